What follows belongs to an exercise in optimizing a design on an open flow for small area, a short achievable clock period and few clock cycles; a production flow would make more cautious choices. The RTL was checked by simulation tests, not by an equivalence proof against the original design. The runs stand in the order in which they began. Some may have run side by side, so a run need not build on the results above it, and the first need not be the original design. Some runs may be left out. An edit can pass the tests and still lose a function that they never use. Power figures rest on the tool's default switching activity, not on a simulated workload.

[flow/config.mk]
export PLATFORM = sky130hd
export DESIGN_NAME = x16rp_rle
export DESIGN_NICKNAME = x16rp_rle
export VERILOG_FILES = /design/flow/design.v
export SDC_FILE = /design/flow/constraint.sdc
export NUM_CORES = 4
export LEC_CHECK = 0
export CAP_MARGIN = 20
export CORE_MARGIN = 2
export CORE_UTILIZATION = 40
export PLACE_DENSITY = 0.6
export SLEW_MARGIN = 20
[flow/constraint.sdc]
create_clock -name core_clock -period 12.0 [get_ports {clk}]
set_input_delay 2.4000 -clock core_clock [delete_from_list [all_inputs] [get_ports {clk}]]
set_output_delay 2.4000 -clock core_clock [all_outputs]
set_load 0.01 [all_outputs]
[flow/design.v]
module x16rp_rle (
    input  wire        clk,
    input  wire        rst,
    input  wire        reg_we,
    input  wire [5:0]  reg_addr,
    input  wire [31:0] reg_wdata,
    output reg  [31:0] reg_rdata,
    output reg         mem_req,
    output reg         mem_we,
    output reg  [15:0] mem_addr,
    output reg  [7:0]  mem_wdata,
    input  wire        mem_ready,
    input  wire [7:0]  mem_rdata,
    output wire        irq
);
    localparam [32:0] MEM_SIZE = 33'd65536;
    localparam [5:0] A_IDENT = 6'h00, A_CTRL = 6'h01, A_CMD = 6'h02, A_STATUS = 6'h03,
                     A_SRC_BASE = 6'h04, A_SRC_LEN = 6'h05, A_DST_BASE = 6'h06,
                     A_DST_CAP = 6'h07, A_IDX_BASE = 6'h08, A_IDX_CAP = 6'h09,
                     A_PAL_BASE = 6'h0A, A_PAL_COUNT = 6'h0B, A_MAGIC = 6'h0C,
                     A_IN_COUNT = 6'h0D, A_OUT_COUNT = 6'h0E, A_IDX_COUNT = 6'h0F,
                     A_TILE_COUNT = 6'h10, A_ERR_INFO = 6'h11;
    localparam [1:0] OP_LIN = 2'd1, OP_TILE = 2'd2, OP_RLE = 2'd3;
    localparam [3:0] E_CMD = 4'd1, E_WINDOW = 4'd2, E_LEN = 4'd3, E_GEOM = 4'd4,
                     E_DSTOVF = 4'd6, E_IDXOVF = 4'd7, E_ABORT = 4'd8;
    localparam [4:0] S_IDLE     = 5'd0,
                     S_GEOM     = 5'd1,
                     S_PRE      = 5'd2,
                     S_FETCH    = 5'd3,
                     S_RDATA    = 5'd4,
                     S_IDXW     = 5'd5,
                     S_PIX      = 5'd6,
                     S_WR       = 5'd7,
                     S_FINAL    = 5'd8,
                     S_HDR      = 5'd9,
                     S_PAL_RD   = 5'd10,
                     S_PAL_RDAT = 5'd11,
                     S_PAL_W0   = 5'd12,
                     S_PAL_W1   = 5'd13,
                     S_RLE_RD   = 5'd14,
                     S_RLE_DATA = 5'd15,
                     S_EMIT0    = 5'd16,
                     S_EMIT1    = 5'd17;
    reg [31:0] ctrl;
    reg [31:0] src_base, src_len, dst_base, dst_cap;
    reg [31:0] idx_base, idx_cap, pal_base, pal_count, magic;
    reg        st_done, st_err, st_rej, st_padded;
    reg [3:0]  st_errcode;
    reg [31:0] in_cnt, out_cnt, idx_cnt, tile_cnt, err_info;
    reg [1:0]  lop;
    reg [31:0] l_ctrl;
    reg [31:0] l_src_base, l_src_len, l_dst_base, l_dst_cap;
    reg [31:0] l_idx_base, l_idx_cap, l_pal_base, l_pal_count, l_magic;
    reg        abort_req;
    reg [4:0]  state;
    wire       busy = (state != S_IDLE);
    wire [1:0] bin_sel  = l_ctrl[1:0];
    wire [1:0] bout_sel = l_ctrl[3:2];
    wire       tw_sel   = l_ctrl[4];
    wire       th_sel   = l_ctrl[5];
    wire       idx_en   = l_ctrl[6];
    wire       pad_mode = l_ctrl[7];
    wire       hdr_en   = l_ctrl[8];
    wire       pal_en   = l_ctrl[9];
    wire [5:0] mapw_m1  = l_ctrl[21:16];
    wire [3:0] bin      = 4'd1 << bin_sel;
    wire [3:0] bout     = 4'd1 << bout_sel;
    wire [3:0] p_in     = 4'd8 >> bin_sel;
    wire [3:0] p_out    = 4'd8 >> bout_sel;
    wire [7:0] mask_out = (8'd1 << bout) - 8'd1;
    wire [7:0] mask_in  = (8'd1 << bin) - 8'd1;
    wire [3:0] tileb_sh  = 4'd3 + {3'd0, tw_sel} + {3'd0, th_sel} + {2'd0, bin_sel};
    wire [3:0] tileob_sh = 4'd3 + {3'd0, tw_sel} + {3'd0, th_sel} + {2'd0, bout_sel};
    wire [2:0] twb_sh    = {2'd0, tw_sel} + {1'd0, bin_sel};
    wire [3:0] th_m1     = th_sel ? 4'd15 : 4'd7;
    wire [3:0] twb_m1    = (4'd1 << twb_sh) - 4'd1;
    reg [7:0]  in_sr;
    reg [3:0]  in_left;
    reg [7:0]  acc;
    reg [3:0]  acc_n;
    reg [5:0]  t_col;        
    reg [3:0]  t_line;       
    reg [3:0]  t_xb;         
    reg [31:0] t_rowbase;    
    reg [16:0] g_rem;
    reg [5:0]  g_cnt;
    reg [2:0]  hdr_i;
    reg [31:0] pal_i;
    reg [31:0] pal_ptr;
    reg [1:0]  pal_k;
    reg [7:0]  pal_r, pal_g, pal_b;
    reg        run_active;
    reg [3:0]  run_color;
    reg [7:0]  run_rep;
    reg [3:0]  next_color;
    reg        flushing;
    function [7:0] rol8;
        input [7:0] x;
        input [3:0] s;
        begin
            case (s)
                4'd1:    rol8 = {x[6:0], x[7]};
                4'd2:    rol8 = {x[5:0], x[7:6]};
                4'd4:    rol8 = {x[3:0], x[7:4]};
                default: rol8 = x;
            endcase
        end
    endfunction
    function [3:0] q4;
        input [7:0] n;
        reg [11:0] t;
        begin
            t  = {4'd0, n} * 12'd15 + 12'd135;
            q4 = t[11:8];
        end
    endfunction
    wire        w_idx_act = (lop == OP_TILE) && idx_en;
    wire        w_pal_act = (lop == OP_RLE) && pal_en;
    wire [33:0] pal_len   = {2'd0, l_pal_count} + {1'd0, l_pal_count, 1'b0};
    wire [34:0] src_end = {3'd0, l_src_base} + {3'd0, l_src_len};
    wire [34:0] dst_end = {3'd0, l_dst_base} + {3'd0, l_dst_cap};
    wire [34:0] idx_end = {3'd0, l_idx_base} + {3'd0, l_idx_cap};
    wire [34:0] pal_end = {3'd0, l_pal_base} + {1'd0, pal_len};
    wire src_oob = src_end > {2'd0, MEM_SIZE};
    wire dst_oob = dst_end > {2'd0, MEM_SIZE};
    wire idx_oob = w_idx_act && (idx_end > {2'd0, MEM_SIZE});
    wire pal_oob = w_pal_act && (pal_end > {2'd0, MEM_SIZE});
    wire src_nz = (l_src_len != 32'd0);
    wire dst_nz = (l_dst_cap != 32'd0);
    wire idx_nz = (l_idx_cap != 32'd0);
    wire pal_nz = (pal_len != 34'd0);
    wire ov_src_dst = src_nz && dst_nz &&
                      ({3'd0, l_src_base} < dst_end) && ({3'd0, l_dst_base} < src_end);
    wire ov_src_idx = w_idx_act && src_nz && idx_nz &&
                      ({3'd0, l_src_base} < idx_end) && ({3'd0, l_idx_base} < src_end);
    wire ov_dst_idx = w_idx_act && dst_nz && idx_nz &&
                      ({3'd0, l_dst_base} < idx_end) && ({3'd0, l_idx_base} < dst_end);
    wire ov_dst_pal = w_pal_act && dst_nz && pal_nz &&
                      ({3'd0, l_dst_base} < pal_end) && ({3'd0, l_pal_base} < dst_end);
    wire [2:0] p_low   = l_src_len[2:0] << (2'd3 - bin_sel);
    wire [2:0] len_rem = p_low & (p_out[2:0] - 3'd1);
    wire [16:0] geom_div = ({11'd0, mapw_m1} + 17'd1) << tileb_sh;
    wire [31:0] tile_off = t_rowbase
                         + (({28'd0, t_line} * ({26'd0, mapw_m1} + 32'd1)) << twb_sh)
                         + ({26'd0, t_col} << twb_sh)
                         + {28'd0, t_xb};
    wire [31:0] src_off  = (lop == OP_LIN) ? in_cnt : tile_off;
    wire        tile_first = (t_line == 4'd0) && (t_xb == 4'd0);
    wire [7:0]  sr_rot   = rol8(in_sr, bin);
    wire [7:0]  pix      = sr_rot & mask_in;
    wire [7:0]  acc_next = rol8(acc, bout) | (pix & mask_out);
    wire [3:0]  pad_sh   = (p_out - acc_n) << bout_sel;
    wire [7:0]  acc_pad  = acc << pad_sh;
    wire [15:0] tileob_mask = (16'd1 << tileob_sh) - 16'd1;
    wire [31:0] out_cnt_inc = out_cnt + 32'd1;
    wire [15:0] pal_word = {4'd0, q4(pal_r), q4(pal_g), q4(pal_b)};
    wire [7:0]  emit_b0  = (run_rep < 8'd15) ? {run_rep[3:0], run_color} : {4'hF, run_color};
    wire [7:0]  emit_b1  = run_rep - 8'd15;
    wire dst_full = (out_cnt == l_dst_cap);
    wire idx_full = (idx_cnt == l_idx_cap);
    always @(*) begin
        mem_req   = 1'b0;
        mem_we    = 1'b0;
        mem_addr  = 16'd0;
        mem_wdata = 8'd0;
        if (!abort_req) begin
            case (state)
                S_FETCH: if (in_cnt != l_src_len) begin
                    mem_req  = 1'b1;
                    mem_addr = l_src_base[15:0] + src_off[15:0];
                end
                S_IDXW: if (!idx_full) begin
                    mem_req   = 1'b1;
                    mem_we    = 1'b1;
                    mem_addr  = l_idx_base[15:0] + idx_cnt[15:0];
                    mem_wdata = {4'd0, in_sr[7:4]};
                end
                S_WR: if (!dst_full) begin
                    mem_req   = 1'b1;
                    mem_we    = 1'b1;
                    mem_addr  = l_dst_base[15:0] + out_cnt[15:0];
                    mem_wdata = acc;
                end
                S_FINAL: if (acc_n != 4'd0 && !dst_full) begin
                    mem_req   = 1'b1;
                    mem_we    = 1'b1;
                    mem_addr  = l_dst_base[15:0] + out_cnt[15:0];
                    mem_wdata = acc_pad;
                end
                S_HDR: if (!dst_full) begin
                    mem_req   = 1'b1;
                    mem_we    = 1'b1;
                    mem_addr  = l_dst_base[15:0] + out_cnt[15:0];
                    mem_wdata = l_magic[8*hdr_i[1:0] +: 8];
                end
                S_PAL_RD: begin
                    mem_req  = 1'b1;
                    mem_addr = pal_ptr[15:0];
                end
                S_PAL_W0: if (!dst_full) begin
                    mem_req   = 1'b1;
                    mem_we    = 1'b1;
                    mem_addr  = l_dst_base[15:0] + out_cnt[15:0];
                    mem_wdata = pal_word[7:0];
                end
                S_PAL_W1: if (!dst_full) begin
                    mem_req   = 1'b1;
                    mem_we    = 1'b1;
                    mem_addr  = l_dst_base[15:0] + out_cnt[15:0];
                    mem_wdata = pal_word[15:8];
                end
                S_RLE_RD: if (in_cnt != l_src_len) begin
                    mem_req  = 1'b1;
                    mem_addr = l_src_base[15:0] + in_cnt[15:0];
                end
                S_EMIT0: if (!dst_full) begin
                    mem_req   = 1'b1;
                    mem_we    = 1'b1;
                    mem_addr  = l_dst_base[15:0] + out_cnt[15:0];
                    mem_wdata = emit_b0;
                end
                S_EMIT1: if (!dst_full) begin
                    mem_req   = 1'b1;
                    mem_we    = 1'b1;
                    mem_addr  = l_dst_base[15:0] + out_cnt[15:0];
                    mem_wdata = emit_b1;
                end
                default: ;
            endcase
        end
    end
    wire mem_go = mem_req && mem_ready;
    always @(*) begin
        case (reg_addr)
            A_IDENT:      reg_rdata = 32'h0000_0001;
            A_CTRL:       reg_rdata = ctrl;
            A_STATUS:     reg_rdata = {23'd0, st_padded, st_errcode, st_rej, st_err, st_done, busy};
            A_SRC_BASE:   reg_rdata = src_base;
            A_SRC_LEN:    reg_rdata = src_len;
            A_DST_BASE:   reg_rdata = dst_base;
            A_DST_CAP:    reg_rdata = dst_cap;
            A_IDX_BASE:   reg_rdata = idx_base;
            A_IDX_CAP:    reg_rdata = idx_cap;
            A_PAL_BASE:   reg_rdata = pal_base;
            A_PAL_COUNT:  reg_rdata = pal_count;
            A_MAGIC:      reg_rdata = magic;
            A_IN_COUNT:   reg_rdata = in_cnt;
            A_OUT_COUNT:  reg_rdata = out_cnt;
            A_IDX_COUNT:  reg_rdata = idx_cnt;
            A_TILE_COUNT: reg_rdata = tile_cnt;
            A_ERR_INFO:   reg_rdata = err_info;
            default:      reg_rdata = 32'd0;
        endcase
    end
    assign irq = ctrl[10] & (st_done | st_err);
    wire cmd_wr = reg_we && (reg_addr == A_CMD);
    task finish_ok;
        begin
            state     <= S_IDLE;
            abort_req <= 1'b0;
            st_done   <= 1'b1;
            st_errcode <= 4'd0;
        end
    endtask
    task finish_err;
        input [3:0]  code;
        input [31:0] info;
        begin
            state      <= S_IDLE;
            abort_req  <= 1'b0;
            st_err     <= 1'b1;
            st_errcode <= code;
            err_info   <= info;
        end
    endtask
    always @(posedge clk) begin
        if (rst) begin
            ctrl <= 32'd0;
            src_base <= 32'd0; src_len <= 32'd0; dst_base <= 32'd0; dst_cap <= 32'd0;
            idx_base <= 32'd0; idx_cap <= 32'd0; pal_base <= 32'd0; pal_count <= 32'd0;
            magic <= 32'd0;
            st_done <= 1'b0; st_err <= 1'b0; st_rej <= 1'b0; st_padded <= 1'b0;
            st_errcode <= 4'd0;
            in_cnt <= 32'd0; out_cnt <= 32'd0; idx_cnt <= 32'd0; tile_cnt <= 32'd0;
            err_info <= 32'd0;
            lop <= 2'd0;
            l_ctrl <= 32'd0;
            l_src_base <= 32'd0; l_src_len <= 32'd0; l_dst_base <= 32'd0; l_dst_cap <= 32'd0;
            l_idx_base <= 32'd0; l_idx_cap <= 32'd0; l_pal_base <= 32'd0; l_pal_count <= 32'd0;
            l_magic <= 32'd0;
            abort_req <= 1'b0;
            state <= S_IDLE;
            in_sr <= 8'd0; in_left <= 4'd0; acc <= 8'd0; acc_n <= 4'd0;
            t_col <= 6'd0; t_line <= 4'd0; t_xb <= 4'd0; t_rowbase <= 32'd0;
            g_rem <= 17'd0; g_cnt <= 6'd0;
            hdr_i <= 3'd0; pal_i <= 32'd0; pal_ptr <= 32'd0; pal_k <= 2'd0;
            pal_r <= 8'd0; pal_g <= 8'd0; pal_b <= 8'd0;
            run_active <= 1'b0; run_color <= 4'd0; run_rep <= 8'd0;
            next_color <= 4'd0; flushing <= 1'b0;
        end else begin
            if (reg_we) begin
                case (reg_addr)
                    A_CTRL:      ctrl      <= reg_wdata & 32'h003F_07FF;
                    A_SRC_BASE:  src_base  <= reg_wdata;
                    A_SRC_LEN:   src_len   <= reg_wdata;
                    A_DST_BASE:  dst_base  <= reg_wdata;
                    A_DST_CAP:   dst_cap   <= reg_wdata;
                    A_IDX_BASE:  idx_base  <= reg_wdata;
                    A_IDX_CAP:   idx_cap   <= reg_wdata;
                    A_PAL_BASE:  pal_base  <= reg_wdata;
                    A_PAL_COUNT: pal_count <= reg_wdata;
                    A_MAGIC:     magic     <= reg_wdata;
                    A_STATUS: begin
                        if (reg_wdata[1]) st_done <= 1'b0;
                        if (reg_wdata[2]) st_err  <= 1'b0;
                        if (reg_wdata[3]) st_rej  <= 1'b0;
                    end
                    default: ;
                endcase
            end
            if (cmd_wr) begin
                if (!busy) begin
                    if (reg_wdata == 32'd1 || reg_wdata == 32'd2 || reg_wdata == 32'd3) begin
                        st_done <= 1'b0; st_err <= 1'b0; st_errcode <= 4'd0; st_padded <= 1'b0;
                        err_info <= 32'd0;
                        in_cnt <= 32'd0; out_cnt <= 32'd0; idx_cnt <= 32'd0; tile_cnt <= 32'd0;
                        lop <= reg_wdata[1:0];
                        l_ctrl <= ctrl;
                        l_src_base <= src_base; l_src_len <= src_len;
                        l_dst_base <= dst_base; l_dst_cap <= dst_cap;
                        l_idx_base <= idx_base; l_idx_cap <= idx_cap;
                        l_pal_base <= pal_base; l_pal_count <= pal_count;
                        l_magic <= magic;
                        abort_req <= 1'b0;
                        in_sr <= 8'd0; in_left <= 4'd0; acc <= 8'd0; acc_n <= 4'd0;
                        t_col <= 6'd0; t_line <= 4'd0; t_xb <= 4'd0; t_rowbase <= 32'd0;
                        g_rem <= 17'd0; g_cnt <= 6'd0;
                        hdr_i <= 3'd0; pal_i <= 32'd0; pal_ptr <= pal_base; pal_k <= 2'd0;
                        run_active <= 1'b0; run_color <= 4'd0; run_rep <= 8'd0;
                        flushing <= 1'b0;
                        state <= (reg_wdata[1:0] == OP_TILE) ? S_GEOM : S_PRE;
                    end else if (reg_wdata != 32'd0 && reg_wdata != 32'd8) begin
                        st_done <= 1'b0; st_padded <= 1'b0;
                        in_cnt <= 32'd0; out_cnt <= 32'd0; idx_cnt <= 32'd0; tile_cnt <= 32'd0;
                        st_err <= 1'b1; st_errcode <= E_CMD; err_info <= reg_wdata;
                    end
                end else begin
                    if (reg_wdata == 32'd8)
                        abort_req <= 1'b1;
                    else if (reg_wdata != 32'd0)
                        st_rej <= 1'b1;
                end
            end
            if (busy && abort_req) begin
                finish_err(E_ABORT, 32'd0);
            end else begin
                case (state)
                    S_GEOM: begin
                        if (g_cnt == 6'd32) begin
                            state <= S_PRE;
                        end else begin
                            if ({g_rem[15:0], l_src_len[31 - g_cnt[4:0]]} >= geom_div)
                                g_rem <= {g_rem[15:0], l_src_len[31 - g_cnt[4:0]]} - geom_div;
                            else
                                g_rem <= {g_rem[15:0], l_src_len[31 - g_cnt[4:0]]};
                            g_cnt <= g_cnt + 6'd1;
                        end
                    end
                    S_PRE: begin
                        if (src_oob)
                            finish_err(E_WINDOW, 32'h1);
                        else if (dst_oob)
                            finish_err(E_WINDOW, 32'h2);
                        else if (idx_oob)
                            finish_err(E_WINDOW, 32'h3);
                        else if (pal_oob)
                            finish_err(E_WINDOW, 32'h4);
                        else if (ov_src_dst)
                            finish_err(E_WINDOW, 32'h21);
                        else if (ov_src_idx)
                            finish_err(E_WINDOW, 32'h31);
                        else if (ov_dst_idx)
                            finish_err(E_WINDOW, 32'h32);
                        else if (ov_dst_pal)
                            finish_err(E_WINDOW, 32'h42);
                        else if (lop == OP_LIN && len_rem != 3'd0 && !pad_mode)
                            finish_err(E_LEN, {29'd0, len_rem});
                        else if (lop == OP_TILE && g_rem != 17'd0)
                            finish_err(E_GEOM, {15'd0, g_rem});
                        else if (lop == OP_RLE)
                            state <= hdr_en ? S_HDR :
                                     (pal_en && l_pal_count != 32'd0) ? S_PAL_RD : S_RLE_RD;
                        else
                            state <= S_FETCH;
                    end
                    S_FETCH: begin
                        if (in_cnt == l_src_len) begin
                            state <= S_FINAL;
                        end else if (mem_go) begin
                            in_cnt <= in_cnt + 32'd1;
                            state  <= S_RDATA;
                        end
                    end
                    S_RDATA: begin
                        in_sr   <= mem_rdata;
                        in_left <= p_in;
                        if (lop == OP_TILE && tile_first && idx_en)
                            state <= S_IDXW;
                        else
                            state <= S_PIX;
                        if (lop == OP_TILE) begin
                            if (t_xb == twb_m1) begin
                                t_xb <= 4'd0;
                                if (t_line == th_m1) begin
                                    t_line <= 4'd0;
                                    if (t_col == mapw_m1) begin
                                        t_col     <= 6'd0;
                                        t_rowbase <= t_rowbase + {15'd0, geom_div};
                                    end else begin
                                        t_col <= t_col + 6'd1;
                                    end
                                end else begin
                                    t_line <= t_line + 4'd1;
                                end
                            end else begin
                                t_xb <= t_xb + 4'd1;
                            end
                        end
                    end
                    S_IDXW: begin
                        if (idx_full)
                            finish_err(E_IDXOVF, idx_cnt);
                        else if (mem_go) begin
                            idx_cnt <= idx_cnt + 32'd1;
                            state   <= S_PIX;
                        end
                    end
                    S_PIX: begin
                        in_sr   <= sr_rot;
                        in_left <= in_left - 4'd1;
                        acc     <= acc_next;
                        acc_n   <= acc_n + 4'd1;
                        if (acc_n + 4'd1 == p_out)
                            state <= S_WR;
                        else if (in_left == 4'd1)
                            state <= S_FETCH;
                    end
                    S_WR: begin
                        if (dst_full)
                            finish_err(E_DSTOVF, out_cnt);
                        else if (mem_go) begin
                            out_cnt <= out_cnt_inc;
                            acc     <= 8'd0;
                            acc_n   <= 4'd0;
                            if (lop == OP_TILE && (out_cnt_inc[15:0] & tileob_mask) == 16'd0)
                                tile_cnt <= tile_cnt + 32'd1;
                            state <= (in_left == 4'd0) ? S_FETCH : S_PIX;
                        end
                    end
                    S_FINAL: begin
                        if (acc_n == 4'd0)
                            finish_ok();
                        else if (dst_full)
                            finish_err(E_DSTOVF, out_cnt);
                        else if (mem_go) begin
                            out_cnt   <= out_cnt_inc;
                            acc       <= 8'd0;
                            acc_n     <= 4'd0;
                            st_padded <= 1'b1;
                            finish_ok();
                        end
                    end
                    S_HDR: begin
                        if (dst_full)
                            finish_err(E_DSTOVF, out_cnt);
                        else if (mem_go) begin
                            out_cnt <= out_cnt_inc;
                            hdr_i   <= hdr_i + 3'd1;
                            if (hdr_i == 3'd3)
                                state <= (pal_en && l_pal_count != 32'd0) ? S_PAL_RD : S_RLE_RD;
                        end
                    end
                    S_PAL_RD: begin
                        if (mem_go) begin
                            pal_ptr <= pal_ptr + 32'd1;
                            state   <= S_PAL_RDAT;
                        end
                    end
                    S_PAL_RDAT: begin
                        case (pal_k)
                            2'd0:    pal_r <= mem_rdata;
                            2'd1:    pal_g <= mem_rdata;
                            default: pal_b <= mem_rdata;
                        endcase
                        if (pal_k == 2'd2) begin
                            pal_k <= 2'd0;
                            state <= S_PAL_W0;
                        end else begin
                            pal_k <= pal_k + 2'd1;
                            state <= S_PAL_RD;
                        end
                    end
                    S_PAL_W0: begin
                        if (dst_full)
                            finish_err(E_DSTOVF, out_cnt);
                        else if (mem_go) begin
                            out_cnt <= out_cnt_inc;
                            state   <= S_PAL_W1;
                        end
                    end
                    S_PAL_W1: begin
                        if (dst_full)
                            finish_err(E_DSTOVF, out_cnt);
                        else if (mem_go) begin
                            out_cnt <= out_cnt_inc;
                            pal_i   <= pal_i + 32'd1;
                            state   <= (pal_i + 32'd1 == l_pal_count) ? S_RLE_RD : S_PAL_RD;
                        end
                    end
                    S_RLE_RD: begin
                        if (in_cnt == l_src_len) begin
                            if (run_active) begin
                                flushing <= 1'b1;
                                state    <= S_EMIT0;
                            end else begin
                                finish_ok();
                            end
                        end else if (mem_go) begin
                            in_cnt <= in_cnt + 32'd1;
                            state  <= S_RLE_DATA;
                        end
                    end
                    S_RLE_DATA: begin
                        if (!run_active) begin
                            run_active <= 1'b1;
                            run_color  <= mem_rdata[3:0];
                            run_rep    <= 8'd0;
                            state      <= S_RLE_RD;
                        end else if (mem_rdata[3:0] == run_color && run_rep != 8'd255) begin
                            run_rep <= run_rep + 8'd1;
                            state   <= S_RLE_RD;
                        end else begin
                            next_color <= mem_rdata[3:0];
                            state      <= S_EMIT0;
                        end
                    end
                    S_EMIT0: begin
                        if (dst_full)
                            finish_err(E_DSTOVF, out_cnt);
                        else if (mem_go) begin
                            out_cnt <= out_cnt_inc;
                            if (run_rep >= 8'd15)
                                state <= S_EMIT1;
                            else if (flushing) begin
                                run_active <= 1'b0;
                                finish_ok();
                            end else begin
                                run_color <= next_color;
                                run_rep   <= 8'd0;
                                state     <= S_RLE_RD;
                            end
                        end
                    end
                    S_EMIT1: begin
                        if (dst_full)
                            finish_err(E_DSTOVF, out_cnt);
                        else if (mem_go) begin
                            out_cnt <= out_cnt_inc;
                            if (flushing) begin
                                run_active <= 1'b0;
                                finish_ok();
                            end else begin
                                run_color <= next_color;
                                run_rep   <= 8'd0;
                                state     <= S_RLE_RD;
                            end
                        end
                    end
                    default: ;
                endcase
            end
        end
    end
endmodule
[flow/run.sh]
#!/bin/bash
# synth_recipe.tcl (not shown) runs the flow's synth.tcl, then flattens the netlist and writes it again
# the make line also repeats each setting of config.mk as NAME=value (left out here)
make -C /OpenROAD-flow-scripts/flow DESIGN_CONFIG=/design/flow/config.mk WORK_HOME=/design/flow/orfs CLKGATE_MAP_FILE= SYNTH_SCRIPT=/design/flow/synth_recipe.tcl finish
==> metrics.csv, run 1 <==
stage,metric,value,unit
pwr,Seq pwr share,0.430,
cells_and_area,Final Cell Area,80400,um2
critical_path,Worst Path Buf+Inv,2,
die,Core Region,179000,um2
synth,Mapped Avg Cell Area,7.57,um2
critical_path,CP Depth,32,
pwr,switching portion of total power,0.275,
cells_and_area,share of cells above drive strength 1,0.0698,
clocking,Clock Tree Root,clkbuf_16,
synth,ys flop type,dfxtp_1,
die,row count,155,
critical_path,Critical Path End Type,output pin,
timing,Final Skew,128,ps
timing,Slew @ Worst Pin,1250,ps
clocking,# H-tree levels,3,
timing,max_slew headroom,0.164,
critical_path,max incr delay on CP,610,ps
global_route,first-pass GRT wire length,539000,um
die,Ports,109,
synth,sequential-to-total area share from yosys stat,0.266,
synth,yosys warns,1,
die,DIE HEIGHT,429,um
synth,async set-reset flop share out of synthesis,0,
critical_path,crit path max fanout,6,
cells_and_area,nets,10231,
pwr,Leakage,0.0320,uW
run_status,status,finished clean,
route,Pre-Repair DR Iteration Count,9,
worst_hold_path,HP Class,flip-flop to flip-flop,
die,die width,429,um
global_route,total track usage,0.408,
route,DRC,0,
route,remaining antenna violation count after routing,0,
clocking,Sink Count,957,
cells_and_area,Filler Cells Inserted,18052,
synth,count of cell types in the netlist,103,
timing,Fin. Hold Viols,0,
clocking,"Clk Latency, worst-skew pair",860,ps
pwr,power per standard cell area,93.2,nW/um2
synth,Syn Inst Count,9528,
critical_path,WP data arrival,9220,ps
critical_path,worst reg-to-reg path cell count,29,
synth,number of flops mapped to enable cells by yosys,0,
placed_design,port bufs,108,
route,Post-Route WL,393000,um
synth,Netlist Area Pre-Place,72200,um2
timing,max-slew violations,0,
cells_and_area,Register Area,19200,um2
pwr,Clk network pwr share,0.498,
timing,Max Fclk,0.0860,GHz
critical_path,CP Data Required Time,9600,ps
cells_and_area,area of the multi-input gates,50200,um2
critical_path,CP max stage cell,fa_1,
pwr,VDD IR max,137,uV
global_route,pin count of the biggest net entering global routing,137,
critical_path,Worst Setup Start Kind,flip-flop,
clocking,Num CTS Buffers,114,
clocking,"Reg clk slew, reported paths",60,ps
route,DR vias,78295,
clocking,CTS max path bufs,3,
critical_path,WS Path Type,flip-flop to output pin,
global_route,initial antenna violation count,33,
timing,final worst path period need,11620,ps
placed_design,dpl hpwl,298000,um
pwr,switching pwr,2060,uW
clocking,# hold bufs at CTS,0,
route,Routed wire per std cell,33.0,um
route,initial DRC count,12101,
pwr,power share of the combinational group,0.072,
clocking,Post-CTS Setup Bufs,0,
timing,setup violators final,0,
die,Initial Utilization,0.404,
clocking,CTS tree,built,
global_route,vias in the first global route,70250,
worst_hold_path,WHS Path Cells,2,
run,count of max-cap constraint violations,0,
placed_design,routability cong.,1.10,
die,Die Area,184000,um2
global_route,grt ovf,0,
pwr,Int Power,5430,uW
critical_path,Crit path max-delay family,adder cells,
placed_design,Area after DPL,76300,um2
cells_and_area,Syn-to-layout area delta,11.4,%
synth,"FF+latch count, synth",957,
timing,worst hold margin,452,ps
timing,period utilisation layout,0.969,
route,Via density,6.57,
==> placed cells by master (no fill, tap or decap), drive strengths merged, types with 31 or more instances in the layout <==
cell	instances
nand2	1778
a21oi	1210
dfxtp	957
ha	664
nor2	580
o21ai	444
inv	272
nand3	256
buf	255
xnor2	250
a21o	199
xor2	173
clkbuf	164
and3	154
nor3	148
mux2i	124
a22oi	123
nand4	122
clkdlybuf4s50	107
nor4	94
or3	85
a221oi	84
fa	77
a31oi	69
a211oi	69
o211ai	66
nand2b	64
nor2b	58
a22o	57
mux2	54
nand3b	51
o21a	51
and2	51
a222oi	48
o21bai	41
o22ai	31
mux4	31
and4	31
==> path summary, 6_finish.rpt <==
| check | start | end | slack, ps |
|---|---|---|---|
| setup / recovery | l_ctrl[17]$_SDFFE_PP0P_ | mem_addr[15] | 380 |
| setup reg to reg | l_pal_count[0]$_SDFFE_PP0P_ | err_info[22]$_SDFF_PP0_ | 3080 |
| hold reg to reg | l_magic[20]$_SDFFE_PP0P_ | l_magic[20]$_SDFFE_PP0P_ | 450 |
| hold / removal | l_magic[20]$_SDFFE_PP0P_ | l_magic[20]$_SDFFE_PP0P_ | 450 |
==> metrics by stage <==
step | cells | util | power, uW | setup TNS (ps) | setup WS, ps
floorplan | 9528 | - | 3550 | 0 | 2670
global placement | 11677 | 0.426 | 3790 | 0 | 693
detailed placement | 11677 | 0.427 | 3790 | 0 | 718
CTS | 11880 | 0.449 | 7450 | 0 | 73.6
global route | 11885 | 0.449 | 7610 | -7.16 | -7.16
finish | 11910 | 0.449 | 7490 | 0 | 377
==> per-layer routing <==
layer | vias up | wire, um | global-route usage
met5 | - | 351 | 0
met4 | 16 | 33500 | 0.286
met3 | 1216 | 49600 | 0.131
met2 | 5030 | 157000 | 0.575
met1 | 37848 | 152000 | 0.522
li1 | 34185 | - | -
==> synth_stat cells (67+ instances only) <==
cell type  count  area share
clkbuf_1     523       0.027
nand3_1      256       0.018
nor2_1       579       0.030
mux2i_1      124       0.017
inv_1        269       0.014
a21o_1       199       0.021
a31oi_1       69      0.0060
xnor2_1      250       0.030
or3_1         85      0.0074
a211oi_1      67      0.0070
nand2_1     1778       0.092
nor3_1       147       0.010
a21oi_1     1208       0.084
a22oi_1      123       0.013
dfxtp_1      957        0.27
o21ai_0      405       0.028
xor2_1       173       0.021
and3_1       154       0.013
nand4_1      122       0.011
a221oi_1      84       0.010
ha_1         664        0.12
nor4_1        92      0.0080
fa_1          77       0.021
==> what timing repair did <==
action                                  CTS  global route
pin swaps                                 0             1
gates resized for setup                   2            14
endpoints found under the setup margin    1             3
==> cell type report <==
type,count,share of cell area
Multi-Input combinational cell,7732,0.625
Inverter,272,0.0127
Clock buffer,163,0.0409
Antenna cell,28,0.000872
Tap cell,2355,0.0367
Timing Repair Buffer,363,0.0378
Sequential cell,957,0.238
Clock inverter,40,0.00792
==> power by group through the flow <==
stage | clock, uW | combinational (uW) | sequential (uW)
floorplan | 0 | 280 | 3270
global placement | 0 | 496 | 3290
detailed placement | 0 | 497 | 3290
CTS | 3740 | 499 | 3220
global route | 3860 | 538 | 3220
finish | 3730 | 537 | 3220
==> worst min-delay path, cell delays in order, from the launching register on <==
cell     delay [ps]
dfxtp_1         300
nand2_1          50
a21oi_1          50
==> cell families after synthesis <==
logic type / count (synthesis) / share of synthesized area
AND/OR/NAND/NOR: 3587 / 0.227
AO/OA/AOI/OAI: 2771 / 0.240
flip-flops: 957 / 0.266
buffers and inverters: 839 / 0.0439
adder cells (fa/ha/maj): 742 / 0.137
XOR/XNOR: 423 / 0.0513
multiplexers: 209 / 0.0353
Testbench counts, summed over its fixed seeds: cycles 388,628.
==> inputs of run 2 (changes only) <==
==> flow/design.v (replaced) <==
module x16rp_rle (
    input  wire        clk,
    input  wire        rst,
    input  wire        reg_we,
    input  wire [5:0]  reg_addr,
    input  wire [31:0] reg_wdata,
    output reg  [31:0] reg_rdata,
    output reg         mem_req,
    output reg         mem_we,
    output reg  [15:0] mem_addr,
    output reg  [7:0]  mem_wdata,
    input  wire        mem_ready,
    input  wire [7:0]  mem_rdata,
    output wire        irq
);
    localparam [5:0] A_IDENT = 6'h00, A_CTRL = 6'h01, A_CMD = 6'h02, A_STATUS = 6'h03,
                     A_SRC_BASE = 6'h04, A_SRC_LEN = 6'h05, A_DST_BASE = 6'h06,
                     A_DST_CAP = 6'h07, A_IDX_BASE = 6'h08, A_IDX_CAP = 6'h09,
                     A_PAL_BASE = 6'h0A, A_PAL_COUNT = 6'h0B, A_MAGIC = 6'h0C,
                     A_IN_COUNT = 6'h0D, A_OUT_COUNT = 6'h0E, A_IDX_COUNT = 6'h0F,
                     A_TILE_COUNT = 6'h10, A_ERR_INFO = 6'h11;
    localparam [1:0] OP_LIN = 2'd1, OP_TILE = 2'd2, OP_RLE = 2'd3;
    localparam [3:0] E_CMD = 4'd1, E_WINDOW = 4'd2, E_LEN = 4'd3, E_GEOM = 4'd4,
                     E_DSTOVF = 4'd6, E_IDXOVF = 4'd7, E_ABORT = 4'd8;
    localparam [2:0] S_IDLE = 3'd0, S_GEOM = 3'd1, S_REP = 3'd2,
                     S_HDR = 3'd3, S_PAL = 3'd4, S_RLE = 3'd5;
    reg [10:0] ctrl_lo;
    reg [5:0]  ctrl_mw;
    wire [31:0] ctrl = {10'd0, ctrl_mw, 5'd0, ctrl_lo};
    reg [31:0] src_base, src_len, dst_base, dst_cap;
    reg [31:0] idx_base, idx_cap, pal_base, pal_count, magic;
    reg        st_done, st_err, st_rej, st_padded;
    reg [3:0]  st_errcode;
    reg [31:0] err_info;
    reg [16:0] in_cnt, out_cnt, idx_cnt;
    reg [1:0]  lop;           
    reg [2:0]  tob;           
    reg [2:0]  state;
    wire       busy = (state != S_IDLE);
    reg [1:0]  c_bin, c_bout;
    reg        c_tw, c_th, c_idx, c_pad, c_hdr, c_pal;
    reg [5:0]  c_mw;
    reg [16:0] rem;           
    reg [15:0] src_ptr;
    reg [15:0] dst_ptr;
    reg [16:0] dcap;
    reg [15:0] aux_ptr;       
    reg [16:0] aux_cap;       
    reg [31:0] lmag;
    reg        rf, rf_first;            
    reg [7:0]  cur;  reg cv, cur_idx;   
    reg [2:0]  jx;
    reg [7:0]  nxt;  reg nv, nxt_first;  
    reg [7:0]  acc;  reg [2:0] acc_n;
    reg [3:0]  t_xb, t_ln;  reg [5:0] t_col;
    reg        run_act;  reg [3:0] run_col;  reg [7:0] run_rep;
    reg        tv, tph;  reg [3:0] tcol;     reg [7:0] trep;
    reg        pv;       reg [3:0] pcol;
    reg        dfr;
    reg [1:0]  hcnt;
    reg [2:0]  pst;
    reg [3:0]  qr, qg, qb;
    reg [4:0]  d_idx;
    reg [5:0]  d_rem;
    reg        d_f;
    function [3:0] q4;
        input [7:0] n;
        reg [11:0] t;
        begin
            t  = {4'd0, n} * 12'd15 + 12'd135;
            q4 = t[11:8];
        end
    endfunction
    function [7:0] spread;
        input [7:0] x;
        input [1:0] bi, bo;
        begin
            case ({bi, bo})
                4'b00_01: spread = {1'b0, x[7], 1'b0, x[6], 1'b0, x[5], 1'b0, x[4]};
                4'b00_10: spread = {3'b0, x[7], 3'b0, x[6]};
                4'b00_11: spread = {7'b0, x[7]};
                4'b01_10: spread = {2'b0, x[7:6], 2'b0, x[5:4]};
                4'b01_11: spread = {6'b0, x[7:6]};
                4'b10_11: spread = {4'b0, x[7:4]};
                default:  spread = x;
            endcase
        end
    endfunction
    function [3:0] chunk;
        input [7:0] x;
        input [1:0] bi, bo;
        begin
            case ({bi, bo})
                4'b01_00: chunk = {x[6], x[4], x[2], x[0]};
                4'b10_00: chunk = {2'b0, x[4], x[0]};
                4'b10_01: chunk = {x[5:4], x[1:0]};
                4'b11_00: chunk = {3'b0, x[0]};
                4'b11_01: chunk = {2'b0, x[1:0]};
                default:  chunk = x[3:0];
            endcase
        end
    endfunction
    wire [1:0]  w_op   = reg_wdata[1:0];
    wire        w_tile = (w_op == OP_TILE);
    wire        w_rle  = (w_op == OP_RLE);
    wire        idx_act = w_tile && ctrl_lo[6];
    wire        pal_act = w_rle && ctrl_lo[9];
    wire [17:0] s_end = {1'b0, src_base[16:0]} + {1'b0, src_len[16:0]};
    wire [17:0] d_end = {1'b0, dst_base[16:0]} + {1'b0, dst_cap[16:0]};
    wire [17:0] i_end = {1'b0, idx_base[16:0]} + {1'b0, idx_cap[16:0]};
    wire [16:0] p_len = {2'b0, pal_count[14:0]} + {1'b0, pal_count[14:0], 1'b0};
    wire [17:0] p_end = {1'b0, pal_base[16:0]} + {1'b0, p_len};
    wire src_oob = (|src_base[31:17]) | (|src_len[31:17]) | (s_end > 18'd65536);
    wire dst_oob = (|dst_base[31:17]) | (|dst_cap[31:17]) | (d_end > 18'd65536);
    wire idx_oob = idx_act & ((|idx_base[31:17]) | (|idx_cap[31:17]) | (i_end > 18'd65536));
    wire pal_oob = pal_act & ((|pal_base[31:17]) | (|pal_count[31:15]) | (p_end > 18'd65536));
    wire s_nz = |src_len[16:0];
    wire d_nz = |dst_cap[16:0];
    wire i_nz = |idx_cap[16:0];
    wire p_nz = |pal_count[14:0];
    wire ov_sd = s_nz & d_nz & (src_base[16:0] < d_end[16:0]) & (dst_base[16:0] < s_end[16:0]);
    wire ov_si = idx_act & s_nz & i_nz & (src_base[16:0] < i_end[16:0]) & (idx_base[16:0] < s_end[16:0]);
    wire ov_di = idx_act & d_nz & i_nz & (dst_base[16:0] < i_end[16:0]) & (idx_base[16:0] < d_end[16:0]);
    wire ov_dp = pal_act & d_nz & p_nz & (dst_base[16:0] < p_end[16:0]) & (pal_base[16:0] < d_end[16:0]);
    wire       win_err = src_oob | dst_oob | idx_oob | pal_oob | ov_sd | ov_si | ov_di | ov_dp;
    wire [7:0] win_info = src_oob ? 8'h01 : dst_oob ? 8'h02 : idx_oob ? 8'h03 : pal_oob ? 8'h04 :
                          ov_sd ? 8'h21 : ov_si ? 8'h31 : ov_di ? 8'h32 : 8'h42;
    wire [2:0] len_msk = (ctrl_lo[3:2] == 2'd0) ? 3'd7 : (ctrl_lo[3:2] == 2'd1) ? 3'd3 :
                         (ctrl_lo[3:2] == 2'd2) ? 3'd1 : 3'd0;
    wire [2:0] elen_r  = (src_len[2:0] << (2'd3 - ctrl_lo[1:0])) & len_msk;
    wire       len_err = (w_op == OP_LIN) && !ctrl_lo[7] && (elen_r != 3'd0);
    wire [3:0] g_sh   = 4'd3 + {3'd0, c_tw} + {3'd0, c_th} + {2'd0, c_bin};
    wire [6:0] g_mapw = {1'b0, c_mw} + 7'd1;
    wire [6:0] g_t    = {d_rem, rem[d_idx]};
    wire       g_ge   = (g_t >= g_mapw);
    wire       g_done = !d_f && ({1'b0, d_idx} < {1'b0, g_sh});
    wire [7:0] g_lowm = (8'd1 << g_sh[2:0]) - 8'd1;    
    wire [7:0] g_low  = rem[7:0] & ((g_sh == 4'd8) ? 8'hFF : g_lowm);
    wire [16:0] g_info = ({11'd0, d_rem} << g_sh) | {9'd0, g_low};
    wire       g_err  = (d_rem != 6'd0) || (g_low != 8'd0);
    wire        is_tile  = (lop == OP_TILE);
    wire        idx_on   = is_tile && c_idx;
    wire        expm     = (c_bout >= c_bin);
    wire [1:0]  dd_e     = c_bout - c_bin;      
    wire [1:0]  dd_c     = c_bin - c_bout;      
    wire [2:0]  r_m1     = (3'd1 << dd_e) - 3'd1;
    wire [2:0]  rc_m1    = (3'd1 << dd_c) - 3'd1;
    wire        rd_left  = (rem != 17'd0);
    wire        dst_full = (out_cnt == dcap);
    wire        idx_full = (idx_cnt == aux_cap);
    wire [2:0]  twb_sh   = {2'b0, c_tw} + {1'b0, c_bin};
    wire [3:0]  twb_m1   = (5'd1 << twb_sh) - 5'd1;                     
    wire [3:0]  th_m1    = c_th ? 4'd15 : 4'd7;
    wire [15:0] rowb     = ({10'd0, c_mw} + 16'd1) << twb_sh;
    wire [15:0] twb      = {12'd0, twb_m1} + 16'd1;
    wire [15:0] d_line   = rowb - twb + 16'd1;
    wire [15:0] d_tile   = 16'd1 + rowb - (rowb << (c_th ? 3'd4 : 3'd3));
    wire        xb_end   = (t_xb == twb_m1);
    wire        ln_end   = (t_ln == th_m1);
    wire        col_end  = (t_col == c_mw);
    wire [15:0] src_step = !is_tile || !xb_end ? 16'd1 :
                           !ln_end ? d_line :
                           !col_end ? d_tile : 16'd1;
    wire        t_first  = (t_xb == 4'd0) && (t_ln == 4'd0);
    wire [7:0]  tok_b0   = (trep < 8'd15) ? {trep[3:0], tcol} : {4'hF, tcol};
    wire [7:0]  tok_b1   = trep - 8'd15;
    wire [15:0] pal_word = {4'd0, qr, qg, qb};
    wire [3:0]  pad_used = {1'b0, acc_n} << (2'd3 - dd_c);
    wire [3:0]  pad_sh   = 4'd8 - pad_used;
    wire [7:0]  acc_pad  = acc << pad_sh;
    reg do_rd, do_wr, w_idx, do_pad;
    reg [7:0] w_data;
    always @(*) begin
        do_rd = 1'b0; do_wr = 1'b0; w_idx = 1'b0; do_pad = 1'b0;
        w_data = 8'd0;
        case (state)
            S_REP: begin
                if (expm) begin
                    if (rd_left && (cv ? (cur_idx == 1'b0 && jx == r_m1 && !rf && !nv) : 1'b1))
                        do_rd = 1'b1;
                    else if (cv) begin
                        do_wr = 1'b1;
                        w_idx = cur_idx;
                    end
                    w_data = cur_idx ? {4'd0, cur[7:4]} : spread(cur, c_bin, c_bout);
                end else begin
                    if (cv) begin
                        do_wr = 1'b1;
                        w_data = cur;
                    end else if (nv) begin
                        do_wr = 1'b1;
                        w_idx = 1'b1;
                        w_data = {4'd0, nxt[3:0]};
                    end else if (rd_left) begin
                        do_rd = !(rf && rf_first && idx_on);
                    end else if (!rf && acc_n != 3'd0) begin
                        do_wr = 1'b1;
                        do_pad = 1'b1;
                        w_data = acc_pad;
                    end
                end
            end
            S_HDR: begin
                do_wr = 1'b1;
                w_data = lmag[7:0];
            end
            S_PAL: begin
                do_rd  = (pst <= 3'd2);
                do_wr  = (pst >= 3'd4);
                w_data = (pst == 3'd4) ? pal_word[7:0] : pal_word[15:8];
            end
            S_RLE: begin
                if (tv) begin
                    do_wr = 1'b1;
                    w_data = tph ? tok_b1 : tok_b0;
                end else if (!pv && rd_left)
                    do_rd = 1'b1;
            end
            default: ;
        endcase
    end
    wire full_err = do_wr && (w_idx ? idx_full : dst_full);
    always @(*) begin
        mem_req   = (do_rd | do_wr) & ~full_err;
        mem_we    = do_wr;
        mem_wdata = w_data;
        mem_addr  = do_rd ? ((state == S_PAL) ? aux_ptr : src_ptr) :
                    (w_idx ? aux_ptr : dst_ptr);
    end
    wire rd_go = do_rd && mem_ready;
    wire wr_go = do_wr && !full_err && mem_ready;
    wire [3:0]  tob_sh   = {1'b0, tob} + 4'd3;
    wire [16:0] tile_cnt = (lop == OP_TILE) ? (out_cnt >> tob_sh) : 17'd0;
    always @(*) begin
        case (reg_addr)
            A_IDENT:      reg_rdata = 32'h0000_0001;
            A_CTRL:       reg_rdata = ctrl;
            A_STATUS:     reg_rdata = {23'd0, st_padded, st_errcode, st_rej, st_err, st_done, busy};
            A_SRC_BASE:   reg_rdata = src_base;
            A_SRC_LEN:    reg_rdata = src_len;
            A_DST_BASE:   reg_rdata = dst_base;
            A_DST_CAP:    reg_rdata = dst_cap;
            A_IDX_BASE:   reg_rdata = idx_base;
            A_IDX_CAP:    reg_rdata = idx_cap;
            A_PAL_BASE:   reg_rdata = pal_base;
            A_PAL_COUNT:  reg_rdata = pal_count;
            A_MAGIC:      reg_rdata = magic;
            A_IN_COUNT:   reg_rdata = {15'd0, in_cnt};
            A_OUT_COUNT:  reg_rdata = {15'd0, out_cnt};
            A_IDX_COUNT:  reg_rdata = {15'd0, idx_cnt};
            A_TILE_COUNT: reg_rdata = {15'd0, tile_cnt};
            A_ERR_INFO:   reg_rdata = err_info;
            default:      reg_rdata = 32'd0;
        endcase
    end
    assign irq = ctrl_lo[10] & (st_done | st_err);
    wire cmd_wr   = reg_we && (reg_addr == A_CMD);
    wire w_valid  = (reg_wdata[31:2] == 30'd0) && (w_op != 2'd0);
    wire w_nop    = (reg_wdata == 32'd0) || (reg_wdata == 32'd8);
    wire start    = cmd_wr && !busy && w_valid;
    wire e_cur_done = wr_go && !cur_idx && (jx == r_m1);
    wire e_cur_free = !cv || e_cur_done;
    wire [7:0] c_acc_new = (acc << (4'd8 >> dd_c)) | {4'd0, chunk(mem_rdata, c_bin, c_bout)};
    wire r_tok_done = tv && wr_go && (tph || !(trep >= 8'd15));
    wire r_tok_free = !tv || r_tok_done;
    wire [3:0] r_x   = pv ? pcol : mem_rdata[3:0];
    wire       r_xv  = pv || rf;
    wire       r_brk = run_act && !(r_x == run_col && run_rep != 8'd255);
    reg fin_ok, fin_err;
    reg [3:0]  fin_code;
    always @(*) begin
        fin_ok = 1'b0; fin_err = 1'b0; fin_code = E_DSTOVF;
        if (full_err) begin
            fin_err = 1'b1;
            fin_code = w_idx ? E_IDXOVF : E_DSTOVF;
        end else case (state)
            S_REP:
                if (expm)
                    fin_ok = !rd_left && !rf && !nv && e_cur_free;
                else
                    fin_ok = !rd_left && !rf && !nv && (acc_n == 3'd0 ? (!cv || wr_go) : (do_pad && wr_go));
            S_RLE:
                fin_ok = !rd_left && !rf && !pv && !run_act && r_tok_free;
            default: ;
        endcase
    end
    always @(posedge clk) begin
        if (!busy) begin
            c_bin <= ctrl_lo[1:0]; c_bout <= ctrl_lo[3:2];
            c_tw <= ctrl_lo[4]; c_th <= ctrl_lo[5]; c_idx <= ctrl_lo[6];
            c_pad <= ctrl_lo[7]; c_hdr <= ctrl_lo[8]; c_pal <= ctrl_lo[9];
            c_mw <= ctrl_mw;
            rem <= src_len[16:0];
            src_ptr <= src_base[15:0];
            dst_ptr <= dst_base[15:0];
            dcap <= dst_cap[16:0];
            aux_ptr <= reg_wdata[0] ? pal_base[15:0] : idx_base[15:0];
            aux_cap <= reg_wdata[0] ? {2'd0, pal_count[14:0]} : idx_cap[16:0];
            lmag <= magic;
            t_xb <= 4'd0; t_ln <= 4'd0; t_col <= 6'd0;
            rf <= 1'b0; cv <= 1'b0; nv <= 1'b0; acc_n <= 3'd0; jx <= 3'd0;
            run_act <= 1'b0; tv <= 1'b0; pv <= 1'b0; dfr <= 1'b0;
            hcnt <= 2'd0; pst <= 3'd0;
        end
        d_f <= (!busy && reg_we && (reg_addr == A_CTRL || reg_addr == A_SRC_LEN)) ||
               (busy && state != S_GEOM);
        if (d_f) begin
            d_idx <= 5'd16;
            d_rem <= 6'd0;
        end else if (!g_done) begin
            d_idx <= d_idx - 5'd1;
            d_rem <= g_ge ? (g_t - g_mapw) : g_t[5:0];
        end
        if (busy && !fin_err) begin
            rf <= rd_go;
            if (rd_go && state != S_PAL) begin
                rem <= rem - 17'd1;
                src_ptr <= src_ptr + src_step;
                rf_first <= t_first;
                if (is_tile) begin
                    if (xb_end) begin
                        t_xb <= 4'd0;
                        if (ln_end) begin
                            t_ln <= 4'd0;
                            t_col <= col_end ? 6'd0 : t_col + 6'd1;
                        end else
                            t_ln <= t_ln + 4'd1;
                    end else
                        t_xb <= t_xb + 4'd1;
                end
            end
            if (wr_go) begin
                if (w_idx) begin
                    idx_cnt <= idx_cnt + 17'd1;
                    aux_ptr <= aux_ptr + 16'd1;
                end else begin
                    out_cnt <= out_cnt + 17'd1;
                    dst_ptr <= dst_ptr + 16'd1;
                end
            end
            case (state)
                S_GEOM: ;
                S_REP: begin
                    if (expm) begin
                        if (wr_go) begin
                            if (cur_idx)
                                cur_idx <= 1'b0;
                            else begin
                                jx  <= (jx == r_m1) ? 3'd0 : jx + 3'd1;
                                cur <= cur << (4'd8 >> dd_e);
                            end
                        end
                        if (e_cur_free) begin
                            if (nv) begin
                                cur <= nxt; cv <= 1'b1; cur_idx <= nxt_first && idx_on;
                                nv <= 1'b0;
                                in_cnt <= in_cnt + 17'd1;
                            end else if (rf) begin
                                cur <= mem_rdata; cv <= 1'b1; cur_idx <= rf_first && idx_on;
                                in_cnt <= in_cnt + 17'd1;
                            end else
                                cv <= 1'b0;
                        end else if (rf) begin
                            nxt <= mem_rdata; nv <= 1'b1; nxt_first <= rf_first;
                        end
                    end else begin
                        if (wr_go) begin
                            if (do_pad) begin
                                st_padded <= 1'b1;
                                acc_n <= 3'd0;
                            end else if (cv)
                                cv <= 1'b0;
                            else
                                nv <= 1'b0;
                        end
                        if (rf) begin
                            in_cnt <= in_cnt + 17'd1;
                            if (acc_n == rc_m1) begin
                                cur <= c_acc_new; cv <= 1'b1; acc_n <= 3'd0;
                            end else begin
                                acc <= c_acc_new; acc_n <= acc_n + 3'd1;
                            end
                            if (rf_first && idx_on) begin
                                nv <= 1'b1; nxt[3:0] <= mem_rdata[7:4];
                            end
                        end
                    end
                end
                S_HDR: if (wr_go) begin
                    lmag <= {8'd0, lmag[31:8]};
                    hcnt <= hcnt + 2'd1;
                    if (hcnt == 2'd3)
                        state <= (c_pal && aux_cap != 17'd0) ? S_PAL : S_RLE;
                end
                S_PAL: begin
                    if (rf) case (pst)
                        3'd1: qr <= q4(mem_rdata);
                        3'd2: qg <= q4(mem_rdata);
                        default: qb <= q4(mem_rdata);
                    endcase
                    if (rd_go) begin
                        aux_ptr <= aux_ptr + 16'd1;
                        pst <= pst + 3'd1;
                    end
                    if (pst == 3'd3)
                        pst <= 3'd4;
                    if (wr_go) begin
                        if (pst == 3'd4)
                            pst <= 3'd5;
                        else begin
                            pst <= 3'd0;
                            aux_cap <= aux_cap - 17'd1;
                            if (aux_cap == 17'd1)
                                state <= S_RLE;
                        end
                    end
                end
                S_RLE: begin
                    if (wr_go) begin
                        if (tph || !(trep >= 8'd15)) tv <= 1'b0;
                        else tph <= 1'b1;
                    end
                    if (rf && !(tv && !r_tok_done))
                        in_cnt <= in_cnt + 17'd1;
                    else if (dfr && r_tok_done)
                        in_cnt <= in_cnt + 17'd1;
                    if (rf && tv && !r_tok_done)
                        dfr <= 1'b1;
                    else if (r_tok_done)
                        dfr <= 1'b0;
                    if (r_xv) begin
                        if (!run_act) begin
                            run_act <= 1'b1; run_col <= r_x; run_rep <= 8'd0;
                        end else if (!r_brk) begin
                            run_rep <= run_rep + 8'd1;
                        end else if (r_tok_free) begin
                            tv <= 1'b1; tph <= 1'b0; tcol <= run_col; trep <= run_rep;
                            run_col <= r_x; run_rep <= 8'd0;
                        end
                        if (r_brk && !r_tok_free) begin
                            pv <= 1'b1; pcol <= r_x;
                        end else
                            pv <= 1'b0;
                    end else if (!rd_left && !rf && run_act && r_tok_free) begin
                        tv <= 1'b1; tph <= 1'b0; tcol <= run_col; trep <= run_rep;
                        run_act <= 1'b0;
                    end
                end
                default: ;
            endcase
        end
        if (reg_we) begin
            case (reg_addr)
                A_CTRL:      begin ctrl_lo <= reg_wdata[10:0]; ctrl_mw <= reg_wdata[21:16]; end
                A_SRC_BASE:  src_base  <= reg_wdata;
                A_SRC_LEN:   src_len   <= reg_wdata;
                A_DST_BASE:  dst_base  <= reg_wdata;
                A_DST_CAP:   dst_cap   <= reg_wdata;
                A_IDX_BASE:  idx_base  <= reg_wdata;
                A_IDX_CAP:   idx_cap   <= reg_wdata;
                A_PAL_BASE:  pal_base  <= reg_wdata;
                A_PAL_COUNT: pal_count <= reg_wdata;
                A_MAGIC:     magic     <= reg_wdata;
                A_STATUS: begin
                    if (reg_wdata[1]) st_done <= 1'b0;
                    if (reg_wdata[2]) st_err  <= 1'b0;
                    if (reg_wdata[3]) st_rej  <= 1'b0;
                end
                default: ;
            endcase
        end
        if (busy) begin
            if (state == S_GEOM && g_done && g_err) begin
                state <= S_IDLE; st_err <= 1'b1; st_errcode <= E_GEOM;
                err_info <= {15'd0, g_info};
            end else if (fin_err) begin
                state <= S_IDLE; st_err <= 1'b1; st_errcode <= fin_code;
                err_info <= {15'd0, (fin_code == E_IDXOVF) ? idx_cnt : out_cnt};
            end else if (fin_ok) begin
                state <= S_IDLE; st_done <= 1'b1;
            end else if (cmd_wr && reg_wdata == 32'd8) begin
                state <= S_IDLE; st_err <= 1'b1; st_errcode <= E_ABORT;
                err_info <= 32'd0;
            end else if (state == S_GEOM && g_done)
                state <= S_REP;
            if (cmd_wr && reg_wdata != 32'd0 && reg_wdata != 32'd8)
                st_rej <= 1'b1;
        end else if (cmd_wr && !w_nop) begin
            st_done <= 1'b0; st_padded <= 1'b0;
            in_cnt <= 17'd0; out_cnt <= 17'd0; idx_cnt <= 17'd0;
            if (w_valid) begin
                lop <= w_op;
                tob <= {2'd0, ctrl_lo[4]} + {2'd0, ctrl_lo[5]} + {1'b0, ctrl_lo[3:2]};
                if (win_err) begin
                    st_err <= 1'b1; st_errcode <= E_WINDOW; err_info <= {24'd0, win_info};
                end else if (len_err) begin
                    st_err <= 1'b1; st_errcode <= E_LEN; err_info <= {29'd0, elen_r};
                end else begin
                    st_err <= 1'b0; st_errcode <= 4'd0; err_info <= 32'd0;
                    if (w_tile) begin
                        if (!g_done)
                            state <= S_GEOM;
                        else if (g_err) begin
                            st_err <= 1'b1; st_errcode <= E_GEOM; err_info <= {15'd0, g_info};
                        end else
                            state <= S_REP;
                    end
                    else if (w_rle)
                        state <= ctrl_lo[8] ? S_HDR : (ctrl_lo[9] && p_nz) ? S_PAL : S_RLE;
                    else
                        state <= S_REP;
                end
            end else begin
                st_err <= 1'b1; st_errcode <= E_CMD; err_info <= reg_wdata;
            end
        end
        if (rst) begin
            ctrl_lo <= 11'd0; ctrl_mw <= 6'd0;
            src_base <= 32'd0; src_len <= 32'd0; dst_base <= 32'd0; dst_cap <= 32'd0;
            idx_base <= 32'd0; idx_cap <= 32'd0; pal_base <= 32'd0; pal_count <= 32'd0;
            magic <= 32'd0;
            st_done <= 1'b0; st_err <= 1'b0; st_rej <= 1'b0; st_padded <= 1'b0;
            st_errcode <= 4'd0; err_info <= 32'd0;
            in_cnt <= 17'd0; out_cnt <= 17'd0; idx_cnt <= 17'd0;
            state <= S_IDLE;
            lop <= 2'd0;
            d_f <= 1'b1;
        end
    end
endmodule
==> metrics.csv, run 2 <==
stage,metric,value,unit,change
run_status,status,finished clean,,
worst_hold_path,HP Class,flip-flop to flip-flop,,
clocking,Post-CTS Setup Bufs,0,,unchanged
global_route,first-pass GRT wire length,299000,um,-45%
run,count of max-cap constraint violations,0,,unchanged
timing,Max Fclk,0.115,GHz,+33%
clocking,post-CTS resize count,0,,-2
critical_path,CP max stage cell,and2_1,,
synth,synth top area cells,"dfxtp_1 (25%), ha_1 (8.9%), nand2_1 (8.3%), edfxtp_1 (6.9%), a21oi_1 (6.7%)",,
die,DIE HEIGHT,339,um,-21%
global_route,grt ovf,0,,unchanged
synth,async set-reset flop share out of synthesis,0,,unchanged
timing,RSZ-0062 raised after global routing,no,,
timing,TNS Setup,0,ps,unchanged
synth,most common cell in the synthesized netlist,nand2_1,,
critical_path,Critical Path End Type,output pin,,
route,Via density,6.40,,-2.7%
global_route,vias in the first global route,41572,,-41%
clocking,"Reg clk slew, reported paths",60,ps,about the same
clocking,CTS max path bufs,3,,unchanged
clocking,# H-tree levels,3,,unchanged
critical_path,Worst Setup Start Kind,input port,,
synth,number of flops mapped to enable cells by yosys,103,,+103
cells_and_area,most frequent cells in the layout,"nand2_1 (987), a21oi_1 (603), dfxtp_1 (558)",,
clocking,Clock Tree Root,clkbuf_16,,
synth,yosys warns,1,,unchanged
synth,Netlist Area Pre-Place,44800,um2,-38%
timing,Slew @ Worst Pin,1230,ps,-21.6 ps
placed_design,port bufs,108,,unchanged
synth,"FF+latch count, synth",661,,-31%
synth,Mapped Avg Cell Area,7.89,um2,+4.2%
die,row count,122,,-21%
cells_and_area,share of cells above drive strength 1,0.0657,,-0.00414
pwr,Leakage,0.0189,uW,-41%
placed_design,Area after DPL,47200,um2,-38%
synth,count of cell types in the netlist,102,,-0.97%
clocking,Sink Count,661,,-31%
placed_design,routability cong.,1.02,,-7.2%
synth,cell taking the most area after synthesis,dfxtp_1,,
critical_path,max incr delay on CP,960,ps,+350 ps
route,DRC,0,,unchanged
die,die width,339,um,-21%
route,Routed wire per std cell,29.3,um,-11%
timing,max-slew violations,0,,unchanged
die,Ports,109,,unchanged
cells_and_area,"most common cell after layout, fill and taps aside",nand2_1,,
route,Post-Route WL,210000,um,-47%
die,Initial Utilization,0.404,,about the same
cells_and_area,Final Cell Area,50100,um2,-38%
synth,commonest cells in the netlist,"nand2_1 (990), a21oi_1 (603), dfxtp_1 (558)",,
clocking,CTS tree,built,,
route,Pre-Repair DR Iteration Count,11,,+2
route,remaining antenna violation count after routing,0,,unchanged
timing,period utilisation layout,0.726,,-0.242
pwr,power per standard cell area,109,nW/um2,+17%
timing,final worst path period need,8720,ps,-2910 ps
critical_path,most frequent CP cell,clkdlybuf4s50_1,,
global_route,pin count of the biggest net entering global routing,217,,+58%
synth,Syn Inst Count,5670,,-40%
critical_path,WP data arrival,6320,ps,-2900 ps
die,Core Region,111000,um2,-38%
critical_path,CP Data Required Time,9600,ps,about the same
timing,Fin. Hold Viols,0,,unchanged
critical_path,crit path max fanout,20,,+14
critical_path,CP cell instances,clkdlybuf4s50_1 > nand2b_1 > or3_1 > nor2_1 > and2_1 > a22oi_1 > and3_1 > nand4_1 > clkdlybuf4s50_1,,
timing,setup violators final,0,,unchanged
clocking,# hold bufs at CTS,0,,unchanged
cells_and_area,Syn-to-layout area delta,11.9,%,
critical_path,WS Path Type,input port to output pin,,
synth,area share of the largest cell type after synthesis,0.250,,-0.0160
pwr,VDD IR max,99.7,uV,-27%
cells_and_area,nets,6002,,-41%
placed_design,dpl hpwl,154000,um,-48%
global_route,total track usage,0.352,,-0.0556
synth,ys flop type,dfxtp_1,,
clocking,Num CTS Buffers,81,,-29%
synth,sequential-to-total area share from yosys stat,0.319,,+0.0531
clocking,"Clk Latency, worst-skew pair",690,ps,-170 ps
timing,Final Skew,36.2,ps,-91.6 ps
route,DR vias,45761,,-42%
timing,max_slew headroom,0.174,,+0.0104
global_route,initial antenna violation count,14,,-58%
route,initial DRC count,6662,,-45%
die,Die Area,115000,um2,-38%
==> run 2: cell count changes in the layout (fill, tap and decap cells not counted), sizes merged, moves of 121 or more <==
| cell | before | now |
|---|---|---|
| xnor2 | 250 | 101 |
| ha | 664 | 318 |
| nor2 | 580 | 433 |
| buf | 255 | 109 |
| dfxtp | 957 | 558 |
| a21o | 199 | 56 |
| inv | 272 | 151 |
| o21ai | 444 | 279 |
| nand2 | 1778 | 992 |
| a21oi | 1210 | 603 |
==> run 2: worst paths after layout <==
kind,cells past startpoint,end,from,slack [ps]
min reg2reg,2,lmag[20]$_DFF_P_,lmag[28]$_DFF_P_,450
max reg2reg,25,src_ptr[15]$_DFF_P_,c_bin[0]$_DFFE_PP_,4820
max,9,reg_rdata[6],reg_addr[1],3280
min,2,lmag[20]$_DFF_P_,lmag[28]$_DFF_P_,450
==> run 2: power by group <==
part	leakage (uW)	internal [uW]	switching, uW	total, uW
Combinational	0.0120	185	319	505
Sequential	0.00554	2280	48.3	2320
Clock	0.00137	1540	1100	2640
==> run 2: layout make-up <==
class / instances / area (um2)
clock buffer: 116 / 2330
fill: 11077 / 60800
clock inverter: 34 / 487
timing repair buffer: 214 / 1900
sequential: 661 / 14300
antenna: 1 / 2.50
multi-input combinational: 4490 / 28700
tap: 1488 / 1860
inverter: 150 / 571
==> run 2: logic make-up (layout without fill, tap and decap cells) <==
| logic type | after synthesis | count (layout) | share of synthesized area |
|---|---|---|---|
| compound gates | 1589 | 1589 | 0.226 |
| xor+xnor | 191 | 191 | 0.0377 |
| fa+ha+maj | 354 | 354 | 0.105 |
| buf+inv | 520 | 514 | 0.0442 |
| flops | 661 | 661 | 0.319 |
| mux | 193 | 193 | 0.0477 |
| other cells | 2 | 4 | 0.000168 |
| simple gates | 2160 | 2160 | 0.220 |
==> run 2: per-layer routing <==
| layer | part of all wire | global-route usage |
|---|---|---|
| met1 | 0.42 | 0.487 |
| met2 | 0.42 | 0.518 |
| met3 | 0.11 | 0.0787 |
| met4 | 0.054 | 0.166 |
| met5 | 0.00074 | 0 |
==> run 2: worst max-delay path, delay by kind of cell <==
kind,cells,cell delay [ps]
and+or+nand+nor,6,2560
buffers and inverters,2,1150
AOI/OAI and AO/OA,1,200
==> run 2: through the flow <==
step | util | total power (uW) | hold WS (ps) | cells | setup slack, ps
6_report | 0.452 | 5470 | 449 | 7154 | 3280
5_1_grt | 0.452 | 5620 | 475 | 7153 | 3170
4_1_cts | 0.451 | 5470 | 452 | 7152 | 3450
3_5_place_dp | 0.426 | 2860 | 440 | 7002 | 3470
3_3_place_gp | 0.426 | 2850 | 433 | 7002 | 3470
2_1_floorplan | - | 2680 | 406 | 5671 | 5340
Testbench counts for the RTL of run 2, summed over its fixed seeds: cycles 149,953.
==> inputs of run 3 (changes only) <==
==> flow/design.v (replaced) <==
module x16rp_rle (
    input  wire        clk,
    input  wire        rst,
    input  wire        reg_we,
    input  wire [5:0]  reg_addr,
    input  wire [31:0] reg_wdata,
    output reg  [31:0] reg_rdata,
    output wire        mem_req,
    output wire        mem_we,
    output wire [15:0] mem_addr,
    output wire [7:0]  mem_wdata,
    input  wire        mem_ready,
    input  wire [7:0]  mem_rdata,
    output wire        irq
);
    localparam [5:0] A_IDENT = 6'h00, A_CTRL = 6'h01, A_CMD = 6'h02, A_STATUS = 6'h03,
                     A_SRC_BASE = 6'h04, A_SRC_LEN = 6'h05, A_DST_BASE = 6'h06,
                     A_DST_CAP = 6'h07, A_IDX_BASE = 6'h08, A_IDX_CAP = 6'h09,
                     A_PAL_BASE = 6'h0A, A_PAL_COUNT = 6'h0B, A_MAGIC = 6'h0C,
                     A_IN_COUNT = 6'h0D, A_OUT_COUNT = 6'h0E, A_IDX_COUNT = 6'h0F,
                     A_TILE_COUNT = 6'h10, A_ERR_INFO = 6'h11;
    localparam [1:0] OP_LIN = 2'd1, OP_TILE = 2'd2, OP_RLE = 2'd3;
    localparam [3:0] E_CMD = 4'd1, E_WINDOW = 4'd2, E_LEN = 4'd3, E_GEOM = 4'd4,
                     E_DSTOVF = 4'd6, E_IDXOVF = 4'd7, E_ABORT = 4'd8;
    localparam [3:0] S_IDLE = 4'd8, S_GEOM = 4'd9, S_REP = 4'd10, S_HDR = 4'd11, S_RLE = 4'd12;
    reg [10:0] ctrl_lo;
    reg [5:0]  ctrl_mw;
    reg [31:0] src_base, src_len, dst_base, dst_cap;
    reg [31:0] idx_base, idx_cap, pal_base, pal_count, magic;
    reg        st_done, st_err, st_rej, st_padded;
    reg [3:0]  st_errcode;
    reg [31:0] err_info;
    reg [16:0] in_cnt, out_cnt, idx_cnt;
    reg [1:0]  lop;           
    reg [2:0]  tob;           
    reg [3:0]  state;
    wire       busy = (state != S_IDLE);
    reg [1:0]  c_bin, c_bout;
    reg        c_tw, c_th, c_idx, c_pad, c_hdr, c_pal;
    reg [5:0]  c_mw;
    reg [16:0] rem;           
    reg [15:0] src_ptr;
    reg [15:0] dst_ptr;
    reg [16:0] dcap;
    reg [15:0] aux_ptr;       
    reg [16:0] aux_cap;       
    reg        sbig, dbig, abig;
    reg        rf, rf_first;      
    reg [7:0]  cur, nxt, acc;
    reg        cv, cur_idx, nv, nxt_first;
    reg [2:0]  jx, acc_n;
    reg [3:0]  t_xb, t_ln;
    reg [5:0]  t_col;
    reg [4:0]  d_idx;
    reg [5:0]  d_rem;
    reg        d_f;
    function [3:0] q4;
        input [7:0] n;
        reg [11:0] t;
        begin
            t  = {4'd0, n} * 12'd15 + 12'd135;
            q4 = t[11:8];
        end
    endfunction
    function [7:0] spread;
        input [7:0] x;
        input [1:0] bi, bo;
        begin
            case ({bi, bo})
                4'b00_01: spread = {1'b0, x[7], 1'b0, x[6], 1'b0, x[5], 1'b0, x[4]};
                4'b00_10: spread = {3'b0, x[7], 3'b0, x[6]};
                4'b00_11: spread = {7'b0, x[7]};
                4'b01_10: spread = {2'b0, x[7:6], 2'b0, x[5:4]};
                4'b01_11: spread = {6'b0, x[7:6]};
                4'b10_11: spread = {4'b0, x[7:4]};
                default:  spread = x;
            endcase
        end
    endfunction
    function [3:0] chunk;
        input [7:0] x;
        input [1:0] bi, bo;
        begin
            case ({bi, bo})
                4'b01_00: chunk = {x[6], x[4], x[2], x[0]};
                4'b10_00: chunk = {2'b0, x[4], x[0]};
                4'b10_01: chunk = {x[5:4], x[1:0]};
                4'b11_00: chunk = {3'b0, x[0]};
                4'b11_01: chunk = {2'b0, x[1:0]};
                default:  chunk = x[3:0];
            endcase
        end
    endfunction
    wire        cmd_wr   = reg_we && (reg_addr == A_CMD);
    wire [1:0]  w_op     = reg_wdata[1:0];
    wire        w_valid  = (reg_wdata[31:2] == 30'd0) && (w_op != 2'd0);
    wire        w_nop    = (reg_wdata == 32'd0) || (reg_wdata == 32'd8);
    wire        ev_start = cmd_wr && !busy && w_valid;
    wire        ev_ecmd  = cmd_wr && !busy && !w_valid && !w_nop;
    wire        ev_abort = cmd_wr && busy && (reg_wdata == 32'd8);
    wire        w1c      = reg_we && (reg_addr == A_STATUS);
    wire sbig_w = (|src_base[31:17]) | (|src_len[31:17]) |
                  (src_base[16] & ((|src_base[15:0]) | (|src_len[16:0])));
    wire dbig_w = (|dst_base[31:17]) | (|dst_cap[31:17]) |
                  (dst_base[16] & ((|dst_base[15:0]) | (|dst_cap[16:0])));
    wire ibig_w = (|idx_base[31:17]) | (|idx_cap[31:17]) |
                  (idx_base[16] & ((|idx_base[15:0]) | (|idx_cap[16:0])));
    wire pbig_w = (|pal_base[31:17]) | (|pal_count[31:15]) |
                  (pal_base[16] & ((|pal_base[15:0]) | (|pal_count[14:0])));
    wire        st_pre   = !state[3];
    wire        st_geom  = (state == S_GEOM);
    wire        st_rep   = (state == S_REP);
    wire        st_hdr   = (state == S_HDR);
    wire        st_rle   = (state == S_RLE);
    wire [2:0]  pk       = state[2:0];
    wire        is_tile  = (lop == OP_TILE);
    wire        idx_on   = is_tile && c_idx;
    wire        has_pal  = (lop == OP_RLE) && c_pal;
    wire        expm     = (c_bout >= c_bin);
    wire [1:0]  dd_e     = c_bout - c_bin;      
    wire [1:0]  dd_c     = c_bin - c_bout;      
    wire [2:0]  r_m1     = (3'd1 << dd_e) - 3'd1;
    wire [2:0]  rc_m1    = (3'd1 << dd_c) - 3'd1;
    wire        rd_left  = (rem != 17'd0);
    wire        pal_left = has_pal && (aux_cap != 17'd0);
    wire        dst_full = (out_cnt == dcap);
    wire        idx_full = (idx_cnt == aux_cap);
    reg  [16:0] pa, pb;
    always @(*) begin
        case (pk)
            3'd0:    begin pa = {1'b0, src_ptr}; pb = rem;  end
            3'd1:    begin pa = {1'b0, dst_ptr}; pb = dcap; end
            3'd2:    begin pa = aux_cap;         pb = {aux_cap[15:0], 1'b0}; end
            default: begin pa = {1'b0, aux_ptr}; pb = has_pal ? idx_cnt : aux_cap; end
        endcase
    end
    wire [17:0] psum  = {1'b0, pa} + {1'b0, pb};
    wire        p_gt  = psum[17] | (psum[16] & (|psum[15:0]));
    wire        s_nz  = (rem != 17'd0);
    wire        d_nz  = (dcap != 17'd0);
    wire        a_nz  = (aux_cap != 17'd0);
    wire [16:0] ca_l  = {1'b0, (pk == 3'd6) ? dst_ptr : src_ptr};
    wire [16:0] ca_r  = (pk == 3'd4) ? out_cnt : idx_cnt;
    wire [16:0] cb_l  = {1'b0, (pk == 3'd4) ? dst_ptr : aux_ptr};
    wire [16:0] cb_r  = (pk == 3'd6) ? out_cnt : in_cnt;
    wire        p_nz2 = (pk == 3'd4) ? (s_nz & d_nz) : (pk == 3'd5) ? (s_nz & a_nz) : (d_nz & a_nz);
    wire        p_ov  = p_nz2 & (ca_l < ca_r) & (cb_l < cb_r);
    wire        p_last = (pk == 3'd6) || (pk == 3'd4 && !idx_on && !has_pal);
    wire        pre_fail = st_pre && ((pk == 3'd0 && (sbig | p_gt)) || (pk == 3'd1 && (dbig | p_gt)) ||
                                      (pk == 3'd3 && (abig | p_gt)) || (pk >= 3'd4 && p_ov));
    wire [7:0]  pre_info = (pk == 3'd0) ? 8'h01 : (pk == 3'd1) ? 8'h02 :
                           (pk == 3'd3) ? (idx_on ? 8'h03 : 8'h04) :
                           (pk == 3'd4) ? 8'h21 : (pk == 3'd5) ? 8'h31 :
                           (idx_on ? 8'h32 : 8'h42);
    wire        pre_ok   = st_pre && p_last && !pre_fail;
    wire        pre_exit = st_pre && (pre_fail || p_last);
    wire [2:0]  len_msk  = (c_bout == 2'd0) ? 3'd7 : (c_bout == 2'd1) ? 3'd3 :
                           (c_bout == 2'd2) ? 3'd1 : 3'd0;
    wire [2:0]  elen_r   = (rem[2:0] << (2'd3 - c_bin)) & len_msk;
    wire        elen_fail = pre_ok && (lop == OP_LIN) && !c_pad && (elen_r != 3'd0);
    wire [3:0]  g_sh   = 4'd3 + {3'd0, c_tw} + {3'd0, c_th} + {2'd0, c_bin};
    wire [6:0]  g_mapw = {1'b0, c_mw} + 7'd1;
    wire [6:0]  g_t    = {d_rem, rem[d_idx]};
    wire        g_ge   = (g_t >= g_mapw);
    wire [6:0]  g_sub  = g_t - g_mapw;
    wire        g_done = !d_f && (d_idx < {1'b0, g_sh});
    wire [7:0]  g_low  = rem[7:0] & ~(8'hFF << g_sh);
    wire [16:0] g_info = ({11'd0, d_rem} << g_sh) | {9'd0, g_low};
    wire        g_err  = (d_rem != 6'd0) || (g_low != 8'd0);
    wire        geom_fail = ((pre_ok && is_tile) || st_geom) && g_done && g_err;
    wire [2:0]  twb_sh   = {2'b0, c_tw} + {1'b0, c_bin};
    wire [3:0]  twb_m1   = ~(4'hF << twb_sh);                    
    wire [3:0]  th_m1    = {c_th, 3'b111};
    wire [15:0] rowb_f   = {9'd0, g_mapw} << twb_sh;             
    wire [15:0] d_line   = rowb_f - {12'd0, twb_m1};
    wire [15:0] d_tile   = 16'd1 + rowb_f - (rowb_f << (c_th ? 3'd4 : 3'd3));
    wire        xb_end   = (t_xb == twb_m1);
    wire        ln_end   = (t_ln == th_m1);
    wire        col_end  = (t_col == c_mw);
    wire [15:0] src_step = (!is_tile || !xb_end) ? 16'd1 :
                           !ln_end ? d_line :
                           !col_end ? d_tile : 16'd1;
    wire        t_first  = (t_xb == 4'd0) && (t_ln == 4'd0);
    wire        e_last = !cur_idx && (jx == r_m1);
    wire        e_rd   = rd_left && (cv ? (e_last && !rf && !nv) : 1'b1);
    wire        e_wr   = cv && !e_rd;
    wire        c_padw = !cv && !nv && !rd_left && !rf && (acc_n != 3'd0);
    wire        c_rd   = !cv && !nv && rd_left && !(rf && rf_first && idx_on);
    wire        c_wr   = cv || nv || c_padw;
    wire        tokp   = cv || cur_idx;
    wire        r_rd   = !tokp && !nv && (pal_left || rd_left);
    wire        rd_req = st_rep ? (expm ? e_rd : c_rd) : (st_rle && r_rd);
    wire        wr_req = st_rep ? (expm ? e_wr : c_wr) : (st_hdr || (st_rle && tokp));
    wire        wr_idx = st_rep && (expm ? cur_idx : (!cv && nv));
    wire        rd_pal = st_rle && pal_left;
    wire [3:0]  pad_sh  = 4'd8 - ({1'b0, acc_n} << (2'd3 - dd_c));
    wire [7:0]  acc_pad = acc << pad_sh;
    wire sel_spread = st_rep && expm && !cur_idx;
    wire sel_idxn   = st_rep && expm && cur_idx;
    wire sel_cur    = st_hdr || (!(st_rep && expm) && cv);
    wire sel_nxt    = !st_hdr && !(st_rep && expm) && !cv && (st_rle || nv);
    wire sel_pad    = st_rep && !expm && !cv && !nv;
    assign mem_wdata = ({8{sel_spread}} & spread(cur, c_bin, c_bout)) |
                       ({8{sel_idxn}}   & {4'd0, cur[7:4]}) |
                       ({8{sel_cur}}    & cur) |
                       ({8{sel_nxt}}    & nxt) |
                       ({8{sel_pad}}    & acc_pad);
    wire full_err = wr_req && (wr_idx ? idx_full : dst_full);
    assign mem_req  = (rd_req | wr_req) & ~full_err;
    assign mem_we   = wr_req;
    assign mem_addr = ((rd_req && rd_pal) || (wr_req && wr_idx)) ? aux_ptr :
                      rd_req ? src_ptr : dst_ptr;
    wire rd_go     = rd_req && mem_ready;
    wire wr_go     = wr_req && !full_err && mem_ready;
    wire src_go    = rd_go && !rd_pal;
    wire pal_go    = rd_go && rd_pal;
    wire dst_go    = wr_go && !wr_idx;
    wire idx_go    = wr_go && wr_idx;
    wire [7:0] acc_new = (acc << (4'd8 >> dd_c)) | {4'd0, chunk(mem_rdata, c_bin, c_bout)};
    wire       e_free  = !cv || (wr_go && e_last);
    wire       tok_done = wr_go && !(cv && cur_idx);
    wire       tok_free = !tokp || tok_done;
    wire       src_arr  = rf && !rf_first;
    wire [3:0] r_x      = nv ? t_xb : mem_rdata[3:0];
    wire       r_xv     = nv || src_arr;
    wire       run_act  = jx[0];
    wire       r_brk    = run_act && !(r_x == t_ln && acc != 8'd255);
    wire       r_flush  = !r_xv && !rd_left && !pal_left && !rf && run_act && tok_free;
    wire       r_tok    = (r_xv && r_brk && tok_free) || r_flush;
    wire [7:0] tok_b0   = (acc < 8'd15) ? {acc[3:0], t_ln} : {4'hF, t_ln};
    wire [7:0] tok_b1   = acc - 8'd15;
    wire [3:0] q4_rd    = q4(mem_rdata);
    wire       pal_arr  = rf && rf_first;
    wire e_ok   = !rd_left && !rf && !nv && e_free;
    wire c_ok   = !rd_left && !rf && !nv && ((acc_n == 3'd0) ? (!cv || wr_go) : (c_padw && wr_go));
    wire r_ok   = !rd_left && !pal_left && !rf && !nv && !run_act && tok_free;
    wire eng_ok = !full_err && ((st_rep && (expm ? e_ok : c_ok)) || (st_rle && r_ok));
    wire eng_err_nab = pre_fail || elen_fail || geom_fail || full_err;
    wire abort_now = ev_abort && !eng_err_nab && !eng_ok;
    wire eng_err = eng_err_nab || abort_now;
    wire [3:0]  eng_code = pre_fail ? E_WINDOW : elen_fail ? E_LEN : geom_fail ? E_GEOM :
                           full_err ? (wr_idx ? E_IDXOVF : E_DSTOVF) : E_ABORT;
    wire [16:0] eng_info = pre_fail ? {9'd0, pre_info} : elen_fail ? {14'd0, elen_r} :
                           geom_fail ? g_info : full_err ? (wr_idx ? idx_cnt : out_cnt) : 17'd0;
    wire act_rep = st_rep && !full_err;
    wire act_rle = st_rle && !full_err;
    wire in_inc = (act_rep && (expm ? (e_free && (nv || rf)) : rf)) ||
                  (act_rle && ((src_arr && (!tokp || tok_done)) || (nxt_first && tok_done)));
    wire [3:0]  tob_sh   = {1'b0, tob} + 4'd3;
    wire [16:0] tile_cnt = (lop == OP_TILE) ? (out_cnt >> tob_sh) : 17'd0;
    always @(*) begin
        case (reg_addr)
            A_IDENT:      reg_rdata = 32'h0000_0001;
            A_CTRL:       reg_rdata = {10'd0, ctrl_mw, 5'd0, ctrl_lo};
            A_STATUS:     reg_rdata = {23'd0, st_padded, st_errcode, st_rej, st_err, st_done, busy};
            A_SRC_BASE:   reg_rdata = src_base;
            A_SRC_LEN:    reg_rdata = src_len;
            A_DST_BASE:   reg_rdata = dst_base;
            A_DST_CAP:    reg_rdata = dst_cap;
            A_IDX_BASE:   reg_rdata = idx_base;
            A_IDX_CAP:    reg_rdata = idx_cap;
            A_PAL_BASE:   reg_rdata = pal_base;
            A_PAL_COUNT:  reg_rdata = pal_count;
            A_MAGIC:      reg_rdata = magic;
            A_IN_COUNT:   reg_rdata = {15'd0, in_cnt};
            A_OUT_COUNT:  reg_rdata = {15'd0, out_cnt};
            A_IDX_COUNT:  reg_rdata = {15'd0, idx_cnt};
            A_TILE_COUNT: reg_rdata = {15'd0, tile_cnt};
            A_ERR_INFO:   reg_rdata = err_info;
            default:      reg_rdata = 32'd0;
        endcase
    end
    assign irq = ctrl_lo[10] & (st_done | st_err);
    wire [31:0] wd_r = reg_wdata & {32{~rst}};
    always @(posedge clk) begin
        if ((reg_we && reg_addr == A_CTRL) || rst) begin
            ctrl_lo <= wd_r[10:0]; ctrl_mw <= wd_r[21:16];
        end
        if ((reg_we && reg_addr == A_SRC_BASE)  || rst) src_base  <= wd_r;
        if ((reg_we && reg_addr == A_SRC_LEN)   || rst) src_len   <= wd_r;
        if ((reg_we && reg_addr == A_DST_BASE)  || rst) dst_base  <= wd_r;
        if ((reg_we && reg_addr == A_DST_CAP)   || rst) dst_cap   <= wd_r;
        if ((reg_we && reg_addr == A_IDX_BASE)  || rst) idx_base  <= wd_r;
        if ((reg_we && reg_addr == A_IDX_CAP)   || rst) idx_cap   <= wd_r;
        if ((reg_we && reg_addr == A_PAL_BASE)  || rst) pal_base  <= wd_r;
        if ((reg_we && reg_addr == A_PAL_COUNT) || rst) pal_count <= wd_r;
        if ((reg_we && reg_addr == A_MAGIC)     || rst) magic     <= wd_r;
    end
    wire ev_err   = busy && eng_err;
    wire ev_ok    = busy && eng_ok;
    wire cnt_clr  = rst || ev_ecmd || pre_exit;
    wire pad_done = act_rep && !expm && c_padw && wr_go;
    always @(posedge clk) begin
        st_done <= !rst && (ev_ok || (st_done && !(w1c && reg_wdata[1]) && !ev_start && !ev_ecmd));
        st_err  <= !rst && (ev_err || ev_ecmd || (st_err && !(w1c && reg_wdata[2]) && !ev_start));
        st_rej  <= !rst && ((cmd_wr && busy && !w_nop) || (st_rej && !(w1c && reg_wdata[3])));
        st_padded <= !rst && (pad_done || (st_padded && !ev_start && !ev_ecmd));
        if (rst || ev_start || ev_ecmd || ev_err) begin
            st_errcode <= (rst || ev_start) ? 4'd0 : ev_ecmd ? E_CMD : eng_code;
            err_info   <= (rst || ev_start) ? 32'd0 : ev_ecmd ? reg_wdata : {15'd0, eng_info};
        end
        if (cnt_clr || (st_pre && pk == 3'd0) || in_inc)
            in_cnt <= cnt_clr ? 17'd0 : (st_pre ? psum[16:0] : in_cnt + 17'd1);
        if (cnt_clr || (st_pre && pk == 3'd1) || dst_go)
            out_cnt <= cnt_clr ? 17'd0 : (st_pre ? psum[16:0] : out_cnt + 17'd1);
        if (cnt_clr || (st_pre && (pk == 3'd2 || pk == 3'd3)) || idx_go)
            idx_cnt <= cnt_clr ? 17'd0 : (st_pre ? psum[16:0] : idx_cnt + 17'd1);
        if (rst)
            lop <= 2'd0;
        else if (ev_start)
            lop <= w_op;
        if (ev_start) begin
            tob  <= {2'd0, ctrl_lo[4]} + {2'd0, ctrl_lo[5]} + {1'b0, ctrl_lo[3:2]};
            sbig <= sbig_w; dbig <= dbig_w;
            abig <= w_op[0] ? pbig_w : ibig_w;
        end
    end
    always @(posedge clk) begin
        if (rst)
            state <= S_IDLE;
        else if (!busy)
            state <= ev_start ? 4'd0 : S_IDLE;
        else if (eng_err || eng_ok)
            state <= S_IDLE;
        else if (st_pre)
            state <= !p_last ? ((pk == 3'd1) ? (has_pal ? 4'd2 : idx_on ? 4'd3 : 4'd4) :
                                (pk == 3'd4) ? (idx_on ? 4'd5 : 4'd6) : {1'b0, pk + 3'd1}) :
                     (lop == OP_RLE) ? (c_hdr ? S_HDR : S_RLE) :
                     (is_tile && !g_done) ? S_GEOM : S_REP;
        else if (st_geom && g_done)
            state <= S_REP;
        else if (st_hdr && wr_go && t_col[1:0] == 2'd3)
            state <= S_RLE;
        d_f <= rst || (!busy && reg_we && (reg_addr == A_CTRL || reg_addr == A_SRC_LEN)) ||
               (busy && !st_pre && !st_geom);
        if (d_f) begin
            d_idx <= 5'd16;
            d_rem <= 6'd0;
        end else if (!g_done) begin
            d_idx <= d_idx - 5'd1;
            d_rem <= g_ge ? g_sub[5:0] : g_t[5:0];
        end
    end
    always @(posedge clk) begin
        if (!busy) begin
            c_bin <= ctrl_lo[1:0]; c_bout <= ctrl_lo[3:2];
            c_tw <= ctrl_lo[4]; c_th <= ctrl_lo[5]; c_idx <= ctrl_lo[6];
            c_pad <= ctrl_lo[7]; c_hdr <= ctrl_lo[8]; c_pal <= ctrl_lo[9];
            c_mw <= ctrl_mw;
            dcap <= dst_cap[16:0];
        end
        if (!busy || src_go) begin
            rem     <= busy ? rem - 17'd1 : src_len[16:0];
            src_ptr <= busy ? src_ptr + src_step : src_base[15:0];
        end
        if (!busy || dst_go)
            dst_ptr <= busy ? dst_ptr + 16'd1 : dst_base[15:0];
        if (!busy || idx_go || pal_go)
            aux_ptr <= busy ? aux_ptr + 16'd1 : (reg_wdata[0] ? pal_base[15:0] : idx_base[15:0]);
        if (!busy || (pal_go && acc_n == 3'd2))
            aux_cap <= busy ? aux_cap - 17'd1 : (reg_wdata[0] ? {2'd0, pal_count[14:0]} : idx_cap[16:0]);
    end
    always @(posedge clk) begin
        if (!busy) begin
            rf <= 1'b0;
            cv <= 1'b0; cur_idx <= 1'b0; nv <= 1'b0; nxt_first <= 1'b0;
            jx <= 3'd0; acc_n <= 3'd0;
            cur <= magic[7:0]; nxt <= magic[15:8]; acc <= magic[23:16];
            t_ln <= reg_wdata[0] ? magic[31:28] : 4'd0;
            t_xb <= reg_wdata[0] ? magic[27:24] : 4'd0;
            t_col <= 6'd0;
        end else begin
            rf <= rd_go;
            if (rd_go)
                rf_first <= st_rle ? rd_pal : t_first;
            if (src_go && is_tile) begin
                t_xb <= xb_end ? 4'd0 : t_xb + 4'd1;
                if (xb_end) begin
                    t_ln <= ln_end ? 4'd0 : t_ln + 4'd1;
                    if (ln_end)
                        t_col <= col_end ? 6'd0 : t_col + 6'd1;
                end
            end
            if (act_rep && expm) begin
                if (wr_go) begin
                    if (cur_idx)
                        cur_idx <= 1'b0;
                    else begin
                        jx  <= e_last ? 3'd0 : jx + 3'd1;
                        cur <= cur << (4'd8 >> dd_e);
                    end
                end
                if (e_free) begin
                    if (nv || rf) begin
                        cur     <= nv ? nxt : mem_rdata;
                        cur_idx <= (nv ? nxt_first : rf_first) && idx_on;
                    end
                    cv <= nv || rf;
                    nv <= 1'b0;
                end else if (rf) begin
                    nxt <= mem_rdata; nv <= 1'b1; nxt_first <= rf_first;
                end
            end
            if (act_rep && !expm) begin
                if (wr_go) begin
                    if (cv)
                        cv <= 1'b0;
                    else if (nv)
                        nv <= 1'b0;
                    else
                        acc_n <= 3'd0;
                end
                if (rf) begin
                    if (acc_n == rc_m1) begin
                        cur <= acc_new; cv <= 1'b1; acc_n <= 3'd0;
                    end else begin
                        acc <= acc_new; acc_n <= acc_n + 3'd1;
                    end
                    if (rf_first && idx_on) begin
                        nv <= 1'b1; nxt <= {4'd0, mem_rdata[7:4]};
                    end
                end
            end
            if (st_hdr && wr_go) begin
                cur <= nxt; nxt <= acc; acc <= {t_ln, t_xb};
                t_col[1:0] <= t_col[1:0] + 2'd1;
            end
            if (act_rle) begin
                if (wr_go) begin
                    if (cv) cv <= 1'b0;
                    else    cur_idx <= 1'b0;
                end
                if (pal_go)
                    acc_n <= (acc_n == 3'd2) ? 3'd0 : acc_n + 3'd1;
                if (pal_arr) begin
                    if (acc_n == 3'd1)
                        acc[3:0] <= q4_rd;
                    else if (acc_n == 3'd2)
                        acc[7:4] <= q4_rd;
                    else begin
                        cur <= {acc[7:4], q4_rd}; nxt <= {4'd0, acc[3:0]};
                        cv <= 1'b1; cur_idx <= 1'b1;
                    end
                end
                if (src_arr && tokp && !tok_done)
                    nxt_first <= 1'b1;
                else if (tok_done)
                    nxt_first <= 1'b0;
                if (r_tok) begin
                    cur <= tok_b0; nxt <= tok_b1;
                    cv <= 1'b1; cur_idx <= (acc >= 8'd15);
                end
                if (r_xv) begin
                    if (!run_act || r_brk && tok_free) begin
                        jx[0] <= 1'b1; t_ln <= r_x; acc <= 8'd0;
                    end else if (!r_brk)
                        acc <= acc + 8'd1;
                    nv <= r_brk && !tok_free;
                    if (r_brk && !tok_free)
                        t_xb <= r_x;
                end else if (r_flush)
                    jx[0] <= 1'b0;
            end
        end
    end
endmodule
==> metrics.csv, run 3 <==
stage,metric,value,unit,change
pwr,VDD IR max,116,uV,+16%
critical_path,Worst Setup Start Kind,flip-flop,,
placed_design,Area after DPL,41600,um2,-12%
die,Core Region,97000,um2,-12%
synth,ys flop type,edfxtp_1,,
synth,async set-reset flop share out of synthesis,0,,unchanged
clocking,Clock Tree Root,clkbuf_16,,
clocking,Num CTS Buffers,70,,-14%
synth,Mapped Avg Cell Area,9.73,um2,+23%
global_route,pin count of the biggest net entering global routing,71,,-67%
synth,count of cell types in the netlist,99,,-2.9%
clocking,CTS tree,built,,
clocking,post-CTS resize count,0,,unchanged
placed_design,dpl hpwl,142000,um,-7.9%
cells_and_area,"most common cell after layout, fill and taps aside",edfxtp_1,,
timing,Max Fclk,0.118,GHz,+2.7%
critical_path,CP cell instances,buf_4 > inv_1 > ha_1 > a21boi_1 > mux2i_1 > nor2_2 > buf_4 > nand3_1 > and2_1 > nor2_1 > buf_4 > a21oi_1 > clkdlybuf4s50_1,,
global_route,first-pass GRT wire length,258000,um,-14%
critical_path,crit path max fanout,24,,+20%
clocking,Post-CTS Setup Bufs,0,,unchanged
cells_and_area,Syn-to-layout area delta,12.0,%,
critical_path,most frequent CP cell,buf_4,,
global_route,initial antenna violation count,20,,+6
synth,sequential-to-total area share from yosys stat,0.429,,+0.110
route,Via density,6.76,,+5.7%
clocking,CTS max path bufs,3,,unchanged
clocking,"Reg clk slew, reported paths",60,ps,about the same
critical_path,Crit path max-delay family,buffers and inverters,,
synth,synth top area cells,"edfxtp_1 (39%), ha_1 (5.2%), mux2i_1 (4.2%), nand2_1 (3.6%), dfxtp_1 (3.6%)",,
timing,Final Skew,66.8,ps,+30.6 ps
timing,period utilisation layout,0.707,,-0.0189
worst_hold_path,HP Class,flip-flop to flip-flop,,
timing,final worst path period need,8490,ps,-227 ps
die,Ports,109,,unchanged
synth,Syn Inst Count,4039,,-29%
synth,yosys warns,1,,unchanged
synth,"FF+latch count, synth",585,,-11%
route,Routed wire per std cell,34.7,um,+18%
timing,worst hold margin,499,ps,+50.1 ps
timing,max-slew violations,0,,unchanged
timing,Fin. Hold Viols,0,,unchanged
clocking,# hold bufs at CTS,0,,unchanged
synth,area share of the largest cell type after synthesis,0.393,,+0.143
placed_design,port bufs,108,,unchanged
synth,most common cell in the synthesized netlist,edfxtp_1,,
die,Die Area,101000,um2,-12%
timing,post-route setup slack,3510,ps,+227 ps
route,initial DRC count,6238,,-6.4%
route,Pre-Repair DR Iteration Count,7,,-4
die,DIE HEIGHT,317,um,-6.2%
clocking,# H-tree levels,3,,unchanged
critical_path,CP max stage cell,mux2i_1,,
run_status,status,finished clean,,
timing,Slew @ Worst Pin,1320,ps,+92.9 ps
timing,TNS Setup,0,ps,unchanged
run,count of max-cap constraint violations,0,,unchanged
critical_path,max incr delay on CP,1010,ps,+50 ps
cells_and_area,nets,4250,,-29%
route,DR vias,36187,,-21%
pwr,Leakage,0.0159,uW,-16%
timing,RSZ-0062 raised after global routing,no,,
placed_design,routability cong.,1.04,,+1.2%
synth,Netlist Area Pre-Place,39300,um2,-12%
die,die width,317,um,-6.2%
critical_path,WS Path Type,flip-flop to output pin,,
global_route,grt ovf,0,,unchanged
route,remaining antenna violation count after routing,0,,unchanged
route,Post-Route WL,186000,um,-12%
route,DRC,0,,unchanged
pwr,power per standard cell area,142,nW/um2,+30%
die,row count,114,,-6.6%
critical_path,CP Data Required Time,9600,ps,about the same
critical_path,WP data arrival,6090,ps,-230 ps
cells_and_area,Final Cell Area,44000,um2,-12%
timing,max_slew headroom,0.115,,-0.0588
critical_path,Critical Path End Type,output pin,,
timing,setup violators final,0,,unchanged
synth,number of flops mapped to enable cells by yosys,514,,+400%
global_route,vias in the first global route,32860,,-21%
synth,cell taking the most area after synthesis,edfxtp_1,,
cells_and_area,share of cells above drive strength 1,0.0796,,+0.0139
die,Initial Utilization,0.405,,+0.00128
clocking,Sink Count,585,,-11%
global_route,total track usage,0.357,,+0.00464
clocking,"Clk Latency, worst-skew pair",670,ps,-20 ps
critical_path,Worst Path Buf+Inv,5,,+3
placed_design,Post-Place Worst Slack,3820,ps,+351 ps
cells_and_area,most frequent cells in the layout,"edfxtp_1 (514), nand2_1 (377), nor2_1 (296)",,
synth,commonest cells in the netlist,"edfxtp_1 (514), nand2_1 (379), nor2_1 (310)",,
[run 3: cell count changes after synthesis, sizes merged, moves of 56 or more]
cell    previous run  this run
ha               318       163
edfxtp           103       514
nand2            992       381
clkbuf           332       247
a21oi            603       211
dfxtp            558        71
o21ai            279       223
nor2             433       310
[run 3: final timing paths]
check	startpoint	end	slack (ps)	cells past startpoint
setup / recovery	c_bin[1]$_DFFE_PP_	mem_req	3510	13
hold reg to reg	dst_cap[3]$_DFFE_PP_	dcap[3]$_DFFE_PP_	500	0
hold / removal	dst_cap[3]$_DFFE_PP_	dcap[3]$_DFFE_PP_	500	0
setup reg to reg	state[0]$_SDFFE_PP0P_	idx_cnt[11]$_SDFFCE_PP0P_	3830	23
[run 3: stage by stage]
step | power [uW] | instances | utilization
finish | 6250 | 5352 | 0.454
floorplan | 3460 | 4040 | -
global placement | 4020 | 5220 | 0.429
detailed placement | 4010 | 5220 | 0.429
CTS | 6190 | 5348 | 0.454
global route | 6430 | 5348 | 0.454
[run 3: metal layers]
metal  share of wire  global-route usage
met1            0.41               0.505
met2            0.41               0.503
met3            0.14               0.109
met4           0.050               0.145
met5         0.00043             0.00189
[run 3: area by class of cell]
| cell class | instances | area (um2) |
|---|---|---|
| clock buffers | 82 | 1800 |
| diodes | 4 | 10.0 |
| well taps | 1276 | 1600 |
| fillers | 9332 | 53000 |
| multi-input cells | 3053 | 21000 |
| inverters | 110 | 418 |
| repair buffers | 196 | 1730 |
| flip-flops and latches | 585 | 16900 |
| clock inverters | 46 | 573 |
[run 3: power by group]
part / internal, uW / total, uW / switching (uW)
logic: 516 / 1300 / 781
registers: 2400 / 2740 / 336
clock network: 1230 / 2210 / 979
[run 3: cells by family after synthesis]
logic type,synth area share
XOR/XNOR,0.0499
adder cells (fa/ha/maj),0.0631
AO/OA/AOI/OAI,0.194
multiplexers,0.0638
other,0.000191
buffers and inverters,0.0391
flip-flops,0.429
AND/OR/NAND/NOR,0.161
Testbench counts for the RTL of run 3, summed over its fixed seeds: cycles 150,331.
==> inputs of run 4 (changes only) <==
--- a/flow/config.mk
+++ b/flow/config.mk
@@ -9,4 +9,5 @@
 export CORE_MARGIN = 2
 export CORE_UTILIZATION = 40
 export PLACE_DENSITY = 0.6
+export SETUP_SLACK_MARGIN = 5
 export SLEW_MARGIN = 20
==> metrics.csv, run 4 <==
stage,metric,value,unit,change
run_status,status,finished clean,,
clocking,"Clk Latency, worst-skew pair",670,ps,about the same
die,Initial Utilization,0.405,,unchanged
placed_design,Placed Cells incl. Taps,5220,,unchanged
worst_hold_path,HP Class,flip-flop to flip-flop,,
cells_and_area,Syn-to-layout area delta,15.1,%,
global_route,total track usage,0.362,,+0.00578
route,DRC,0,,unchanged
synth,ys flop type,edfxtp_1,,
critical_path,crit path max fanout,6,,-75%
timing,Slew @ Worst Pin,1250,ps,-78.5 ps
placed_design,dpl hpwl,142000,um,unchanged
run,count of max-cap constraint violations,0,,unchanged
clocking,CTS tree,built,,
synth,async set-reset flop share out of synthesis,0,,unchanged
cells_and_area,fin cells,5415,,+1.2%
placed_design,routability cong.,1.04,,unchanged
synth,synth top area cells,"edfxtp_1 (39%), ha_1 (5.2%), mux2i_1 (4.2%), nand2_1 (3.6%), dfxtp_1 (3.6%)",,
route,initial DRC count,6496,,+4.1%
die,Ports,109,,unchanged
route,DR vias,36701,,+1.4%
clocking,"Reg clk slew, reported paths",60,ps,about the same
timing,TNS Setup,0,ps,unchanged
route,Pre-Repair DR Iteration Count,9,,+2
die,DIE HEIGHT,317,um,unchanged
timing,Max Fclk,0.143,GHz,+22%
synth,area share of the largest cell type after synthesis,0.393,,unchanged
global_route,grt ovf,0,,unchanged
route,remaining antenna violation count after routing,0,,unchanged
synth,Syn Inst Count,4039,,unchanged
pwr,VDD IR max,115,uV,-0.44%
timing,post-route setup slack,5030,ps,+1520 ps
critical_path,Critical Path End Type,output pin,,
synth,most common cell in the synthesized netlist,edfxtp_1,,
clocking,Clock Tree Root,clkbuf_16,,
pwr,power per standard cell area,139,nW/um2,-2.1%
die,die width,317,um,unchanged
pwr,Leakage,0.0167,uW,+4.9%
critical_path,reg2reg setup slack,5250,ps,+1420 ps
synth,commonest cells in the netlist,"edfxtp_1 (514), nand2_1 (379), nor2_1 (310)",,
timing,RSZ-0062 raised after global routing,no,,
die,Die Area,101000,um2,unchanged
synth,"FF+latch count, synth",585,,unchanged
clocking,# H-tree levels,3,,unchanged
critical_path,CP Data Required Time,9600,ps,about the same
cells_and_area,most frequent cells in the layout,"edfxtp_1 (514), nand2_1 (372), nor2_1 (291)",,
timing,period utilisation layout,0.581,,-0.127
route,Via density,6.78,,+0.24%
clocking,CTS max path bufs,3,,unchanged
die,row count,114,,unchanged
cells_and_area,nets,4312,,+1.5%
synth,Netlist Area Pre-Place,39300,um2,unchanged
die,Core Region,97000,um2,unchanged
synth,yosys warns,1,,unchanged
critical_path,WP data arrival,4570,ps,-1520 ps
timing,max_slew headroom,0.146,,+0.0304
pwr,Final Total Pwr,6280,uW,+0.57%
cells_and_area,share of cells above drive strength 1,0.112,,+0.0322
global_route,initial antenna violation count,18,,-10%
global_route,first-pass GRT wire length,262000,um,+1.5%
timing,Fin. Hold Viols,0,,unchanged
synth,cell taking the most area after synthesis,edfxtp_1,,
synth,number of flops mapped to enable cells by yosys,514,,unchanged
placed_design,port bufs,108,,unchanged
critical_path,WS Path Type,input port to output pin,,
clocking,Sink Count,585,,unchanged
global_route,vias in the first global route,33339,,+1.5%
timing,max-slew violations,0,,unchanged
timing,Final Skew,63.4,ps,-3.33 ps
timing,setup violators final,0,,unchanged
synth,Mapped Avg Cell Area,9.73,um2,unchanged
placed_design,Post-Place Worst Slack,3820,ps,unchanged
cells_and_area,"most common cell after layout, fill and taps aside",edfxtp_1,,
worst_hold_path,WHS Path Cells,0,,unchanged
route,Post-Route WL,189000,um,+1.8%
critical_path,Worst Setup Start Kind,input port,,
synth,sequential-to-total area share from yosys stat,0.429,,unchanged
cells_and_area,Filler Cells Inserted,9294,,-0.41%
timing,final worst path period need,6970,ps,-1520 ps
synth,count of cell types in the netlist,99,,unchanged
timing,worst hold margin,506,ps,+6.45 ps
clocking,# hold bufs at CTS,0,,unchanged
route,Routed wire per std cell,34.9,um,+0.58%
critical_path,worst reg-to-reg path cell count,16,,-30%
clocking,Num CTS Buffers,70,,unchanged
global_route,pin count of the biggest net entering global routing,71,,unchanged
[run 4: final cells by class]
cell class                      instances  area [um2]  area share
Sequential cell                       585       16900       0.373
Tap cell                             1276        1600      0.0353
Multi-Input combinational cell       3056       21600       0.477
Clock buffer                           82        1800      0.0397
Timing Repair Buffer                  255        2390      0.0529
Clock inverter                         46         573      0.0127
Antenna cell                            5        12.5    0.000277
Inverter                              110         438     0.00968
[run 4: worst max-delay path, stage by stage]
cell and delay (ps):
clkdlybuf4s15_2 300, buf_12 180, nor4_4 60, and3_4 160, buf_4 180, a222oi_1 560
o2111a_1 290, nand4_1 150, clkdlybuf4s15_2 270
[run 4: power by group]
part / switching (uW) / internal, uW / leakage [uW] / total, uW
clock: 976 / 1230 / 0.00113 / 2210
sequential: 333 / 2400 / 0.00571 / 2740
combinational: 806 / 534 / 0.00984 / 1340
total: 2110 / 4170 / 0.0167 / 6280
[run 4: logic make-up after synthesis]
logic type	Yosys count	share of synthesized area
and+or+nand+nor	1308	0.161
AOI/OAI and AO/OA	1113	0.194
DFF	585	0.429
buffers and inverters	402	0.0391
xor gates and xnor gates	224	0.0499
muxes	219	0.0638
adders and majority gates	186	0.0631
other	2	0.000191
[run 4: final timing paths]
kind | startpoint | endpoint
max | reg_addr[3] | reg_rdata[4]
min | dst_cap[3]$_DFFE_PP_ | dcap[3]$_DFFE_PP_
max reg2reg | state[0]$_SDFFE_PP0P_ | err_info[9]$_SDFFCE_PP0P_
min reg2reg | dst_cap[3]$_DFFE_PP_ | dcap[3]$_DFFE_PP_
[run 4: through the flow]
stage / utilization / instance area [um2]
floorplan: - / 39300
global placement: 0.429 / 41600
detailed placement: 0.429 / 41600
CTS: 0.464 / 45000
global route: 0.466 / 45200
finish: 0.466 / 45200
[run 4: what timing repair did]
action                                  CTS  global route
endpoints found under the setup margin  210           147
hold endpoints to repair                  0             0
pin swaps                                33             5
gates cloned                              5             1
resized for setup                       164            62
setup buffers                            50             6
[run 4: layer usage]
layer | GRT usage | up-vias | wire length, um
met5 | 0.00189 | - | 50
met4 | 0.148 | 8 | 9480
met3 | 0.116 | 445 | 26100
met2 | 0.514 | 2788 | 76900
met1 | 0.507 | 17970 | 76200
li1 | - | 15490 | -
==> inputs of run 5 (changes only) <==
--- a/flow/design.v
+++ b/flow/design.v
@@ -35,16 +35,23 @@
     reg [2:0]  tob;           
     reg [3:0]  state;
     wire       busy = (state != S_IDLE);
-    reg [1:0]  c_bin, c_bout;
-    reg        c_tw, c_th, c_idx, c_pad, c_hdr, c_pal;
+    reg [1:0]  c_bin;
+    reg        c_tw, c_th;
     reg [5:0]  c_mw;
     reg [16:0] rem;           
     reg [15:0] src_ptr;
     reg [15:0] dst_ptr;
-    reg [16:0] dcap;
     reg [15:0] aux_ptr;       
     reg [16:0] aux_cap;       
-    reg        sbig, dbig, abig;
+    wire [16:0] dcap   = err_info[16:0];
+    wire [1:0]  c_bout = err_info[18:17];
+    wire        c_idx  = err_info[19];
+    wire        c_pad  = err_info[20];
+    wire        c_hdr  = err_info[21];
+    wire        c_pal  = err_info[22];
+    wire        sbig   = err_info[23];
+    wire        dbig   = err_info[24];
+    wire        abig   = err_info[25];
     reg        rf, rf_first;      
     reg [7:0]  cur, nxt, acc;
     reg        cv, cur_idx, nv, nxt_first;
@@ -125,13 +132,15 @@
     wire        pal_left = has_pal && (aux_cap != 17'd0);
     wire        dst_full = (out_cnt == dcap);
     wire        idx_full = (idx_cnt == aux_cap);
+    wire        has_aux = idx_on || has_pal;
     reg  [16:0] pa, pb;
     always @(*) begin
-        case (pk)
-            3'd0:    begin pa = {1'b0, src_ptr}; pb = rem;  end
-            3'd1:    begin pa = {1'b0, dst_ptr}; pb = dcap; end
-            3'd2:    begin pa = aux_cap;         pb = {aux_cap[15:0], 1'b0}; end
-            default: begin pa = {1'b0, aux_ptr}; pb = has_pal ? idx_cnt : aux_cap; end
+        case (pk[1:0])
+            2'd0:    begin pa = {1'b0, src_ptr}; pb = rem;  end
+            2'd1:    begin pa = {1'b0, dst_ptr}; pb = dcap; end
+            2'd2:    begin pa = {1'b0, aux_ptr}; pb = aux_cap; end
+            default: begin pa = has_pal ? idx_cnt : {1'b0, aux_ptr};
+                           pb = has_pal ? {aux_cap[15:0], 1'b0} : aux_cap; end
         endcase
     end
     wire [17:0] psum  = {1'b0, pa} + {1'b0, pb};
@@ -139,19 +148,20 @@
     wire        s_nz  = (rem != 17'd0);
     wire        d_nz  = (dcap != 17'd0);
     wire        a_nz  = (aux_cap != 17'd0);
-    wire [16:0] ca_l  = {1'b0, (pk == 3'd6) ? dst_ptr : src_ptr};
-    wire [16:0] ca_r  = (pk == 3'd4) ? out_cnt : idx_cnt;
-    wire [16:0] cb_l  = {1'b0, (pk == 3'd4) ? dst_ptr : aux_ptr};
-    wire [16:0] cb_r  = (pk == 3'd6) ? out_cnt : in_cnt;
-    wire        p_nz2 = (pk == 3'd4) ? (s_nz & d_nz) : (pk == 3'd5) ? (s_nz & a_nz) : (d_nz & a_nz);
-    wire        p_ov  = p_nz2 & (ca_l < ca_r) & (cb_l < cb_r);
-    wire        p_last = (pk == 3'd6) || (pk == 3'd4 && !idx_on && !has_pal);
-    wire        pre_fail = st_pre && ((pk == 3'd0 && (sbig | p_gt)) || (pk == 3'd1 && (dbig | p_gt)) ||
-                                      (pk == 3'd3 && (abig | p_gt)) || (pk >= 3'd4 && p_ov));
-    wire [7:0]  pre_info = (pk == 3'd0) ? 8'h01 : (pk == 3'd1) ? 8'h02 :
-                           (pk == 3'd3) ? (idx_on ? 8'h03 : 8'h04) :
-                           (pk == 3'd4) ? 8'h21 : (pk == 3'd5) ? 8'h31 :
-                           (idx_on ? 8'h32 : 8'h42);
+    wire        pc1   = {2'b0, (pk[1:0] == 2'd0) ? dst_ptr : src_ptr} < psum;
+    wire        pc2   = {2'b0, (pk[1:0] == 2'd3) ? dst_ptr : aux_ptr} < psum;
+    wire        f_ds  = err_info[26], f_as = err_info[27], f_sd = err_info[28], f_ad = err_info[29];
+    wire        p_last = (pk[1:0] == 2'd3) || (pk[1:0] == 2'd1 && !has_aux);
+    wire        ov_sd = s_nz & d_nz & f_ds & (has_aux ? f_sd : pc1);
+    wire        ov_sa = idx_on & s_nz & a_nz & f_as & pc1;
+    wire        ov_da = d_nz & a_nz & f_ad & pc2;
+    wire        oob   = (pk[1:0] == 2'd0) ? (sbig | p_gt) : (pk[1:0] == 2'd1) ? (dbig | p_gt) :
+                        (pk[1:0] == 2'd3) ? (abig | p_gt) : 1'b0;
+    wire        ovl   = p_last && (ov_sd || (pk[1:0] == 2'd3 && (ov_sa || ov_da)));
+    wire        pre_fail = st_pre && (oob || ovl);
+    wire [7:0]  pre_info = oob ? ((pk[1:0] == 2'd0) ? 8'h01 : (pk[1:0] == 2'd1) ? 8'h02 :
+                                  (idx_on ? 8'h03 : 8'h04)) :
+                           ov_sd ? 8'h21 : ov_sa ? 8'h31 : (idx_on ? 8'h32 : 8'h42);
     wire        pre_ok   = st_pre && p_last && !pre_fail;
     wire        pre_exit = st_pre && (pre_fail || p_last);
     wire [2:0]  len_msk  = (c_bout == 2'd0) ? 3'd7 : (c_bout == 2'd1) ? 3'd3 :
@@ -171,15 +181,16 @@
     wire [2:0]  twb_sh   = {2'b0, c_tw} + {1'b0, c_bin};
     wire [3:0]  twb_m1   = ~(4'hF << twb_sh);                    
     wire [3:0]  th_m1    = {c_th, 3'b111};
-    wire [15:0] rowb_f   = {9'd0, g_mapw} << twb_sh;             
-    wire [15:0] d_line   = rowb_f - {12'd0, twb_m1};
-    wire [15:0] d_tile   = 16'd1 + rowb_f - (rowb_f << (c_th ? 3'd4 : 3'd3));
+    wire [15:0] rowb     = {9'd0, g_mapw} << twb_sh;             
     wire        xb_end   = (t_xb == twb_m1);
     wire        ln_end   = (t_ln == th_m1);
     wire        col_end  = (t_col == c_mw);
-    wire [15:0] src_step = (!is_tile || !xb_end) ? 16'd1 :
-                           !ln_end ? d_line :
-                           !col_end ? d_tile : 16'd1;
+    wire        st_line  = is_tile && xb_end && !ln_end;
+    wire        st_tile  = is_tile && xb_end && ln_end && !col_end;
+    wire [15:0] step_a   = (st_line || st_tile) ? rowb : 16'd0;
+    wire [15:0] step_b   = st_line ? ~{12'd0, twb_m1} :
+                           st_tile ? ~(rowb << (c_th ? 3'd4 : 3'd3)) : 16'd0;
+    wire [15:0] src_next = src_ptr + step_a + step_b + {14'd0, st_tile, !st_tile};
     wire        t_first  = (t_xb == 4'd0) && (t_ln == 4'd0);
     wire        e_last = !cur_idx && (jx == r_m1);
     wire        e_rd   = rd_left && (cv ? (e_last && !rf && !nv) : 1'b1);
@@ -288,31 +299,39 @@
     end
     wire ev_err   = busy && eng_err;
     wire ev_ok    = busy && eng_ok;
-    wire cnt_clr  = rst || ev_ecmd || pre_exit;
+    wire cnt_clr  = rst || ev_ecmd || ev_start;
     wire pad_done = act_rep && !expm && c_padw && wr_go;
     always @(posedge clk) begin
         st_done <= !rst && (ev_ok || (st_done && !(w1c && reg_wdata[1]) && !ev_start && !ev_ecmd));
         st_err  <= !rst && (ev_err || ev_ecmd || (st_err && !(w1c && reg_wdata[2]) && !ev_start));
         st_rej  <= !rst && ((cmd_wr && busy && !w_nop) || (st_rej && !(w1c && reg_wdata[3])));
         st_padded <= !rst && (pad_done || (st_padded && !ev_start && !ev_ecmd));
-        if (rst || ev_start || ev_ecmd || ev_err) begin
+        if (rst || ev_start || ev_ecmd || ev_err)
             st_errcode <= (rst || ev_start) ? 4'd0 : ev_ecmd ? E_CMD : eng_code;
-            err_info   <= (rst || ev_start) ? 32'd0 : ev_ecmd ? reg_wdata : {15'd0, eng_info};
+        if (rst || ev_start || ev_ecmd || ev_err || ev_ok)
+            err_info   <= rst ? 32'd0 :
+                          ev_start ? {6'd0, (w_op[0] ? pbig_w : ibig_w), dbig_w, sbig_w,
+                                      ctrl_lo[9:6], ctrl_lo[3:2], dst_cap[16:0]} :
+                          ev_ecmd ? reg_wdata : ev_err ? {15'd0, eng_info} : 32'd0;
+        if (cnt_clr || in_inc)
+            in_cnt <= cnt_clr ? 17'd0 : in_cnt + 17'd1;
+        if (cnt_clr || dst_go)
+            out_cnt <= cnt_clr ? 17'd0 : out_cnt + 17'd1;
+        if (cnt_clr || pre_exit || (st_pre && pk[1:0] == 2'd2) || idx_go)
+            idx_cnt <= (cnt_clr || pre_exit) ? 17'd0 : st_pre ? psum[16:0] : idx_cnt + 17'd1;
+        if (st_pre && !pre_exit && !pk[1]) begin
+            if (pk[0]) begin
+                err_info[28] <= pc1; err_info[29] <= pc2;
+            end else begin
+                err_info[26] <= pc1; err_info[27] <= pc2;
+            end
         end
-        if (cnt_clr || (st_pre && pk == 3'd0) || in_inc)
-            in_cnt <= cnt_clr ? 17'd0 : (st_pre ? psum[16:0] : in_cnt + 17'd1);
-        if (cnt_clr || (st_pre && pk == 3'd1) || dst_go)
-            out_cnt <= cnt_clr ? 17'd0 : (st_pre ? psum[16:0] : out_cnt + 17'd1);
-        if (cnt_clr || (st_pre && (pk == 3'd2 || pk == 3'd3)) || idx_go)
-            idx_cnt <= cnt_clr ? 17'd0 : (st_pre ? psum[16:0] : idx_cnt + 17'd1);
         if (rst)
             lop <= 2'd0;
         else if (ev_start)
             lop <= w_op;
         if (ev_start) begin
             tob  <= {2'd0, ctrl_lo[4]} + {2'd0, ctrl_lo[5]} + {1'b0, ctrl_lo[3:2]};
-            sbig <= sbig_w; dbig <= dbig_w;
-            abig <= w_op[0] ? pbig_w : ibig_w;
         end
     end
     always @(posedge clk) begin
@@ -323,8 +342,7 @@
         else if (eng_err || eng_ok)
             state <= S_IDLE;
         else if (st_pre)
-            state <= !p_last ? ((pk == 3'd1) ? (has_pal ? 4'd2 : idx_on ? 4'd3 : 4'd4) :
-                                (pk == 3'd4) ? (idx_on ? 4'd5 : 4'd6) : {1'b0, pk + 3'd1}) :
+            state <= !p_last ? ((pk[1:0] == 2'd1 && !has_pal) ? 4'd3 : {2'b0, pk[1:0] + 2'd1}) :
                      (lop == OP_RLE) ? (c_hdr ? S_HDR : S_RLE) :
                      (is_tile && !g_done) ? S_GEOM : S_REP;
         else if (st_geom && g_done)
@@ -343,15 +361,13 @@
     end
     always @(posedge clk) begin
         if (!busy) begin
-            c_bin <= ctrl_lo[1:0]; c_bout <= ctrl_lo[3:2];
-            c_tw <= ctrl_lo[4]; c_th <= ctrl_lo[5]; c_idx <= ctrl_lo[6];
-            c_pad <= ctrl_lo[7]; c_hdr <= ctrl_lo[8]; c_pal <= ctrl_lo[9];
+            c_bin <= ctrl_lo[1:0];
+            c_tw <= ctrl_lo[4]; c_th <= ctrl_lo[5];
             c_mw <= ctrl_mw;
-            dcap <= dst_cap[16:0];
         end
         if (!busy || src_go) begin
             rem     <= busy ? rem - 17'd1 : src_len[16:0];
-            src_ptr <= busy ? src_ptr + src_step : src_base[15:0];
+            src_ptr <= busy ? src_next : src_base[15:0];
         end
         if (!busy || dst_go)
             dst_ptr <= busy ? dst_ptr + 16'd1 : dst_base[15:0];
==> metrics.csv, run 5 <==
stage,metric,value,unit,change
worst_hold_path,WHS Path Cells,0,,unchanged
synth,most common cell in the synthesized netlist,edfxtp_1,,
cells_and_area,Syn-to-layout area delta,14.8,%,
critical_path,worst reg-to-reg path cell count,22,,+6
global_route,pin count of the biggest net entering global routing,81,,+14%
clocking,# hold bufs at CTS,0,,unchanged
timing,Max Fclk,0.142,GHz,-1.1%
synth,Netlist Area Pre-Place,37500,um2,-4.5%
clocking,Clock Tree Root,clkbuf_16,,
timing,setup violators final,0,,unchanged
cells_and_area,area of the multi-input gates,20700,um2,-3.8%
route,initial DRC count,5273,,-19%
timing,RSZ-0062 raised after global routing,yes,,
synth,area share of the largest cell type after synthesis,0.387,,-0.00531
timing,worst hold margin,488,ps,-17.9 ps
placed_design,Post-Place Worst Slack,3530,ps,-293 ps
timing,Slew @ Worst Pin,1210,ps,-38.4 ps
route,DRC,0,,unchanged
synth,sequential-to-total area share from yosys stat,0.427,,-0.00145
placed_design,Area after DPL,39700,um2,-4.7%
pwr,Leakage,0.0158,uW,-5.4%
die,DIE HEIGHT,310,um,-2.3%
synth,async set-reset flop share out of synthesis,0,,unchanged
global_route,total track usage,0.331,,-0.0318
die,row count,112,,-1.8%
critical_path,Worst Path Buf+Inv,2,,-2
die,Core Region,93200,um2,-3.9%
clocking,Sink Count,559,,-4.4%
critical_path,CP cell instances,dlygate4sd2_1 > nor2_4 > nand2_1 > nor2_1 > a21oi_1 > o32a_1 > nand4_1 > dlygate4sd2_1,,
synth,yosys warns,1,,unchanged
clocking,"Reg clk slew, reported paths",60,ps,about the same
route,Via density,6.61,,-2.5%
die,Initial Utilization,0.403,,-0.00263
global_route,grt ovf,0,,unchanged
pwr,VDD IR max,142,uV,+23%
cells_and_area,most frequent cells in the layout,"edfxtp_1 (484), nor2_1 (361), nand2_1 (294)",,
cells_and_area,"most common cell after layout, fill and taps aside",edfxtp_1,,
synth,"FF+latch count, synth",559,,-4.4%
critical_path,crit path max fanout,5,,-1
timing,post-route setup slack,4950,ps,-78.8 ps
route,remaining antenna violation count after routing,0,,unchanged
synth,count of cell types in the netlist,101,,+2.0%
synth,ys flop type,edfxtp_1,,
route,Post-Route WL,163000,um,-14%
synth,synth top area cells,"edfxtp_1 (39%), mux2i_1 (5.0%), ha_1 (4.8%), dfxtp_1 (4.0%), nor2_1 (3.8%)",,
cells_and_area,Register Area,16000,um2,-4.9%
route,Pre-Repair DR Iteration Count,7,,-2
critical_path,CP max stage cell,nor2_1,,
placed_design,dpl hpwl,121000,um,-15%
route,Routed wire per std cell,31.7,um,-9.1%
global_route,first-pass GRT wire length,229000,um,-13%
placed_design,routability cong.,1.04,,+0.24%
worst_hold_path,HP Class,flip-flop to flip-flop,,
cells_and_area,Final Cell Area,43100,um2,-4.8%
route,DR vias,33898,,-7.6%
clocking,"Clk Latency, worst-skew pair",660,ps,about the same
pwr,power per standard cell area,136,nW/um2,-2.3%
synth,Mapped Avg Cell Area,9.85,um2,+1.2%
critical_path,Critical Path Start,reg_addr[4],,
critical_path,CP Data Required Time,9600,ps,about the same
timing,period utilisation layout,0.587,,+0.00657
timing,Final Skew,46.3,ps,-17.1 ps
critical_path,r2r startpoint,lop[1]$_SDFFE_PP0P_,,
critical_path,most frequent CP cell,dlygate4sd2_1,,
timing,Fin. Hold Viols,0,,unchanged
critical_path,Crit path max-delay family,simple AND/OR/NAND/NOR gates,,
synth,cell taking the most area after synthesis,edfxtp_1,,
worst_hold_path,startpoint of the worst hold path,ctrl_mw[3]$_DFFE_PP_,,
die,Die Area,96200,um2,-4.5%
run,count of max-cap constraint violations,0,,unchanged
critical_path,max incr delay on CP,550,ps,about the same
clocking,CTS max path bufs,3,,unchanged
critical_path,Critical Path End Type,output pin,,
clocking,# H-tree levels,3,,unchanged
timing,max_slew headroom,0.193,,+0.0477
die,die width,310,um,-2.3%
critical_path,WP data arrival,4650,ps,+80 ps
critical_path,WS Path Type,input port to output pin,,
cells_and_area,nets,4045,,-6.2%
global_route,initial antenna violation count,6,,-12
critical_path,Worst Setup Start Kind,input port,,
timing,final worst path period need,7050,ps,+78.8 ps
placed_design,port bufs,108,,unchanged
run_status,status,finished clean,,
synth,number of flops mapped to enable cells by yosys,484,,-5.8%
cells_and_area,share of cells above drive strength 1,0.108,,-0.00329
critical_path,CP Depth,8,,-1
synth,Syn Inst Count,3809,,-5.7%
timing,max-slew violations,0,,unchanged
timing,TNS Setup,0,ps,unchanged
clocking,Num CTS Buffers,67,,-4.3%
clocking,CTS tree,built,,
cells_and_area,Filler Cells Inserted,8771,,-5.6%
global_route,vias in the first global route,30980,,-7.1%
synth,commonest cells in the netlist,"edfxtp_1 (484), nor2_1 (379), nand2_1 (298)",,
cells_and_area,fin util,0.462,,-0.00410
die,Ports,109,,unchanged
-- run 5: cell families (layout without fill, tap and decap cells) --
family	count (synthesis)	count (layout)	share of synthesized area
buffers and inverters	370	432	0.0377
multiplexers	252	252	0.0730
other	0	3	0
adder cells (fa/ha/maj)	181	181	0.0670
AO/OA/AOI/OAI	976	976	0.183
flip-flops	559	559	0.427
AND/OR/NAND/NOR	1265	1266	0.164
XOR/XNOR	206	206	0.0481
-- run 5: final timing paths --
check                                                  to  slack, ps
worst min-delay path                    c_mw[3]$_DFFE_PP_        490
worst max register to register  idx_cnt[16]$_SDFFCE_PP0P_       5270
worst max-delay path                         reg_rdata[0]       4950
worst min register to register          c_mw[3]$_DFFE_PP_        490
-- run 5: routing by layer --
metal  up-vias  share of wire  global-route usage
met2      2445           0.42               0.482
met3       451           0.13              0.0976
met4        12          0.060               0.161
li1      14527              -                   -
met5         -        0.00047                   0
met1     16463           0.39               0.447
-- run 5: final cells by class --
class                   count  area share
clock inverters            42      0.0107
flip-flops and latches    559       0.372
repair buffers            221      0.0508
well taps                1254      0.0364
clock buffers              82      0.0405
inverters                  87     0.00796
diodes                      3    0.000174
multi-input cells        2881       0.481
-- run 5: power by group --
group | internal [uW] | switching, uW
clock network | 1150 | 921
registers | 2300 | 314
logic | 472 | 701
total | 3910 | 1940
-- run 5: repair_timing --
item | 4_1_cts | 5_1_grt
resized for setup | 145 | 63
pin swaps | 26 | 12
setup buffers | 33 | 9
cloned | 2 | 2
endpoints found under the setup margin | 163 | 126
-- run 5: stage by stage --
stage | instances | total power (uW)
floorplan | 3809 | 3230
global placement | 4956 | 3720
detailed placement | 4956 | 3720
CTS | 5115 | 5790
global route | 5126 | 6030
finish | 5129 | 5850
Testbench counts for the RTL of run 5, summed over its fixed seeds: cycles 150,140.
==> inputs of run 6 (changes only) <==
==> flow/flow/run.sh (new file) <==
#!/bin/bash
set -euo pipefail
bash standard.sh SETUP_SLACK_MARGIN=5.7 finish > standard.log 2>&1
==> flow/standard.sh (new file) <==
#!/bin/bash
# synth_recipe.tcl (not shown) runs the flow's synth.tcl, then flattens the netlist and writes it again
# the make line also repeats each setting of config.mk as NAME=value (left out here)
make -C /OpenROAD-flow-scripts/flow DESIGN_CONFIG=/design/flow/config.mk WORK_HOME=/design/flow/orfs CLKGATE_MAP_FILE= SYNTH_SCRIPT=/design/flow/synth_recipe.tcl "${@:-finish}"
--- a/flow/config.mk
+++ b/flow/config.mk
@@ -9,5 +9,4 @@
 export CORE_MARGIN = 2
 export CORE_UTILIZATION = 40
 export PLACE_DENSITY = 0.6
-export SETUP_SLACK_MARGIN = 5
 export SLEW_MARGIN = 20
removed: flow/run.sh
==> metrics.csv, run 6 <==
stage,metric,value,unit,change
global_route,first-pass GRT wire length,241000,um,+5.1%
cells_and_area,most frequent cells in the layout,"edfxtp_1 (484), nor2_1 (353), nand2_1 (285)",,
worst_hold_path,HP Class,flip-flop to flip-flop,,
route,DRC,0,,unchanged
timing,Final Skew,46.1,ps,-0.241 ps
timing,Slew @ Worst Pin,1360,ps,+154 ps
clocking,"Reg clk slew, reported paths",70,ps,about the same
clocking,CTS max path bufs,3,,unchanged
route,Routed wire per std cell,32.7,um,+3.1%
route,remaining antenna violation count after routing,0,,unchanged
synth,Mapped Avg Cell Area,9.85,um2,unchanged
synth,area share of the largest cell type after synthesis,0.387,,unchanged
critical_path,CP max stage cell,mux4_2,,
clocking,Num CTS Buffers,68,,+1.5%
route,DR vias,35322,,+4.2%
die,Initial Utilization,0.403,,unchanged
die,DIE HEIGHT,310,um,unchanged
clocking,# H-tree levels,3,,unchanged
synth,number of flops mapped to enable cells by yosys,484,,unchanged
synth,async set-reset flop share out of synthesis,0,,unchanged
placed_design,port bufs,108,,unchanged
die,Die Area,96200,um2,unchanged
synth,synth top area cells,"edfxtp_1 (39%), mux2i_1 (5.0%), ha_1 (4.8%), dfxtp_1 (4.0%), nor2_1 (3.8%)",,
worst_hold_path,startpoint of the worst hold path,magic[21]$_DFFE_PP_,,
global_route,pin count of the biggest net entering global routing,97,,+20%
placed_design,dpl hpwl,122000,um,+0.82%
run,count of max-cap constraint violations,0,,unchanged
pwr,VDD IR max,123,uV,-14%
worst_hold_path,hold worst-path end,acc[5]$_DFF_P_,,
synth,ys flop type,edfxtp_1,,
route,Post-Route WL,173000,um,+6.4%
timing,setup violators final,0,,unchanged
cells_and_area,Syn-to-layout area delta,22.0,%,
route,initial DRC count,5740,,+8.9%
critical_path,CP Data Required Time,9600,ps,about the same
placed_design,routability cong.,1.02,,-1.7%
synth,cell taking the most area after synthesis,edfxtp_1,,
worst_hold_path,WHS Path Cells,2,,+2
critical_path,crit path max fanout,6,,+1
timing,Fin. Hold Viols,0,,unchanged
critical_path,reg2reg setup slack,5830,ps,+560 ps
clocking,Clock Tree Root,clkbuf_16,,
critical_path,Worst Setup Start Kind,input port,,
synth,"FF+latch count, synth",559,,unchanged
route,Via density,6.67,,+0.99%
timing,period utilisation layout,0.553,,-0.0344
timing,TNS Setup,0,ps,unchanged
die,Ports,109,,unchanged
critical_path,worst reg-to-reg path cell count,29,,+32%
cells_and_area,nets,4206,,+4.0%
global_route,vias in the first global route,32567,,+5.1%
cells_and_area,fin util,0.491,,+0.0289
timing,RSZ-0062 raised after global routing,yes,,
clocking,CTS tree,built,,
pwr,Leakage,0.0171,uW,+8.1%
critical_path,Worst R2R End,src_ptr[15]$_DFFE_PP_,,
critical_path,WP data arrival,4240,ps,-410 ps
synth,Syn Inst Count,3809,,unchanged
cells_and_area,"most common cell after layout, fill and taps aside",edfxtp_1,,
timing,worst hold margin,479,ps,-8.43 ps
clocking,# hold bufs at CTS,0,,unchanged
pwr,power per standard cell area,133,nW/um2,-2.3%
route,Pre-Repair DR Iteration Count,8,,+1
global_route,initial antenna violation count,14,,+8
synth,sequential-to-total area share from yosys stat,0.427,,unchanged
global_route,total track usage,0.348,,+0.0178
synth,most common cell in the synthesized netlist,edfxtp_1,,
die,die width,310,um,unchanged
critical_path,max incr delay on CP,450,ps,-100 ps
synth,Netlist Area Pre-Place,37500,um2,unchanged
synth,yosys warns,1,,unchanged
cells_and_area,area of the multi-input gates,21600,um2,+4.3%
clocking,Sink Count,559,,unchanged
timing,final worst path period need,6640,ps,-413 ps
timing,max_slew headroom,0.0902,,-0.103
critical_path,CP cell instances,buf_8 > buf_12 > buf_4 > buf_12 > buf_4 > mux4_2 > a221oi_2 > o2111ai_4 > buf_6,,
synth,count of cell types in the netlist,101,,unchanged
die,row count,112,,unchanged
die,Core Region,93200,um2,unchanged
clocking,"Clk Latency, worst-skew pair",680,ps,+20 ps
critical_path,WS Path Type,input port to output pin,,
synth,commonest cells in the netlist,"edfxtp_1 (484), nor2_1 (379), nand2_1 (298)",,
global_route,grt ovf,0,,unchanged
cells_and_area,share of cells above drive strength 1,0.190,,+0.0820
timing,Max Fclk,0.151,GHz,+6.2%
cells_and_area,Filler Cells Inserted,8569,,-2.3%
run_status,status,finished clean,,
timing,max-slew violations,0,,unchanged
critical_path,Critical Path End Type,output pin,,
cells_and_area,Register Area,16000,um2,about the same
critical_path,r2r startpoint,c_bin[0]$_DFFE_PP_,,
-- run 6: cell counts after synthesis --
Identical to the previous run, type by type.
-- run 6: worst max-delay path, delay by kind of cell --
kind / cells / cell delay (ps)
buffers and inverters: 6 / 810
AOI/OAI and AO/OA: 2 / 560
muxes: 1 / 450
-- run 6: logic make-up (layout without fill, tap and decap cells) --
family	count (synthesis)	in the layout	synth area share
mux	252	252	0.0730
flops	559	559	0.427
buf+inv	370	587	0.0377
fa+ha+maj	181	181	0.0670
xor+xnor	206	206	0.0481
other cells	0	6	0
compound gates	976	976	0.183
simple gates	1265	1271	0.164
-- run 6: where the power goes --
| part | internal (uW) | total [uW] | switching [uW] |
|---|---|---|---|
| sequential | 2300 | 2620 | 325 |
| clock | 1240 | 2200 | 954 |
| combinational | 516 | 1250 | 737 |
| total | 4050 | 6070 | 2020 |
-- run 6: per-layer routing --
metal | share of wire | wire [um] | track usage | vias to the layer above
li1 | - | - | - | 14858
met1 | 0.38 | 65700 | 0.464 | 17222
met2 | 0.42 | 72700 | 0.509 | 2634
met3 | 0.13 | 23100 | 0.104 | 592
met4 | 0.066 | 11400 | 0.182 | 16
met5 | 0.00086 | 149 | 0.00404 | -
-- run 6: stage by stage --
stage | setup slack [ps] | instance area (um2) | std cells | total power [uW]
6_report | 5360 | 45800 | 5292 | 6070
5_1_grt | 5320 | 45700 | 5286 | 6240
4_1_cts | 5330 | 44400 | 5212 | 5950
3_5_place_dp | 3740 | 39700 | 4958 | 3730
3_3_place_gp | 3520 | 39700 | 4958 | 3730
2_1_floorplan | 5620 | 37600 | 3809 | 3240
-- run 6: how the worst max path moves through the flow --
| stage | from | endpoint | slack [ps] |
|---|---|---|---|
| detailed placement | reg_addr[4] | reg_rdata[3] | 3740 |
| global placement | reg_addr[5] | reg_rdata[2] | 3520 |
| floorplan | c_bin[1]$_DFFE_PP_ | src_ptr[15]$_DFFE_PP_ | 5620 |
| finish | reg_addr[2] | reg_rdata[7] | 5360 |
| global route | reg_addr[2] | reg_rdata[13] | 5320 |
| CTS | reg_addr[2] | reg_rdata[13] | 5330 |
-- run 6: area by class of cell --
cell class	instances	area share
clock buffer	76	0.0381
timing repair buffer	376	0.0840
sequential	559	0.351
clock inverter	48	0.0130
inverter	87	0.00749
tap	1254	0.0343
antenna	6	0.000328
multi-input combinational	2886	0.472
-- run 6: what timing repair did --
action / in CTS / in global routing
pin swaps: 101 / 84
endpoints found under the setup margin: 175 / 158
resized for setup: 447 / 193
setup buffers: 115 / 65
cloned: 15 / 8
==> inputs of run 7 (changes only) <==
--- a/flow/design.v
+++ b/flow/design.v
@@ -195,27 +195,23 @@
     wire        e_last = !cur_idx && (jx == r_m1);
     wire        e_rd   = rd_left && (cv ? (e_last && !rf && !nv) : 1'b1);
     wire        e_wr   = cv && !e_rd;
-    wire        c_padw = !cv && !nv && !rd_left && !rf && (acc_n != 3'd0);
+    wire        c_pads = !cv && !nv && !rd_left && !rf && (acc_n != 3'd0);
     wire        c_rd   = !cv && !nv && rd_left && !(rf && rf_first && idx_on);
-    wire        c_wr   = cv || nv || c_padw;
+    wire        c_wr   = cv || nv;
     wire        tokp   = cv || cur_idx;
     wire        r_rd   = !tokp && !nv && (pal_left || rd_left);
     wire        rd_req = st_rep ? (expm ? e_rd : c_rd) : (st_rle && r_rd);
     wire        wr_req = st_rep ? (expm ? e_wr : c_wr) : (st_hdr || (st_rle && tokp));
     wire        wr_idx = st_rep && (expm ? cur_idx : (!cv && nv));
     wire        rd_pal = st_rle && pal_left;
-    wire [3:0]  pad_sh  = 4'd8 - ({1'b0, acc_n} << (2'd3 - dd_c));
-    wire [7:0]  acc_pad = acc << pad_sh;
     wire sel_spread = st_rep && expm && !cur_idx;
     wire sel_idxn   = st_rep && expm && cur_idx;
     wire sel_cur    = st_hdr || (!(st_rep && expm) && cv);
     wire sel_nxt    = !st_hdr && !(st_rep && expm) && !cv && (st_rle || nv);
-    wire sel_pad    = st_rep && !expm && !cv && !nv;
     assign mem_wdata = ({8{sel_spread}} & spread(cur, c_bin, c_bout)) |
                        ({8{sel_idxn}}   & {4'd0, cur[7:4]}) |
                        ({8{sel_cur}}    & cur) |
-                       ({8{sel_nxt}}    & nxt) |
-                       ({8{sel_pad}}    & acc_pad);
+                       ({8{sel_nxt}}    & nxt);
     wire full_err = wr_req && (wr_idx ? idx_full : dst_full);
     assign mem_req  = (rd_req | wr_req) & ~full_err;
     assign mem_we   = wr_req;
@@ -227,7 +223,7 @@
     wire pal_go    = rd_go && rd_pal;
     wire dst_go    = wr_go && !wr_idx;
     wire idx_go    = wr_go && wr_idx;
-    wire [7:0] acc_new = (acc << (4'd8 >> dd_c)) | {4'd0, chunk(mem_rdata, c_bin, c_bout)};
+    wire [7:0] acc_new = (acc << (4'd8 >> dd_c)) | {4'd0, chunk(mem_rdata, c_bin, c_bout) & {4{rf}}};
     wire       e_free  = !cv || (wr_go && e_last);
     wire       tok_done = wr_go && !(cv && cur_idx);
     wire       tok_free = !tokp || tok_done;
@@ -243,7 +239,7 @@
     wire [3:0] q4_rd    = q4(mem_rdata);
     wire       pal_arr  = rf && rf_first;
     wire e_ok   = !rd_left && !rf && !nv && e_free;
-    wire c_ok   = !rd_left && !rf && !nv && ((acc_n == 3'd0) ? (!cv || wr_go) : (c_padw && wr_go));
+    wire c_ok   = !rd_left && !rf && !nv && (acc_n == 3'd0) && (!cv || wr_go);
     wire r_ok   = !rd_left && !pal_left && !rf && !nv && !run_act && tok_free;
     wire eng_ok = !full_err && ((st_rep && (expm ? e_ok : c_ok)) || (st_rle && r_ok));
     wire eng_err_nab = pre_fail || elen_fail || geom_fail || full_err;
@@ -300,7 +296,7 @@
     wire ev_err   = busy && eng_err;
     wire ev_ok    = busy && eng_ok;
     wire cnt_clr  = rst || ev_ecmd || ev_start;
-    wire pad_done = act_rep && !expm && c_padw && wr_go;
+    wire pad_done = act_rep && !expm && cv && nxt_first && wr_go;
     always @(posedge clk) begin
         st_done <= !rst && (ev_ok || (st_done && !(w1c && reg_wdata[1]) && !ev_start && !ev_ecmd));
         st_err  <= !rst && (ev_err || ev_ecmd || (st_err && !(w1c && reg_wdata[2]) && !ev_start));
@@ -421,18 +417,17 @@
                 if (wr_go) begin
                     if (cv)
                         cv <= 1'b0;
-                    else if (nv)
-                        nv <= 1'b0;
                     else
-                        acc_n <= 3'd0;
+                        nv <= 1'b0;
                 end
-                if (rf) begin
+                if (rf || c_pads) begin
                     if (acc_n == rc_m1) begin
                         cur <= acc_new; cv <= 1'b1; acc_n <= 3'd0;
+                        nxt_first <= c_pads;
                     end else begin
                         acc <= acc_new; acc_n <= acc_n + 3'd1;
                     end
-                    if (rf_first && idx_on) begin
+                    if (rf && rf_first && idx_on) begin
                         nv <= 1'b1; nxt <= {4'd0, mem_rdata[7:4]};
                     end
                 end
==> flow/run.sh (new file) <==
#!/bin/bash
# synth_recipe.tcl (not shown) runs the flow's synth.tcl, then flattens the netlist and writes it again
# the make line also repeats each setting of config.mk as NAME=value (left out here)
make -C /OpenROAD-flow-scripts/flow DESIGN_CONFIG=/design/flow/config.mk WORK_HOME=/design/flow/orfs CLKGATE_MAP_FILE= SYNTH_SCRIPT=/design/flow/synth_recipe.tcl finish
--- a/flow/config.mk
+++ b/flow/config.mk
@@ -7,6 +7,7 @@
 export LEC_CHECK = 0
 export CAP_MARGIN = 20
 export CORE_MARGIN = 2
-export CORE_UTILIZATION = 40
-export PLACE_DENSITY = 0.6
+export CORE_UTILIZATION = 60
+export PLACE_DENSITY = 0.75
+export SETUP_SLACK_MARGIN = 5
 export SLEW_MARGIN = 20
removed: flow/flow/run.sh
removed: flow/standard.sh
==> metrics.csv, run 7 <==
stage,metric,value,unit,change
critical_path,crit path max fanout,10,,+4
synth,count of cell types in the netlist,101,,unchanged
synth,number of flops mapped to enable cells by yosys,484,,unchanged
synth,Syn Inst Count,3809,,unchanged
critical_path,WS Path Type,flip-flop to output pin,,
placed_design,routability cong.,1.09,,+6.2%
pwr,VDD IR max,136,uV,+11%
run_status,status,finished clean,,
pwr,Leakage,0.0154,uW,-9.4%
clocking,"Reg clk slew, reported paths",60,ps,about the same
critical_path,Critical Path End Type,output pin,,
clocking,Clock Tree Root,clkbuf_16,,
global_route,pin count of the biggest net entering global routing,73,,-25%
route,initial DRC count,7332,,+28%
synth,sequential-to-total area share from yosys stat,0.430,,+0.00291
synth,"FF+latch count, synth",559,,unchanged
timing,TNS Setup,0,ps,unchanged
global_route,first-pass GRT wire length,228000,um,-5.2%
placed_design,dpl hpwl,119000,um,-2.9%
route,DR vias,35369,,+0.13%
cells_and_area,nets,4060,,-3.5%
cells_and_area,area of the multi-input gates,20400,um2,-5.5%
clocking,Sink Count,559,,unchanged
timing,Slew @ Worst Pin,1330,ps,-28.5 ps
timing,RSZ-0062 raised after global routing,yes,,
route,Via density,7.48,,+12%
die,Initial Utilization,0.605,,+0.202
timing,final worst path period need,7120,ps,+486 ps
synth,area share of xor/xnor cells in the synthesized design,0.0465,,-0.00155
global_route,total track usage,0.495,,+0.146
placed_design,port bufs,108,,unchanged
timing,Fin. Hold Viols,0,,unchanged
die,Core Region,61600,um2,-34%
synth,post-synthesis simple-gate area fraction,0.164,,-0.000392
synth,Mapped Avg Cell Area,9.78,um2,-0.68%
global_route,initial antenna violation count,12,,-2
synth,Netlist Area Pre-Place,37300,um2,-0.68%
synth,Compound-Gate Fraction of Synth Area,0.192,,+0.00954
critical_path,Critical Path Start,err_info[17]$_SDFFCE_PP0N_,,
critical_path,CP Data Required Time,9600,ps,about the same
synth,async set-reset flop share out of synthesis,0,,unchanged
die,row count,91,,-19%
timing,Max Fclk,0.140,GHz,-6.8%
die,Ports,109,,unchanged
cells_and_area,Register Area,16000,um2,about the same
global_route,grt ovf,0,,unchanged
route,Routed wire per std cell,34.2,um,+4.7%
clocking,"Clk Latency, worst-skew pair",700,ps,+20 ps
run,count of max-cap constraint violations,0,,unchanged
timing,Final Skew,74.0,ps,+27.8 ps
timing,max-slew violations,0,,unchanged
critical_path,Worst Setup Start Kind,flip-flop,,
worst_hold_path,startpoint of the worst hold path,t_col[5]$_SDFFE_PP0P_,,
pwr,Final Total Pwr,5740,uW,-5.5%
clocking,# H-tree levels,2,,-1
clocking,# hold bufs at CTS,0,,unchanged
synth,synth top area cells,"edfxtp_1 (39%), ha_1 (4.7%), mux2i_1 (4.2%), dfxtp_1 (4.0%), nor2_1 (4.0%)",,
die,DIE HEIGHT,253,um,-18%
synth,post-synthesis adder-cell area fraction,0.0662,,-0.000853
cells_and_area,Filler Cells Inserted,4630,,-46%
worst_hold_path,HP Class,flip-flop to flip-flop,,
cells_and_area,share of cells above drive strength 1,0.113,,-0.0772
global_route,vias in the first global route,32109,,-1.4%
route,DRC,0,,unchanged
cells_and_area,Syn-to-layout area delta,13.4,%,
synth,ys flop type,edfxtp_1,,
clocking,Num CTS Buffers,59,,-13%
route,Post-Route WL,162000,um,-6.5%
synth,mux contribution to synthesized area,0.0612,,-0.0118
synth,most common cell in the synthesized netlist,edfxtp_1,,
route,Pre-Repair DR Iteration Count,11,,+3
timing,setup violators final,0,,unchanged
synth,yosys warns,1,,unchanged
synth,area share of the largest cell type after synthesis,0.390,,+0.00264
synth,largest family of logic cells by synthesized area,compound AO/OA/AOI/OAI gates,,
die,die width,253,um,-18%
cells_and_area,"most common cell after layout, fill and taps aside",edfxtp_1,,
critical_path,r2r startpoint,state[0]$_SDFFE_PP0P_,,
timing,max_slew headroom,0.109,,+0.0190
critical_path,WP data arrival,4720,ps,+480 ps
die,Die Area,64100,um2,-33%
synth,commonest cells in the netlist,"edfxtp_1 (484), nor2_1 (400), nand2_1 (264)",,
timing,period utilisation layout,0.593,,+0.0405
synth,cell taking the most area after synthesis,edfxtp_1,,
clocking,CTS tree,built,,
route,remaining antenna violation count after routing,0,,unchanged
cells_and_area,most frequent cells in the layout,"edfxtp_1 (484), nor2_1 (385), nand2_1 (259)",,
clocking,CTS max path bufs,3,,unchanged
pwr,power per standard cell area,136,nW/um2,+2.4%
run 7: final cells by class:
type                       instances  share of cell area
multi-input combinational       2872               0.483
sequential                       559               0.380
clock buffer                      75              0.0373
tap                              837              0.0248
antenna                            6            0.000355
timing repair buffer             242              0.0557
clock inverter                    34             0.00998
inverter                         101             0.00909
run 7: worst paths after layout:
path	slack, ps	depth (start not counted)	to
max reg2reg	5080	25	idx_cnt[10]$_SDFFCE_PP0P_
min reg2reg	500	2	t_col[5]$_SDFFE_PP0P_
min	500	2	t_col[5]$_SDFFE_PP0P_
max	4880	14	mem_addr[10]
run 7: kinds of logic (layout without fill, tap and decap cells):
family | count (synthesis) | count (layout)
muxes | 210 | 210
and+or+nand+nor | 1255 | 1256
xor gates and xnor gates | 198 | 198
adders and majority gates | 177 | 177
other | 0 | 6
DFF | 559 | 559
AOI/OAI and AO/OA | 1030 | 1031
buffers and inverters | 380 | 452
run 7: critical path, cell delays in order (launching register included):
cell,delay [ps]
edfxtp_1,340
buf_4,180
inv_1,100
ha_1,210
fa_2,650
nor4b_4,250
o21ai_2,140
buf_4,170
a211o_1,330
o211a_4,350
a21oi_4,300
buf_12,180
nor2_1,40
a21oi_1,190
clkdlybuf4s50_1,580
run 7: timing repair:
item / CTS / global route
setup buffers: 39 / 20
gates cloned: 4 / 0
resized for setup: 136 / 82
setup endpoints to repair: 160 / 140
pin swaps: 24 / 18
run 7: per-stage QoR:
| step | hold slack, ps | setup WS (ps) | area (um2) | instances | utilization |
|---|---|---|---|---|---|
| finish | 498 | 4880 | 42200 | 4726 | 0.686 |
| global route | 512 | 4840 | 42200 | 4720 | 0.686 |
| CTS | 501 | 4940 | 41800 | 4700 | 0.678 |
| detailed placement | 465 | 3600 | 38900 | 4548 | 0.632 |
| global placement | 467 | 3700 | 38900 | 4548 | 0.632 |
| floorplan | 426 | 5090 | 37300 | 3809 | - |
run 7: metal layers:
metal,track usage,wire length [um],part of all wire,up-vias
met4,0.254,10800,0.067,12
met3,0.207,28900,0.18,629
met5,0.00849,151,0.00093,-
met2,0.684,64800,0.40,3390
met1,0.660,57000,0.35,16752
li1,-,-,-,14586
run 7: power by group:
| part | internal (uW) | switching [uW] | total [uW] |
|---|---|---|---|
| clock | 1080 | 838 | 1920 |
| combinational | 466 | 752 | 1220 |
| sequential | 2290 | 305 | 2600 |
| total | 3840 | 1890 | 5740 |
Testbench counts for the RTL of run 7, summed over its fixed seeds: cycles 150,180.
==> inputs of run 8 (changes only) <==
--- a/flow/design.v
+++ b/flow/design.v
@@ -133,33 +133,32 @@
     wire        dst_full = (out_cnt == dcap);
     wire        idx_full = (idx_cnt == aux_cap);
     wire        has_aux = idx_on || has_pal;
-    reg  [16:0] pa, pb;
-    always @(*) begin
-        case (pk[1:0])
-            2'd0:    begin pa = {1'b0, src_ptr}; pb = rem;  end
-            2'd1:    begin pa = {1'b0, dst_ptr}; pb = dcap; end
-            2'd2:    begin pa = {1'b0, aux_ptr}; pb = aux_cap; end
-            default: begin pa = has_pal ? idx_cnt : {1'b0, aux_ptr};
-                           pb = has_pal ? {aux_cap[15:0], 1'b0} : aux_cap; end
-        endcase
-    end
+    wire        pk_s  = (pk == 3'd0) || (pk == 3'd6);
+    wire        pk_d  = (pk == 3'd1) || (pk == 3'd5);
+    wire        pk_a  = (pk == 3'd3) || (pk == 3'd4);
+    wire [16:0] pa    = pk_s ? {1'b0, src_ptr} : pk_d ? {1'b0, dst_ptr} :
+                        (pk_a && has_pal) ? idx_cnt : {1'b0, aux_ptr};
+    wire [16:0] pb    = pk_s ? rem : pk_d ? dcap :
+                        (pk_a && has_pal) ? {aux_cap[15:0], 1'b0} : aux_cap;
     wire [17:0] psum  = {1'b0, pa} + {1'b0, pb};
     wire        p_gt  = psum[17] | (psum[16] & (|psum[15:0]));
     wire        s_nz  = (rem != 17'd0);
     wire        d_nz  = (dcap != 17'd0);
     wire        a_nz  = (aux_cap != 17'd0);
-    wire        pc1   = {2'b0, (pk[1:0] == 2'd0) ? dst_ptr : src_ptr} < psum;
-    wire        pc2   = {2'b0, (pk[1:0] == 2'd3) ? dst_ptr : aux_ptr} < psum;
-    wire        f_ds  = err_info[26], f_as = err_info[27], f_sd = err_info[28], f_ad = err_info[29];
-    wire        p_last = (pk[1:0] == 2'd3) || (pk[1:0] == 2'd1 && !has_aux);
-    wire        ov_sd = s_nz & d_nz & f_ds & (has_aux ? f_sd : pc1);
-    wire        ov_sa = idx_on & s_nz & a_nz & f_as & pc1;
-    wire        ov_da = d_nz & a_nz & f_ad & pc2;
-    wire        oob   = (pk[1:0] == 2'd0) ? (sbig | p_gt) : (pk[1:0] == 2'd1) ? (dbig | p_gt) :
-                        (pk[1:0] == 2'd3) ? (abig | p_gt) : 1'b0;
-    wire        ovl   = p_last && (ov_sd || (pk[1:0] == 2'd3 && (ov_sa || ov_da)));
+    wire [15:0] pl    = (pk == 3'd0 || pk == 3'd4) ? dst_ptr :
+                        (pk == 3'd1 || pk == 3'd3) ? src_ptr : aux_ptr;
+    wire        pc    = psum[16] | (pl < psum[15:0]);
+    wire        f_ds  = err_info[26], f_sa = err_info[27], f_sd = err_info[28],
+                f_da  = err_info[29], f_ad = err_info[30];
+    wire        p_last = (pk == 3'd6) || (pk == 3'd1 && !has_aux);
+    wire        ov_sd = s_nz & d_nz & f_ds & (has_aux ? f_sd : pc);
+    wire        ov_sa = idx_on & s_nz & a_nz & f_sa & pc;
+    wire        ov_da = d_nz & a_nz & f_da & f_ad;
+    wire        oob   = (pk == 3'd0) ? (sbig | p_gt) : (pk == 3'd1) ? (dbig | p_gt) :
+                        (pk == 3'd3) ? (abig | p_gt) : 1'b0;
+    wire        ovl   = p_last && (ov_sd || (pk == 3'd6 && (ov_sa || ov_da)));
     wire        pre_fail = st_pre && (oob || ovl);
-    wire [7:0]  pre_info = oob ? ((pk[1:0] == 2'd0) ? 8'h01 : (pk[1:0] == 2'd1) ? 8'h02 :
+    wire [7:0]  pre_info = oob ? ((pk == 3'd0) ? 8'h01 : (pk == 3'd1) ? 8'h02 :
                                   (idx_on ? 8'h03 : 8'h04)) :
                            ov_sd ? 8'h21 : ov_sa ? 8'h31 : (idx_on ? 8'h32 : 8'h42);
     wire        pre_ok   = st_pre && p_last && !pre_fail;
@@ -313,14 +312,17 @@
             in_cnt <= cnt_clr ? 17'd0 : in_cnt + 17'd1;
         if (cnt_clr || dst_go)
             out_cnt <= cnt_clr ? 17'd0 : out_cnt + 17'd1;
-        if (cnt_clr || pre_exit || (st_pre && pk[1:0] == 2'd2) || idx_go)
+        if (cnt_clr || pre_exit || (st_pre && pk == 3'd2) || idx_go)
             idx_cnt <= (cnt_clr || pre_exit) ? 17'd0 : st_pre ? psum[16:0] : idx_cnt + 17'd1;
-        if (st_pre && !pre_exit && !pk[1]) begin
-            if (pk[0]) begin
-                err_info[28] <= pc1; err_info[29] <= pc2;
-            end else begin
-                err_info[26] <= pc1; err_info[27] <= pc2;
-            end
+        if (st_pre && !pre_exit) begin
+            case (pk)
+                3'd0: err_info[26] <= pc;
+                3'd1: err_info[28] <= pc;
+                3'd3: err_info[27] <= pc;
+                3'd4: err_info[29] <= pc;
+                3'd5: err_info[30] <= pc;
+                default: ;
+            endcase
         end
         if (rst)
             lop <= 2'd0;
@@ -338,7 +340,7 @@
         else if (eng_err || eng_ok)
             state <= S_IDLE;
         else if (st_pre)
-            state <= !p_last ? ((pk[1:0] == 2'd1 && !has_pal) ? 4'd3 : {2'b0, pk[1:0] + 2'd1}) :
+            state <= !p_last ? ((pk == 3'd1 && !has_pal) ? 4'd3 : {1'b0, pk + 3'd1}) :
                      (lop == OP_RLE) ? (c_hdr ? S_HDR : S_RLE) :
                      (is_tile && !g_done) ? S_GEOM : S_REP;
         else if (st_geom && g_done)
==> flow/flow/run.sh (new file) <==
#!/bin/bash
set -euo pipefail
bash standard.sh SETUP_SLACK_MARGIN=5.7 finish > standard.log 2>&1
==> flow/standard.sh (new file) <==
#!/bin/bash
# synth_recipe.tcl (not shown) runs the flow's synth.tcl, then flattens the netlist and writes it again
# the make line also repeats each setting of config.mk as NAME=value (left out here)
make -C /OpenROAD-flow-scripts/flow DESIGN_CONFIG=/design/flow/config.mk WORK_HOME=/design/flow/orfs CLKGATE_MAP_FILE= SYNTH_SCRIPT=/design/flow/synth_recipe.tcl "${@:-finish}"
--- a/flow/config.mk
+++ b/flow/config.mk
@@ -9,5 +9,4 @@
 export CORE_MARGIN = 2
 export CORE_UTILIZATION = 60
 export PLACE_DENSITY = 0.75
-export SETUP_SLACK_MARGIN = 5
 export SLEW_MARGIN = 20
removed: flow/run.sh
==> metrics.csv, run 8 <==
stage,metric,value,unit,change
die,Initial Utilization,0.608,,+0.00275
pwr,Final Total Pwr,5800,uW,+1.1%
global_route,total track usage,0.520,,+0.0256
clocking,Sink Count,559,,unchanged
clocking,"Clk Latency, worst-skew pair",700,ps,about the same
route,DRC,0,,unchanged
placed_design,port bufs,108,,unchanged
clocking,Num CTS Buffers,58,,-1.7%
synth,commonest cells in the netlist,"edfxtp_1 (483), nor2_1 (362), nand2_1 (322)",,
cells_and_area,"most common cell after layout, fill and taps aside",edfxtp_1,,
timing,max-slew violations,0,,unchanged
synth,Netlist Area Pre-Place,36700,um2,-1.4%
route,DR vias,37606,,+6.3%
worst_hold_path,WHS Path Cells,0,,-2
critical_path,Crit path max-delay family,simple AND/OR/NAND/NOR gates,,
synth,cell taking the most area after synthesis,edfxtp_1,,
die,Core Region,60500,um2,-1.8%
timing,Slew @ Worst Pin,1280,ps,-58.0 ps
critical_path,WP data arrival,7120,ps,+2400 ps
cells_and_area,Final Cell Area,44600,um2,+5.5%
global_route,grt ovf,0,,unchanged
synth,synth top area cells,"edfxtp_1 (39%), mux2i_1 (4.5%), ha_1 (4.4%), dfxtp_1 (4.1%), nor2_1 (3.7%)",,
timing,Max Fclk,0.148,GHz,+5.4%
critical_path,WS Path Type,flip-flop to flip-flop,,
synth,most common cell in the synthesized netlist,edfxtp_1,,
placed_design,Area after DPL,38500,um2,-1.2%
synth,count of cell types in the netlist,94,,-6.9%
clocking,# H-tree levels,2,,unchanged
critical_path,CP Depth,27,,+13
global_route,vias in the first global route,33092,,+3.1%
timing,period utilisation layout,0.563,,-0.0305
run,count of max-cap constraint violations,0,,unchanged
pwr,VDD IR max,157,uV,+15%
synth,async set-reset flop share out of synthesis,0,,unchanged
clocking,CTS max path bufs,3,,unchanged
synth,yosys warns,1,,unchanged
global_route,pin count of the biggest net entering global routing,91,,+25%
clocking,CTS tree,built,,
cells_and_area,nets,4241,,+4.5%
synth,number of flops mapped to enable cells by yosys,483,,-0.21%
timing,RSZ-0062 raised after global routing,yes,,
timing,Final Skew,67.8,ps,-6.14 ps
critical_path,Worst Path Buf+Inv,4,,-1
synth,ys flop type,edfxtp_1,,
clocking,"Reg clk slew, reported paths",70,ps,about the same
route,Routed wire per std cell,35.8,um,+4.5%
synth,area share of the largest cell type after synthesis,0.395,,+0.00466
die,Die Area,63200,um2,-1.4%
route,Post-Route WL,174000,um,+7.7%
cells_and_area,most frequent cells in the layout,"edfxtp_1 (483), nor2_1 (336), nand2_1 (312)",,
critical_path,worst reg-to-reg path cell count,27,,+8.0%
timing,final worst path period need,6750,ps,-366 ps
die,row count,90,,-1.1%
critical_path,CP max stage cell,edfxtp_1,,
synth,Syn Inst Count,3815,,+0.16%
pwr,power per standard cell area,130,nW/um2,-4.2%
critical_path,CP Data Required Time,12360,ps,+2760 ps
pwr,Leakage,0.0164,uW,+6.5%
run_status,status,finished clean,,
synth,"FF+latch count, synth",559,,unchanged
cells_and_area,Syn-to-layout area delta,21.3,%,
critical_path,Worst Setup Start Kind,flip-flop,,
critical_path,max incr delay on CP,540,ps,-110 ps
global_route,first-pass GRT wire length,237000,um,+3.8%
placed_design,dpl hpwl,119000,um,-0.25%
die,Ports,109,,unchanged
die,DIE HEIGHT,251,um,-0.68%
timing,Fin. Hold Viols,0,,unchanged
route,remaining antenna violation count after routing,0,,unchanged
route,Via density,7.72,,+3.2%
cells_and_area,Filler Cells Inserted,4172,,-9.9%
clocking,# hold bufs at CTS,0,,unchanged
route,Pre-Repair DR Iteration Count,11,,unchanged
timing,max_slew headroom,0.148,,+0.0388
worst_hold_path,HP Class,flip-flop to flip-flop,,
critical_path,crit path max fanout,9,,-1
critical_path,Critical Path End Type,flip-flop,,
clocking,Clock Tree Root,clkbuf_16,,
cells_and_area,fin util,0.737,,+0.0509
global_route,initial antenna violation count,16,,+4
cells_and_area,share of cells above drive strength 1,0.190,,+0.0768
placed_design,routability cong.,1.11,,+2.6%
timing,TNS Setup,0,ps,unchanged
route,initial DRC count,8670,,+18%
synth,sequential-to-total area share from yosys stat,0.436,,+0.00577
die,die width,251,um,-0.68%
timing,setup violators final,0,,unchanged
synth,Mapped Avg Cell Area,9.63,um2,-1.5%
[run 8: cells by family after synthesis]
logic type                 after synthesis  synth area share
and+or+nand+nor                       1277             0.168
xor gates and xnor gates               203            0.0484
adders and majority gates              165            0.0631
muxes                                  199            0.0578
DFF                                    559             0.436
AOI/OAI and AO/OA                     1041             0.187
buffers and inverters                  371            0.0390
[run 8: layout make-up]
cell class | count | area, um2 | area share
multi-input cells | 2894 | 21000 | 0.472
flip-flops and latches | 559 | 16000 | 0.360
repair buffers | 407 | 4060 | 0.0910
clock buffers | 76 | 1600 | 0.0359
well taps | 782 | 978 | 0.0220
inverters | 107 | 419 | 0.00941
clock inverters | 34 | 394 | 0.00885
diodes | 10 | 25.0 | 0.000562
[run 8: worst paths after layout]
path / startpoint / endpoint / slack (ps)
min reg2reg: ctrl_lo[0]$_DFFE_PP_ / c_bin[0]$_DFFE_PP_ / 480
min: ctrl_lo[0]$_DFFE_PP_ / c_bin[0]$_DFFE_PP_ / 480
max: err_info[22]$_SDFFCE_PP0N_ / err_info[11]$_SDFFCE_PP0N_ / 5250
max reg2reg: err_info[22]$_SDFFCE_PP0N_ / err_info[11]$_SDFFCE_PP0N_ / 5250
[run 8: power breakdown]
group	total [uW]	internal [uW]	switching, uW
logic	1240	492	750
clock network	1920	1060	864
registers	2640	2290	343
[run 8: through the flow]
step,instances,setup WS [ps],hold slack [ps]
after floorplan,3815,5700,426
after global placement,4513,3740,463
after detailed placement,4513,3660,461
after CTS,4778,5490,473
after global routing,4859,5020,501
final,4869,5250,481
[run 8: worst reg2reg max path, delay by kind of cell, from the launching register on]
kind	cells	cell delay [ps]
mux	1	210
simple gates	12	2640
compound gates	8	1770
fa+ha+maj	2	660
buf+inv	4	620
flops	1	540
[run 8: what timing repair did]
| action | 4_1_cts | 5_1_grt |
|---|---|---|
| resized for setup | 521 | 198 |
| setup buffers | 136 | 73 |
| pin swaps | 93 | 110 |
| endpoints found under the setup margin | 176 | 166 |
| gates cloned | 19 | 8 |
[run 8: metal layers]
metal,wire (um),share of wire,GRT usage
met1,58000,0.33,0.671
met2,67400,0.39,0.719
met3,32400,0.19,0.229
met4,16200,0.093,0.314
met5,161,0.00092,0
Testbench counts for the RTL of run 8, summed over its fixed seeds: cycles 150,286.
==> inputs of run 9 (changes only) <==
==> flow/run.sh (new file) <==
#!/bin/bash
# synth_recipe.tcl (not shown) runs the flow's synth.tcl, then flattens the netlist and writes it again
# the make line also repeats each setting of config.mk as NAME=value (left out here)
make -C /OpenROAD-flow-scripts/flow DESIGN_CONFIG=/design/flow/config.mk WORK_HOME=/design/flow/orfs CLKGATE_MAP_FILE= SYNTH_SCRIPT=/design/flow/synth_recipe.tcl finish
--- a/flow/config.mk
+++ b/flow/config.mk
@@ -8,5 +8,8 @@
 export CAP_MARGIN = 20
 export CORE_MARGIN = 2
 export CORE_UTILIZATION = 60
+export CTS_CLUSTER_DIAMETER = 120
+export CTS_CLUSTER_SIZE = 20
 export PLACE_DENSITY = 0.75
+export SETUP_SLACK_MARGIN = 5
 export SLEW_MARGIN = 20
removed: flow/flow/run.sh
removed: flow/standard.sh
==> metrics.csv, run 9 <==
stage,metric,value,unit,change
synth,count of cell types in the netlist,94,,unchanged
synth,"FF+latch count, synth",559,,unchanged
synth,most common cell in the synthesized netlist,edfxtp_1,,
die,Core Region,60500,um2,unchanged
timing,Final Skew,32.8,ps,-35.0 ps
pwr,Seq pwr share,0.524,,+0.069
synth,area share of the largest cell type after synthesis,0.395,,unchanged
synth,Mapped Avg Cell Area,9.63,um2,unchanged
global_route,pin count of the biggest net entering global routing,95,,+4.4%
synth,synth top area cells,"edfxtp_1 (39%), mux2i_1 (4.5%), ha_1 (4.4%), dfxtp_1 (4.1%), nor2_1 (3.7%)",,
placed_design,dpl hpwl,117000,um,-1.1%
pwr,power per standard cell area,122,nW/um2,-6.5%
critical_path,crit path max fanout,16,,+7
cells_and_area,Register Area,16000,um2,about the same
placed_design,routability cong.,1.11,,about the same
route,Routed wire per std cell,34.4,um,-3.7%
critical_path,CP Data Required Time,9600,ps,-2760 ps
run_status,status,finished clean,,
clocking,Clock Tree Root,clkbuf_16,,
die,Initial Utilization,0.608,,unchanged
route,initial DRC count,7289,,-16%
cells_and_area,Syn-to-layout area delta,11.3,%,
pwr,Int Power,3270,uW,-15%
critical_path,Critical Path End Type,output pin,,
timing,setup violators final,0,,unchanged
timing,post-route setup slack,4910,ps,-338 ps
critical_path,WS Path Type,input port to output pin,,
pwr,switching pwr,1710,uW,-13%
synth,Syn Inst Count,3815,,unchanged
clocking,Sink Count,559,,unchanged
die,row count,90,,unchanged
route,DRC,0,,unchanged
placed_design,Placed Cells incl. Taps,4501,,-0.27%
pwr,switching portion of total power,0.344,,+0.00640
cells_and_area,share of cells above drive strength 1,0.0909,,-0.0992
synth,sequential-to-total area share from yosys stat,0.436,,unchanged
clocking,"Reg clk slew, reported paths",90,ps,+20 ps
timing,Slew @ Worst Pin,1340,ps,+63.4 ps
run,count of max-cap constraint violations,0,,unchanged
global_route,vias in the first global route,31460,,-4.9%
clocking,# hold bufs at CTS,0,,unchanged
timing,max-slew violations,0,,unchanged
pwr,VDD IR max,140,uV,-11%
timing,Max Fclk,0.141,GHz,-4.8%
synth,async set-reset flop share out of synthesis,0,,unchanged
route,DR vias,35390,,-5.9%
critical_path,WP data arrival,4690,ps,-2430 ps
synth,ys flop type,edfxtp_1,,
cells_and_area,area of the multi-input gates,20000,um2,-4.9%
clocking,CTS tree,built,,
timing,Fin. Hold Viols,0,,unchanged
clocking,# H-tree levels,2,,unchanged
synth,number of flops mapped to enable cells by yosys,483,,unchanged
cells_and_area,most frequent cells in the layout,"edfxtp_1 (483), nor2_1 (342), nand2_1 (316)",,
clocking,Num CTS Buffers,34,,-41%
cells_and_area,Filler Cells Inserted,4683,,+12%
global_route,grt ovf,0,,unchanged
route,remaining antenna violation count after routing,0,,unchanged
synth,yosys warns,1,,unchanged
critical_path,Worst Setup Start Kind,input port,,
global_route,initial antenna violation count,12,,-4
clocking,CTS max path bufs,3,,unchanged
worst_hold_path,HP Class,flip-flop to flip-flop,,
synth,Netlist Area Pre-Place,36700,um2,unchanged
route,Via density,7.62,,-1.3%
global_route,total track usage,0.490,,-0.0308
placed_design,port bufs,108,,unchanged
clocking,"Clk Latency, worst-skew pair",610,ps,-90 ps
placed_design,Post-Place Worst Slack,3310,ps,-352 ps
route,Pre-Repair DR Iteration Count,10,,-1
timing,RSZ-0062 raised after global routing,yes,,
pwr,Clk network pwr share,0.249,,-0.082
cells_and_area,"most common cell after layout, fill and taps aside",edfxtp_1,,
die,DIE HEIGHT,251,um,unchanged
global_route,first-pass GRT wire length,224000,um,-5.3%
route,Post-Route WL,160000,um,-8.2%
cells_and_area,nets,4044,,-4.6%
die,Ports,109,,unchanged
timing,worst hold margin,471,ps,-10.8 ps
pwr,power share of the combinational group,0.227,,+0.013
pwr,Leakage,0.0148,uW,-9.7%
timing,TNS Setup,0,ps,unchanged
timing,final worst path period need,7090,ps,+338 ps
die,die width,251,um,unchanged
synth,cell taking the most area after synthesis,edfxtp_1,,
die,Die Area,63200,um2,unchanged
timing,max_slew headroom,0.106,,-0.0423
cells_and_area,fin cells,4643,,-4.6%
timing,period utilisation layout,0.591,,+0.0282
synth,commonest cells in the netlist,"edfxtp_1 (483), nor2_1 (362), nand2_1 (322)",,
-- run 9: cell counts after synthesis --
No cell type changed its count.
-- run 9: path summary, 6_finish.rpt --
path / startpoint / endpoint / slack, ps / cells past startpoint
hold reg to reg: ctrl_mw[5]$_DFFE_PP_ / c_mw[5]$_DFFE_PP_ / 470 / 0
hold / removal: ctrl_mw[5]$_DFFE_PP_ / c_mw[5]$_DFFE_PP_ / 470 / 0
setup / recovery: reg_addr[4] / reg_rdata[15] / 4910 / 10
setup reg to reg: state[1]$_SDFFE_PP0P_ / err_info[14]$_SDFFCE_PP0N_ / 5120 / 29
-- run 9: per-layer routing --
| metal | vias up | wire length, um | GRT usage |
|---|---|---|---|
| met4 | 10 | 11500 | 0.259 |
| met2 | 3555 | 63500 | 0.674 |
| li1 | 14416 | - | - |
| met1 | 16702 | 56400 | 0.664 |
| met5 | - | 69 | 0 |
| met3 | 707 | 28400 | 0.192 |
-- run 9: per-stage QoR --
stage               area (um2)  total power [uW]  utilization
detailed placement       38300              3650        0.634
global route             40900              5090        0.676
finish                   40900              4980        0.676
floorplan                36700              3170            -
CTS                      40300              4860        0.666
global placement         38300              3640        0.634
-- run 9: power groups by stage --
stage,sequential (uW),combinational [uW],clock [uW]
5_1_grt,2600,1200,1280
4_1_cts,2570,1070,1220
2_1_floorplan,2430,741,0
6_report,2610,1130,1240
3_5_place_dp,2620,1030,0
3_3_place_gp,2620,1020,0
-- run 9: cell type report --
type	count	share of cell area
Clock buffer	50	0.0223
Antenna cell	12	0.000734
Timing Repair Buffer	236	0.0602
Sequential cell	559	0.392
Tap cell	782	0.0239
Multi-Input combinational cell	2892	0.489
Clock inverter	5	0.00144
Inverter	107	0.0100
-- run 9: repair_timing --
action / CTS / global route
setup buffers: 39 / 22
gates resized for setup: 137 / 83
pin swaps: 25 / 14
setup endpoints to repair: 161 / 148
gates cloned: 7 / 7
-- run 9: critical path, cell delays in order --
cell	delay [ps]
clkdlybuf4s15_2	250
nor3_4	330
nand2_4	160
buf_4	180
nor2_4	130
buf_12	200
a22oi_1	140
and3_1	230
nand2_1	90
clkdlybuf4s50_1	550
-- run 9: kinds of logic (layout without fill, tap and decap cells) --
group                    count (synthesis)  count (layout)  synth area share
AND/OR/NAND/NOR                       1277            1280             0.168
XOR/XNOR                               203             203            0.0484
other                                    0              12                 0
multiplexers                           199             199            0.0578
flip-flops                             559             559             0.436
AO/OA/AOI/OAI                         1041            1045             0.187
adder cells (fa/ha/maj)                165             165            0.0631
buffers and inverters                  371             398            0.0390
==> inputs of run 10 (changes only) <==
--- a/flow/config.mk
+++ b/flow/config.mk
@@ -9,7 +9,7 @@
 export CORE_MARGIN = 2
 export CORE_UTILIZATION = 60
 export CTS_CLUSTER_DIAMETER = 120
-export CTS_CLUSTER_SIZE = 20
+export CTS_CLUSTER_SIZE = 22
 export PLACE_DENSITY = 0.75
 export SETUP_SLACK_MARGIN = 5
 export SLEW_MARGIN = 20
==> metrics.csv, run 10 <==
stage,metric,value,unit,change
run_status,status,finished clean,,
timing,max-slew violations,0,,unchanged
global_route,pin count of the biggest net entering global routing,95,,unchanged
critical_path,Worst R2R End,err_info[7]$_SDFFCE_PP0N_,,
synth,number of flops mapped to enable cells by yosys,483,,unchanged
die,Core Region,60500,um2,unchanged
synth,cell taking the most area after synthesis,edfxtp_1,,
worst_hold_path,HP Class,flip-flop to flip-flop,,
timing,TNS Setup,0,ps,unchanged
synth,synth top area cells,"edfxtp_1 (39%), mux2i_1 (4.5%), ha_1 (4.4%), dfxtp_1 (4.1%), nor2_1 (3.7%)",,
timing,Final Skew,35.3,ps,+2.49 ps
route,Via density,7.55,,-0.95%
clocking,CTS tree,built,,
timing,RSZ-0062 raised after global routing,yes,,
pwr,power per standard cell area,120,nW/um2,-1.5%
critical_path,max incr delay on CP,580,ps,+30 ps
timing,Slew @ Worst Pin,1370,ps,+29.6 ps
worst_hold_path,WHS Path Cells,2,,+2
route,Post-Route WL,158000,um,-1.1%
synth,count of cell types in the netlist,94,,unchanged
critical_path,WP data arrival,4670,ps,-20 ps
critical_path,Critical Path Start,reg_addr[4],,
timing,max_slew headroom,0.0859,,-0.0197
run,count of max-cap constraint violations,0,,unchanged
route,initial DRC count,7269,,-0.27%
route,DRC,0,,unchanged
critical_path,WS Path Type,input port to output pin,,
timing,setup violators final,0,,unchanged
placed_design,Area after DPL,38300,um2,unchanged
cells_and_area,Filler Cells Inserted,4723,,+0.85%
clocking,"Clk Latency, worst-skew pair",670,ps,+60 ps
cells_and_area,fin cells,4637,,-0.13%
cells_and_area,Syn-to-layout area delta,10.9,%,
synth,sequential-to-total area share from yosys stat,0.436,,unchanged
worst_hold_path,startpoint of the worst hold path,state[0]$_SDFFE_PP0P_,,
critical_path,r2r startpoint,state[0]$_SDFFE_PP0P_,,
timing,post-route setup slack,4930,ps,+24.1 ps
global_route,first-pass GRT wire length,223000,um,-0.42%
placed_design,dpl hpwl,117000,um,unchanged
timing,period utilisation layout,0.589,,-0.00201
synth,Syn Inst Count,3815,,unchanged
route,remaining antenna violation count after routing,0,,unchanged
synth,most common cell in the synthesized netlist,edfxtp_1,,
synth,yosys warns,1,,unchanged
route,Pre-Repair DR Iteration Count,9,,-1
critical_path,CP cell instances,clkdlybuf4s15_2 > nor3_4 > nand2b_4 > nor2_4 > buf_8 > a222oi_1 > and3_1 > nand4_1 > clkdlybuf4s50_1,,
timing,final worst path period need,7070,ps,-24.1 ps
worst_hold_path,hold worst-path end,state[0]$_SDFFE_PP0P_,,
placed_design,Post-Place Worst Slack,3310,ps,unchanged
die,die width,251,um,unchanged
cells_and_area,share of cells above drive strength 1,0.0898,,-0.00118
synth,commonest cells in the netlist,"edfxtp_1 (483), nor2_1 (362), nand2_1 (322)",,
critical_path,Worst Path Buf+Inv,3,,-1
die,DIE HEIGHT,251,um,unchanged
critical_path,Crit path max-delay family,buffers and inverters,,
critical_path,worst reg-to-reg path cell count,31,,+6.9%
clocking,CTS max path bufs,3,,unchanged
critical_path,Critical Path End Type,output pin,,
timing,Fin. Hold Viols,0,,unchanged
pwr,Leakage,0.0148,uW,-0.20%
critical_path,CP Data Required Time,9600,ps,about the same
clocking,Sink Count,559,,unchanged
cells_and_area,most frequent cells in the layout,"edfxtp_1 (483), nor2_1 (342), nand2_1 (316)",,
pwr,VDD IR max,150,uV,+6.6%
clocking,"Reg clk slew, reported paths",110,ps,+20 ps
clocking,Clock Tree Root,clkbuf_16,,
die,Initial Utilization,0.608,,unchanged
die,Ports,109,,unchanged
critical_path,reg2reg setup slack,5180,ps,+60 ps
cells_and_area,nets,4036,,-0.20%
placed_design,routability cong.,1.11,,unchanged
synth,async set-reset flop share out of synthesis,0,,unchanged
die,Die Area,63200,um2,unchanged
cells_and_area,Final Cell Area,40800,um2,-0.36%
route,Routed wire per std cell,34.1,um,-0.93%
critical_path,Worst Setup Start Kind,input port,,
clocking,# H-tree levels,1,,-1
clocking,Num CTS Buffers,29,,-15%
global_route,total track usage,0.486,,-0.00327
die,row count,90,,unchanged
synth,"FF+latch count, synth",559,,unchanged
global_route,grt ovf,0,,unchanged
placed_design,Placed Cells incl. Taps,4501,,unchanged
synth,area share of the largest cell type after synthesis,0.395,,unchanged
clocking,# hold bufs at CTS,0,,unchanged
timing,Max Fclk,0.141,GHz,+0.34%
synth,ys flop type,edfxtp_1,,
critical_path,crit path max fanout,21,,+5
route,DR vias,35007,,-1.1%
global_route,initial antenna violation count,12,,unchanged
critical_path,CP max stage cell,clkdlybuf4s50_1,,
global_route,vias in the first global route,31326,,-0.43%
synth,Netlist Area Pre-Place,36700,um2,unchanged
placed_design,port bufs,108,,unchanged
synth,Mapped Avg Cell Area,9.63,um2,unchanged
cells_and_area,"most common cell after layout, fill and taps aside",edfxtp_1,,
-- run 10: cell types whose count changed in the layout (fill, tap and decap cells not counted), sizes merged, moves of 2 or more --
| cell | delta |
|---|---|
| bufinv | +2 |
| clkbuf | -2 |
| clkdlybuf4s50 | -2 |
| clkinv | -2 |
| dlymetal6s2s | +2 |
| inv | -2 |
-- run 10: what timing repair did --
action / in CTS / in global routing
setup buffers: 38 / 23
endpoints found under the setup margin: 161 / 143
resized for setup: 142 / 81
gates cloned: 6 / 5
pin swaps: 24 / 14
-- run 10: worst max path at each step --
stage / slack (ps) / to / cells past startpoint
final: 4930 / reg_rdata[11] / 9
after global routing: 4900 / reg_rdata[11] / 10
after CTS: 5000 / reg_rdata[11] / 9
after detailed placement: 3310 / idx_cnt[11]$_SDFFCE_PP0P_ / 29
after global placement: 3560 / idx_cnt[9]$_SDFFCE_PP0P_ / 29
after floorplan: 5010 / err_info[0]$_SDFFCE_PP0N_ / 29
-- run 10: final cells by class --
class                      instances  area (um2)  area share
clock inverter                     4        66.3     0.00163
inverter                         107         414      0.0102
clock buffer                      49         802      0.0197
tap                              782         978      0.0240
multi-input combinational       2891       20000       0.491
antenna                           11        27.5    0.000675
sequential                       559       16000       0.393
timing repair buffer             234        2410      0.0593
-- run 10: logic make-up after synthesis --
group | share of synthesized area
and+or+nand+nor | 0.168
AOI/OAI and AO/OA | 0.187
DFF | 0.436
buffers and inverters | 0.0390
xor gates and xnor gates | 0.0484
muxes | 0.0578
adders and majority gates | 0.0631
-- run 10: metal layers --
metal  vias up  track usage  wire length, um
li1      14392            -                -
met1     16500        0.660            56000
met2      3451        0.677            63000
met3       654        0.189            27900
met4        10        0.241            11200
met5         -            0               78
-- run 10: metrics by stage --
step	hold WS, ps	power [uW]	utilization
CTS	472	4780	0.664
finish	504	4890	0.674
global placement	443	3640	0.634
global route	519	5000	0.673
floorplan	426	3170	-
detailed placement	450	3650	0.634
-- run 10: worst reg2reg max path, delay by kind of cell, from the launching register on --
family | cells | cell delay (ps)
AO/OA/AOI/OAI | 13 | 2780
AND/OR/NAND/NOR | 7 | 1360
buffers and inverters | 6 | 980
adder cells (fa/ha/maj) | 3 | 710
flip-flops | 1 | 360
XOR/XNOR | 1 | 280
multiplexers | 1 | 200
-- run 10: report_power, final --
part           internal, uW  switching, uW  leakage [uW]
combinational           436            690       0.00898
sequential             2290            318       0.00541
clock                   485            668      0.000425
total                  3210           1680        0.0148

==> port drivers added, routing unchanged <==
The results above use ideal ports. As a check the final layouts listed here were re-extracted and re-timed, cells and wires unchanged.
Step 1 sets driving cells, clkbuf_16 on the clock port and buf_2 on the other inputs (assumed; they add their load-dependent delay and slew).
Step 2 moves the port delays by t, midway between the first and last clock arrival at a register: inputs arrive t later, outputs are due t later. That takes back most of the time a late clock gives input paths.
a / b / c = no drivers / after step 1 / after step 2; a / b = the first two.
| run | t, ns | slack for setup (ns) | worst setup path after step 2 | slew at the worst register clock pin (ns) |
|---|---|---|---|---|
| run 1 | 0.895 | 0.377 / 0.279 / 1.174 | register to output | 0.07 / 0.07 |
| run 2 | 0.750 | 3.284 / 3.257 / 3.257 | input to output | 0.07 / 0.07 |
| run 3 | 0.709 | 3.511 / 3.443 / 3.618 | input to output | 0.07 / 0.07 |
| run 4 | 0.709 | 5.031 / 4.900 / 4.776 | input to register | 0.07 / 0.07 |
| run 5 | 0.714 | 4.952 / 4.933 / 4.306 | input to register | 0.07 / 0.07 |
| run 6 | 0.732 | 5.365 / 5.254 / 5.060 | input to register | 0.07 / 0.07 |
| run 7 | 0.730 | 4.879 / 4.813 / 4.422 | input to register | 0.07 / 0.07 |
| run 8 | 0.731 | 5.245 / 5.245 / 5.061 | input to register | 0.07 / 0.07 |
| run 9 | 0.659 | 4.907 / 4.886 / 4.534 | input to register | 0.10 / 0.10 |
| run 10 | 0.716 | 4.931 / 4.910 / 4.529 | input to register | 0.11 / 0.11 |
After both steps setup and hold are still met in every run listed. For run 5, which loses most, drivers alone change the setup slack by -0.019 ns; drivers and shift together by -0.646 ns.
